This design comes from an exercise in tuning for small area, a short achievable clock period and few clock cycles on the open sky130 flow, not from production work. Only simulation tests tie the RTL to the original design; equivalence was not proved. Order is by start time. A run may have started before the one above it ended, and the first run may already hold edits. The series may have gaps, and a smaller design here may also do less where the tests do not look. Power figures rest on the tool's default switching activity, not on a simulated workload.

==> design/flow/design.v <==
module bpce (
    input  wire        clk,
    input  wire        rst,
    input  wire        cmd_valid,
    output wire        cmd_ready,
    input  wire [31:0] cmd_data,
    output wire        rsp_valid,
    input  wire        rsp_ready,
    output wire [31:0] rsp_data,
    output reg         mem_en,
    output reg         mem_we,
    output reg  [11:0] mem_addr,
    output reg  [31:0] mem_wdata,
    input  wire [31:0] mem_rdata
);
    localparam NMAX = 1024;
    localparam [11:0] MAIN_BASE = 12'h000;
    localparam [11:0] OVF_BASE  = 12'h800;
    localparam [11:0] SCR_BASE  = 12'hC00;
    localparam [1:0] K_SPAN = 2'd0, K_NSPAN = 2'd1, K_OVF = 2'd2, K_NONE = 2'd3;
    localparam [31:0] ST_OK     = 32'd0;
    localparam [31:0] ST_BOUNDS = 32'd1;
    localparam [31:0] ST_CONFIG = 32'd2;
    localparam [31:0] ST_CAP    = 32'd3;
    localparam [31:0] ST_NOINST = 32'd4;
    localparam [31:0] ST_ILLEGAL= 32'd5;
    localparam [4:0]
        S_W0      = 5'd0,
        S_W1      = 5'd1,
        S_DRAIN   = 5'd2,
        S_LOAD    = 5'd3,
        S_SEARCH  = 5'd4,
        S_SETUP   = 5'd5,
        S_CLR_M   = 5'd6,
        S_CLR_O   = 5'd7,
        S_PK_RD   = 5'd8,
        S_PK_GOT  = 5'd9,
        S_RMW_RLO = 5'd10,
        S_RMW_WLO = 5'd11,
        S_RMW_RHI = 5'd12,
        S_RMW_WHI = 5'd13,
        S_PK_POST = 5'd14,
        S_EL_ADDR = 5'd15,
        S_EL_RLO  = 5'd16,
        S_EL_GLO  = 5'd17,
        S_EL_GHI  = 5'd18,
        S_EL_EXT  = 5'd19,
        S_SEND    = 5'd20,
        S_SETUP2  = 5'd21;
    reg [4:0] state;
    reg [1:0]  kind;
    reg [10:0] n_reg;       
    reg [5:0]  k_reg;       
    reg [5:0]  epw_reg;     
    reg [5:0]  kg_reg;      
    reg [5:0]  p_reg;       
    reg [5:0]  kp_reg;      
    reg [32:0] maxn_reg;    
    reg [10:0] m_reg;       
    reg [10:0] mainlen;     
    reg [10:0] ovflen;      
    reg [31:0] w0;
    reg [31:0] drain_cnt;
    reg [10:0] li;                  
    reg [5:0]  kmax;                
    reg [10:0] hist [1:32];         
    reg [5:0]  sp;                  
    reg [10:0] cum;                 
    reg [17:0] best_cost;
    reg [5:0]  best_p;
    reg [10:0] best_m;
    reg [10:0] ci;
    reg [10:0] pi;                  
    reg [15:0] ppos;                
    reg [10:0] pwi;                 
    reg [5:0]  pslot;               
    reg [15:0] opos;                
    reg [10:0] pe;                  
    reg [31:0] pval;                
    reg        need_ovf;
    reg [11:0] rmw_addr;
    reg [63:0] rmw_acc;
    reg        rmw_str;
    reg [10:0] ei;                  
    reg        e_decomp;            
    reg        e_ovf;               
    reg [11:0] e_addr;
    reg [5:0]  e_bo;
    reg [5:0]  e_w;
    reg        e_str;
    reg [31:0] e_lo;
    reg [31:0] e_hi;
    reg [31:0] snd_w0, snd_w1, snd_w2;
    reg [1:0]  snd_n;
    reg [1:0]  snd_idx;
    reg [4:0]  snd_next;
    integer b;
    function [5:0] bits_needed;
        input [31:0] v;
        integer j;
        begin
            bits_needed = 6'd1;
            for (j = 0; j < 32; j = j + 1)
                if (v[j]) bits_needed = j[5:0] + 6'd1;
        end
    endfunction
    function [63:0] mask64;
        input [5:0] w;
        begin
            mask64 = (64'd1 << w) - 64'd1;
        end
    endfunction
    assign cmd_ready = (state == S_W0) || (state == S_W1) ||
                       (state == S_DRAIN) || (state == S_LOAD);
    assign rsp_valid = (state == S_SEND);
    assign rsp_data  = (snd_idx == 2'd0) ? snd_w0 :
                       (snd_idx == 2'd1) ? snd_w1 : snd_w2;
    wire cmd_fire = cmd_valid && cmd_ready;
    wire [7:0] op      = w0[31:24];
    wire       op_ok   = (op >= 8'd1) && (op <= 8'd5);
    wire       rsv_ok  = (w0[23:0] == 24'd0);
    wire       w1_ok   = !((op == 8'd3 || op == 8'd5) && cmd_data != 32'd0);
    wire       legal   = op_ok && rsv_ok && w1_ok;
    wire [10:0] s_cum   = cum + hist[sp];
    wire [10:0] s_nov   = n_reg - s_cum;
    wire        s_valid = ({21'd0, s_nov} <= (32'd1 << sp));
    wire [17:0] s_cost  = n_reg * ({12'd0, sp} + 18'd1) + s_nov * kg_reg;
    wire [5:0]  ld_bn     = bits_needed(cmd_data);
    wire [5:0]  kmax_next = (ld_bn > kmax) ? ld_bn : kmax;
    wire [5:0]  main_w   = (kind == K_OVF) ? kp_reg : k_reg;
    wire [15:0] el_pos     = ei * main_w;
    wire [10:0] el_v2_wi   = ei / {5'd0, epw_reg};
    wire [10:0] el_v2_rem  = ei % {5'd0, epw_reg};
    wire [5:0]  el_v2_slot = el_v2_rem[5:0];
    wire [63:0] e_win   = {e_hi, e_lo} >> e_bo;
    wire [63:0] e_mask  = mask64(e_w);
    wire [32:0] e_field = e_win[32:0] & e_mask[32:0];
    wire [63:0] p_mask    = mask64(p_reg);
    wire [32:0] e_payload = e_field & p_mask[32:0];
    wire [15:0] ov_pos    = e_payload[10:0] * kg_reg;
    wire        pk_over  = (kind == K_OVF) && ({1'b0, mem_rdata} > maxn_reg);
    wire [32:0] pk_fval  = pk_over ? ((33'd1 << p_reg) + {22'd0, pe}) : {1'b0, mem_rdata};
    wire [5:0]  pk_bo    = (kind == K_NSPAN) ? (pslot * k_reg) : {1'b0, ppos[4:0]};
    wire [10:0] pk_wi    = (kind == K_NSPAN) ? pwi : ppos[15:5];
    always @(*) begin
        mem_en    = 1'b0;
        mem_we    = 1'b0;
        mem_addr  = 12'd0;
        mem_wdata = 32'd0;
        case (state)
            S_LOAD: begin
                mem_en    = cmd_valid;
                mem_we    = 1'b1;
                mem_addr  = SCR_BASE + {1'b0, li};
                mem_wdata = cmd_data;
            end
            S_CLR_M: begin
                mem_en   = (ci < mainlen);
                mem_we   = 1'b1;
                mem_addr = MAIN_BASE + {1'b0, ci};
            end
            S_CLR_O: begin
                mem_en   = (ci < ovflen);
                mem_we   = 1'b1;
                mem_addr = OVF_BASE + {1'b0, ci};
            end
            S_PK_RD: begin
                mem_en   = 1'b1;
                mem_addr = SCR_BASE + {1'b0, pi};
            end
            S_RMW_RLO: begin
                mem_en   = 1'b1;
                mem_addr = rmw_addr;
            end
            S_RMW_WLO: begin
                mem_en    = 1'b1;
                mem_we    = 1'b1;
                mem_addr  = rmw_addr;
                mem_wdata = mem_rdata | rmw_acc[31:0];
            end
            S_RMW_RHI: begin
                mem_en   = 1'b1;
                mem_addr = rmw_addr + 12'd1;
            end
            S_RMW_WHI: begin
                mem_en    = 1'b1;
                mem_we    = 1'b1;
                mem_addr  = rmw_addr + 12'd1;
                mem_wdata = mem_rdata | rmw_acc[63:32];
            end
            S_EL_RLO: begin
                mem_en   = 1'b1;
                mem_addr = e_addr;
            end
            S_EL_GLO: begin
                mem_en   = e_str;
                mem_addr = e_addr + 12'd1;
            end
            default: ;
        endcase
    end
    always @(posedge clk) begin
        if (rst) begin
            state   <= S_W0;
            kind    <= K_NONE;
            n_reg   <= 11'd0;
            k_reg   <= 6'd0;
            epw_reg <= 6'd0;
            kg_reg  <= 6'd0;
            p_reg   <= 6'd0;
            kp_reg  <= 6'd0;
            maxn_reg <= 33'd0;
            m_reg   <= 11'd0;
            mainlen <= 11'd0;
            ovflen  <= 11'd0;
            snd_idx <= 2'd0;
        end else begin
            case (state)
                S_W0: if (cmd_fire) begin
                    w0    <= cmd_data;
                    state <= S_W1;
                end
                S_W1: if (cmd_fire) begin
                    snd_idx  <= 2'd0;
                    snd_n    <= 2'd1;
                    snd_next <= S_W0;
                    snd_w1   <= 32'd0;
                    snd_w2   <= 32'd0;
                    if (op == 8'd2) begin
                        if (!legal || kind == K_NONE || cmd_data > NMAX) begin
                            snd_w0    <= !legal ? ST_ILLEGAL :
                                         (kind == K_NONE) ? ST_NOINST : ST_CAP;
                            drain_cnt <= cmd_data;
                            state     <= (cmd_data == 32'd0) ? S_SEND : S_DRAIN;
                        end else begin
                            n_reg <= cmd_data[10:0];
                            li    <= 11'd0;
                            kmax  <= 6'd1;
                            best_p <= 6'd1;
                            best_m <= 11'd0;
                            for (b = 1; b <= 32; b = b + 1)
                                hist[b] <= 11'd0;
                            snd_w0 <= ST_OK;
                            state  <= (cmd_data == 32'd0) ? S_SETUP : S_LOAD;
                        end
                    end else if (!legal) begin
                        snd_w0 <= ST_ILLEGAL;
                        state  <= S_SEND;
                    end else if (op != 8'd1 && kind == K_NONE) begin
                        snd_w0 <= ST_NOINST;
                        state  <= S_SEND;
                    end else begin
                        case (op)
                            8'd1: begin  
                                if (cmd_data > 32'd2) begin
                                    snd_w0 <= ST_CONFIG;
                                end else begin
                                    snd_w0   <= ST_OK;
                                    kind     <= cmd_data[1:0];
                                    n_reg    <= 11'd0;
                                    m_reg    <= 11'd0;
                                    mainlen  <= 11'd0;
                                    ovflen   <= 11'd0;
                                    k_reg    <= (cmd_data[1:0] == K_OVF) ? 6'd0 : 6'd1;
                                    epw_reg  <= (cmd_data[1:0] == K_NSPAN) ? 6'd32 : 6'd0;
                                    kg_reg   <= (cmd_data[1:0] == K_OVF) ? 6'd1 : 6'd0;
                                    p_reg    <= (cmd_data[1:0] == K_OVF) ? 6'd1 : 6'd0;
                                    kp_reg   <= (cmd_data[1:0] == K_OVF) ? 6'd2 : 6'd0;
                                    maxn_reg <= (cmd_data[1:0] == K_OVF) ? 33'd1 : 33'd0;
                                end
                                state <= S_SEND;
                            end
                            8'd3: begin  
                                snd_w0   <= ST_OK;
                                snd_w1   <= {21'd0, n_reg};
                                snd_n    <= 2'd2;
                                ei       <= 11'd0;
                                e_decomp <= 1'b1;
                                snd_next <= (n_reg == 11'd0) ? S_W0 : S_EL_ADDR;
                                state    <= S_SEND;
                            end
                            8'd4: begin  
                                if (cmd_data >= {21'd0, n_reg}) begin
                                    snd_w0 <= ST_BOUNDS;
                                    state  <= S_SEND;
                                end else begin
                                    ei       <= cmd_data[10:0];
                                    e_decomp <= 1'b0;
                                    state    <= S_EL_ADDR;
                                end
                            end
                            default: begin  
                                snd_w0 <= ST_OK;
                                snd_w1 <= ({21'd0, mainlen} + {21'd0, ovflen}) << 5;
                                snd_w2 <= 32'd0;
                                snd_n  <= 2'd3;
                                state  <= S_SEND;
                            end
                        endcase
                    end
                end
                S_DRAIN: if (cmd_fire) begin
                    drain_cnt <= drain_cnt - 32'd1;
                    if (drain_cnt == 32'd1)
                        state <= S_SEND;
                end
                S_LOAD: if (cmd_fire) begin
                    hist[ld_bn] <= hist[ld_bn] + 11'd1;
                    kmax <= kmax_next;
                    li <= li + 11'd1;
                    if (li + 11'd1 == n_reg) begin
                        if (kind == K_OVF) begin
                            kg_reg    <= kmax_next;
                            sp        <= 6'd1;
                            cum       <= 11'd0;
                            best_p    <= kmax_next;
                            best_m    <= 11'd0;
                            best_cost <= n_reg * kmax_next;
                            state     <= S_SEARCH;
                        end else begin
                            state <= S_SETUP;
                        end
                    end
                end
                S_SEARCH: begin
                    if (sp >= kg_reg) begin
                        state <= S_SETUP;
                    end else begin
                        cum <= s_cum;
                        if (s_valid && (s_cost < best_cost)) begin
                            best_cost <= s_cost;
                            best_p    <= sp;
                            best_m    <= s_nov;
                        end
                        sp <= sp + 6'd1;
                    end
                end
                S_SETUP: begin
                    ci <= 11'd0;
                    case (kind)
                        K_SPAN: begin
                            k_reg   <= kmax;
                            mainlen <= (n_reg * kmax + 17'd31) >> 5;
                            ovflen  <= 11'd0;
                            m_reg   <= 11'd0;
                        end
                        K_NSPAN: begin
                            k_reg   <= kmax;
                            epw_reg <= 6'd32 / kmax;
                            ovflen  <= 11'd0;
                            m_reg   <= 11'd0;
                        end
                        default: begin  
                            kg_reg   <= kmax;
                            p_reg    <= best_p;
                            kp_reg   <= best_p + 6'd1;
                            maxn_reg <= (33'd1 << best_p) - 33'd1;
                            m_reg    <= best_m;
                            mainlen  <= (n_reg * (best_p + 6'd1) + 17'd31) >> 5;
                            ovflen   <= (best_m * kg_reg + 17'd31) >> 5;
                        end
                    endcase
                    state <= S_SETUP2;
                end
                S_SETUP2: begin
                    if (kind == K_NSPAN)
                        mainlen <= (n_reg + {5'd0, epw_reg} - 11'd1) / {5'd0, epw_reg};
                    state <= S_CLR_M;
                end
                S_CLR_M: begin
                    if (ci >= mainlen) begin
                        ci    <= 11'd0;
                        state <= S_CLR_O;
                    end else begin
                        ci <= ci + 11'd1;
                    end
                end
                S_CLR_O: begin
                    if (ci >= ovflen) begin
                        pi       <= 11'd0;
                        ppos     <= 16'd0;
                        pwi      <= 11'd0;
                        pslot    <= 6'd0;
                        opos     <= 16'd0;
                        pe       <= 11'd0;
                        state    <= (n_reg == 11'd0) ? S_SEND : S_PK_RD;
                    end else begin
                        ci <= ci + 11'd1;
                    end
                end
                S_PK_RD: state <= S_PK_GOT;
                S_PK_GOT: begin
                    pval     <= mem_rdata;
                    need_ovf <= pk_over;
                    rmw_addr <= MAIN_BASE + {1'b0, pk_wi};
                    rmw_acc  <= ({31'd0, pk_fval} & mask64(main_w)) << pk_bo;
                    rmw_str  <= ({1'b0, pk_bo} + {1'b0, main_w}) > 7'd32;
                    state    <= S_RMW_RLO;
                end
                S_RMW_RLO: state <= S_RMW_WLO;
                S_RMW_WLO: state <= rmw_str ? S_RMW_RHI : S_PK_POST;
                S_RMW_RHI: state <= S_RMW_WHI;
                S_RMW_WHI: state <= S_PK_POST;
                S_PK_POST: begin
                    if (need_ovf) begin
                        need_ovf <= 1'b0;
                        rmw_addr <= OVF_BASE + {1'b0, opos[15:5]};
                        rmw_acc  <= ({32'd0, pval} & mask64(kg_reg)) << opos[4:0];
                        rmw_str  <= ({2'b0, opos[4:0]} + {1'b0, kg_reg}) > 7'd32;
                        opos     <= opos + {10'd0, kg_reg};
                        pe       <= pe + 11'd1;
                        state    <= S_RMW_RLO;
                    end else begin
                        pi   <= pi + 11'd1;
                        ppos <= ppos + {10'd0, main_w};
                        if (pslot + 6'd1 == epw_reg) begin
                            pslot <= 6'd0;
                            pwi   <= pwi + 11'd1;
                        end else begin
                            pslot <= pslot + 6'd1;
                        end
                        state <= (pi + 11'd1 == n_reg) ? S_SEND : S_PK_RD;
                    end
                end
                S_EL_ADDR: begin
                    e_ovf <= 1'b0;
                    if (kind == K_NSPAN) begin
                        e_addr <= MAIN_BASE + {1'b0, el_v2_wi};
                        e_bo   <= el_v2_slot * k_reg;
                        e_w    <= k_reg;
                        e_str  <= 1'b0;
                    end else begin
                        e_addr <= MAIN_BASE + {1'b0, el_pos[15:5]};
                        e_bo   <= {1'b0, el_pos[4:0]};
                        e_w    <= main_w;
                        e_str  <= ({2'b0, el_pos[4:0]} + {1'b0, main_w}) > 7'd32;
                    end
                    state <= S_EL_RLO;
                end
                S_EL_RLO: state <= S_EL_GLO;
                S_EL_GLO: begin
                    e_lo  <= mem_rdata;
                    e_hi  <= 32'd0;
                    state <= e_str ? S_EL_GHI : S_EL_EXT;
                end
                S_EL_GHI: begin
                    e_hi  <= mem_rdata;
                    state <= S_EL_EXT;
                end
                S_EL_EXT: begin
                    if (kind == K_OVF && !e_ovf && e_field[p_reg]) begin
                        e_ovf  <= 1'b1;
                        e_addr <= OVF_BASE + {1'b0, ov_pos[15:5]};
                        e_bo   <= {1'b0, ov_pos[4:0]};
                        e_w    <= kg_reg;
                        e_str  <= ({2'b0, ov_pos[4:0]} + {1'b0, kg_reg}) > 7'd32;
                        state  <= S_EL_RLO;
                    end else begin
                        snd_idx <= 2'd0;
                        if (e_decomp) begin
                            snd_w0   <= e_field[31:0];
                            snd_n    <= 2'd1;
                            ei       <= ei + 11'd1;
                            snd_next <= (ei + 11'd1 == n_reg) ? S_W0 : S_EL_ADDR;
                        end else begin
                            snd_w0   <= ST_OK;
                            snd_w1   <= e_field[31:0];
                            snd_n    <= 2'd2;
                            snd_next <= S_W0;
                        end
                        state <= S_SEND;
                    end
                end
                S_SEND: if (rsp_ready) begin
                    if (snd_idx + 2'd1 == snd_n) begin
                        snd_idx <= 2'd0;
                        state   <= snd_next;
                    end else begin
                        snd_idx <= snd_idx + 2'd1;
                    end
                end
                default: state <= S_W0;
            endcase
        end
    end
endmodule
==> design/flow/run.sh <==
#!/bin/bash
# synth_recipe.tcl (not shown) runs the flow's synth.tcl, then flattens the netlist and writes it again
# the make line also repeats each setting of config.mk as NAME=value (left out here)
make -C /OpenROAD-flow-scripts/flow DESIGN_CONFIG=/design/flow/config.mk WORK_HOME=/design/flow/orfs CLKGATE_MAP_FILE= SYNTH_SCRIPT=/design/flow/synth_recipe.tcl finish
==> design/flow/config.mk <==
export PLATFORM = sky130hd
export DESIGN_NAME = bpce
export DESIGN_NICKNAME = bpce
export VERILOG_FILES = /design/flow/design.v
export SDC_FILE = /design/flow/constraint.sdc
export NUM_CORES = 4
export LEC_CHECK = 0
export CAP_MARGIN = 20
export CORE_MARGIN = 2
export CORE_UTILIZATION = 40
export SLEW_MARGIN = 20
==> design/flow/constraint.sdc <==
create_clock -name core_clock -period 25.0 [get_ports {clk}]
set_input_delay 5.0000 -clock core_clock [delete_from_list [all_inputs] [get_ports {clk}]]
set_output_delay 5.0000 -clock core_clock [all_outputs]
set_load 0.01 [all_outputs]
==> run notes, run 1 <==
Critical R2R Capture = e_bo[5]$_SDFFCE_PP0P_
sequential share of the synthesized area = 0.385
Clock Latency Late Sink = 0.84 ns
required time worst endpoint = 25.65 ns
DRC violations left = 0
number of max-cap violations = 0
startpoint of the most critical hold path = maxn_reg[2]$_SDFFE_PP0P_
Max Buffers Root-to-Sink = 3
crit path max fanout = 10
most frequent standard cell in the layout excluding fill and tap cells = sky130_fd_sc_hd__edfxtp_1
total of flip-flops plus latches after synthesis = 1309
number of buffers added to fix hold violations after cts = 0
worst-case reg-to-reg path depth = 92
max-slew headroom at the worst pin = 0.176
Tcrit/Tclk final = 0.933
setup_tns = 0 ns
count of final hold-check violations = 0
worst hold path cell count = 2
number of buffer cells added on primary ports = 147
ratio of cells with drive above 1 in the final layout = 0.101
most frequent CP cell = sky130_fd_sc_hd__ha_1
Synth cell types = 103
antenna violations before repair = 29
Period minus WS final = 23.32 ns
total wire length after detailed routing = 362000 um
global router's overall resource usage = 0.282
Setup Viol. Count Final = 0
cell count after synthesis = 9902
count of pins over their slew limit = 0
number of sinks handled by clock tree synthesis = 1309
leading post-synthesis cells by cell area = sky130_fd_sc_hd__edfxtp_1, sky130_fd_sc_hd__ha_1, sky130_fd_sc_hd__fa_1
end point of the most critical hold path = maxn_reg[2]$_SDFFE_PP0P_
top flip-flop cell by instance count after synthesis = sky130_fd_sc_hd__edfxtp_1
Root Buffer = sky130_fd_sc_hd__clkbuf_16
end-of-flow core utilization = 0.452
Congestion Overflow GR = 0
critical path startpoint category = flip-flop
TritonCTS clock tree = built
setup repair after global routing missed its margin = false
Avg Inst Size Synth = 10.0 um2
Total Die Area = 0.252 mm2
top cell family by delay on the critical path = compound AO/OA/AOI/OAI gates
count of pins on the block boundary = 148
proportion of register bits with asynchronous set or reset after synthesis = 0
vias in the first global route = 79600
Final #Nets = 11200
master of the slowest instance on the critical path = sky130_fd_sc_hd__nor4_4
total clock buffers created by CTS = 150
chip width = 502 um
status = timing/DRC/antenna clean
Reg2Reg Launch Point = epw_reg[5]$_SDFFE_PP0P_
slew of the pin with the lowest slew margin = 1.24 ns
EDFF count, synth = 1198
Layout Skew = 0.0513 ns
area added between synthesis and finish = 12.1%
Hold Slack = 0.453 ns
post-synth design cell area = 0.0993 mm2
die boundary height = 502 um
DR iter-0 viols = 9175
standard-cell row count = 182
buffers plus inverters on the worst setup path = 3
min-delay worst type = flip-flop to flip-flop
Pre-Repair DR Iteration Count = 10
routed vias = 81300
Std-Cell Core Area = 0.246 mm2
placed wire-length estimate = 265000 um
Fillers = 23400
Clock transition at path regs = 0.06 ns
number of flip-flops in the largest register = 704
fraction of post-synthesis cell area in the top cell type by area = 0.362
stage delay of the slowest cell on the critical path = 0.54 ns
commonest cells after routing, fill and taps aside = sky130_fd_sc_hd__edfxtp_1, sky130_fd_sc_hd__nor2_1, sky130_fd_sc_hd__nand2_1
FMAX = 0.0429 GHz
sort of element at the end of the critical path = flip-flop
remaining antenna violation count = 0
Via density = 5.96
critical setup path kind = flip-flop to flip-flop
routed length per placed instance = 26.5 um
global-route wire length before repair = 528000 um
Worst R2R Setup Slack = 1.68 ns
effective utilization at floorplan = 0.403
largest area contributor in the netlist = sky130_fd_sc_hd__edfxtp_1
global placement routability congestion = 0.998
maximum number of pins on one net before global-route repair = 71
Yosys Warn Count = 1
Arrival @ worst endpoint = 23.97 ns
number of levels in the clock H-tree = 4
[cell families (layout without fill, tap and decap cells)]
family | after synthesis | count (layout) | share of synthesized area
muxes | 652 | 652 | 0.105
and+or+nand+nor | 3337 | 3337 | 0.150
adders and majority gates | 940 | 940 | 0.146
buffers and inverters | 1317 | 1386 | 0.0500
AOI/OAI and AO/OA | 1955 | 1955 | 0.130
xor gates and xnor gates | 391 | 391 | 0.0346
other | 1 | 362 | 0.0000378
DFF | 1309 | 1309 | 0.385
[cells in the mapped netlist (16+ instances only)]
cell type and number:
sky130_fd_sc_hd__a2111oi_0 23, sky130_fd_sc_hd__a211o_1 24, sky130_fd_sc_hd__a211oi_1 101, sky130_fd_sc_hd__a21o_1 103, sky130_fd_sc_hd__a21oi_1 505, sky130_fd_sc_hd__a221o_1 32, sky130_fd_sc_hd__a221oi_1 26, sky130_fd_sc_hd__a222oi_1 23
sky130_fd_sc_hd__a22o_1 41, sky130_fd_sc_hd__a22oi_1 85, sky130_fd_sc_hd__a31oi_1 79, sky130_fd_sc_hd__and2_1 215, sky130_fd_sc_hd__and3_1 56, sky130_fd_sc_hd__buf_1 77, sky130_fd_sc_hd__clkbuf_1 541, sky130_fd_sc_hd__dfxtp_1 111
sky130_fd_sc_hd__edfxtp_1 1198, sky130_fd_sc_hd__fa_1 360, sky130_fd_sc_hd__ha_1 579, sky130_fd_sc_hd__inv_1 675, sky130_fd_sc_hd__mux2_2 100, sky130_fd_sc_hd__mux2i_1 252, sky130_fd_sc_hd__mux4_2 297, sky130_fd_sc_hd__nand2_1 1101
sky130_fd_sc_hd__nand2b_1 85, sky130_fd_sc_hd__nand3_1 220, sky130_fd_sc_hd__nand4_1 45, sky130_fd_sc_hd__nor2_1 1141, sky130_fd_sc_hd__nor2b_1 81, sky130_fd_sc_hd__nor3_1 194, sky130_fd_sc_hd__nor4_1 59, sky130_fd_sc_hd__o211ai_1 50
sky130_fd_sc_hd__o21a_1 98, sky130_fd_sc_hd__o21ai_0 380, sky130_fd_sc_hd__o21ai_1 16, sky130_fd_sc_hd__o21bai_1 61, sky130_fd_sc_hd__o221ai_1 24, sky130_fd_sc_hd__o22ai_1 66, sky130_fd_sc_hd__o31ai_1 25, sky130_fd_sc_hd__or2_2 28
sky130_fd_sc_hd__or3_1 46, sky130_fd_sc_hd__xnor2_1 248, sky130_fd_sc_hd__xor2_1 142
[timing repair]
action	4_1_cts	5_1_grt
endpoints found under the setup margin	0	1
gates resized for setup	0	2
setup buffers	0	5
[per-layer routing]
metal / wire length (um) / track usage / up-vias
met4: 21400 / 0.145 / 16
met1: 140000 / 0.360 / 40500
met3: 34100 / 0.0596 / 870
li1: - / - / 35900
met2: 166000 / 0.451 / 4068
met5: 124 / 0 / -
[through the flow]
stage	cell area (um2)	std cells	setup slack (ns)
floorplan	101000	10300	4.16
global placement	106000	13400	1.74
detailed placement	106000	13400	1.45
CTS	111000	13600	1.34
global route	111000	13600	0.138
finish	111000	13600	1.68
[final cells by class]
cell class | instances | area (um2) | share of cell area
diodes | 10 | 25.0 | 0.000225
clock buffers | 186 | 4010 | 0.0360
clock inverters | 82 | 897 | 0.00806
inverters | 692 | 2600 | 0.0233
multi-input cells | 7627 | 57800 | 0.520
flip-flops and latches | 1309 | 38200 | 0.343
well taps | 3312 | 4140 | 0.0372
repair buffers | 426 | 3580 | 0.0322
[worst max-delay path by stage]
stage / start / end / depth (start not counted)
floorplan: epw_reg[0]$_SDFFE_PP0P_ / e_bo[5]$_SDFFCE_PP0P_ / 93
global placement: epw_reg[5]$_SDFFE_PP0P_ / e_bo[5]$_SDFFCE_PP0P_ / 91
detailed placement: epw_reg[5]$_SDFFE_PP0P_ / e_bo[5]$_SDFFCE_PP0P_ / 90
CTS: epw_reg[5]$_SDFFE_PP0P_ / e_bo[5]$_SDFFCE_PP0P_ / 91
global route: epw_reg[5]$_SDFFE_PP0P_ / e_bo[5]$_SDFFCE_PP0P_ / 92
finish: epw_reg[5]$_SDFFE_PP0P_ / e_bo[5]$_SDFFCE_PP0P_ / 92
[worst reg2reg max path, delay by kind of cell (launching register included)]
kind,cells,cell delay (ns)
buffers and inverters,3,0.31
flip-flops,1,0.40
XOR/XNOR,4,0.94
AO/OA/AOI/OAI,39,9.00
AND/OR/NAND/NOR,25,5.72
adder cells (fa/ha/maj),14,4.83
multiplexers,7,1.99
Testbench counts, summed over its fixed seeds: cycles 168,983.
Power of run 1 is not shown: default switching activity piles up to over one toggle a cycle in this logic, so the estimate is an artifact.
==> run 2: changes to the inputs <==
==> design/flow/design.v (replaced) <==
module bpce (
    input  wire        clk,
    input  wire        rst,
    input  wire        cmd_valid,
    output wire        cmd_ready,
    input  wire [31:0] cmd_data,
    output wire        rsp_valid,
    input  wire        rsp_ready,
    output wire [31:0] rsp_data,
    output wire        mem_en,
    output wire        mem_we,
    output wire [11:0] mem_addr,
    output wire [31:0] mem_wdata,
    input  wire [31:0] mem_rdata
);
    localparam [1:0] K_SPAN = 2'd0, K_NSPAN = 2'd1, K_OVF = 2'd2, K_NONE = 2'd3;
    localparam [3:0]
        S_IDLE  = 4'd0,    
        S_W1    = 4'd1,    
        S_DRAIN = 4'd2,    
        S_LOAD  = 4'd3,    
        S_LEND  = 4'd4,    
        S_LDEC  = 4'd5,    
        S_SINIT = 4'd6,    
        S_SRCH  = 4'd7,    
        S_PACK  = 4'd8,    
        S_GDIV  = 4'd9,    
        S_GADDR = 4'd10,   
        S_ELEM  = 4'd11,   
        S_RSP   = 4'd12;   
    reg [3:0]  st;
    reg        cmd_ready_r;
    reg        rsp_valid_r;
    reg [31:0] rsp_data_r;
    reg        rsp_last_r;
    reg        mem_en_r, mem_we_r;
    reg [11:0] mem_addr_r;
    reg [31:0] mem_wdata_r;
    assign cmd_ready = cmd_ready_r;
    assign rsp_valid = rsp_valid_r;
    assign rsp_data  = rsp_data_r;
    assign mem_en    = mem_en_r;
    assign mem_we    = mem_we_r;
    assign mem_addr  = mem_addr_r;
    assign mem_wdata = mem_wdata_r;
    reg [2:0]  op_r;         
    reg        w0ok;         
    reg [1:0]  hdr;          
    reg [1:0]  kind;
    reg [10:0] n_r;          
    reg [5:0]  kg;           
    reg [5:0]  pp;           
    reg [11:0] size_w;       
    reg [31:0] cnt32;        
    reg [10:0] li;           
    reg        ldv;          
    reg [10:0] hist [0:31];  
    reg [5:0]  sp, spB, spC;
    reg [10:0] cum, novB;
    reg        vB, vC, okC;
    reg [16:0] ncB, costC, best_cost;
    reg [5:0]  best_p;
    reg [31:0] q0, q1, q2, q3;
    reg [2:0]  qcnt;
    reg [5:0]  bo;
    reg [11:0] rd_addr;
    reg        d1, v2, d2;
    reg [5:0]  ew;
    reg        emode;        
    reg [10:0] eleft;        
    reg [15:0] mpos;         
    reg [10:0] epay;         
    reg        ors;          
    reg [10:0] idx_r;
    reg [10:0] dq;
    reg [3:0]  dr;
    reg [3:0]  dcnt;
    reg [31:0] part_m, part_o;
    reg [5:0]  cnt_m, cnt_o;
    reg [10:0] wp, opw;
    reg [10:0] ecnt;
    reg        ovph;
    integer b;
    function [5:0] bits_needed;
        input [31:0] v;
        integer j;
        begin
            bits_needed = 6'd1;
            for (j = 0; j < 32; j = j + 1)
                if (v[j]) bits_needed = j[5:0] + 6'd1;
        end
    endfunction
    wire        cmd_fire = cmd_valid && cmd_ready_r;
    wire        rsp_fire = rsp_valid_r && rsp_ready;
    wire        rsp_free = !rsp_valid_r || rsp_ready;
    wire        is_v3    = (kind == K_OVF);
    wire        is_v2    = (kind == K_NSPAN);
    wire [5:0]  kp       = pp + 6'd1;
    wire [5:0]  main_w   = is_v3 ? kp : kg;
    reg  [3:0]  epw_d;       
    reg         epw_p2;
    reg  [2:0]  epw_sh;
    always @(*) begin
        epw_p2 = 1'b1; epw_sh = 3'd0; epw_d = 4'd1;
        case (kg)
            6'd1:  epw_sh = 3'd5;
            6'd2:  epw_sh = 3'd4;
            6'd3:  begin epw_p2 = 1'b0; epw_d = 4'd10; end
            6'd4:  epw_sh = 3'd3;
            6'd5:  begin epw_p2 = 1'b0; epw_d = 4'd6; end
            6'd6:  begin epw_p2 = 1'b0; epw_d = 4'd5; end
            6'd7, 6'd8: epw_sh = 3'd2;
            6'd9, 6'd10: begin epw_p2 = 1'b0; epw_d = 4'd3; end
            6'd11, 6'd12, 6'd13, 6'd14, 6'd15, 6'd16: epw_sh = 3'd1;
            default: epw_sh = 3'd0;
        endcase
    end
    reg  [10:0] mul_a;
    reg  [5:0]  mul_b;
    wire [16:0] mul_p = mul_a * mul_b;
    wire [10:0] g_q = epw_p2 ? (idx_r >> epw_sh) : dq;
    wire [10:0] g_m = ~(11'h7FF << epw_sh);
    wire [4:0]  g_r = epw_p2 ? idx_r[4:0] & g_m[4:0] : {1'b0, dr};
    always @(*) begin
        mul_a = idx_r;
        mul_b = main_w;
        case (st)
            S_SINIT: begin mul_a = n_r;  mul_b = kg; end
            S_SRCH:  begin mul_a = novB; mul_b = kg; end
            S_GADDR: begin
                mul_a = is_v2 ? {6'd0, g_r} : idx_r;
                mul_b = main_w;
            end
            default: begin mul_a = epay; mul_b = kg; end
        endcase
    end
    wire [63:0] win64  = {q1, q0} >> bo[4:0];
    wire [31:0] win    = win64[31:0];
    wire [31:0] wmask  = (ew[5]) ? 32'hFFFFFFFF : ~(32'hFFFFFFFF << ew[4:0]);
    wire [31:0] field  = win & wmask;
    wire        flag   = is_v3 && !emode && !pp[5] && win[pp[4:0]];
    wire [31:0] pmask  = ~(32'hFFFFFFFF << pp[4:0]);
    wire [6:0]  bo_w   = {1'b0, bo} + {1'b0, ew};
    wire        need2  = bo_w > 7'd32;
    wire        e_have = (qcnt >= (need2 ? 3'd2 : 3'd1));
    wire        e_act  = (st == S_ELEM) && !ors && (eleft != 11'd0);
    wire        e_skip = e_act && bo[5] && (qcnt != 3'd0);
    wire        e_rdy  = e_act && !bo[5] && e_have;
    wire        e_out  = e_rdy && !flag && (hdr == 2'd0) && rsp_free;
    wire        e_flag = e_rdy && flag;
    wire        e_fire = e_out || e_flag;
    wire [6:0]  bo_2w  = bo_w + {1'b0, ew};
    wire [6:0]  bo_adv = is_v2 ? ((bo_2w > 7'd32) ? 7'd32 : bo_w) : bo_w;
    wire        e_pop  = e_skip || (e_fire && !e_flag && bo_adv[5]) || (e_fire && !e_flag && bo_adv[6]);
    wire        e_last = (eleft == 11'd1);
    wire [31:0] pk_v    = q0;
    wire [31:0] pk_hi   = pp[5] ? 32'd0 : (pk_v & ~pmask);
    wire        pk_over = is_v3 && (pk_hi != 32'd0);
    wire [31:0] pk_slot = pk_over ? ((32'd1 << pp[4:0]) | {21'd0, ecnt}) : pk_v;
    wire        pk_act  = (st == S_PACK);
    wire        pk_fm   = pk_act && cnt_m[5];                      
    wire        pk_ov   = pk_act && !pk_fm && ovph;                
    wire        pk_mn   = pk_act && !pk_fm && !ovph && (eleft != 11'd0) && (qcnt != 3'd0);
    wire        pk_end  = pk_act && !pk_fm && !ovph && (eleft == 11'd0);
    wire        pk_efm  = pk_end && (cnt_m != 6'd0);
    wire        pk_efo  = pk_end && (cnt_m == 6'd0) && (cnt_o != 6'd0);
    wire        pk_done = pk_end && (cnt_m == 6'd0) && (cnt_o == 6'd0);
    wire [31:0] sh_in   = pk_ov ? pk_v : pk_slot;
    wire [4:0]  sh_amt  = pk_ov ? cnt_o[4:0] : cnt_m[4:0];
    wire [31:0] sh_base = pk_ov ? part_o : part_m;
    wire [63:0] sh_out  = {32'd0, sh_base} | ({32'd0, sh_in} << sh_amt);
    wire [6:0]  pk_nc   = pk_ov ? ({1'b0, cnt_o} + {1'b0, kg}) : ({1'b0, cnt_m} + {1'b0, main_w});
    wire        pk_v2f  = is_v2 && ((pk_nc + {1'b0, kg}) > 7'd32);    
    wire        pk_cw   = (pk_ov || pk_mn) && (pk_nc[6] || pk_nc[5] || (!pk_ov && pk_v2f));
    wire        pk_wr   = pk_fm || pk_efm || pk_efo || pk_cw;
    wire        pk_pop  = pk_ov || (pk_mn && !pk_over);
    wire        r_mode  = (st == S_ELEM) || (st == S_PACK) || (st == S_LEND) ||
                          (st == S_LDEC) || (st == S_SINIT) || (st == S_SRCH);
    wire        q_push  = v2 && !d2;
    wire        q_pop   = e_pop || pk_pop;
    wire        v1      = mem_en_r && !mem_we_r && !d1;
    wire [3:0]  q_occ   = {1'b0, qcnt} - {3'd0, q_pop} + {3'd0, q_push} + {3'd0, v1};
    wire        r_issue = r_mode && !pk_wr && (q_occ < 4'd4) && !ors &&
                          !((st == S_ELEM) && (eleft == 11'd0));
    reg         s_go;
    reg  [11:0] s_addr;
    reg  [5:0]  s_bo;
    wire [15:0] g_pos   = is_v2 ? {g_q, mul_p[4:0]} : mul_p[15:0];
    wire [15:0] o_pos   = mul_p[15:0];
    wire [10:0] sA_cum  = cum + hist[sp - 6'd1];
    wire        sA_go   = (st == S_SRCH) && (sp < kg);
    wire [16:0] sB_cost = ncB + mul_p;
    wire [11:0] sB_lim  = (spB >= 6'd11) ? 12'hFFF : (12'd1 << spB);
    wire        sB_ok   = ({1'b0, novB} <= sB_lim);
    wire [5:0]  ld_bn   = bits_needed(mem_wdata_r);
    always @(posedge clk) begin
        if (rst) begin
            st          <= S_IDLE;
            cmd_ready_r <= 1'b1;
            rsp_valid_r <= 1'b0;
            mem_en_r    <= 1'b0;
            mem_we_r    <= 1'b0;
            kind        <= K_NONE;
            n_r         <= 11'd0;
            size_w      <= 12'd0;
            ldv         <= 1'b0;
            v2          <= 1'b0;
            d1          <= 1'b0;
            d2          <= 1'b0;
            qcnt        <= 3'd0;
            ors         <= 1'b0;
            eleft       <= 11'd0;
            hdr         <= 2'd0;
        end else begin
            mem_en_r <= 1'b0;
            mem_we_r <= 1'b0;
            ldv      <= 1'b0;
            if (rsp_fire) begin
                if (rsp_last_r) begin
                    rsp_valid_r <= 1'b0;
                    cmd_ready_r <= 1'b1;
                    st          <= S_IDLE;
                end else if (hdr != 2'd0) begin
                    rsp_data_r  <= (op_r == 3'd5) ? ((hdr == 2'd2) ? {15'd0, size_w, 5'd0} : 32'd0)
                                                  : {21'd0, n_r};
                    rsp_last_r  <= (hdr == 2'd1) && (eleft == 11'd0);
                    hdr         <= hdr - 2'd1;
                end else begin
                    rsp_valid_r <= 1'b0;
                end
            end
            if (e_out) begin
                rsp_valid_r <= 1'b1;
                rsp_data_r  <= field;
                rsp_last_r  <= e_last;
            end
            v2 <= mem_en_r && !mem_we_r;
            d2 <= d1;
            begin : qupd
                reg [2:0] cpop;
                cpop = qcnt - {2'd0, q_pop};
                if (q_pop) begin
                    q0 <= q1; q1 <= q2; q2 <= q3;
                end
                if (q_push) begin
                    case (cpop)
                        3'd0: q0 <= mem_rdata;
                        3'd1: q1 <= mem_rdata;
                        3'd2: q2 <= mem_rdata;
                        default: q3 <= mem_rdata;
                    endcase
                end
                qcnt <= cpop + {2'd0, q_push};
            end
            if (r_issue) begin
                mem_en_r   <= 1'b1;
                mem_addr_r <= rd_addr;
                rd_addr    <= rd_addr + 12'd1;
                d1         <= 1'b0;
            end
            if (ldv) begin
                hist[ld_bn - 6'd1] <= hist[ld_bn - 6'd1] + 11'd1;
                if (ld_bn > kg) kg <= ld_bn;
            end
            if (e_fire) begin
                eleft <= eleft - (e_flag ? 11'd0 : 11'd1);
                if (is_v3 && !emode)
                    mpos <= mpos + {10'd0, ew};
                if (e_flag) begin
                    epay <= field[10:0] & pmask[10:0];
                    ors  <= 1'b1;
                end else if (emode) begin
                end else begin
                    bo <= bo_adv[6] ? 6'd32 : {1'b0, bo_adv[4:0]} | {bo_adv[6], 5'd0};
                end
            end
            if (e_skip)
                bo <= bo - 6'd32;
            s_go   = 1'b0;
            s_addr = 12'd0;
            s_bo   = 6'd0;
            if (pk_wr) begin
                mem_en_r <= 1'b1;
                mem_we_r <= 1'b1;
                if (pk_fm || pk_efm) begin
                    mem_addr_r  <= {1'b0, wp};
                    mem_wdata_r <= part_m;
                    wp          <= wp + 11'd1;
                    cnt_m       <= 6'd0;
                    part_m      <= 32'd0;
                end else if (pk_efo) begin
                    mem_addr_r  <= 12'h800 + {1'b0, opw};
                    mem_wdata_r <= part_o;
                    opw         <= opw + 11'd1;
                    cnt_o       <= 6'd0;
                end else begin
                    mem_addr_r  <= pk_ov ? (12'h800 + {1'b0, opw}) : {1'b0, wp};
                    mem_wdata_r <= sh_out[31:0];
                    if (pk_ov) opw <= opw + 11'd1;
                    else       wp  <= wp + 11'd1;
                end
            end
            if (pk_ov) begin
                ovph <= 1'b0;
                ecnt <= ecnt + 11'd1;
                eleft <= eleft - 11'd1;
                if (pk_cw) begin
                    part_o <= sh_out[63:32];
                    cnt_o  <= pk_nc[5:0] - 6'd32;
                end else begin
                    part_o <= sh_out[31:0];
                    cnt_o  <= pk_nc[5:0];
                end
            end
            if (pk_mn) begin
                if (pk_over) ovph <= 1'b1;
                else         eleft <= eleft - 11'd1;
                if (is_v2) begin
                    part_m <= pk_cw ? 32'd0 : sh_out[31:0];
                    cnt_m  <= pk_cw ? 6'd0 : pk_nc[5:0];
                end else if (pk_cw) begin
                    part_m <= sh_out[63:32];
                    cnt_m  <= pk_nc[5:0] - 6'd32;
                end else begin
                    part_m <= sh_out[31:0];
                    cnt_m  <= pk_nc[5:0];
                end
            end
            if (pk_done) begin
                size_w      <= {1'b0, wp} + {1'b0, opw};
                rsp_valid_r <= 1'b1;
                rsp_data_r  <= 32'd0;
                rsp_last_r  <= 1'b1;
                st          <= S_RSP;
            end
            case (st)
                S_IDLE: if (cmd_fire) begin
                    op_r  <= (cmd_data[31:24] >= 8'd1 && cmd_data[31:24] <= 8'd5) ? cmd_data[26:24] : 3'd0;
                    w0ok  <= (cmd_data[31:24] >= 8'd1 && cmd_data[31:24] <= 8'd5) && (cmd_data[23:0] == 24'd0);
                    st    <= S_W1;
                end
                S_W1: if (cmd_fire) begin : w1dec
                    reg        legal;
                    reg        dz;
                    dz    = (cmd_data == 32'd0);
                    legal = w0ok && !((op_r == 3'd3 || op_r == 3'd5) && !dz);
                    hdr        <= 2'd0;
                    eleft      <= 11'd0;
                    rsp_last_r <= 1'b1;
                    rsp_data_r <= 32'd0;
                    if (op_r == 3'd2) begin
                        if (!legal || kind == K_NONE || cmd_data > 32'd1024) begin
                            rsp_data_r <= !legal ? 32'd5 : (kind == K_NONE) ? 32'd4 : 32'd3;
                            cnt32      <= cmd_data;
                            if (dz) begin
                                rsp_valid_r <= 1'b1;
                                cmd_ready_r <= 1'b0;
                                st          <= S_RSP;
                            end else begin
                                st <= S_DRAIN;
                            end
                        end else begin
                            n_r    <= cmd_data[10:0];
                            li     <= 11'd0;
                            kg     <= 6'd1;
                            pp     <= 6'd1;
                            rd_addr <= is_v3 ? 12'hC00 : 12'h000;
                            for (b = 0; b < 32; b = b + 1)
                                hist[b] <= 11'd0;
                            if (dz) begin
                                size_w      <= 12'd0;
                                rsp_valid_r <= 1'b1;
                                cmd_ready_r <= 1'b0;
                                st          <= S_RSP;
                            end else begin
                                st <= S_LOAD;
                            end
                        end
                    end else begin
                        rsp_valid_r <= 1'b1;
                        cmd_ready_r <= 1'b0;
                        st          <= S_RSP;
                        if (!legal) begin
                            rsp_data_r <= 32'd5;
                        end else if (op_r != 3'd1 && kind == K_NONE) begin
                            rsp_data_r <= 32'd4;
                        end else begin
                            case (op_r)
                                3'd1: begin
                                    if (cmd_data > 32'd2) begin
                                        rsp_data_r <= 32'd2;
                                    end else begin
                                        kind   <= cmd_data[1:0];
                                        n_r    <= 11'd0;
                                        size_w <= 12'd0;
                                    end
                                end
                                3'd3: begin
                                    hdr        <= 2'd1;
                                    eleft      <= n_r;
                                    rsp_last_r <= 1'b0;
                                    if (n_r != 11'd0) begin
                                        st    <= S_ELEM;
                                        ew    <= main_w;
                                        emode <= 1'b0;
                                        mpos  <= 16'd0;
                                        s_go   = 1'b1;
                                        s_addr = 12'd0;
                                        s_bo   = 6'd0;
                                    end
                                end
                                3'd4: begin
                                    if (cmd_data >= {21'd0, n_r}) begin
                                        rsp_data_r <= 32'd1;
                                    end else begin
                                        idx_r      <= cmd_data[10:0];
                                        eleft      <= 11'd1;
                                        rsp_last_r <= 1'b0;
                                        dq         <= cmd_data[10:0];
                                        dr         <= 4'd0;
                                        dcnt       <= 4'd0;
                                        st         <= (is_v2 && !epw_p2) ? S_GDIV : S_GADDR;
                                    end
                                end
                                default: begin  
                                    hdr        <= 2'd2;
                                    rsp_last_r <= 1'b0;
                                end
                            endcase
                        end
                    end
                end
                S_DRAIN: if (cmd_fire) begin
                    cnt32 <= cnt32 - 32'd1;
                    if (cnt32 == 32'd1) begin
                        rsp_valid_r <= 1'b1;
                        cmd_ready_r <= 1'b0;
                        st          <= S_RSP;
                    end
                end
                S_LOAD: if (cmd_fire) begin
                    mem_en_r    <= 1'b1;
                    mem_we_r    <= 1'b1;
                    mem_addr_r  <= is_v3 ? (12'hC00 + {1'b0, li}) : {1'b0, li};
                    mem_wdata_r <= cmd_data;
                    ldv         <= 1'b1;
                    li          <= li + 11'd1;
                    if (li + 11'd1 == n_r) begin
                        cmd_ready_r <= 1'b0;
                        st          <= S_LEND;
                    end
                end
                S_LEND: st <= S_LDEC;
                S_LDEC: begin
                    wp     <= 11'd0;
                    opw    <= 11'd0;
                    ecnt   <= 11'd0;
                    cnt_m  <= 6'd0;
                    cnt_o  <= 6'd0;
                    part_m <= 32'd0;
                    part_o <= 32'd0;
                    ovph   <= 1'b0;
                    eleft  <= n_r;
                    if (is_v3) begin
                        st <= S_SINIT;
                    end else if ((is_v2 && kg > 6'd16) || (!is_v2 && kg == 6'd32)) begin
                        size_w      <= {1'b0, n_r};
                        rsp_valid_r <= 1'b1;
                        rsp_data_r  <= 32'd0;
                        rsp_last_r  <= 1'b1;
                        st          <= S_RSP;
                    end else begin
                        st <= S_PACK;
                    end
                end
                S_SINIT: begin
                    best_cost <= mul_p;
                    best_p    <= kg;
                    sp        <= 6'd1;
                    cum       <= 11'd0;
                    ncB       <= {6'd0, n_r};
                    vB        <= 1'b0;
                    vC        <= 1'b0;
                    st        <= S_SRCH;
                end
                S_SRCH: begin
                    vB <= sA_go;
                    if (sA_go) begin
                        cum  <= sA_cum;
                        novB <= n_r - sA_cum;
                        spB  <= sp;
                        ncB  <= ncB + {6'd0, n_r};
                        sp   <= sp + 6'd1;
                    end
                    vC    <= vB;
                    costC <= sB_cost;
                    okC   <= sB_ok;
                    spC   <= spB;
                    if (vC && okC && costC < best_cost) begin
                        best_cost <= costC;
                        best_p    <= spC;
                    end
                    if (!sA_go && !vB && !vC) begin
                        pp <= best_p;
                        st <= S_PACK;
                    end
                end
                S_GDIV: begin
                    begin : gdiv
                        reg [4:0] r2;
                        r2 = {dr, dq[10]};
                        if (r2 >= {1'b0, epw_d}) begin
                            dr <= r2[3:0] - epw_d;
                            dq <= {dq[9:0], 1'b1};
                        end else begin
                            dr <= r2[3:0];
                            dq <= {dq[9:0], 1'b0};
                        end
                    end
                    dcnt <= dcnt + 4'd1;
                    if (dcnt == 4'd10) st <= S_GADDR;
                end
                S_GADDR: begin
                    st     <= S_ELEM;
                    ew     <= main_w;
                    emode  <= 1'b0;
                    s_go   = 1'b1;
                    s_addr = g_pos[15:5];
                    s_bo   = {1'b0, g_pos[4:0]};
                end
                S_ELEM: begin
                    if (ors) begin
                        ors    <= 1'b0;
                        ew     <= kg;
                        emode  <= 1'b1;
                        s_go   = 1'b1;
                        s_addr = 12'h800 + {1'b0, o_pos[15:5]};
                        s_bo   = {1'b0, o_pos[4:0]};
                    end else if (e_out && emode) begin
                        if (!e_last) begin
                            ew     <= kp;
                            emode  <= 1'b0;
                            s_go   = 1'b1;
                            s_addr = {1'b0, mpos[15:5]};
                            s_bo   = {1'b0, mpos[4:0]};
                        end
                    end
                    if (e_out && e_last)
                        st <= S_RSP;
                end
                default: ;
            endcase
            if (s_go) begin
                qcnt       <= 3'd0;
                bo         <= s_bo;
                d2         <= 1'b1;
                mem_en_r   <= 1'b1;
                mem_we_r   <= 1'b0;
                mem_addr_r <= s_addr;
                rd_addr    <= s_addr + 12'd1;
                d1         <= 1'b0;
            end
            if (st == S_W1)
                qcnt <= 3'd0;
        end
    end
endmodule
==> run 2 against run 1 <==
Against the previous run:
- still clean on timing, DRC and antenna
- final cell count decreased by 31%
- cell area is 32% lower
- synthesized cell count shrank 26%
- setup slack gained 12 ns
- flip-flop and latch count decreased by 340
- routed wire length decreased by 28%
- clock-buffer cell count fell by 37
- highest routed layer unchanged
==> run notes, run 2 <==
FMAX = 0.0886 GHz (+110%)
slew of the pin with the lowest slew margin = 1.17 ns (-0.0657 ns)
Clock transition at path regs = 0.06 ns (about the same)
Synth cell types = 103 (unchanged)
Setup Viol. Count Final = 0 (unchanged)
P_leak = 27.5 nW
total clock buffers created by CTS = 111 (-26%)
global-route wire length before repair = 384000 um (-27%)
Power Density = 81.3 mW/mm2
critical path startpoint category = primary input
critical path cell sequence = clkdlybuf4s50_1 -> nor4_1 -> nand3_1 -> or4_1 -> a21boi_1 -> nand3_1 -> nor2_1 -> nand2_1 -> nor2_4 -> buf_4 -> buf_4 -> nor3_1 -> a22oi_1 -> nand3_1
maximum number of pins on one net before global-route repair = 134 (+89%)
remaining antenna violation count = 0 (unchanged)
chip width = 416 um (-17%)
EDFF count, synth = 556 (-54%)
end-of-flow core utilization = 0.445 (-0.00644)
Arrival @ worst endpoint = 11.93 ns (-12.04 ns)
vias in the first global route = 57100 (-28%)
logic gate share of total power = 0.386
total of flip-flops plus latches after synthesis = 969 (-26%)
count of pins on the block boundary = 148 (unchanged)
Congestion Overflow GR = 0 (unchanged)
total power = 6.11 mW
DRC violations left = 0 (unchanged)
standard-cell row count = 151 (-17%)
count of final hold-check violations = 0 (unchanged)
Pre-Repair DR Iteration Count = 7 (-3)
required time worst endpoint = 25.65 ns (about the same)
Via density = 6.46 (+8.3%)
number of buffer cells added on primary ports = 147 (unchanged)
post-synth design cell area = 0.0678 mm2 (-32%)
master of the slowest instance on the critical path = sky130_fd_sc_hd__buf_4
library cell with the highest instance count after synthesis = sky130_fd_sc_hd__nor2_1
top flip-flop cell by instance count after synthesis = sky130_fd_sc_hd__edfxtp_1
Clock Latency Late Sink = 0.80 ns (-0.04 ns)
routed length per placed instance = 27.4 um (+3.3%)
setup repair after global routing missed its margin = false
Layout Skew = 0.0751 ns (+0.0237 ns)
commonest cells after routing, fill and taps aside = sky130_fd_sc_hd__nor2_1, sky130_fd_sc_hd__nand2_1, sky130_fd_sc_hd__edfxtp_1
worst-case vdd ir drop = 108 uV
Final #Nets = 7509 (-33%)
critical setup path kind = primary input to flip-flop
number of levels in the clock H-tree = 3 (-1)
Commonest cells post-synth = sky130_fd_sc_hd__nor2_1, sky130_fd_sc_hd__nand2_1, sky130_fd_sc_hd__edfxtp_1, sky130_fd_sc_hd__a21oi_1, sky130_fd_sc_hd__dfxtp_1
share of power burned in the clock network = 0.274
register with the highest flop count = hist
number of flip-flops in the largest register = 352 (-50%)
part of the total power dissipated in sequential elements = 0.340
total wire length after detailed routing = 259000 um (-28%)
min-delay worst type = flip-flop to flip-flop
leading post-synthesis cells by cell area = sky130_fd_sc_hd__edfxtp_1, sky130_fd_sc_hd__dfxtp_1, sky130_fd_sc_hd__mux4_2
top cell family by delay on the critical path = simple AND/OR/NAND/NOR gates
post-CTS setup buffers = 0 (unchanged)
area added between synthesis and finish = 10.9%
routed vias = 61200 (-25%)
max-slew headroom at the worst pin = 0.220 (+0.0438)
DR iter-0 viols = 7911 (-14%)
TritonCTS clock tree = built
Root Buffer = sky130_fd_sc_hd__clkbuf_16
setup_tns = 0 ns (unchanged)
status = timing/DRC/antenna clean
effective utilization at floorplan = 0.401 (-0.00145)
count of pins over their slew limit = 0 (unchanged)
Total Die Area = 0.173 mm2 (-31%)
post-CTS sizing = 0 (unchanged)
die boundary height = 416 um (-17%)
Std-Cell Core Area = 0.169 mm2 (-31%)
global placement routability congestion = 0.993 (-0.50%)
cell count after synthesis = 7290 (-26%)
switching power summed over all nets = 2.52 mW
antenna violations before repair = 13 (-55%)
sort of element at the end of the critical path = flip-flop
most frequent CP cell = sky130_fd_sc_hd__nand3_1
Switching Share = 0.413
proportion of register bits with asynchronous set or reset after synthesis = 0 (unchanged)
fraction of post-synthesis cell area in the top cell type by area = 0.246 (-0.116)
number of max-cap violations = 0 (unchanged)
largest area contributor in the netlist = sky130_fd_sc_hd__edfxtp_1
number of sinks handled by clock tree synthesis = 969 (-26%)
placed wire-length estimate = 184000 um (-31%)
number of buffers added to fix hold violations after cts = 0 (unchanged)
buffers plus inverters on the worst setup path = 3 (unchanged)
ratio of cells with drive above 1 in the final layout = 0.116 (+0.0151)
Yosys Warn Count = 1 (unchanged)
internal power contribution = 3.59 mW
stage delay of the slowest cell on the critical path = 1.02 ns (+0.48 ns)
Fillers = 16300 (-31%)
Avg Inst Size Synth = 9.30 um2 (-7.2%)
Period minus WS final = 11.29 ns (-12.03 ns)
crit path max fanout = 101 (+91)
most frequent standard cell in the layout excluding fill and tap cells = sky130_fd_sc_hd__nor2_1
sequential share of the synthesized area = 0.368 (-0.0166)
global router's overall resource usage = 0.291 (+0.00909)
Tcrit/Tclk final = 0.452 (-0.481)
Max Buffers Root-to-Sink = 3 (unchanged)
==> run 2: worst paths after layout <==
kind	startpoint	endpoint	slack [ns]	cells past startpoint
min reg2reg	hist[22][1]$_SDFFE_PP0P_	hist[22][1]$_SDFFE_PP0P_	0.47	2
max	cmd_data[2]	hist[11][10]$_SDFFE_PP0P_	13.71	14
min	hist[22][1]$_SDFFE_PP0P_	hist[22][1]$_SDFFE_PP0P_	0.47	2
max reg2reg	pp[3]$_SDFFCE_PN0P_	costC[16]$_DFFE_PP_	16.40	29
==> run 2: stage by stage <==
| stage | hold slack (ns) | std cells | setup WS, ns | area, um2 |
|---|---|---|---|---|
| 6_report | 0.467 | 9479 | 13.71 | 75200 |
| 5_1_grt | 0.500 | 9477 | 13.61 | 75200 |
| 4_1_cts | 0.468 | 9474 | 14.13 | 75200 |
| 3_5_place_dp | 0.462 | 9277 | 13.32 | 71500 |
| 3_3_place_gp | 0.450 | 9277 | 13.48 | 71500 |
| 2_1_floorplan | 0.424 | 7290 | 11.32 | 67800 |
==> run 2: metal layers <==
layer	up-vias	wire length, um	track usage
met2	3620	111000	0.430
met4	4	11700	0.119
li1	27000	-	-
met1	30000	109000	0.417
met5	-	28	0
met3	558	27700	0.0549
==> run 2: kinds of logic (layout without fill, tap and decap cells) <==
group | Yosys count | in the layout | synth area share
xor+xnor | 218 | 218 | 0.0282
fa+ha+maj | 269 | 269 | 0.0551
compound gates | 1925 | 1925 | 0.183
mux | 675 | 675 | 0.154
buf+inv | 776 | 742 | 0.0464
flops | 969 | 969 | 0.368
simple gates | 2458 | 2458 | 0.165
other cells | 0 | 5 | 0
==> run 2: area by class of cell <==
cell class	count	area, um2	share of cell area
multi-input combinational	5545	40100	0.534
clock inverter	48	554	0.00737
timing repair buffer	320	2790	0.0372
inverter	225	852	0.0113
clock buffer	149	3120	0.0414
sequential	969	25000	0.332
antenna	5	12.5	0.000166
tap	2218	2780	0.0369
==> run 2: power by group through the flow <==
stage	Clock (mW)	Sequential, mW	Combinational, mW
final	1.67	2.08	2.36
after global routing	1.75	2.08	2.50
after CTS	1.69	2.06	2.31
after detailed placement	0	2.10	2.30
after global placement	0	2.10	2.28
after floorplan	0	1.98	1.53
==> run 2: worst register-to-register path, delay by kind of cell, from the launching register on <==
family	cells	cell delay, ns
AO/OA/AOI/OAI	9	2.39
XOR/XNOR	3	0.86
adder cells (fa/ha/maj)	5	2.27
buffers and inverters	4	0.75
flip-flops	1	0.32
AND/OR/NAND/NOR	8	1.68
Testbench counts for the RTL of run 2, summed over its fixed seeds: cycles 53,688.
==> run 3: changes to the inputs <==
==> design/flow/design.v (replaced) <==
module bpce (
    input  wire        clk,
    input  wire        rst,
    input  wire        cmd_valid,
    output wire        cmd_ready,
    input  wire [31:0] cmd_data,
    output wire        rsp_valid,
    input  wire        rsp_ready,
    output wire [31:0] rsp_data,
    output wire        mem_en,
    output wire        mem_we,
    output wire [11:0] mem_addr,
    output wire [31:0] mem_wdata,
    input  wire [31:0] mem_rdata
);
    localparam [1:0] K_SPAN = 2'd0, K_NSPAN = 2'd1, K_OVF = 2'd2, K_NONE = 2'd3;
    localparam [3:0]
        S_IDLE  = 4'd0,    
        S_W1    = 4'd1,    
        S_DRAIN = 4'd2,    
        S_LOAD  = 4'd3,    
        S_LEND  = 4'd4,    
        S_LDEC  = 4'd5,    
        S_SINIT = 4'd6,    
        S_SRCH  = 4'd7,    
        S_PACK  = 4'd8,    
        S_GDIV  = 4'd9,    
        S_GADDR = 4'd10,   
        S_ELEM  = 4'd11,   
        S_RSP   = 4'd12,   
        S_DEC   = 4'd13;   
    reg [3:0]  st;
    reg        cmd_ready_r;
    reg        mem_en_r, mem_we_r;
    reg [11:0] mem_addr_r;
    reg [31:0] mem_wdata_r;
    reg        rsp_valid_r;
    reg [31:0] rq0, rq1;
    reg        rl0, rl1;
    reg        rfull;
    assign cmd_ready = cmd_ready_r;
    assign rsp_valid = rsp_valid_r;
    assign rsp_data  = rq0;
    assign mem_en    = mem_en_r;
    assign mem_we    = mem_we_r;
    assign mem_addr  = mem_addr_r;
    assign mem_wdata = mem_wdata_r;
    reg [2:0]  op_r;         
    reg        w0ok;         
    reg        w1nz;         
    reg        w1hi;         
    reg        cok;          
    reg [1:0]  hdr;          
    reg [1:0]  kind;
    reg [10:0] n_r;          
    reg [5:0]  kg;           
    reg [5:0]  pp;           
    reg [11:0] size_w;       
    reg [10:0] li;           
    reg [10:0] lrem;         
    reg        ldv;          
    localparam [11:0] HBASE = 12'h7E0;
    reg [3:0]  hl [0:30];
    reg [30:0] hv;
    reg [1:0]  fst;          
    reg [4:0]  fb;           
    reg        fvh;          
    reg [5:0]  sp, spB, spC;
    reg [10:0] cum;
    reg        vB, vC, okC;
    reg [16:0] ncB, costC, best_cost;
    reg [5:0]  best_p;
    reg [31:0] q0, q1, q2, q3;
    reg [2:0]  qcnt;
    reg [5:0]  bo;
    reg [11:0] rd_addr;
    reg        d1, v2, d2;
    reg [5:0]  ew;
    reg        emode;        
    reg [10:0] eleft;        
    reg [15:0] mpos;         
    reg        ors;          
    reg [10:0] dq;
    reg [3:0]  dr;
    reg [3:0]  dcnt;
    reg [31:0] part_m, part_o;
    reg [5:0]  cnt_m, cnt_o;
    reg [10:0] wp, opw;
    reg [10:0] ecnt;
    reg        ovph;
    integer b;
    function [5:0] bits_needed;
        input [31:0] v;
        integer j;
        begin
            bits_needed = 6'd1;
            for (j = 0; j < 32; j = j + 1)
                if (v[j]) bits_needed = j[5:0] + 6'd1;
        end
    endfunction
    wire        cmd_fire = cmd_valid && cmd_ready_r;
    wire        rsp_fire = rsp_valid_r && rsp_ready;
    wire        rroom    = !rfull;
    wire        is_v3    = (kind == K_OVF);
    wire        is_v2    = (kind == K_NSPAN);
    wire [5:0]  kp       = pp + 6'd1;
    wire [5:0]  main_w   = is_v3 ? kp : kg;
    reg  [3:0]  epw_d;       
    reg         epw_p2;
    reg  [2:0]  epw_sh;
    always @(*) begin
        epw_p2 = 1'b1; epw_sh = 3'd0; epw_d = 4'd1;
        case (kg)
            6'd1:  epw_sh = 3'd5;
            6'd2:  epw_sh = 3'd4;
            6'd3:  begin epw_p2 = 1'b0; epw_d = 4'd10; end
            6'd4:  epw_sh = 3'd3;
            6'd5:  begin epw_p2 = 1'b0; epw_d = 4'd6; end
            6'd6:  begin epw_p2 = 1'b0; epw_d = 4'd5; end
            6'd7, 6'd8: epw_sh = 3'd2;
            6'd9, 6'd10: begin epw_p2 = 1'b0; epw_d = 4'd3; end
            6'd11, 6'd12, 6'd13, 6'd14, 6'd15, 6'd16: epw_sh = 3'd1;
            default: epw_sh = 3'd0;
        endcase
    end
    wire        d_legal = w0ok && !((op_r == 3'd3 || op_r == 3'd5) && w1nz);
    wire        d_none  = (kind == K_NONE);
    reg         d_oob;       
    wire        d_get   = d_legal && !d_none && (op_r == 3'd4) && !d_oob;
    wire        d_gfast = d_get && !(is_v2 && !epw_p2);
    wire        d_dcmp  = d_legal && !d_none && (op_r == 3'd3);
    wire [2:0]  d_stat  = (op_r == 3'd2) ? (cok ? 3'd0 : !w0ok ? 3'd5 : d_none ? 3'd4 : 3'd3) :
                          !d_legal ? 3'd5 :
                          (d_none && op_r != 3'd1) ? 3'd4 :
                          (op_r == 3'd1) ? ((w1hi || dq > 11'd2) ? 3'd2 : 3'd0) :
                          (op_r == 3'd4) ? (d_oob ? 3'd1 : 3'd0) : 3'd0;
    reg  [10:0] ma;
    reg  [5:0]  mb;
    wire [16:0] mul_p = ma * mb;
    wire [10:0] g_q = epw_p2 ? (dq >> epw_sh) : dq;
    wire [10:0] g_m = ~(11'h7FF << epw_sh);
    wire [63:0] win64  = {q1, q0} >> bo[4:0];
    wire [31:0] win    = win64[31:0];
    wire [31:0] wmask  = (ew[5]) ? 32'hFFFFFFFF : ~(32'hFFFFFFFF << ew[4:0]);
    wire [31:0] field  = win & wmask;
    wire        flag   = is_v3 && !emode && !pp[5] && win[pp[4:0]];
    wire [31:0] pmask  = ~(32'hFFFFFFFF << pp[4:0]);
    wire [6:0]  bo_w   = {1'b0, bo} + {1'b0, ew};
    wire        need2  = bo_w > 7'd32;
    wire        e_have = (qcnt >= (need2 ? 3'd2 : 3'd1));
    wire        e_act  = (st == S_ELEM) && !ors && (eleft != 11'd0);
    wire        e_skip = e_act && bo[5] && (qcnt != 3'd0);
    wire        e_rdy  = e_act && !bo[5] && e_have;
    wire        e_out  = e_rdy && !flag && (hdr == 2'd0) && rroom;
    wire        e_flag = e_rdy && flag;
    wire        e_fire = e_out || e_flag;
    wire [6:0]  bo_2w  = bo_w + {1'b0, ew};
    wire [6:0]  bo_adv = is_v2 ? ((bo_2w > 7'd32) ? 7'd32 : bo_w) : bo_w;
    wire        e_pop  = e_skip || (e_out && !emode && (bo_adv[5] || bo_adv[6]));
    wire        e_last = (eleft == 11'd1);
    wire [31:0] pk_v    = q0;
    wire [31:0] pk_hi   = pp[5] ? 32'd0 : (pk_v & ~pmask);
    wire        pk_over = is_v3 && (pk_hi != 32'd0);
    wire [31:0] pk_slot = pk_over ? ((32'd1 << pp[4:0]) | {21'd0, ecnt}) : pk_v;
    wire        pk_act  = (st == S_PACK);
    wire        pk_fm   = pk_act && cnt_m[5];                      
    wire        pk_ov   = pk_act && !pk_fm && ovph;                
    wire        pk_mn   = pk_act && !pk_fm && !ovph && (eleft != 11'd0) && (qcnt != 3'd0);
    wire        pk_end  = pk_act && !pk_fm && !ovph && (eleft == 11'd0);
    wire        pk_efm  = pk_end && (cnt_m != 6'd0);
    wire        pk_efo  = pk_end && (cnt_m == 6'd0) && (cnt_o != 6'd0);
    wire        pk_done = pk_end && (cnt_m == 6'd0) && (cnt_o == 6'd0);
    wire [31:0] sh_in   = pk_ov ? pk_v : pk_slot;
    wire [4:0]  sh_amt  = pk_ov ? cnt_o[4:0] : cnt_m[4:0];
    wire [31:0] sh_base = pk_ov ? part_o : part_m;
    wire [63:0] sh_out  = {32'd0, sh_base} | ({32'd0, sh_in} << sh_amt);
    wire [6:0]  pk_nc   = pk_ov ? ({1'b0, cnt_o} + {1'b0, kg}) : ({1'b0, cnt_m} + {1'b0, main_w});
    wire        pk_v2f  = is_v2 && ((pk_nc + {1'b0, kg}) > 7'd32);    
    wire        pk_cw   = (pk_ov || pk_mn) && (pk_nc[6] || pk_nc[5] || (!pk_ov && pk_v2f));
    wire        pk_wr   = pk_fm || pk_efm || pk_efo || pk_cw;
    wire        pk_pop  = pk_ov || (pk_mn && !pk_over);
    wire        r_mode  = (st == S_ELEM) || (st == S_PACK) || (st == S_SINIT) || (st == S_SRCH) ||
                          (!is_v3 && ((st == S_LEND) || (st == S_LDEC)));
    wire        q_push  = v2 && !d2;
    wire        q_pop   = e_pop || pk_pop || sA_go;
    wire        v1      = mem_en_r && !mem_we_r && !d1;
    wire [3:0]  q_occ   = {1'b0, qcnt} - {3'd0, q_pop} + {3'd0, q_push} + {3'd0, v1};
    wire        r_issue = r_mode && !pk_wr && (q_occ < 4'd4) && !ors &&
                          !((st == S_ELEM) && (eleft == 11'd0));
    reg         s_go;
    reg  [11:0] s_addr;
    reg  [5:0]  s_bo;
    wire [15:0] g_pos   = is_v2 ? {g_q, mul_p[4:0]} : mul_p[15:0];
    wire [15:0] o_pos   = mul_p[15:0];
    wire [5:0]  ld_bn   = bits_needed(mem_wdata_r);
    reg  [5:0]  bn_r;        
    reg         ldv2;
    wire [4:0]  h_sel   = ldv2 ? (bn_r[4:0] - 5'd1) : (sp[4:0] - 5'd1);
    wire [3:0]  h_rd    = hl[h_sel];
    wire        h_inc   = ldv2 && is_v3 && !bn_r[5];
    wire [10:0] sA_hi   = hv[h_sel] ? q0[10:0] : 11'd0;
    wire [10:0] sA_cum  = cum + sA_hi + {7'd0, h_rd};
    wire        sA_want = (st == S_SRCH) && (sp < kg);
    wire        sA_go   = sA_want && (qcnt != 3'd0);
    reg         f_any;
    reg  [4:0]  f_bin;
    integer     fi;
    always @(*) begin
        f_any = 1'b0;
        f_bin = 5'd0;
        for (fi = 30; fi >= 0; fi = fi - 1)
            if (hl[fi][3]) begin
                f_any = 1'b1;
                f_bin = fi[4:0];
            end
    end
    wire [2:0]  f_lo    = hl[f_bin][2:0];
    wire        f_go    = (fst == 2'd0) && f_any && ((st == S_LOAD) || (st == S_LEND));
    wire [16:0] sB_cost = ncB + mul_p;
    wire [11:0] sB_lim  = (spB >= 6'd11) ? 12'hFFF : (12'd1 << spB);
    wire        sB_ok   = ({1'b0, ma} <= sB_lim);
    reg         p_go;
    reg  [31:0] p_word;
    reg         p_last;
    always @(posedge clk) begin
        if (rst) begin
            st          <= S_IDLE;
            cmd_ready_r <= 1'b1;
            rsp_valid_r <= 1'b0;
            rfull       <= 1'b0;
            mem_en_r    <= 1'b0;
            mem_we_r    <= 1'b0;
            kind        <= K_NONE;
            n_r         <= 11'd0;
            size_w      <= 12'd0;
            ldv         <= 1'b0;
            v2          <= 1'b0;
            d1          <= 1'b0;
            d2          <= 1'b0;
            qcnt        <= 3'd0;
            ors         <= 1'b0;
            eleft       <= 11'd0;
            hdr         <= 2'd0;
            fst         <= 2'd0;
        end else begin
            mem_en_r <= 1'b0;
            mem_we_r <= 1'b0;
            ldv      <= 1'b0;
            p_go     = 1'b0;
            p_word   = 32'd0;
            p_last   = 1'b0;
            s_go     = 1'b0;
            s_addr   = 12'd0;
            s_bo     = 6'd0;
            if (hdr != 2'd0 && rroom && st != S_DEC) begin
                p_go   = 1'b1;
                p_word = (op_r == 3'd5) ? ((hdr == 2'd2) ? {15'd0, size_w, 5'd0} : 32'd0)
                                        : {21'd0, n_r};
                p_last = (hdr == 2'd1) && (eleft == 11'd0);
                hdr    <= hdr - 2'd1;
            end
            if (e_out) begin
                p_go   = 1'b1;
                p_word = field;
                p_last = e_last;
            end
            v2 <= mem_en_r && !mem_we_r;
            d2 <= d1;
            begin : qupd
                reg [2:0] cpop;
                cpop = qcnt - {2'd0, q_pop};
                if (q_pop) begin
                    q0 <= q1; q1 <= q2; q2 <= q3;
                end
                if (q_push) begin
                    case (cpop)
                        3'd0: q0 <= mem_rdata;
                        3'd1: q1 <= mem_rdata;
                        3'd2: q2 <= mem_rdata;
                        default: q3 <= mem_rdata;
                    endcase
                end
                qcnt <= cpop + {2'd0, q_push};
            end
            if (r_issue) begin
                mem_en_r   <= 1'b1;
                mem_addr_r <= rd_addr;
                rd_addr    <= rd_addr + 12'd1;
                d1         <= 1'b0;
            end
            bn_r <= ld_bn;
            ldv2 <= ldv;
            if (ldv2 && bn_r > kg)
                kg <= bn_r;
            if (st == S_LOAD && li == 11'd0)
                kg <= 6'd1;
            if (h_inc)
                hl[h_sel] <= {h_rd[3] && !(f_go && f_bin == h_sel), h_rd[2:0]} + 4'd1;
            if (f_go && !(h_inc && f_bin == h_sel))
                hl[f_bin] <= {1'b0, f_lo};
            if (f_go)
                hv[f_bin] <= 1'b1;
            if (e_fire) begin
                eleft <= eleft - (e_flag ? 11'd0 : 11'd1);
                if (is_v3 && !emode)
                    mpos <= mpos + {10'd0, ew};
                if (e_flag) begin
                    ma   <= field[10:0] & pmask[10:0];
                    mb   <= kg;
                    ors  <= 1'b1;
                end else if (!emode) begin
                    bo <= bo_adv[6] ? 6'd32 : {1'b0, bo_adv[4:0]};
                end
            end
            if (e_skip)
                bo <= bo - 6'd32;
            if (pk_wr) begin
                mem_en_r <= 1'b1;
                mem_we_r <= 1'b1;
                if (pk_fm || pk_efm) begin
                    mem_addr_r  <= {1'b0, wp};
                    mem_wdata_r <= part_m;
                    wp          <= wp + 11'd1;
                    cnt_m       <= 6'd0;
                    part_m      <= 32'd0;
                end else if (pk_efo) begin
                    mem_addr_r  <= 12'h800 + {1'b0, opw};
                    mem_wdata_r <= part_o;
                    opw         <= opw + 11'd1;
                    cnt_o       <= 6'd0;
                end else begin
                    mem_addr_r  <= pk_ov ? (12'h800 + {1'b0, opw}) : {1'b0, wp};
                    mem_wdata_r <= sh_out[31:0];
                    if (pk_ov) opw <= opw + 11'd1;
                    else       wp  <= wp + 11'd1;
                end
            end
            if (pk_ov) begin
                ovph  <= 1'b0;
                ecnt  <= ecnt + 11'd1;
                eleft <= eleft - 11'd1;
                if (pk_cw) begin
                    part_o <= sh_out[63:32];
                    cnt_o  <= pk_nc[5:0] - 6'd32;
                end else begin
                    part_o <= sh_out[31:0];
                    cnt_o  <= pk_nc[5:0];
                end
            end
            if (pk_mn) begin
                if (pk_over) ovph <= 1'b1;
                else         eleft <= eleft - 11'd1;
                if (is_v2) begin
                    part_m <= pk_cw ? 32'd0 : sh_out[31:0];
                    cnt_m  <= pk_cw ? 6'd0 : pk_nc[5:0];
                end else if (pk_cw) begin
                    part_m <= sh_out[63:32];
                    cnt_m  <= pk_nc[5:0] - 6'd32;
                end else begin
                    part_m <= sh_out[31:0];
                    cnt_m  <= pk_nc[5:0];
                end
            end
            if (pk_done) begin
                size_w <= {1'b0, wp} + {1'b0, opw};
                p_go   = 1'b1;
                p_last = 1'b1;
                st     <= S_RSP;
            end
            case (st)
                S_IDLE: if (cmd_fire) begin
                    op_r  <= (cmd_data[31:24] >= 8'd1 && cmd_data[31:24] <= 8'd5) ? cmd_data[26:24] : 3'd0;
                    w0ok  <= (cmd_data[31:24] >= 8'd1 && cmd_data[31:24] <= 8'd5) && (cmd_data[23:0] == 24'd0);
                    st    <= S_W1;
                end
                S_W1: begin
                    dq          <= cmd_data[10:0];
                    lrem        <= cmd_data[10:0];
                    mem_wdata_r <= cmd_data;
                    w1nz        <= (cmd_data != 32'd0);
                    w1hi        <= (cmd_data[31:11] != 21'd0);
                    d_oob       <= (cmd_data[31:11] != 21'd0) || (cmd_data[10:0] >= n_r);
                    ma          <= is_v2 ? {6'd0, cmd_data[4:0] & g_m[4:0]} : cmd_data[10:0];
                    mb          <= main_w;
                    cok         <= w0ok && (kind != K_NONE) && (cmd_data <= 32'd1024);
                    li          <= 11'd0;
                    dr          <= 4'd0;
                    dcnt        <= 4'd0;
                    rd_addr     <= is_v3 ? 12'hC00 : 12'h000;
                    if (op_r == 3'd2) begin
                        for (b = 0; b < 31; b = b + 1)
                            hl[b] <= 4'd0;
                        hv <= 31'd0;
                    end
                    if (cmd_fire) begin
                        if (op_r == 3'd2 && cmd_data != 32'd0) begin
                            if (w0ok && (kind != K_NONE) && (cmd_data <= 32'd1024)) begin
                                st <= S_LOAD;
                            end else begin
                                st <= S_DRAIN;
                            end
                        end else begin
                            cmd_ready_r <= 1'b0;
                            st          <= S_DEC;
                        end
                    end
                end
                S_DEC: begin
                    hdr   <= 2'd0;
                    eleft <= 11'd0;
                    st    <= S_RSP;
                    p_go   = 1'b1;
                    p_word = {29'd0, d_stat};
                    p_last = 1'b1;
                    if (op_r == 3'd2) begin
                        if (cok) begin
                            n_r    <= 11'd0;
                            size_w <= 12'd0;
                        end
                    end else if (d_legal && !(d_none && op_r != 3'd1)) begin
                        case (op_r)
                            3'd1: begin
                                if (d_stat == 3'd0) begin
                                    kind   <= dq[1:0];
                                    n_r    <= 11'd0;
                                    size_w <= 12'd0;
                                end
                            end
                            3'd3: begin
                                hdr    <= 2'd1;
                                eleft  <= n_r;
                                p_last = 1'b0;
                                if (n_r != 11'd0) begin
                                    st     <= S_ELEM;
                                    ew     <= main_w;
                                    emode  <= 1'b0;
                                    mpos   <= 16'd0;
                                    s_go   = 1'b1;
                                    s_addr = 12'd0;
                                    s_bo   = 6'd0;
                                end
                            end
                            3'd4: begin
                                if (!d_oob) begin
                                    eleft  <= 11'd1;
                                    p_last = 1'b0;
                                    if (d_gfast) begin
                                        st     <= S_ELEM;
                                        ew     <= main_w;
                                        emode  <= 1'b0;
                                        s_go   = 1'b1;
                                        s_addr = g_pos[15:5];
                                        s_bo   = {1'b0, g_pos[4:0]};
                                    end else begin
                                        st <= S_GDIV;
                                    end
                                end
                            end
                            default: begin  
                                hdr    <= 2'd2;
                                p_last = 1'b0;
                            end
                        endcase
                    end
                end
                S_DRAIN: if (cmd_fire) begin
                    mem_wdata_r <= mem_wdata_r - 32'd1;
                    if (mem_wdata_r == 32'd1) begin
                        cmd_ready_r <= 1'b0;
                        st          <= S_DEC;
                    end
                end
                S_LOAD: begin
                    mem_addr_r  <= is_v3 ? (12'hC00 + {1'b0, li}) : {1'b0, li};
                    mem_wdata_r <= cmd_data;
                    if (cmd_fire) begin
                        mem_en_r <= 1'b1;
                        mem_we_r <= 1'b1;
                        ldv      <= 1'b1;
                        li       <= li + 11'd1;
                        lrem     <= lrem - 11'd1;
                        if (lrem == 11'd1)
                            st <= S_LEND;
                    end
                end
                S_LEND: begin
                    n_r <= li;
                    if (!ldv && !ldv2 && fst == 2'd0 && !f_any)
                        st <= S_LDEC;
                end
                S_LDEC: begin
                    wp     <= 11'd0;
                    opw    <= 11'd0;
                    ecnt   <= 11'd0;
                    cnt_m  <= 6'd0;
                    cnt_o  <= 6'd0;
                    part_m <= 32'd0;
                    part_o <= 32'd0;
                    ovph   <= 1'b0;
                    eleft  <= n_r;
                    ma <= n_r;
                    mb <= kg;
                    if (is_v3) begin
                        rd_addr <= HBASE;
                        st      <= S_SINIT;
                    end else if ((is_v2 && kg > 6'd16) || (!is_v2 && kg == 6'd32)) begin
                        size_w <= {1'b0, n_r};
                        p_go   = 1'b1;
                        p_last = 1'b1;
                        st     <= S_RSP;
                    end else begin
                        st <= S_PACK;
                    end
                end
                S_SINIT: begin
                    best_cost <= mul_p;
                    best_p    <= kg;
                    sp        <= 6'd1;
                    cum       <= 11'd0;
                    ncB       <= {6'd0, n_r};
                    vB        <= 1'b0;
                    vC        <= 1'b0;
                    st        <= S_SRCH;
                end
                S_SRCH: begin
                    vB <= sA_go;
                    if (sA_go) begin
                        cum  <= sA_cum;
                        ma   <= n_r - sA_cum;
                        spB  <= sp;
                        ncB  <= ncB + {6'd0, n_r};
                        sp   <= sp + 6'd1;
                    end
                    vC    <= vB;
                    costC <= sB_cost;
                    okC   <= sB_ok;
                    spC   <= spB;
                    if (vC && okC && costC < best_cost) begin
                        best_cost <= costC;
                        best_p    <= spC;
                    end
                    if (!sA_want && !vB && !vC) begin
                        pp      <= best_p;
                        st      <= S_PACK;
                        rd_addr <= 12'hC00;
                        qcnt    <= 3'd0;
                        d1      <= 1'b1;
                        d2      <= 1'b1;
                    end
                end
                S_GDIV: begin
                    begin : gdiv
                        reg [4:0] r2;
                        r2 = {dr, dq[10]};
                        if (r2 >= {1'b0, epw_d}) begin
                            dr <= r2[3:0] - epw_d;
                            ma <= {7'd0, r2[3:0] - epw_d};
                            dq <= {dq[9:0], 1'b1};
                        end else begin
                            dr <= r2[3:0];
                            ma <= {7'd0, r2[3:0]};
                            dq <= {dq[9:0], 1'b0};
                        end
                    end
                    dcnt <= dcnt + 4'd1;
                    if (dcnt == 4'd10) st <= S_GADDR;
                end
                S_GADDR: begin
                    st     <= S_ELEM;
                    ew     <= main_w;
                    emode  <= 1'b0;
                    s_go   = 1'b1;
                    s_addr = g_pos[15:5];
                    s_bo   = {1'b0, g_pos[4:0]};
                end
                S_ELEM: begin
                    if (ors) begin
                        ors    <= 1'b0;
                        ew     <= kg;
                        emode  <= 1'b1;
                        s_go   = 1'b1;
                        s_addr = 12'h800 + {1'b0, o_pos[15:5]};
                        s_bo   = {1'b0, o_pos[4:0]};
                    end else if (e_out && emode && !e_last) begin
                        ew     <= kp;
                        emode  <= 1'b0;
                        s_go   = 1'b1;
                        s_addr = {1'b0, mpos[15:5]};
                        s_bo   = {1'b0, mpos[4:0]};
                    end
                    if (e_out && e_last)
                        st <= S_RSP;
                end
                default: ;
            endcase
            case (fst)
                2'd0: if (f_go) begin
                    fb  <= f_bin;
                    fvh <= hv[f_bin];
                    fst <= 2'd1;
                end
                2'd1: begin
                    d1         <= 1'b1;
                    mem_en_r   <= 1'b1;
                    mem_we_r   <= !fvh;
                    mem_addr_r <= HBASE + {7'd0, fb};
                    mem_wdata_r <= 32'd8;
                    fst        <= fvh ? 2'd2 : 2'd0;
                end
                2'd2: fst <= 2'd3;
                default: begin
                    mem_en_r    <= 1'b1;
                    mem_we_r    <= 1'b1;
                    mem_addr_r  <= HBASE + {7'd0, fb};
                    mem_wdata_r <= mem_rdata + 32'd8;
                    fst         <= 2'd0;
                end
            endcase
            if (st == S_LOAD) begin
                if (cmd_fire && lrem == 11'd1)
                    cmd_ready_r <= 1'b0;
                else if (f_go || fst == 2'd2)
                    cmd_ready_r <= 1'b0;
                else if (fst == 2'd1 || fst == 2'd3)
                    cmd_ready_r <= !f_any;
                else
                    cmd_ready_r <= !f_any;
            end
            if (s_go) begin
                qcnt       <= 3'd0;
                bo         <= s_bo;
                d2         <= 1'b1;
                mem_en_r   <= 1'b1;
                mem_we_r   <= 1'b0;
                mem_addr_r <= s_addr;
                rd_addr    <= s_addr + 12'd1;
                d1         <= 1'b0;
            end
            if (st == S_W1)
                qcnt <= 3'd0;
            begin : rq
                reg pop;
                pop = rsp_fire;
                if (pop && rl0) begin
                    cmd_ready_r <= 1'b1;
                    st          <= S_IDLE;
                end
                if (pop) begin
                    if (rfull) begin
                        rq0 <= rq1;
                        rl0 <= rl1;
                        if (p_go) begin
                            rq1 <= p_word;
                            rl1 <= p_last;
                        end else begin
                            rfull <= 1'b0;
                        end
                    end else if (p_go) begin
                        rq0 <= p_word;
                        rl0 <= p_last;
                    end else begin
                        rsp_valid_r <= 1'b0;
                    end
                end else if (p_go) begin
                    if (rsp_valid_r) begin
                        rq1   <= p_word;
                        rl1   <= p_last;
                        rfull <= 1'b1;
                    end else begin
                        rq0         <= p_word;
                        rl0         <= p_last;
                        rsp_valid_r <= 1'b1;
                    end
                end
            end
        end
    end
endmodule
--- a/design/flow/config.mk
+++ b/design/flow/config.mk
@@ -6,6 +6,6 @@
 export NUM_CORES = 4
 export LEC_CHECK = 0
-export CAP_MARGIN = 20
+export CAP_MARGIN = 30
 export CORE_MARGIN = 2
 export CORE_UTILIZATION = 40
-export SLEW_MARGIN = 20
+export SLEW_MARGIN = 45
==> run 3 against run 2 <==
Against the previous run:
- highest routed layer is now met4
- maximum frequency is 34% higher
- clock power is 14% lower
- largest power group unchanged
- combinational power is 24% higher
- register-to-register slack better by 0.19 ns
- still clean
- largest cell class unchanged
==> run notes, run 3 <==
largest area contributor in the netlist = sky130_fd_sc_hd__edfxtp_1
number of flip-flops in the largest register = 128 (-64%)
Layout Skew = 0.0883 ns (+0.0132 ns)
register with the highest flop count = hl
status = timing/DRC/antenna clean
ratio of cells with drive above 1 in the final layout = 0.0985 (-0.0171)
standard-cell row count = 140 (-7.3%)
total wire length after detailed routing = 239000 um (-7.9%)
maximum number of pins on one net before global-route repair = 73 (-46%)
remaining antenna violation count = 0 (unchanged)
min-delay worst type = flip-flop to flip-flop
setup repair after global routing missed its margin = false
Commonest cells post-synth = sky130_fd_sc_hd__nand2_1, sky130_fd_sc_hd__nor2_1, sky130_fd_sc_hd__edfxtp_1, sky130_fd_sc_hd__a21oi_1, sky130_fd_sc_hd__clkbuf_1
Pre-Repair DR Iteration Count = 9 (+2)
effective utilization at floorplan = 0.403 (+0.00114)
area added between synthesis and finish = 12.1%
critical path startpoint category = flip-flop
number of buffers added to fix hold violations after cts = 0 (unchanged)
max-slew headroom at the worst pin = 0.382 (+0.162)
Synth cell types = 103 (unchanged)
setup_tns = 0 ns (unchanged)
proportion of register bits with asynchronous set or reset after synthesis = 0 (unchanged)
TritonCTS clock tree = built
worst-case vdd ir drop = 135 uV (+26%)
master of the slowest instance on the critical path = sky130_fd_sc_hd__edfxtp_1
global router's overall resource usage = 0.308 (+0.0170)
placed wire-length estimate = 173000 um (-5.7%)
commonest cells after routing, fill and taps aside = sky130_fd_sc_hd__nand2_1, sky130_fd_sc_hd__nor2_1, sky130_fd_sc_hd__edfxtp_1
global placement routability congestion = 1.03 (+3.7%)
sort of element at the end of the critical path = flip-flop
fraction of post-synthesis cell area in the top cell type by area = 0.309 (+0.0628)
global-route wire length before repair = 349000 um (-9.0%)
crit path max fanout = 43 (-57%)
EDFF count, synth = 603 (+8.5%)
count of pins on the block boundary = 148 (unchanged)
die boundary height = 387 um (-7.0%)
routed vias = 55200 (-9.9%)
Std-Cell Core Area = 0.146 mm2 (-14%)
Setup Viol. Count Final = 0 (unchanged)
most frequent standard cell in the layout excluding fill and tap cells = sky130_fd_sc_hd__nand2_1
required time worst endpoint = 25.60 ns (-0.05 ns)
Yosys Warn Count = 1 (unchanged)
Avg Inst Size Synth = 8.99 um2 (-3.3%)
Power Density = 95.1 mW/mm2 (+17%)
Clock Latency Late Sink = 0.79 ns (about the same)
Root Buffer = sky130_fd_sc_hd__clkbuf_16
Via density = 6.51 (+0.79%)
DRC violations left = 0 (unchanged)
Max Buffers Root-to-Sink = 3 (unchanged)
number of buffer cells added on primary ports = 147 (unchanged)
P_leak = 24.2 nW (-12%)
FMAX = 0.119 GHz (+34%)
Total Die Area = 0.150 mm2 (-13%)
vias in the first global route = 51200 (-10%)
stage delay of the slowest cell on the critical path = 0.76 ns (-0.26 ns)
Arrival @ worst endpoint = 9.00 ns (-2.93 ns)
count of final hold-check violations = 0 (unchanged)
post-route insts no fill = 8477 (-11%)
Period minus WS final = 8.41 ns (-2.88 ns)
number of max-cap violations = 0 (unchanged)
leading post-synthesis cells by cell area = sky130_fd_sc_hd__edfxtp_1, sky130_fd_sc_hd__dfxtp_1, sky130_fd_sc_hd__ha_1
Tcrit/Tclk final = 0.336 (-0.115)
count of pins over their slew limit = 0 (unchanged)
post-synth design cell area = 0.0586 mm2 (-14%)
dpl cells = 8293 (-11%)
DR iter-0 viols = 8053 (+1.8%)
post-CTS setup buffers = 0 (unchanged)
critical setup path kind = flip-flop to flip-flop
total of flip-flops plus latches after synthesis = 793 (-18%)
Worst R2R Setup Slack = 16.59 ns (+0.19 ns)
sequential share of the synthesized area = 0.374 (+0.00573)
Clock transition at path regs = 0.06 ns (about the same)
number of sinks handled by clock tree synthesis = 793 (-18%)
Final #Nets = 6833 (-9.0%)
number of levels in the clock H-tree = 3 (unchanged)
Congestion Overflow GR = 0 (unchanged)
total clock buffers created by CTS = 95 (-14%)
library cell with the highest instance count after synthesis = sky130_fd_sc_hd__nand2_1
slew of the pin with the lowest slew margin = 0.913 ns (-0.257 ns)
top flip-flop cell by instance count after synthesis = sky130_fd_sc_hd__edfxtp_1
post-CTS sizing = 0 (unchanged)
antenna violations before repair = 8 (-5)
routed length per placed instance = 28.2 um (+3.0%)
cell count after synthesis = 6518 (-11%)
chip width = 387 um (-7.0%)
==> run 3: cell count changes after synthesis, moves of 49 or more <==
cell,before,now
sky130_fd_sc_hd__nand2_1,662,751
sky130_fd_sc_hd__nor2_1,910,651
sky130_fd_sc_hd__clkbuf_1,395,346
sky130_fd_sc_hd__a211oi_1,203,77
sky130_fd_sc_hd__o21ai_0,403,317
sky130_fd_sc_hd__mux4_2,288,104
sky130_fd_sc_hd__dfxtp_1,413,190
sky130_fd_sc_hd__a22oi_1,132,67
==> run 3: layer usage <==
metal,track usage,share of wire
met1,0.442,0.42
met5,0,0
met3,0.0756,0.12
met2,0.437,0.41
met4,0.134,0.048
==> run 3: worst max-delay path: cells and delay by family (launching register included) <==
kind                       cells  cell delay (ns)
muxes                          1             0.11
DFF                            1             0.76
adders and majority gates      3             1.16
xor gates and xnor gates       1             0.15
AOI/OAI and AO/OA             10             2.22
and+or+nand+nor               10             2.35
buffers and inverters          4             1.50
==> run 3: worst paths after layout <==
kind                               from                    end  depth (start not counted)
hold reg to reg   hl[4][2]$_SDFFE_PP0P_  hl[4][2]$_SDFFE_PP0P_                          2
hold / removal    hl[4][2]$_SDFFE_PP0P_  hl[4][2]$_SDFFE_PP0P_                          2
setup reg to reg        pp[0]$_DFFE_PP_   rd_addr[5]$_DFFE_PN_                         29
setup / recovery        pp[0]$_DFFE_PP_   rd_addr[5]$_DFFE_PN_                         29
==> run 3: cell type report <==
type	count	area (um2)
diodes	1	2.50
clock buffers	128	2700
clock inverters	51	527
fillers	14000	79900
inverters	223	845
multi-input cells	5054	34500
flip-flops and latches	793	21900
well taps	1917	2400
repair buffers	310	2740
==> run 3: stage by stage <==
step	util	total power, mW	hold slack, ns	instance area, um2	setup slack [ns]
2_1_floorplan	-	3.67	0.400	58600	10.04
3_5_place_dp	0.428	4.76	0.428	62300	16.50
4_1_cts	0.450	6.20	0.420	65500	16.50
5_1_grt	0.451	6.55	0.472	65700	16.18
6_report	0.451	6.25	0.453	65700	16.59
3_3_place_gp	0.426	4.69	0.425	62000	16.72
==> run 3: kinds of logic (layout without fill, tap and decap cells) <==
group / Yosys count / after routing / synth area share
other: 0 / 1 / 0
multiplexers: 449 / 449 / 0.101
AO/OA/AOI/OAI: 1775 / 1775 / 0.196
XOR/XNOR: 243 / 243 / 0.0363
buffers and inverters: 671 / 712 / 0.0454
AND/OR/NAND/NOR: 2298 / 2298 / 0.179
adder cells (fa/ha/maj): 289 / 289 / 0.0685
flip-flops: 793 / 793 / 0.374
==> run 3: power breakdown <==
group | internal, mW | total [mW] | switching (mW)
Combinational | 1.11 | 2.92 | 1.81
Sequential | 1.67 | 1.90 | 0.228
Clock | 0.808 | 1.43 | 0.622
Testbench counts for the RTL of run 3, summed over its fixed seeds: cycles 55,019.
==> run 4: changes to the inputs <==
--- a/design/flow/design.v
+++ b/design/flow/design.v
@@ -67,5 +67,4 @@
     reg        fvh;          
     reg [5:0]  sp, spB, spC;
-    reg [10:0] cum;
     reg        vB, vC, okC;
     reg [16:0] ncB, costC, best_cost;
@@ -74,5 +73,5 @@
     reg [2:0]  qcnt;
     reg [5:0]  bo;
-    reg [11:0] rd_addr;
+    reg [11:0] rd_addr;      
     reg        d1, v2, d2;
     reg [5:0]  ew;
@@ -81,4 +80,5 @@
     reg [15:0] mpos;         
     reg        ors;          
+    reg        mrs;          
     reg [10:0] dq;
     reg [3:0]  dr;
@@ -149,5 +149,5 @@
     wire        need2  = bo_w > 7'd32;
     wire        e_have = (qcnt >= (need2 ? 3'd2 : 3'd1));
-    wire        e_act  = (st == S_ELEM) && !ors && (eleft != 11'd0);
+    wire        e_act  = (st == S_ELEM) && !ors && !mrs && (eleft != 11'd0);
     wire        e_skip = e_act && bo[5] && (qcnt != 3'd0);
     wire        e_rdy  = e_act && !bo[5] && e_have;
@@ -186,5 +186,5 @@
     wire        v1      = mem_en_r && !mem_we_r && !d1;
     wire [3:0]  q_occ   = {1'b0, qcnt} - {3'd0, q_pop} + {3'd0, q_push} + {3'd0, v1};
-    wire        r_issue = r_mode && !pk_wr && (q_occ < 4'd4) && !ors &&
+    wire        r_issue = r_mode && !pk_wr && (q_occ < 4'd4) && !ors && !mrs &&
                           !((st == S_ELEM) && (eleft == 11'd0));
     reg         s_go;
@@ -196,9 +196,10 @@
     reg  [5:0]  bn_r;        
     reg         ldv2;
-    wire [4:0]  h_sel   = ldv2 ? (bn_r[4:0] - 5'd1) : (sp[4:0] - 5'd1);
+    wire [4:0]  h_sel   = bn_r[4:0] - 5'd1;
     wire [3:0]  h_rd    = hl[h_sel];
+    wire [4:0]  s_sel   = sp[4:0] - 5'd1;
     wire        h_inc   = ldv2 && is_v3 && !bn_r[5];
-    wire [10:0] sA_hi   = hv[h_sel] ? q0[10:0] : 11'd0;
-    wire [10:0] sA_cum  = cum + sA_hi + {7'd0, h_rd};
+    wire [10:0] sA_hi   = hv[s_sel] ? q0[10:0] : 11'd0;
+    wire [10:0] sA_cnt  = sA_hi + {7'd0, hl[s_sel]};
     wire        sA_want = (st == S_SRCH) && (sp < kg);
     wire        sA_go   = sA_want && (qcnt != 3'd0);
@@ -240,4 +241,5 @@
             qcnt        <= 3'd0;
             ors         <= 1'b0;
+            mrs         <= 1'b0;
             eleft       <= 11'd0;
             hdr         <= 2'd0;
@@ -285,5 +287,5 @@
             if (r_issue) begin
                 mem_en_r   <= 1'b1;
-                mem_addr_r <= rd_addr;
+                mem_addr_r <= rd_addr + 12'd1;
                 rd_addr    <= rd_addr + 12'd1;
                 d1         <= 1'b0;
@@ -293,5 +295,5 @@
             if (ldv2 && bn_r > kg)
                 kg <= bn_r;
-            if (st == S_LOAD && li == 11'd0)
+            if (st == S_LOAD && cok && li == 11'd0)
                 kg <= 6'd1;
             if (h_inc)
@@ -387,5 +389,5 @@
                     dr          <= 4'd0;
                     dcnt        <= 4'd0;
-                    rd_addr     <= is_v3 ? 12'hC00 : 12'h000;
+                    rd_addr     <= is_v3 ? 12'hBFF : 12'hFFF;
                     if (op_r == 3'd2) begin
                         for (b = 0; b < 31; b = b + 1)
@@ -395,9 +397,5 @@
                     if (cmd_fire) begin
                         if (op_r == 3'd2 && cmd_data != 32'd0) begin
-                            if (w0ok && (kind != K_NONE) && (cmd_data <= 32'd1024)) begin
-                                st <= S_LOAD;
-                            end else begin
-                                st <= S_DRAIN;
-                            end
+                            st <= S_LOAD;
                         end else begin
                             cmd_ready_r <= 1'b0;
@@ -464,12 +462,11 @@
                     end
                 end
-                S_DRAIN: if (cmd_fire) begin
-                    mem_wdata_r <= mem_wdata_r - 32'd1;
-                    if (mem_wdata_r == 32'd1) begin
-                        cmd_ready_r <= 1'b0;
-                        st          <= S_DEC;
+                S_LOAD: if (!cok) begin
+                    if (cmd_fire) begin
+                        mem_wdata_r <= mem_wdata_r - 32'd1;
+                        if (mem_wdata_r == 32'd1)
+                            st <= S_DEC;
                     end
-                end
-                S_LOAD: begin
+                end else begin
                     mem_addr_r  <= is_v3 ? (12'hC00 + {1'b0, li}) : {1'b0, li};
                     mem_wdata_r <= cmd_data;
@@ -502,5 +499,5 @@
                     mb <= kg;
                     if (is_v3) begin
-                        rd_addr <= HBASE;
+                        rd_addr <= HBASE - 12'd1;
                         st      <= S_SINIT;
                     end else if ((is_v2 && kg > 6'd16) || (!is_v2 && kg == 6'd32)) begin
@@ -517,5 +514,4 @@
                     best_p    <= kg;
                     sp        <= 6'd1;
-                    cum       <= 11'd0;
                     ncB       <= {6'd0, n_r};
                     vB        <= 1'b0;
@@ -526,6 +522,5 @@
                     vB <= sA_go;
                     if (sA_go) begin
-                        cum  <= sA_cum;
-                        ma   <= n_r - sA_cum;
+                        ma   <= ma - sA_cnt;
                         spB  <= sp;
                         ncB  <= ncB + {6'd0, n_r};
@@ -543,5 +538,5 @@
                         pp      <= best_p;
                         st      <= S_PACK;
-                        rd_addr <= 12'hC00;
+                        rd_addr <= 12'hBFF;
                         qcnt    <= 3'd0;
                         d1      <= 1'b1;
@@ -582,5 +577,6 @@
                         s_addr = 12'h800 + {1'b0, o_pos[15:5]};
                         s_bo   = {1'b0, o_pos[4:0]};
-                    end else if (e_out && emode && !e_last) begin
+                    end else if (mrs) begin
+                        mrs    <= 1'b0;
                         ew     <= kp;
                         emode  <= 1'b0;
@@ -588,4 +584,6 @@
                         s_addr = {1'b0, mpos[15:5]};
                         s_bo   = {1'b0, mpos[4:0]};
+                    end else if (e_out && emode && !e_last) begin
+                        mrs    <= 1'b1;
                     end
                     if (e_out && e_last)
@@ -618,5 +616,7 @@
             endcase
             if (st == S_LOAD) begin
-                if (cmd_fire && lrem == 11'd1)
+                if (!cok)
+                    cmd_ready_r <= !(cmd_fire && mem_wdata_r == 32'd1);
+                else if (cmd_fire && lrem == 11'd1)
                     cmd_ready_r <= 1'b0;
                 else if (f_go || fst == 2'd2)
@@ -634,5 +634,5 @@
                 mem_we_r   <= 1'b0;
                 mem_addr_r <= s_addr;
-                rd_addr    <= s_addr + 12'd1;
+                rd_addr    <= s_addr;
                 d1         <= 1'b0;
             end
==> run 4 against run 3 <==
Against the previous run:
- critical path depth fell by 3
- clock power is 3% lower
- sequential power rose by 7%
- maximum frequency is 4.4% lower
- critical path type unchanged
- highest routed layer is now met5
==> run notes, run 4 <==
status = timing/DRC/antenna clean
most frequent standard cell in the layout excluding fill and tap cells = sky130_fd_sc_hd__nor2_1
register with the highest flop count = hl
vias in the first global route = 52800 (+3.1%)
FMAX = 0.114 GHz (-4.4%)
Arrival @ worst endpoint = 9.35 ns (+0.35 ns)
global placement routability congestion = 1.01 (-1.7%)
dominant combinational cell family by area after synthesis = compound AO/OA/AOI/OAI gates
ratio of cells with drive above 1 in the final layout = 0.0980 (-0.000448)
post-synthesis compound-gate area fraction = 0.205 (+0.00885)
Critical R2R Capture = rd_addr[5]$_DFFE_PN_
startpoint of the most critical hold path = ldv$_SDFF_PP0_
Switching Share = 0.450 (+0.0236)
worst-case vdd ir drop = 155 uV (+14%)
Worst R2R Setup Slack = 16.21 ns (-0.38 ns)
Yosys Warn Count = 1 (unchanged)
proportion of register bits with asynchronous set or reset after synthesis = 0 (unchanged)
routed length per placed instance = 28.3 um (+0.35%)
mux cell area share after synthesis = 0.111 (+0.00999)
Post-Place Worst Slack = 16.17 ns (-0.326 ns)
standard-cell row count = 142 (+1.4%)
global-route wire length before repair = 361000 um (+3.4%)
adder and majority cell fraction of the synthesized area = 0.0645 (-0.00392)
slew of the pin with the lowest slew margin = 0.928 ns (+0.0147 ns)
placed wire-length estimate = 179000 um (+3.4%)
Clock transition at path regs = 0.06 ns (about the same)
critical setup path kind = flip-flop to flip-flop
critical path startpoint category = flip-flop
simple-gate portion of the synthesized area = 0.177 (-0.00215)
least setup slack across all paths after layout = 16.21 ns (-0.383 ns)
largest area contributor in the netlist = sky130_fd_sc_hd__edfxtp_1
global router's overall resource usage = 0.313 (+0.00483)
count of pins on the block boundary = 148 (unchanged)
logic gate share of total power = 0.505 (+0.037)
setup_tns = 0 ns (unchanged)
launch point of the critical path = pp[2]$_DFFE_PP_
Total Die Area = 0.154 mm2 (+2.9%)
effective utilization at floorplan = 0.403 (about the same)
most frequent CP cell = sky130_fd_sc_hd__buf_4
Layout Skew = 0.0562 ns (-0.0321 ns)
Root Buffer = sky130_fd_sc_hd__clkbuf_16
post-CTS sizing = 0 (unchanged)
number of max-cap violations = 0 (unchanged)
Commonest cells post-synth = sky130_fd_sc_hd__nor2_1, sky130_fd_sc_hd__edfxtp_1, sky130_fd_sc_hd__nand2_1, sky130_fd_sc_hd__a21oi_1, sky130_fd_sc_hd__clkbuf_1
routed vias = 57200 (+3.8%)
maximum number of pins on one net before global-route repair = 111 (+52%)
Clock Latency Late Sink = 0.74 ns (-0.05 ns)
end point of the most critical hold path = ldv2$_DFFE_PN_
sequential share of the synthesized area = 0.358 (-0.0159)
total of flip-flops plus latches after synthesis = 783 (-1.3%)
part of the total power dissipated in sequential elements = 0.294 (-0.010)
min-delay worst type = flip-flop to flip-flop
library cell with the highest instance count after synthesis = sky130_fd_sc_hd__nor2_1
Max Buffers Root-to-Sink = 3 (unchanged)
internal power contribution = 3.81 mW (+6.3%)
fraction of post-synthesis cell area in the top cell type by area = 0.295 (-0.0144)
Final #Nets = 7014 (+2.6%)
share of power burned in the clock network = 0.201 (-0.028)
Avg Inst Size Synth = 8.91 um2 (-0.90%)
setup repair after global routing missed its margin = false
DRC violations left = 0 (unchanged)
antenna violations before repair = 12 (+4)
number of buffer cells added on primary ports = 147 (unchanged)
Reg2Reg Launch Point = pp[2]$_DFFE_PP_
stage delay of the slowest cell on the critical path = 0.72 ns (-0.04 ns)
leading post-synthesis cells by cell area = sky130_fd_sc_hd__edfxtp_1, sky130_fd_sc_hd__dfxtp_1, sky130_fd_sc_hd__nor2_1
total wire length after detailed routing = 248000 um (+3.8%)
post-CTS setup buffers = 0 (unchanged)
Tcrit/Tclk final = 0.352 (+0.0153)
total power = 6.92 mW (+11%)
TritonCTS clock tree = built
number of sinks handled by clock tree synthesis = 783 (-1.3%)
remaining antenna violation count = 0 (unchanged)
EDFF count, synth = 592 (-1.8%)
worst-case reg-to-reg path depth = 26 (-10%)
buffers plus inverters on the worst setup path = 7 (+3)
end-of-flow core utilization = 0.450 (-0.00144)
Synth cell types = 94 (-8.7%)
commonest cells after routing, fill and taps aside = sky130_fd_sc_hd__nor2_1, sky130_fd_sc_hd__edfxtp_1, sky130_fd_sc_hd__nand2_1
Pre-Repair DR Iteration Count = 7 (-2)
die boundary height = 392 um (+1.5%)
number of levels in the clock H-tree = 3 (unchanged)
master of the slowest instance on the critical path = sky130_fd_sc_hd__o21ai_1
crit path max fanout = 34 (-21%)
Std-Cell Core Area = 0.150 mm2 (+2.9%)
worst hold path cell count = 0 (-2)
area added between synthesis and finish = 11.6%
Placed Area = 0.0642 mm2 (+3.0%)
P_leak = 24.9 nW (+2.8%)
Via density = 6.53 (+0.36%)
Period minus WS final = 8.79 ns (+0.383 ns)
switching power summed over all nets = 3.11 mW (+17%)
number of buffers added to fix hold violations after cts = 0 (unchanged)
chip width = 392 um (+1.5%)
Setup Viol. Count Final = 0 (unchanged)
synthesized-area fraction occupied by xor and xnor cells = 0.0343 (-0.00206)
sort of element at the end of the critical path = flip-flop
top flip-flop cell by instance count after synthesis = sky130_fd_sc_hd__edfxtp_1
post-synth design cell area = 0.0603 mm2 (+3.0%)
number of flip-flops in the largest register = 128 (unchanged)
cell area after layout = 0.0673 mm2 (+2.6%)
top cell family by delay on the critical path = compound AO/OA/AOI/OAI gates
required time worst endpoint = 25.56 ns (-0.04 ns)
Congestion Overflow GR = 0 (unchanged)
count of final hold-check violations = 0 (unchanged)
count of pins over their slew limit = 0 (unchanged)
total clock buffers created by CTS = 93 (-2.1%)
DR iter-0 viols = 8147 (+1.2%)
max-slew headroom at the worst pin = 0.380 (-0.00171)
cell count after synthesis = 6772 (+3.9%)
Power Density = 103 mW/mm2 (+8.1%)
-- run 4: area by class of cell --
cell class,count,area [um2]
Tap cell,2016,2520
Inverter,280,1060
Clock inverter,55,543
Timing Repair Buffer,306,2780
Fill cell,14400,82400
Sequential cell,783,21600
Clock buffer,115,2490
Antenna cell,7,17.5
Multi-Input combinational cell,5203,36300
-- run 4: layer usage --
metal / wire [um] / vias to the layer above / track usage
li1: - / 25100 / -
met1: 104000 / 28000 / 0.441
met2: 103000 / 3526 / 0.449
met3: 28200 / 673 / 0.0794
met4: 12500 / 12 / 0.137
met5: 306 / - / 0.0118
-- run 4: cell families after synthesis --
group	Yosys count
flip-flops	783
buffers and inverters	786
AO/OA/AOI/OAI	1858
XOR/XNOR	236
adder cells (fa/ha/maj)	281
multiplexers	487
AND/OR/NAND/NOR	2341
-- run 4: worst register-to-register path, delay by kind of cell, from the launching register on --
kind            cells  cell delay (ns)
compound gates      9             2.78
xor+xnor            2             0.37
fa+ha+maj           3             1.19
buf+inv             7             2.49
flops               1             0.32
simple gates        5             1.47
-- run 4: through the flow --
step,std cells,hold slack [ns]
finish,8765,0.446
floorplan,6772,0.400
global route,8758,0.454
global placement,8573,0.424
CTS,8754,0.445
detailed placement,8584,0.430
-- run 4: how the worst max path moves through the flow --
| stage | to | slack [ns] | cells past startpoint |
|---|---|---|---|
| finish | rd_addr[5]$_DFFE_PN_ | 16.21 | 26 |
| global route | rd_addr[5]$_DFFE_PN_ | 15.85 | 26 |
| CTS | rd_addr[5]$_DFFE_PN_ | 16.14 | 26 |
| floorplan | flip-flop | 12.30 | 8 |
| global placement | rd_addr[5]$_DFFE_PN_ | 16.27 | 26 |
| detailed placement | rd_addr[5]$_DFFE_PN_ | 16.17 | 26 |
-- run 4: power by group through the flow --
stage | Sequential [mW] | Clock, mW | Combinational (mW)
6_report | 2.04 | 1.39 | 3.50
5_1_grt | 2.05 | 1.45 | 3.77
4_1_cts | 2.02 | 1.41 | 3.43
3_5_place_dp | 2.04 | 0 | 3.41
3_3_place_gp | 2.05 | 0 | 3.33
2_1_floorplan | 1.87 | 0 | 2.24
Testbench counts for the RTL of run 4, summed over its fixed seeds: cycles 55,124.
==> run 5: changes to the inputs <==
--- a/design/flow/design.v
+++ b/design/flow/design.v
@@ -63,5 +63,5 @@
     reg [3:0]  hl [0:30];
     reg [30:0] hv;
-    reg [1:0]  fst;          
+    reg [2:0]  fst;          
     reg [4:0]  fb;           
     reg        fvh;          
@@ -81,4 +81,6 @@
     reg        ors;          
     reg        mrs;          
+    reg        nd2;          
+    reg  [5:0] bo_nx, ew_nx;
     reg [10:0] dq;
     reg [3:0]  dr;
@@ -105,5 +107,5 @@
     wire        is_v2    = (kind == K_NSPAN);
     wire [5:0]  kp       = pp + 6'd1;
-    wire [5:0]  main_w   = is_v3 ? kp : kg;
+    reg  [5:0]  mw;          
     reg  [3:0]  epw_d;       
     reg         epw_p2;
@@ -147,15 +149,15 @@
     wire [31:0] pmask  = ~(32'hFFFFFFFF << pp[4:0]);
     wire [6:0]  bo_w   = {1'b0, bo} + {1'b0, ew};
-    wire        need2  = bo_w > 7'd32;
+    wire        need2  = nd2;
     wire        e_have = (qcnt >= (need2 ? 3'd2 : 3'd1));
     wire        e_act  = (st == S_ELEM) && !ors && !mrs && (eleft != 11'd0);
     wire        e_skip = e_act && bo[5] && (qcnt != 3'd0);
     wire        e_rdy  = e_act && !bo[5] && e_have;
-    wire        e_out  = e_rdy && !flag && (hdr == 2'd0) && rroom;
-    wire        e_flag = e_rdy && flag;
-    wire        e_fire = e_out || e_flag;
+    wire        e_fire = e_rdy && (hdr == 2'd0) && rroom;
+    wire        e_out  = e_fire && !flag;
+    wire        e_flag = e_fire && flag;
     wire [6:0]  bo_2w  = bo_w + {1'b0, ew};
     wire [6:0]  bo_adv = is_v2 ? ((bo_2w > 7'd32) ? 7'd32 : bo_w) : bo_w;
-    wire        e_pop  = e_skip || (e_out && !emode && (bo_adv[5] || bo_adv[6]));
+    wire        e_pop  = e_skip || (e_fire && !emode && (bo_adv[5] || bo_adv[6]));
     wire        e_last = (eleft == 11'd1);
     wire [31:0] pk_v    = q0;
@@ -175,5 +177,5 @@
     wire [31:0] sh_base = pk_ov ? part_o : part_m;
     wire [63:0] sh_out  = {32'd0, sh_base} | ({32'd0, sh_in} << sh_amt);
-    wire [6:0]  pk_nc   = pk_ov ? ({1'b0, cnt_o} + {1'b0, kg}) : ({1'b0, cnt_m} + {1'b0, main_w});
+    wire [6:0]  pk_nc   = pk_ov ? ({1'b0, cnt_o} + {1'b0, kg}) : ({1'b0, cnt_m} + {1'b0, mw});
     wire        pk_v2f  = is_v2 && ((pk_nc + {1'b0, kg}) > 7'd32);    
     wire        pk_cw   = (pk_ov || pk_mn) && (pk_nc[6] || pk_nc[5] || (!pk_ov && pk_v2f));
@@ -217,5 +219,5 @@
     end
     wire [2:0]  f_lo    = hl[f_bin][2:0];
-    wire        f_go    = (fst == 2'd0) && f_any && ((st == S_LOAD) || (st == S_LEND));
+    wire        f_go    = (fst == 3'd0) && f_any && ((st == S_LOAD) || (st == S_LEND));
     wire [16:0] sB_cost = ncB + mul_p;
     wire [11:0] sB_lim  = (spB >= 6'd11) ? 12'hFFF : (12'd1 << spB);
@@ -244,5 +246,5 @@
             eleft       <= 11'd0;
             hdr         <= 2'd0;
-            fst         <= 2'd0;
+            fst         <= 3'd0;
         end else begin
             mem_en_r <= 1'b0;
@@ -250,4 +252,6 @@
             ldv      <= 1'b0;
             p_go     = 1'b0;
+            bo_nx    = bo;
+            ew_nx    = ew;
             p_word   = 32'd0;
             p_last   = 1'b0;
@@ -311,10 +315,10 @@
                     mb   <= kg;
                     ors  <= 1'b1;
-                end else if (!emode) begin
-                    bo <= bo_adv[6] ? 6'd32 : {1'b0, bo_adv[4:0]};
                 end
+                if (!emode)
+                    bo_nx = bo_adv[6] ? 6'd32 : {1'b0, bo_adv[4:0]};
             end
             if (e_skip)
-                bo <= bo - 6'd32;
+                bo_nx = bo - 6'd32;
             if (pk_wr) begin
                 mem_en_r <= 1'b1;
@@ -384,5 +388,5 @@
                     d_oob       <= (cmd_data[31:11] != 21'd0) || (cmd_data[10:0] >= n_r);
                     ma          <= is_v2 ? {6'd0, cmd_data[4:0] & g_m[4:0]} : cmd_data[10:0];
-                    mb          <= main_w;
+                    mb          <= mw;
                     cok         <= w0ok && (kind != K_NONE) && (cmd_data <= 32'd1024);
                     li          <= 11'd0;
@@ -431,5 +435,5 @@
                                 if (n_r != 11'd0) begin
                                     st     <= S_ELEM;
-                                    ew     <= main_w;
+                                    ew_nx     = mw;
                                     emode  <= 1'b0;
                                     mpos   <= 16'd0;
@@ -445,5 +449,5 @@
                                     if (d_gfast) begin
                                         st     <= S_ELEM;
-                                        ew     <= main_w;
+                                        ew_nx     = mw;
                                         emode  <= 1'b0;
                                         s_go   = 1'b1;
@@ -483,5 +487,5 @@
                 S_LEND: begin
                     n_r <= li;
-                    if (!ldv && !ldv2 && fst == 2'd0 && !f_any)
+                    if (!ldv && !ldv2 && fst == 3'd0 && !f_any)
                         st <= S_LDEC;
                 end
@@ -498,4 +502,5 @@
                     ma <= n_r;
                     mb <= kg;
+                    mw <= kg;
                     if (is_v3) begin
                         rd_addr <= HBASE - 12'd1;
@@ -537,4 +542,5 @@
                     if (!sA_want && !vB && !vC) begin
                         pp      <= best_p;
+                        mw      <= best_p + 6'd1;
                         st      <= S_PACK;
                         rd_addr <= 12'hBFF;
@@ -563,5 +569,5 @@
                 S_GADDR: begin
                     st     <= S_ELEM;
-                    ew     <= main_w;
+                    ew_nx     = mw;
                     emode  <= 1'b0;
                     s_go   = 1'b1;
@@ -572,5 +578,5 @@
                     if (ors) begin
                         ors    <= 1'b0;
-                        ew     <= kg;
+                        ew_nx     = kg;
                         emode  <= 1'b1;
                         s_go   = 1'b1;
@@ -579,5 +585,5 @@
                     end else if (mrs) begin
                         mrs    <= 1'b0;
-                        ew     <= kp;
+                        ew_nx     = kp;
                         emode  <= 1'b0;
                         s_go   = 1'b1;
@@ -593,24 +599,28 @@
             endcase
             case (fst)
-                2'd0: if (f_go) begin
+                3'd0: if (f_go) begin
                     fb  <= f_bin;
                     fvh <= hv[f_bin];
-                    fst <= 2'd1;
+                    fst <= 3'd1;
                 end
-                2'd1: begin
-                    d1         <= 1'b1;
-                    mem_en_r   <= 1'b1;
-                    mem_we_r   <= !fvh;
-                    mem_addr_r <= HBASE + {7'd0, fb};
+                3'd1: begin
+                    d1          <= 1'b1;
+                    mem_en_r    <= 1'b1;
+                    mem_we_r    <= !fvh;
+                    mem_addr_r  <= HBASE + {7'd0, fb};
                     mem_wdata_r <= 32'd8;
-                    fst        <= fvh ? 2'd2 : 2'd0;
+                    fst         <= fvh ? 3'd2 : 3'd0;
+                end
+                3'd2: fst <= 3'd3;
+                3'd3: begin
+                    ma  <= mem_rdata[10:0];
+                    fst <= 3'd4;
                 end
-                2'd2: fst <= 2'd3;
                 default: begin
                     mem_en_r    <= 1'b1;
                     mem_we_r    <= 1'b1;
                     mem_addr_r  <= HBASE + {7'd0, fb};
-                    mem_wdata_r <= mem_rdata + 32'd8;
-                    fst         <= 2'd0;
+                    mem_wdata_r <= {21'd0, ma + 11'd8};
+                    fst         <= 3'd0;
                 end
             endcase
@@ -620,8 +630,6 @@
                 else if (cmd_fire && lrem == 11'd1)
                     cmd_ready_r <= 1'b0;
-                else if (f_go || fst == 2'd2)
+                else if (f_go || fst == 3'd3)
                     cmd_ready_r <= 1'b0;
-                else if (fst == 2'd1 || fst == 2'd3)
-                    cmd_ready_r <= !f_any;
                 else
                     cmd_ready_r <= !f_any;
@@ -629,5 +637,5 @@
             if (s_go) begin
                 qcnt       <= 3'd0;
-                bo         <= s_bo;
+                bo_nx         = s_bo;
                 d2         <= 1'b1;
                 mem_en_r   <= 1'b1;
@@ -639,4 +647,7 @@
             if (st == S_W1)
                 qcnt <= 3'd0;
+            bo  <= bo_nx;
+            ew  <= ew_nx;
+            nd2 <= ({1'b0, bo_nx} + {1'b0, ew_nx}) > 7'd32;
             begin : rq
                 reg pop;
==> run 5 against run 4 <==
Against the previous run:
- routed wire length shrank 5.8%
- sequential power is 3% lower
- clock-buffer cell count increased by 15
- highest routed layer is now met4
- utilization grew 0.23 points
- flip-flop and latch count grew 8
- largest power group unchanged
- maximum frequency increased by 12%
- critical path type unchanged
- total power rose by 2.1%
- area after synthesis decreased by 3.5%
- non-clock buffer count grew 24
==> run notes, run 5 <==
status = timing/DRC/antenna clean
setup_tns = 0 ns (unchanged)
total power = 7.07 mW (+2.1%)
Clock Latency Late Sink = 0.76 ns (+0.02 ns)
total of flip-flops plus latches after synthesis = 791 (+1.0%)
least setup slack across all paths after layout = 17.14 ns (+0.924 ns)
global placement routability congestion = 0.986 (-2.6%)
worst-case reg-to-reg path depth = 27 (+3.8%)
top flip-flop cell by instance count after synthesis = sky130_fd_sc_hd__edfxtp_1
crit path max fanout = 38 (+12%)
Std-Cell Core Area = 0.145 mm2 (-3.2%)
Pre-Repair DR Iteration Count = 8 (+1)
Fillers = 14000 (-2.8%)
buffers plus inverters on the worst setup path = 6 (-1)
number of buffers added to fix hold violations after cts = 0 (unchanged)
launch point of the critical path = pp[0]$_DFFE_PP_
placed wire-length estimate = 171000 um (-4.3%)
vias in the first global route = 50700 (-4.0%)
stage delay of the slowest cell on the critical path = 0.71 ns (about the same)
sort of element at the end of the critical path = flip-flop
global-route wire length before repair = 344000 um (-4.8%)
routed length per placed instance = 27.9 um (-1.5%)
count of pins over their slew limit = 0 (unchanged)
Worst R2R Setup Slack = 17.14 ns (+0.92 ns)
remaining antenna violation count = 0 (unchanged)
worst hold path cell count = 0 (unchanged)
required time worst endpoint = 25.55 ns (about the same)
maximum number of pins on one net before global-route repair = 129 (+16%)
number of levels in the clock H-tree = 3 (unchanged)
die boundary height = 386 um (-1.7%)
Root Buffer = sky130_fd_sc_hd__clkbuf_16
Via density = 6.39 (-2.2%)
logic gate share of total power = 0.520 (+0.015)
commonest cells after routing, fill and taps aside = sky130_fd_sc_hd__nor2_1, sky130_fd_sc_hd__nand2_1, sky130_fd_sc_hd__edfxtp_1
Tcrit/Tclk final = 0.315 (-0.0370)
share of power burned in the clock network = 0.201 (about the same)
post-CTS setup buffers = 0 (unchanged)
startpoint of the most critical hold path = ldv$_SDFF_PP0_
number of sinks handled by clock tree synthesis = 791 (+1.0%)
number of max-cap violations = 0 (unchanged)
FMAX = 0.127 GHz (+12%)
min-delay worst type = flip-flop to flip-flop
number of flip-flops in the largest register = 128 (unchanged)
Power Density = 108 mW/mm2 (+4.9%)
area added between synthesis and finish = 12.6%
global router's overall resource usage = 0.307 (-0.00545)
Post-Place Worst Slack = 17.32 ns (+1.15 ns)
ratio of cells with drive above 1 in the final layout = 0.103 (+0.00511)
max-slew headroom at the worst pin = 0.437 (+0.0570)
most frequent standard cell in the layout excluding fill and tap cells = sky130_fd_sc_hd__nor2_1
cell area after layout = 0.0655 mm2 (-2.7%)
Placed Area = 0.0622 mm2 (-3.0%)
leading post-synthesis cells by cell area = sky130_fd_sc_hd__edfxtp_1, sky130_fd_sc_hd__dfxtp_1, sky130_fd_sc_hd__mux4_2
end point of the most critical hold path = ldv2$_DFFE_PN_
Clock transition at path regs = 0.06 ns (about the same)
Arrival @ worst endpoint = 8.41 ns (-0.94 ns)
master of the slowest instance on the critical path = sky130_fd_sc_hd__edfxtp_1
part of the total power dissipated in sequential elements = 0.279 (-0.015)
Total Die Area = 0.149 mm2 (-3.5%)
proportion of register bits with asynchronous set or reset after synthesis = 0 (unchanged)
routed vias = 53500 (-6.5%)
P_leak = 25.1 nW (+0.89%)
critical setup path kind = flip-flop to flip-flop
Layout Skew = 0.0715 ns (+0.0153 ns)
Antenna Cells = 0 (-7)
Avg Inst Size Synth = 9.12 um2 (+2.4%)
total clock buffers created by CTS = 97 (+4.3%)
Critical R2R Capture = rd_addr[6]$_DFFE_PN_
register with the highest flop count = hl
antenna violations before repair = 3 (-9)
switching power summed over all nets = 3.19 mW (+2.5%)
largest area contributor in the netlist = sky130_fd_sc_hd__edfxtp_1
slew of the pin with the lowest slew margin = 0.841 ns (-0.0864 ns)
Period minus WS final = 7.86 ns (-0.924 ns)
standard-cell row count = 140 (-1.4%)
top cell family by delay on the critical path = simple AND/OR/NAND/NOR gates
Reg2Reg Launch Point = pp[0]$_DFFE_PP_
sequential share of the synthesized area = 0.375 (+0.0169)
DR iter-0 viols = 6750 (-17%)
Final #Nets = 6739 (-3.9%)
post-CTS sizing = 0 (unchanged)
internal power contribution = 3.87 mW (+1.7%)
Setup Viol. Count Final = 0 (unchanged)
post-synth design cell area = 0.0582 mm2 (-3.5%)
fraction of post-synthesis cell area in the top cell type by area = 0.309 (+0.0143)
effective utilization at floorplan = 0.401 (-0.00139)
critical path startpoint category = flip-flop
number of buffer cells added on primary ports = 147 (unchanged)
end-of-flow core utilization = 0.452 (+0.00230)
worst-case vdd ir drop = 128 uV (-18%)
Yosys Warn Count = 1 (unchanged)
setup repair after global routing missed its margin = false
Switching Share = 0.452 (+0.00211)
Max Buffers Root-to-Sink = 3 (unchanged)
Commonest cells post-synth = sky130_fd_sc_hd__nor2_1, sky130_fd_sc_hd__nand2_1, sky130_fd_sc_hd__edfxtp_1, sky130_fd_sc_hd__a21oi_1, sky130_fd_sc_hd__clkbuf_1
cell count after synthesis = 6381 (-5.8%)
TritonCTS clock tree = built
DRC violations left = 0 (unchanged)
count of final hold-check violations = 0 (unchanged)
Synth cell types = 101 (+7.4%)
library cell with the highest instance count after synthesis = sky130_fd_sc_hd__nor2_1
count of pins on the block boundary = 148 (unchanged)
Congestion Overflow GR = 0 (unchanged)
EDFF count, synth = 599 (+1.2%)
total wire length after detailed routing = 234000 um (-5.8%)
chip width = 386 um (-1.7%)
run 5: cell count changes in the layout (fill, tap and decap cells not counted), sizes merged, moves of 28 or more:
| cell | change |
|---|---|
| nor3 | -147 |
| nor2 | -100 |
| nand2 | +81 |
| o211a | -60 |
| o21ai | +49 |
| a311o | -31 |
| a31oi | -28 |
run 5: layout make-up:
| type | instances | area [um2] | area share |
|---|---|---|---|
| tap | 1917 | 2400 | 0.0366 |
| sequential | 791 | 21800 | 0.333 |
| clock buffer | 130 | 2640 | 0.0403 |
| timing repair buffer | 330 | 2940 | 0.0449 |
| multi-input combinational | 4901 | 34200 | 0.522 |
| inverter | 263 | 1000 | 0.0153 |
| clock inverter | 51 | 514 | 0.00785 |
run 5: cell families after synthesis:
logic type               share of synthesized area
AO/OA/AOI/OAI                                0.199
XOR/XNOR                                    0.0353
adder cells (fa/ha/maj)                     0.0686
buffers and inverters                       0.0455
flip-flops                                   0.375
multiplexers                                 0.112
AND/OR/NAND/NOR                              0.165
run 5: how the worst max path moves through the flow:
stage                           end  cells after the start
2_1_floorplan             flip-flop                      8
3_3_place_gp      rq1[21]$_DFFE_PP_                      4
3_5_place_dp   rd_addr[9]$_DFFE_PN_                     28
4_1_cts        rd_addr[9]$_DFFE_PN_                     28
5_1_grt        rd_addr[6]$_DFFE_PN_                     27
6_report       rd_addr[6]$_DFFE_PN_                     27
run 5: per-layer routing:
metal / part of all wire / global-route usage / vias to the layer above
li1: - / - / 23800
met1: 0.40 / 0.406 / 26200
met2: 0.45 / 0.484 / 2978
met3: 0.091 / 0.0533 / 633
met4: 0.057 / 0.158 / 0
met5: 0 / 0 / -
run 5: power groups by stage:
| stage | clock [mW] | sequential [mW] | combinational, mW |
|---|---|---|---|
| after CTS | 1.44 | 1.96 | 3.62 |
| final | 1.42 | 1.97 | 3.67 |
| after global routing | 1.49 | 1.98 | 3.97 |
| after floorplan | 0 | 1.88 | 2.36 |
| after global placement | 0 | 1.99 | 3.51 |
| after detailed placement | 0 | 1.99 | 3.60 |
run 5: metrics by stage:
| stage | instances | hold slack, ns |
|---|---|---|
| 4_1_cts | 8377 | 0.451 |
| 2_1_floorplan | 6381 | 0.409 |
| 5_1_grt | 8383 | 0.462 |
| 3_3_place_gp | 8185 | 0.434 |
| 6_report | 8383 | 0.461 |
| 3_5_place_dp | 8196 | 0.430 |
Testbench counts for the RTL of run 5, summed over its fixed seeds: cycles 55,185.
==> run 6: changes to the inputs <==
--- a/design/flow/design.v
+++ b/design/flow/design.v
@@ -108,4 +108,5 @@
     wire [5:0]  kp       = pp + 6'd1;
     reg  [5:0]  mw;          
+    reg         gdir;        
     reg  [3:0]  epw_d;       
     reg         epw_p2;
@@ -187,5 +188,5 @@
     wire        q_pop   = e_pop || pk_pop || sA_go;
     wire        v1      = mem_en_r && !mem_we_r && !d1;
-    wire [3:0]  q_occ   = {1'b0, qcnt} - {3'd0, q_pop} + {3'd0, q_push} + {3'd0, v1};
+    wire [3:0]  q_occ   = {1'b0, qcnt} - {3'd0, e_pop} + {3'd0, q_push} + {3'd0, v1};
     wire        r_issue = r_mode && !pk_wr && (q_occ < 4'd4) && !ors && !mrs &&
                           !((st == S_ELEM) && (eleft == 11'd0));
@@ -244,4 +245,5 @@
             ors         <= 1'b0;
             mrs         <= 1'b0;
+            gdir        <= 1'b0;
             eleft       <= 11'd0;
             hdr         <= 2'd0;
@@ -394,4 +396,12 @@
                     dcnt        <= 4'd0;
                     rd_addr     <= is_v3 ? 12'hBFF : 12'hFFF;
+                    if (op_r == 3'd3 || (op_r == 3'd4 && gdir)) begin
+                        ew_nx  = mw;
+                        emode  <= 1'b0;
+                        mpos   <= 16'd0;
+                        s_go   = 1'b1;
+                        s_addr = (op_r == 3'd3) ? 12'd0 : {1'b0, cmd_data[10:0]};
+                        s_bo   = 6'd0;
+                    end
                     if (op_r == 3'd2) begin
                         for (b = 0; b < 31; b = b + 1)
@@ -433,13 +443,6 @@
                                 eleft  <= n_r;
                                 p_last = 1'b0;
-                                if (n_r != 11'd0) begin
-                                    st     <= S_ELEM;
-                                    ew_nx     = mw;
-                                    emode  <= 1'b0;
-                                    mpos   <= 16'd0;
-                                    s_go   = 1'b1;
-                                    s_addr = 12'd0;
-                                    s_bo   = 6'd0;
-                                end
+                                if (n_r != 11'd0)
+                                    st <= S_ELEM;
                             end
                             3'd4: begin
@@ -447,5 +450,7 @@
                                     eleft  <= 11'd1;
                                     p_last = 1'b0;
-                                    if (d_gfast) begin
+                                    if (gdir) begin
+                                        st     <= S_ELEM;
+                                    end else if (d_gfast) begin
                                         st     <= S_ELEM;
                                         ew_nx     = mw;
@@ -500,7 +505,8 @@
                     ovph   <= 1'b0;
                     eleft  <= n_r;
-                    ma <= n_r;
-                    mb <= kg;
-                    mw <= kg;
+                    ma   <= n_r;
+                    mb   <= kg;
+                    mw   <= kg;
+                    gdir <= (is_v2 && kg > 6'd16) || (kind == K_SPAN && kg == 6'd32);
                     if (is_v3) begin
                         rd_addr <= HBASE - 12'd1;
--- a/design/flow/config.mk
+++ b/design/flow/config.mk
@@ -8,4 +8,5 @@
 export CAP_MARGIN = 30
 export CORE_MARGIN = 2
-export CORE_UTILIZATION = 40
+export CORE_UTILIZATION = 55
+export PLACE_DENSITY = 0.7
 export SLEW_MARGIN = 45
==> run 6 against run 5 <==
Against the previous run:
- flip-flop and latch count up 1
- sequential power is 4% higher
- critical path depth fell by 9
- hold slack got worse by 0.0047 ns
- via count down 2.6%
- synthesized cell count fell by 3.5%
- clock power down 5%
- total power down 1.3%
- global-route usage rose by 8.3 points
- non-clock buffer count shrank 54
- setup slack gained 0.51 ns
- cell area shrank 3.2%
- largest power group unchanged
==> run notes, run 6 <==
number of sinks handled by clock tree synthesis = 792 (+0.13%)
worst-case vdd ir drop = 248 uV (+95%)
routed vias = 52200 (-2.6%)
EDFF count, synth = 599 (unchanged)
Layout Skew = 0.0322 ns (-0.0393 ns)
global-route wire length before repair = 316000 um (-7.9%)
TritonCTS clock tree = built
Via density = 6.89 (+7.8%)
Tcrit/Tclk final = 0.294 (-0.0204)
commonest cells after routing, fill and taps aside = sky130_fd_sc_hd__nor2_1, sky130_fd_sc_hd__nand2_1, sky130_fd_sc_hd__edfxtp_1
routed length per placed instance = 28.2 um (+1.0%)
most frequent CP cell = sky130_fd_sc_hd__ha_1
P_leak = 24.1 nW (-3.9%)
buffers plus inverters on the worst setup path = 3 (-3)
Congestion Overflow GR = 0 (unchanged)
post-CTS sizing = 0 (unchanged)
master of the slowest instance on the critical path = sky130_fd_sc_hd__edfxtp_1
number of max-cap violations = 0 (unchanged)
total wire length after detailed routing = 213000 um (-8.7%)
top flip-flop cell by instance count after synthesis = sky130_fd_sc_hd__edfxtp_1
number of buffer cells added on primary ports = 147 (unchanged)
min-delay worst type = flip-flop to flip-flop
post-CTS setup buffers = 0 (unchanged)
global router's overall resource usage = 0.390 (+0.0830)
leading post-synthesis cells by cell area = sky130_fd_sc_hd__edfxtp_1, sky130_fd_sc_hd__dfxtp_1, sky130_fd_sc_hd__mux4_2
required time worst endpoint = 25.42 ns (-0.13 ns)
count of final hold-check violations = 0 (unchanged)
number of flip-flops in the largest register = 128 (unchanged)
Power Density = 110 mW/mm2 (+2.0%)
DR iter-0 viols = 8348 (+24%)
total clock buffers created by CTS = 89 (-8.2%)
Final #Nets = 6471 (-4.0%)
effective utilization at floorplan = 0.555 (+0.153)
post-synth design cell area = 0.0575 mm2 (-1.3%)
Avg Inst Size Synth = 9.33 um2 (+2.3%)
Period minus WS final = 7.35 ns (-0.510 ns)
proportion of register bits with asynchronous set or reset after synthesis = 0 (unchanged)
critical path startpoint category = flip-flop
Pre-Repair DR Iteration Count = 8 (unchanged)
antenna violations before repair = 2 (-1)
Fillers = 8879 (-37%)
vias in the first global route = 48600 (-4.2%)
chip width = 327 um (-15%)
cell count after synthesis = 6158 (-3.5%)
ratio of cells with drive above 1 in the final layout = 0.105 (+0.00184)
Max Buffers Root-to-Sink = 3 (unchanged)
Root Buffer = sky130_fd_sc_hd__clkbuf_16
remaining antenna violation count = 0 (unchanged)
area added between synthesis and finish = 10.3%
total power = 6.98 mW (-1.3%)
max-slew headroom at the worst pin = 0.384 (-0.0534)
Clock transition at path regs = 0.07 ns (about the same)
critical path cell sequence = clkinv_1 -> ha_1 -> nor2b_1 -> o21ai_0 -> o221ai_1 -> a211oi_1 -> nand4_2 -> nand2_1 -> a21oi_1 -> and3_4 -> inv_1 -> ha_1 -> ha_1 -> xor2_1 -> nor2_1 -> nand3_2 -> buf_4 -> a21oi_1
stage delay of the slowest cell on the critical path = 0.83 ns (+0.12 ns)
setup_tns = 0 ns (unchanged)
top cell family by delay on the critical path = simple AND/OR/NAND/NOR gates
Std-Cell Core Area = 0.104 mm2 (-29%)
Synth cell types = 101 (unchanged)
fraction of post-synthesis cell area in the top cell type by area = 0.313 (+0.00404)
Yosys Warn Count = 1 (unchanged)
setup repair after global routing missed its margin = false
die boundary height = 327 um (-15%)
Commonest cells post-synth = sky130_fd_sc_hd__nor2_1, sky130_fd_sc_hd__nand2_1, sky130_fd_sc_hd__edfxtp_1, sky130_fd_sc_hd__a21oi_1, sky130_fd_sc_hd__clkbuf_1
most frequent standard cell in the layout excluding fill and tap cells = sky130_fd_sc_hd__nor2_1
DRC violations left = 0 (unchanged)
Clock Latency Late Sink = 0.72 ns (-0.04 ns)
standard-cell row count = 118 (-16%)
total of flip-flops plus latches after synthesis = 792 (+0.13%)
global placement routability congestion = 1.05 (+6.1%)
number of levels in the clock H-tree = 3 (unchanged)
slew of the pin with the lowest slew margin = 0.918 ns (+0.0767 ns)
register with the highest flop count = hl
sort of element at the end of the critical path = flip-flop
Setup Viol. Count Final = 0 (unchanged)
Arrival @ worst endpoint = 7.77 ns (-0.64 ns)
count of pins over their slew limit = 0 (unchanged)
placed wire-length estimate = 155000 um (-9.6%)
status = timing/DRC/antenna clean
count of pins on the block boundary = 148 (unchanged)
library cell with the highest instance count after synthesis = sky130_fd_sc_hd__nor2_1
number of buffers added to fix hold violations after cts = 0 (unchanged)
maximum number of pins on one net before global-route repair = 68 (-47%)
Hold Slack = 0.456 ns (-0.00466 ns)
critical setup path kind = flip-flop to flip-flop
sequential share of the synthesized area = 0.380 (+0.00525)
Total Die Area = 0.107 mm2 (-28%)
largest area contributor in the netlist = sky130_fd_sc_hd__edfxtp_1
crit path max fanout = 64 (+68%)
FMAX = 0.136 GHz (+6.9%)
==> run 6: changes by cell type in the layout (fill, tap and decap cells not counted), moves of 18 or more <==
cell                       previous run  this run
sky130_fd_sc_hd__o221ai_1            66        41
sky130_fd_sc_hd__mux2_2              56       100
sky130_fd_sc_hd__a21o_1              92        69
sky130_fd_sc_hd__and3_1              65        47
sky130_fd_sc_hd__nand2_1            663       638
sky130_fd_sc_hd__buf_4              165       113
sky130_fd_sc_hd__nand4_1             37        19
sky130_fd_sc_hd__o21ai_0            344       290
sky130_fd_sc_hd__a21oi_1            510       449
sky130_fd_sc_hd__a211oi_1           133       167
==> run 6: final cells by class <==
| class | instances | area (um2) | area share |
|---|---|---|---|
| antenna | 3 | 7.51 | 0.000118 |
| clock buffer | 100 | 2280 | 0.0359 |
| clock inverter | 65 | 626 | 0.00986 |
| inverter | 267 | 1010 | 0.0159 |
| multi-input combinational | 4691 | 33400 | 0.527 |
| sequential | 792 | 21900 | 0.345 |
| tap | 1380 | 1730 | 0.0272 |
| timing repair buffer | 276 | 2500 | 0.0394 |
==> run 6: logic make-up after synthesis <==
logic type      Yosys count  share of synthesized area
simple gates           2027                      0.157
compound gates         1636                      0.186
flops                   792                      0.380
buf+inv                 675                     0.0465
mux                     508                      0.125
fa+ha+maj               288                     0.0694
xor+xnor                232                     0.0357
==> run 6: worst paths after layout <==
path / start / end / slack, ns / cells past startpoint
max reg2reg: pp[0]$_DFFE_PP_ / q0[30]$_DFFE_PN_ / 17.65 / 18
min reg2reg: ldv$_SDFF_PP0_ / ldv2$_DFFE_PN_ / 0.46 / 0
min: ldv$_SDFF_PP0_ / ldv2$_DFFE_PN_ / 0.46 / 0
max: pp[0]$_DFFE_PP_ / q0[30]$_DFFE_PN_ / 17.65 / 18
==> run 6: power by group <==
part	leakage (nW)	switching, mW	internal (mW)
clock	1.40	0.600	0.746
combinational	15.5	2.23	1.35
sequential	7.23	0.305	1.74
==> run 6: through the flow <==
stage / cells / setup slack, ns / util / instance area, um2
floorplan: 6158 / 14.82 / - / 57500
global placement: 7394 / 17.30 / 0.580 / 60100
detailed placement: 7401 / 17.35 / 0.582 / 60400
CTS: 7566 / 17.77 / 0.610 / 63300
global route: 7571 / 17.24 / 0.612 / 63400
finish: 7574 / 17.65 / 0.612 / 63400
==> run 6: routing by layer <==
metal,share of wire,wire length [um],global-route usage,vias up
met5,0.00015,32,0,-
met1,0.39,83000,0.543,25000
met2,0.42,89000,0.562,3651
li1,-,-,-,22800
met4,0.057,12200,0.182,4
met3,0.14,29200,0.113,698
Testbench counts for the RTL of run 6, summed over its fixed seeds: cycles 54,760.
==> run 7: changes to the inputs <==
--- a/design/flow/design.v
+++ b/design/flow/design.v
@@ -66,6 +66,8 @@
     reg [4:0]  fb;           
     reg        fvh;          
-    reg [5:0]  sp, spB, spC;
-    reg        vB, vC, okC;
+    reg [5:0]  sp, spA, spB, spC;
+    reg [4:0]  si;           
+    reg [10:0] cntA;
+    reg        vA, vB, vC, okC;
     reg [16:0] ncB, costC, best_cost;
     reg [5:0]  best_p;
@@ -82,4 +84,6 @@
     reg        mrs;          
     reg        nd2;          
+    reg        np_r;         
+    reg        ovq0;         
     reg  [5:0] bo_nx, ew_nx;
     reg [10:0] dq;
@@ -160,9 +164,10 @@
     wire [6:0]  bo_2w  = bo_w + {1'b0, ew};
     wire [6:0]  bo_adv = is_v2 ? ((bo_2w > 7'd32) ? 7'd32 : bo_w) : bo_w;
-    wire        e_pop  = e_skip || (e_fire && !emode && (bo_adv[5] || bo_adv[6]));
+    wire        e_pop  = e_skip || (e_fire && !emode && np_r);
     wire        e_last = (eleft == 11'd1);
     wire [31:0] pk_v    = q0;
-    wire [31:0] pk_hi   = pp[5] ? 32'd0 : (pk_v & ~pmask);
-    wire        pk_over = is_v3 && (pk_hi != 32'd0);
+    wire        pk_over = ovq0;
+    wire        ov_rd   = is_v3 && !pp[5] && ((mem_rdata & ~pmask) != 32'd0);
+    wire        ov_q1   = is_v3 && !pp[5] && ((q1 & ~pmask) != 32'd0);
     wire [31:0] pk_slot = pk_over ? ((32'd1 << pp[4:0]) | {21'd0, ecnt}) : pk_v;
     wire        pk_act  = (st == S_PACK);
@@ -188,6 +193,7 @@
     wire        q_pop   = e_pop || pk_pop || sA_go;
     wire        v1      = mem_en_r && !mem_we_r && !d1;
-    wire [3:0]  q_occ   = {1'b0, qcnt} - {3'd0, e_pop} + {3'd0, q_push} + {3'd0, v1};
-    wire        r_issue = r_mode && !pk_wr && (q_occ < 4'd4) && !ors && !mrs &&
+    wire [3:0]  q_occ   = {1'b0, qcnt} + {3'd0, q_push} + {3'd0, v1};
+    wire        q_room  = (q_occ < 4'd4) || ((q_occ == 4'd4) && e_pop);
+    wire        r_issue = r_mode && !pk_wr && q_room && !ors && !mrs &&
                           !((st == S_ELEM) && (eleft == 11'd0));
     reg         s_go;
@@ -201,5 +207,5 @@
     wire [4:0]  h_sel   = bn_r[4:0] - 5'd1;
     wire [3:0]  h_rd    = hl[h_sel];
-    wire [4:0]  s_sel   = sp[4:0] - 5'd1;
+    wire [4:0]  s_sel   = si;
     wire        h_inc   = ldv2 && is_v3 && !bn_r[5];
     wire [10:0] sA_hi   = hv[s_sel] ? q0[10:0] : 11'd0;
@@ -281,4 +287,8 @@
                     q0 <= q1; q1 <= q2; q2 <= q3;
                 end
+                if (q_push && cpop == 3'd0)
+                    ovq0 <= ov_rd;
+                else if (q_pop)
+                    ovq0 <= ov_q1;
                 if (q_push) begin
                     case (cpop)
@@ -525,5 +535,7 @@
                     best_p    <= kg;
                     sp        <= 6'd1;
+                    si        <= 5'd0;
                     ncB       <= {6'd0, n_r};
+                    vA        <= 1'b0;
                     vB        <= 1'b0;
                     vC        <= 1'b0;
@@ -531,10 +543,16 @@
                 end
                 S_SRCH: begin
-                    vB <= sA_go;
+                    vA <= sA_go;
                     if (sA_go) begin
-                        ma   <= ma - sA_cnt;
-                        spB  <= sp;
-                        ncB  <= ncB + {6'd0, n_r};
+                        cntA <= sA_cnt;
+                        spA  <= sp;
                         sp   <= sp + 6'd1;
+                        si   <= si + 5'd1;
+                    end
+                    vB <= vA;
+                    if (vA) begin
+                        ma   <= ma - cntA;
+                        spB  <= spA;
+                        ncB  <= ncB + {6'd0, n_r};
                     end
                     vC    <= vB;
@@ -546,5 +564,5 @@
                         best_p    <= spC;
                     end
-                    if (!sA_want && !vB && !vC) begin
+                    if (!sA_want && !vA && !vB && !vC) begin
                         pp      <= best_p;
                         mw      <= best_p + 6'd1;
@@ -656,4 +674,6 @@
             ew  <= ew_nx;
             nd2 <= ({1'b0, bo_nx} + {1'b0, ew_nx}) > 7'd32;
+            np_r <= is_v2 ? (({1'b0, bo_nx} + {1'b0, ew_nx} + {1'b0, ew_nx}) > 7'd32)
+                          : (({1'b0, bo_nx} + {1'b0, ew_nx}) > 7'd31);
             begin : rq
                 reg pop;
==> design/flow/flow/run.sh (new file) <==
#!/bin/bash
# Layout flow: the standard flow (standard.sh, all steps), except that the
# input and output port buffers are sky130_fd_sc_hd__buf_2 cells instead of the
# default delay buffers.  Every port still gets its own buffer.
# The full output of the flow goes to standard.log in this folder.
set -o pipefail
export BUFFER_PORTS_ARGS="-buffer_cell sky130_fd_sc_hd__buf_2"
bash standard.sh > standard.log 2>&1
==> design/flow/standard.sh (new file) <==
#!/bin/bash
# synth_recipe.tcl (not shown) runs the flow's synth.tcl, then flattens the netlist and writes it again
# the make line also repeats each setting of config.mk as NAME=value (left out here)
make -C /OpenROAD-flow-scripts/flow DESIGN_CONFIG=/design/flow/config.mk WORK_HOME=/design/flow/orfs CLKGATE_MAP_FILE= SYNTH_SCRIPT=/design/flow/synth_recipe.tcl "${@:-finish}"
removed: design/flow/run.sh
==> run 7 against run 6 <==
Against the previous run:
- setup slack improved by 0.12 ns
- clock-buffer cell count increased by 18
- still clean
- synthesized cell count increased by 0.11%
- largest power group unchanged
- sequential power about the same
- total power increased by 5.0%
- flip-flop and latch count increased by 30
- register-to-register slack improved by 0.53 ns
- clock skew increased by 0.026 ns
- area after synthesis increased by 2.7%
- via count increased by 0.19%
- largest cell class unchanged
- critical path depth decreased by 12
==> run notes, run 7 <==
chip width = 332 um (+1.3%)
register with the highest flop count = hl
number of levels in the clock H-tree = 3 (unchanged)
Via density = 6.85 (-0.58%)
cell count after synthesis = 6165 (+0.11%)
setup repair after global routing missed its margin = false
EDFF count, synth = 624 (+4.2%)
critical path cell sequence = buf_4 -> inv_12 -> and3_1 -> o211ai_1 -> a21oi_2 -> buf_4
number of buffer cells added on primary ports = 147 (unchanged)
Period minus WS final = 7.24 ns (-0.116 ns)
Layout Skew = 0.0583 ns (+0.0260 ns)
Clock Latency Late Sink = 0.73 ns (about the same)
maximum number of pins on one net before global-route repair = 116 (+71%)
area added between synthesis and finish = 9.52%
master of the slowest instance on the critical path = sky130_fd_sc_hd__and3_1
DR iter-0 viols = 7669 (-8.1%)
number of sinks handled by clock tree synthesis = 822 (+3.8%)
setup_tns = 0 ns (unchanged)
count of pins on the block boundary = 148 (unchanged)
number of buffers added to fix hold violations after cts = 0 (unchanged)
post-CTS setup buffers = 0 (unchanged)
stage delay of the slowest cell on the critical path = 0.51 ns (-0.32 ns)
TritonCTS clock tree = built
Std-Cell Core Area = 0.107 mm2 (+3.0%)
total clock buffers created by CTS = 93 (+4.5%)
routed vias = 52300 (+0.19%)
Root Buffer = sky130_fd_sc_hd__clkbuf_16
Total Die Area = 0.110 mm2 (+2.7%)
top flip-flop cell by instance count after synthesis = sky130_fd_sc_hd__edfxtp_1
post-synth design cell area = 0.0590 mm2 (+2.7%)
critical setup path kind = primary input to flip-flop
sort of element at the end of the critical path = flip-flop
buffers plus inverters on the worst setup path = 3 (unchanged)
global router's overall resource usage = 0.378 (-0.0125)
global placement routability congestion = 1.01 (-3.3%)
remaining antenna violation count = 0 (unchanged)
total of flip-flops plus latches after synthesis = 822 (+3.8%)
DRC violations left = 0 (unchanged)
most frequent CP cell = sky130_fd_sc_hd__buf_4
required time worst endpoint = 25.40 ns (-0.02 ns)
crit path max fanout = 115 (+80%)
max-slew headroom at the worst pin = 0.427 (+0.0430)
placed wire-length estimate = 155000 um (about the same)
Avg Inst Size Synth = 9.57 um2 (+2.6%)
Congestion Overflow GR = 0 (unchanged)
count of pins over their slew limit = 0 (unchanged)
post-CTS sizing = 0 (unchanged)
number of flip-flops in the largest register = 128 (unchanged)
top cell family by delay on the critical path = buffers and inverters
status = timing/DRC/antenna clean
Synth cell types = 91 (-9.9%)
count of final hold-check violations = 0 (unchanged)
number of max-cap violations = 0 (unchanged)
leading post-synthesis cells by cell area = sky130_fd_sc_hd__edfxtp_1, sky130_fd_sc_hd__mux4_2, sky130_fd_sc_hd__dfxtp_1
Setup Viol. Count Final = 0 (unchanged)
Pre-Repair DR Iteration Count = 7 (-1)
most frequent standard cell in the layout excluding fill and tap cells = sky130_fd_sc_hd__nor2_1
min-delay worst type = flip-flop to flip-flop
Tcrit/Tclk final = 0.290 (-0.00463)
P_leak = 25.3 nW (+4.7%)
sequential share of the synthesized area = 0.385 (+0.00446)
commonest cells after routing, fill and taps aside = sky130_fd_sc_hd__nor2_1, sky130_fd_sc_hd__edfxtp_1, sky130_fd_sc_hd__nand2_1
fraction of post-synthesis cell area in the top cell type by area = 0.317 (+0.00453)
proportion of register bits with asynchronous set or reset after synthesis = 0 (unchanged)
Fillers = 9137 (+2.9%)
Power Density = 113 mW/mm2 (+3.0%)
FMAX = 0.138 GHz (+1.6%)
worst-case vdd ir drop = 195 uV (-22%)
largest area contributor in the netlist = sky130_fd_sc_hd__edfxtp_1
effective utilization at floorplan = 0.553 (-0.00167)
vias in the first global route = 49300 (+1.5%)
least setup slack across all paths after layout = 17.76 ns (+0.116 ns)
Post-Place Worst Slack = 17.19 ns (-0.162 ns)
Yosys Warn Count = 1 (unchanged)
Max Buffers Root-to-Sink = 3 (unchanged)
standard-cell row count = 120 (+1.7%)
routed length per placed instance = 28.0 um (-0.66%)
Commonest cells post-synth = sky130_fd_sc_hd__nor2_1, sky130_fd_sc_hd__edfxtp_1, sky130_fd_sc_hd__nand2_1, sky130_fd_sc_hd__a21oi_1, sky130_fd_sc_hd__mux2i_1
total wire length after detailed routing = 214000 um (+0.11%)
global-route wire length before repair = 317000 um (+0.14%)
library cell with the highest instance count after synthesis = sky130_fd_sc_hd__nor2_1
Arrival @ worst endpoint = 7.64 ns (-0.13 ns)
die boundary height = 332 um (+1.3%)
Clock transition at path regs = 0.06 ns (about the same)
ratio of cells with drive above 1 in the final layout = 0.137 (+0.0318)
critical path startpoint category = primary input
antenna violations before repair = 4 (+2)
Final #Nets = 6502 (+0.48%)
slew of the pin with the lowest slew margin = 0.860 ns (-0.0579 ns)
[run 7: changes by cell type after synthesis, moves of 26 or more]
cell	change
sky130_fd_sc_hd__nor2_1	+53
sky130_fd_sc_hd__mux2i_1	+81
sky130_fd_sc_hd__o21ai_0	-27
sky130_fd_sc_hd__mux4_2	+26
sky130_fd_sc_hd__a21o_1	+32
sky130_fd_sc_hd__xor2_1	+26
sky130_fd_sc_hd__nand2_1	-77
sky130_fd_sc_hd__inv_1	-26
sky130_fd_sc_hd__nor3_1	-33
sky130_fd_sc_hd__a211oi_1	-42
[run 7: cell families (layout without fill, tap and decap cells)]
| group | count (synthesis) | count (layout) | synth area share |
|---|---|---|---|
| adders and majority gates | 289 | 289 | 0.0678 |
| other | 0 | 1 | 0 |
| xor gates and xnor gates | 251 | 251 | 0.0375 |
| and+or+nand+nor | 1987 | 1987 | 0.151 |
| DFF | 822 | 822 | 0.385 |
| muxes | 638 | 638 | 0.149 |
| buffers and inverters | 640 | 704 | 0.0424 |
| AOI/OAI and AO/OA | 1538 | 1538 | 0.167 |
[run 7: final timing paths]
path / from / end / cells after the start / slack [ns]
max: rst / best_cost[13]$_DFFE_PP_ / 6 / 17.76
min: spA[0]$_DFFE_PP_ / spB[0]$_DFFE_PP_ / 0 / 0.42
max reg2reg: ma[2]$_DFFE_PN_ / costC[16]$_DFFE_PP_ / 20 / 18.18
min reg2reg: spA[0]$_DFFE_PP_ / spB[0]$_DFFE_PP_ / 0 / 0.42
[run 7: layer usage]
layer,up-vias,wire [um],GRT usage
met3,747,25200,0.0861
met1,25000,80200,0.495
li1,22900,-,-
met4,4,14800,0.221
met5,-,25,0
met2,3586,93400,0.576
[run 7: final cells by class]
cell class | count | area, um2 | area share
well taps | 1403 | 1760 | 0.0272
flip-flops and latches | 822 | 22700 | 0.351
multi-input cells | 4703 | 34200 | 0.529
diodes | 1 | 2.50 | 0.0000387
inverters | 240 | 916 | 0.0142
clock inverters | 58 | 624 | 0.00966
repair buffers | 288 | 1870 | 0.0289
clock buffers | 118 | 2550 | 0.0395
[run 7: stage by stage]
step / utilization / std cells / hold WS [ns] / cell area, um2 / power (mW)
2_1_floorplan: - / 6165 / 0.400 / 59000 / 4.52
3_3_place_gp: 0.572 / 7441 / 0.403 / 61100 / 5.66
3_5_place_dp: 0.575 / 7453 / 0.405 / 61400 / 5.77
4_1_cts: 0.605 / 7629 / 0.424 / 64500 / 7.22
5_1_grt: 0.605 / 7632 / 0.430 / 64600 / 7.67
6_report: 0.605 / 7633 / 0.421 / 64600 / 7.32
[run 7: report_power, final]
part	total [mW]	leakage, nW	switching (mW)	internal, mW
Clock	1.44	1.54	0.616	0.822
Combinational	3.82	16.2	2.35	1.46
Sequential	2.07	7.51	0.277	1.79
[run 7: worst reg2reg max path: cells and delay by family (launching register included)]
kind                       cells  cell delay, ns
DFF                            1            0.88
AOI/OAI and AO/OA              7            1.55
adders and majority gates      5            2.23
buffers and inverters          2            0.15
xor gates and xnor gates       2            1.06
and+or+nand+nor                4            0.69
Testbench counts for the RTL of run 7, summed over its fixed seeds: cycles 54,784.
==> run 8: changes to the inputs <==
--- a/design/flow/design.v
+++ b/design/flow/design.v
@@ -56,5 +56,4 @@
     reg [5:0]  kg;           
     reg [5:0]  pp;           
-    reg [11:0] size_w;       
     reg [10:0] li;           
     reg [10:0] lrem;         
@@ -80,5 +79,4 @@
     reg        emode;        
     reg [10:0] eleft;        
-    reg [15:0] mpos;         
     reg        ors;          
     reg        mrs;          
@@ -243,5 +241,6 @@
             kind        <= K_NONE;
             n_r         <= 11'd0;
-            size_w      <= 12'd0;
+            wp          <= 11'd0;
+            opw         <= 11'd0;
             ldv         <= 1'b0;
             v2          <= 1'b0;
@@ -269,5 +268,5 @@
             if (hdr != 2'd0 && rroom && st != S_DEC) begin
                 p_go   = 1'b1;
-                p_word = (op_r == 3'd5) ? ((hdr == 2'd2) ? {15'd0, size_w, 5'd0} : 32'd0)
+                p_word = (op_r == 3'd5) ? ((hdr == 2'd2) ? {15'd0, {1'b0, wp} + {1'b0, opw}, 5'd0} : 32'd0)
                                         : {21'd0, n_r};
                 p_last = (hdr == 2'd1) && (eleft == 11'd0);
@@ -321,6 +320,4 @@
             if (e_fire) begin
                 eleft <= eleft - (e_flag ? 11'd0 : 11'd1);
-                if (is_v3 && !emode)
-                    mpos <= mpos + {10'd0, ew};
                 if (e_flag) begin
                     ma   <= field[10:0] & pmask[10:0];
@@ -381,5 +378,4 @@
             end
             if (pk_done) begin
-                size_w <= {1'b0, wp} + {1'b0, opw};
                 p_go   = 1'b1;
                 p_last = 1'b1;
@@ -409,5 +405,4 @@
                         ew_nx  = mw;
                         emode  <= 1'b0;
-                        mpos   <= 16'd0;
                         s_go   = 1'b1;
                         s_addr = (op_r == 3'd3) ? 12'd0 : {1'b0, cmd_data[10:0]};
@@ -438,5 +433,6 @@
                         if (cok) begin
                             n_r    <= 11'd0;
-                            size_w <= 12'd0;
+                            wp     <= 11'd0;
+                            opw    <= 11'd0;
                         end
                     end else if (d_legal && !(d_none && op_r != 3'd1)) begin
@@ -446,5 +442,6 @@
                                     kind   <= dq[1:0];
                                     n_r    <= 11'd0;
-                                    size_w <= 12'd0;
+                                    wp     <= 11'd0;
+                            opw    <= 11'd0;
                                 end
                             end
@@ -523,5 +520,5 @@
                         st      <= S_SINIT;
                     end else if ((is_v2 && kg > 6'd16) || (!is_v2 && kg == 6'd32)) begin
-                        size_w <= {1'b0, n_r};
+                        wp     <= n_r;
                         p_go   = 1'b1;
                         p_last = 1'b1;
@@ -612,8 +609,10 @@
                         emode  <= 1'b0;
                         s_go   = 1'b1;
-                        s_addr = {1'b0, mpos[15:5]};
-                        s_bo   = {1'b0, mpos[4:0]};
+                        s_addr = {1'b0, o_pos[15:5]};
+                        s_bo   = {1'b0, o_pos[4:0]};
                     end else if (e_out && emode && !e_last) begin
                         mrs    <= 1'b1;
+                        ma     <= n_r - eleft + 11'd1;
+                        mb     <= mw;
                     end
                     if (e_out && e_last)
==> run 8 against run 7 <==
Against the previous run:
- still clean on timing, DRC and antenna
- sequential share of layout area is 0.18 points lower
- synthesized cell count is 0.75% lower
- critical path depth is 2 higher
- global-route usage is 0.29 points higher
- hold slack worse by 0.0028 ns
- via count is 2.4% lower
- setup slack worse by 0.30 ns
- clock-buffer cell count is 9 higher
- critical path type unchanged
- highest routed layer unchanged
==> run notes, run 8 <==
required time worst endpoint = 25.56 ns (+0.16 ns)
commonest cells after routing, fill and taps aside = sky130_fd_sc_hd__nand2_1, sky130_fd_sc_hd__nor2_1, sky130_fd_sc_hd__edfxtp_1
library cell with the highest instance count after synthesis = sky130_fd_sc_hd__nand2_1
Via density = 6.77 (-1.1%)
setup_tns = 0 ns (unchanged)
Critical R2R Capture = costC[16]$_DFFE_PP_
post-CTS sizing = 0 (unchanged)
sort of element at the end of the critical path = flip-flop
TritonCTS clock tree = built
register with the highest flop count = hl
setup repair after global routing missed its margin = false
post-synth design cell area = 0.0569 mm2 (-3.6%)
chip width = 326 um (-1.8%)
placed wire-length estimate = 151000 um (-2.5%)
number of sinks handled by clock tree synthesis = 794 (-3.4%)
worst-case vdd ir drop = 505 uV (+160%)
total of flip-flops plus latches after synthesis = 794 (-3.4%)
Pre-Repair DR Iteration Count = 8 (+1)
DRC violations left = 0 (unchanged)
area added between synthesis and finish = 9.42% (about the same)
Clock Latency Late Sink = 0.70 ns (-0.03 ns)
fraction of post-synthesis cell area in the top cell type by area = 0.309 (-0.00828)
critical path startpoint category = primary input
Total Die Area = 0.106 mm2 (-3.5%)
standard-cell row count = 117 (-2.5%)
Arrival @ worst endpoint = 8.10 ns (+0.46 ns)
count of pins over their slew limit = 0 (unchanged)
remaining antenna violation count = 0 (unchanged)
Final #Nets = 6451 (-0.78%)
die boundary height = 326 um (-1.8%)
Root Buffer = sky130_fd_sc_hd__clkbuf_16
vias in the first global route = 48000 (-2.6%)
sequential share of the synthesized area = 0.382 (-0.00227)
routed vias = 51000 (-2.4%)
global router's overall resource usage = 0.381 (+0.00294)
Layout Skew = 0.0272 ns (-0.0311 ns)
proportion of register bits with asynchronous set or reset after synthesis = 0 (unchanged)
ratio of cells with drive above 1 in the final layout = 0.122 (-0.0149)
worst hold path cell count = 0 (unchanged)
Max Buffers Root-to-Sink = 3 (unchanged)
EDFF count, synth = 586 (-6.1%)
count of pins on the block boundary = 148 (unchanged)
count of final hold-check violations = 0 (unchanged)
Setup Viol. Count Final = 0 (unchanged)
number of buffer cells added on primary ports = 147 (unchanged)
total power = 6.98 mW (-4.7%)
Synth cell types = 92 (+1.1%)
Yosys Warn Count = 1 (unchanged)
total wire length after detailed routing = 208000 um (-2.8%)
P_leak = 23.9 nW (-5.6%)
total clock buffers created by CTS = 93 (unchanged)
maximum number of pins on one net before global-route repair = 105 (-9.5%)
Period minus WS final = 7.53 ns (+0.297 ns)
Clock transition at path regs = 0.06 ns (about the same)
number of buffers added to fix hold violations after cts = 0 (unchanged)
crit path max fanout = 104 (-9.6%)
cell count after synthesis = 6119 (-0.75%)
DR iter-0 viols = 6281 (-18%)
critical setup path kind = primary input to flip-flop
max-slew headroom at the worst pin = 0.432 (+0.00541)
leading post-synthesis cells by cell area = sky130_fd_sc_hd__edfxtp_1, sky130_fd_sc_hd__dfxtp_1, sky130_fd_sc_hd__mux4_2
largest area contributor in the netlist = sky130_fd_sc_hd__edfxtp_1
Commonest cells post-synth = sky130_fd_sc_hd__nand2_1, sky130_fd_sc_hd__nor2_1, sky130_fd_sc_hd__edfxtp_1, sky130_fd_sc_hd__a21oi_1, sky130_fd_sc_hd__clkbuf_1
end-of-flow core utilization = 0.609 (+0.00392)
global-route wire length before repair = 308000 um (-2.8%)
FMAX = 0.133 GHz (-3.9%)
Power Density = 112 mW/mm2 (-1.1%)
top flip-flop cell by instance count after synthesis = sky130_fd_sc_hd__edfxtp_1
startpoint of the most critical hold path = spA[0]$_DFFE_PP_
antenna violations before repair = 5 (+1)
number of max-cap violations = 0 (unchanged)
post-CTS setup buffers = 0 (unchanged)
status = timing/DRC/antenna clean
number of levels in the clock H-tree = 3 (unchanged)
Std-Cell Core Area = 0.102 mm2 (-4.3%)
Tcrit/Tclk final = 0.301 (+0.0119)
global placement routability congestion = 1.01 (-0.30%)
effective utilization at floorplan = 0.557 (+0.00408)
worst-case reg-to-reg path depth = 20 (unchanged)
Avg Inst Size Synth = 9.30 um2 (-2.9%)
end point of the most critical hold path = spB[0]$_DFFE_PP_
number of flip-flops in the largest register = 128 (unchanged)
slew of the pin with the lowest slew margin = 0.844 ns (-0.0159 ns)
min-delay worst type = flip-flop to flip-flop
Worst R2R Setup Slack = 18.24 ns (+0.06 ns)
Congestion Overflow GR = 0 (unchanged)
routed length per placed instance = 27.6 um (-1.5%)
most frequent standard cell in the layout excluding fill and tap cells = sky130_fd_sc_hd__nand2_1
Reg2Reg Launch Point = mb[0]$_DFFE_PN_
==> run 8: cell count changes in the layout (fill, tap and decap cells not counted), moves of 38 or more <==
cell,delta
sky130_fd_sc_hd__a21oi_1,-55
sky130_fd_sc_hd__a31oi_1,+53
sky130_fd_sc_hd__edfxtp_1,-38
sky130_fd_sc_hd__mux2_2,-62
sky130_fd_sc_hd__mux2i_1,-76
sky130_fd_sc_hd__nand2_1,+207
sky130_fd_sc_hd__nor2_1,-52
sky130_fd_sc_hd__o21ai_0,+38
==> run 8: area by class of cell <==
cell class / instances / area [um2]
Fill cell: 8881 / 39900
Timing Repair Buffer: 272 / 1730
Inverter: 242 / 916
Clock inverter: 47 / 435
Clock buffer: 127 / 2610
Sequential cell: 794 / 21800
Tap cell: 1368 / 1710
Multi-Input combinational cell: 4682 / 33100
Antenna cell: 1 / 2.50
==> run 8: cells by family (layout without fill, tap and decap cells) <==
kind of cell	count (synthesis)	in the layout	synth area share
flip-flops	794	794	0.382
AND/OR/NAND/NOR	2113	2113	0.164
XOR/XNOR	245	245	0.0379
adder cells (fa/ha/maj)	299	299	0.0726
AO/OA/AOI/OAI	1542	1542	0.174
other	0	1	0
multiplexers	483	483	0.124
buffers and inverters	643	688	0.0446
==> run 8: layer usage <==
| metal | up-vias | wire length, um | share of wire | global-route usage |
|---|---|---|---|---|
| li1 | 22500 | - | - | - |
| met1 | 24700 | 79100 | 0.38 | 0.497 |
| met2 | 3132 | 91900 | 0.44 | 0.586 |
| met3 | 701 | 21900 | 0.11 | 0.0816 |
| met4 | 4 | 14700 | 0.071 | 0.224 |
| met5 | - | 25 | 0.00012 | 0 |
==> run 8: worst max-delay path by stage <==
stage | to | slack (ns) | depth (start not counted) | startpoint
detailed placement | hl[13][3]$_SDFFE_PP0P_ | 16.86 | 8 | rst
global placement | hl[9][3]$_SDFFE_PP0P_ | 16.87 | 8 | rst
floorplan | rl1$_DFFE_PP_ | 10.78 | 5 | rst
finish | hl[13][3]$_SDFFE_PP0P_ | 17.47 | 8 | rst
CTS | hl[13][3]$_SDFFE_PP0P_ | 17.58 | 8 | rst
global route | hl[9][3]$_SDFFE_PP0P_ | 17.37 | 8 | rst
==> run 8: critical path: stages <==
cell and delay [ns]:
sky130_fd_sc_hd__buf_4 0.28, sky130_fd_sc_hd__inv_8 0.52, sky130_fd_sc_hd__buf_12 0.56, sky130_fd_sc_hd__buf_4 0.72
sky130_fd_sc_hd__and3_1 0.41, sky130_fd_sc_hd__nand2_1 0.10, sky130_fd_sc_hd__o221ai_1 0.22, sky130_fd_sc_hd__a21oi_1 0.06
==> run 8: metrics by stage <==
stage                     instances  instance area (um2)  worst slack [ns]  hold slack [ns]
final                          7533                62300             17.47            0.419
after global routing           7533                62300             17.37            0.429
after CTS                      7531                62200             17.58            0.419
after detailed placement       7357                59200             16.86            0.405
after global placement         7349                58900             16.87            0.408
after floorplan                6119                56900             10.78            0.400
==> run 8: where the power goes <==
part	total [mW]	internal [mW]	leakage [nW]	switching (mW)
clock	1.39	0.788	1.49	0.598
combinational	3.62	1.38	15.2	2.25
sequential	1.97	1.74	7.19	0.236
total	6.98	3.90	23.9	3.08
Testbench counts for the RTL of run 8, summed over its fixed seeds: cycles 54,784.
==> run 9: changes to the inputs <==
--- a/design/flow/design.v
+++ b/design/flow/design.v
@@ -225,5 +225,5 @@
     wire [2:0]  f_lo    = hl[f_bin][2:0];
     wire        f_go    = (fst == 3'd0) && f_any && ((st == S_LOAD) || (st == S_LEND));
-    wire [16:0] sB_cost = ncB + mul_p;
+    wire [16:0] sC_cost = ncB + costC;
     wire [11:0] sB_lim  = (spB >= 6'd11) ? 12'hFFF : (12'd1 << spB);
     wire        sB_ok   = ({1'b0, ma} <= sB_lim);
@@ -232,27 +232,5 @@
     reg         p_last;
     always @(posedge clk) begin
-        if (rst) begin
-            st          <= S_IDLE;
-            cmd_ready_r <= 1'b1;
-            rsp_valid_r <= 1'b0;
-            rfull       <= 1'b0;
-            mem_en_r    <= 1'b0;
-            mem_we_r    <= 1'b0;
-            kind        <= K_NONE;
-            n_r         <= 11'd0;
-            wp          <= 11'd0;
-            opw         <= 11'd0;
-            ldv         <= 1'b0;
-            v2          <= 1'b0;
-            d1          <= 1'b0;
-            d2          <= 1'b0;
-            qcnt        <= 3'd0;
-            ors         <= 1'b0;
-            mrs         <= 1'b0;
-            gdir        <= 1'b0;
-            eleft       <= 11'd0;
-            hdr         <= 2'd0;
-            fst         <= 3'd0;
-        end else begin
+        begin
             mem_en_r <= 1'b0;
             mem_we_r <= 1'b0;
@@ -415,10 +393,6 @@
                     end
                     if (cmd_fire) begin
-                        if (op_r == 3'd2 && cmd_data != 32'd0) begin
-                            st <= S_LOAD;
-                        end else begin
-                            cmd_ready_r <= 1'b0;
-                            st          <= S_DEC;
-                        end
+                        cmd_ready_r <= (op_r == 3'd2) && (cmd_data != 32'd0);
+                        st          <= (op_r == 3'd2) ? S_LOAD : S_DEC;
                     end
                 end
@@ -478,5 +452,7 @@
                     end
                 end
-                S_LOAD: if (!cok) begin
+                S_LOAD: if (!w1nz) begin
+                    st <= S_DEC;
+                end else if (!cok) begin
                     if (cmd_fire) begin
                         mem_wdata_r <= mem_wdata_r - 32'd1;
@@ -551,12 +527,13 @@
                         ma   <= ma - cntA;
                         spB  <= spA;
-                        ncB  <= ncB + {6'd0, n_r};
                     end
                     vC    <= vB;
-                    costC <= sB_cost;
+                    costC <= mul_p;
+                    if (vB)
+                        ncB <= ncB + {6'd0, n_r};
                     okC   <= sB_ok;
                     spC   <= spB;
-                    if (vC && okC && costC < best_cost) begin
-                        best_cost <= costC;
+                    if (vC && okC && sC_cost < best_cost) begin
+                        best_cost <= sC_cost;
                         best_p    <= spC;
                     end
@@ -649,5 +626,7 @@
             endcase
             if (st == S_LOAD) begin
-                if (!cok)
+                if (!w1nz)
+                    cmd_ready_r <= 1'b0;
+                else if (!cok)
                     cmd_ready_r <= !(cmd_fire && mem_wdata_r == 32'd1);
                 else if (cmd_fire && lrem == 11'd1)
@@ -711,4 +690,23 @@
             end
         end
+        if (rst) begin
+            st          <= S_IDLE;
+            cmd_ready_r <= 1'b1;
+            rsp_valid_r <= 1'b0;
+            rfull       <= 1'b0;
+            mem_en_r    <= 1'b0;
+            mem_we_r    <= 1'b0;
+            kind        <= K_NONE;
+            ldv         <= 1'b0;
+            v2          <= 1'b0;
+            d1          <= 1'b0;
+            d2          <= 1'b0;
+            qcnt        <= 3'd0;
+            ors         <= 1'b0;
+            mrs         <= 1'b0;
+            gdir        <= 1'b0;
+            hdr         <= 2'd0;
+            fst         <= 3'd0;
+        end
     end
 endmodule
==> run 9 against run 8 <==
Against the previous run:
- area after synthesis down 2.0%
- flip-flop and latch count did not move
- clock skew is 0.0083 ns higher
- final cell count increased by 2.4%
- still clean on timing, DRC and antenna
- sequential power increased by 12%
- critical endpoint is now rd_addr[3]$_DFF_P_
==> run notes, run 9 <==
number of sinks handled by clock tree synthesis = 794 (unchanged)
cell area after layout = 0.0610 mm2 (-2.0%)
Synth cell types = 102 (+11%)
critical setup path kind = flip-flop to flip-flop
post-synth design cell area = 0.0558 mm2 (-2.0%)
least setup slack across all paths after layout = 18.05 ns (+0.587 ns)
count of final hold-check violations = 0 (unchanged)
Std-Cell Core Area = 0.100 mm2 (-1.8%)
Total Die Area = 0.104 mm2 (-2.0%)
DRC violations left = 0 (unchanged)
Via density = 6.82 (+0.63%)
Storage cell area = 0.0187 mm2 (-14%)
global router's overall resource usage = 0.393 (+0.0124)
Final #Nets = 6645 (+3.0%)
min-delay worst type = flip-flop to flip-flop
register with the highest flop count = hl
number of levels in the clock H-tree = 3 (unchanged)
Period minus WS final = 6.95 ns (-0.587 ns)
cell count after synthesis = 6321 (+3.3%)
Arrival @ worst endpoint = 7.48 ns (-0.62 ns)
fraction of post-synthesis cell area in the top cell type by area = 0.184 (-0.125)
worst hold path cell count = 0 (unchanged)
remaining antenna violation count = 0 (unchanged)
busiest metal layer after global routing = met2
Clock transition at path regs = 0.07 ns (about the same)
placed wire-length estimate = 154000 um (+2.0%)
Layout Skew = 0.0355 ns (+0.00832 ns)
FMAX = 0.144 GHz (+8.4%)
total clock buffers created by CTS = 91 (-2.2%)
leading post-synthesis cells by cell area = sky130_fd_sc_hd__dfxtp_1, sky130_fd_sc_hd__edfxtp_1, sky130_fd_sc_hd__mux2i_1
Setup Viol. Count Final = 0 (unchanged)
post-CTS sizing = 0 (unchanged)
Tcrit/Tclk final = 0.278 (-0.0235)
EDFF count, synth = 282 (-52%)
GR Util met3 = 0.0773 (-0.00431)
Pre-Repair DR Iteration Count = 8 (unchanged)
global placement routability congestion = 1.04 (+3.4%)
number of max-cap violations = 0 (unchanged)
standard-cell row count = 116 (-0.85%)
sequential share of the synthesized area = 0.336 (-0.0468)
library cell with the highest instance count after synthesis = sky130_fd_sc_hd__nor2_1
top flip-flop cell by instance count after synthesis = sky130_fd_sc_hd__dfxtp_1
commonest cells after routing, fill and taps aside = sky130_fd_sc_hd__nand2_1, sky130_fd_sc_hd__nor2_1, sky130_fd_sc_hd__dfxtp_1
worst-case reg-to-reg path depth = 18 (-10%)
number of buffers added to fix hold violations after cts = 0 (unchanged)
setup_tns = 0 ns (unchanged)
Avg Inst Size Synth = 8.82 um2 (-5.1%)
DR iter-0 viols = 7797 (+24%)
largest area contributor in the netlist = sky130_fd_sc_hd__dfxtp_1
required time worst endpoint = 25.54 ns (-0.02 ns)
Fillers = 8754 (-1.4%)
area of the multi-input gates = 0.0348 mm2 (+5.0%)
TritonCTS clock tree = built
Post-Place Worst Slack = 17.64 ns (+0.781 ns)
Congestion Overflow GR = 0 (unchanged)
Yosys Warn Count = 1 (unchanged)
antenna violations before repair = 5 (unchanged)
ratio of cells with drive above 1 in the final layout = 0.122 (+0.000272)
number of buffer cells added on primary ports = 147 (unchanged)
slew of the pin with the lowest slew margin = 0.848 ns (+0.00388 ns)
routed vias = 52600 (+3.0%)
Root Buffer = sky130_fd_sc_hd__clkbuf_16
worst-case vdd ir drop = 206 uV (-59%)
effective utilization at floorplan = 0.556 (-0.000786)
P_leak = 25.0 nW (+4.7%)
total of flip-flops plus latches after synthesis = 794 (unchanged)
area added between synthesis and finish = 9.42% (about the same)
count of pins on the block boundary = 148 (unchanged)
Placed Area = 0.0578 mm2 (-2.4%)
global-route wire length before repair = 311000 um (+0.81%)
total wire length after detailed routing = 209000 um (+0.54%)
die boundary height = 322 um (-0.99%)
Clock Latency Late Sink = 0.71 ns (about the same)
chip width = 322 um (-0.99%)
count of pins over their slew limit = 0 (unchanged)
total power = 7.59 mW (+8.8%)
setup repair after global routing missed its margin = false
crit path max fanout = 56 (-46%)
critical path startpoint category = flip-flop
Power Density = 124 mW/mm2 (+11%)
met1 layer usage reported by global route = 0.519 (+0.0216)
maximum number of pins on one net before global-route repair = 69 (-34%)
most frequent standard cell in the layout excluding fill and tap cells = sky130_fd_sc_hd__nand2_1
status = timing/DRC/antenna clean
met2 track demand over resource in global routing = 0.590 (+0.00402)
number of flip-flops in the largest register = 128 (unchanged)
sort of element at the end of the critical path = flip-flop
Commonest cells post-synth = sky130_fd_sc_hd__nor2_1, sky130_fd_sc_hd__nand2_1, sky130_fd_sc_hd__dfxtp_1, sky130_fd_sc_hd__a21oi_1, sky130_fd_sc_hd__mux2i_1
routed length per placed instance = 27.1 um (-1.8%)
Max Buffers Root-to-Sink = 3 (unchanged)
proportion of register bits with asynchronous set or reset after synthesis = 0 (unchanged)
vias in the first global route = 48500 (+1.0%)
max-slew headroom at the worst pin = 0.429 (-0.00337)
post-CTS setup buffers = 0 (unchanged)
run 9: cell types whose count changed in the layout (fill, tap and decap cells not counted), moves of 27 or more:
cell                       delta
sky130_fd_sc_hd__edfxtp_1   -304
sky130_fd_sc_hd__mux2i_1    +102
sky130_fd_sc_hd__mux2_2      +34
sky130_fd_sc_hd__dfxtp_1    +299
sky130_fd_sc_hd__nand2_1    -112
sky130_fd_sc_hd__a31oi_1     -46
sky130_fd_sc_hd__o221ai_1    +34
sky130_fd_sc_hd__a22o_1      +27
sky130_fd_sc_hd__a21oi_1     +94
sky130_fd_sc_hd__o21ai_0     +52
sky130_fd_sc_hd__a211oi_1    -41
sky130_fd_sc_hd__nor2_1      -71
run 9: path summary, 6_finish.rpt:
kind | startpoint | endpoint | slack (ns)
max | st[3]$_SDFF_PP0_ | rd_addr[3]$_DFF_P_ | 18.05
min | ldv$_SDFF_PP0_ | ldv2$_DFF_P_ | 0.35
max reg2reg | st[3]$_SDFF_PP0_ | rd_addr[3]$_DFF_P_ | 18.05
min reg2reg | ldv$_SDFF_PP0_ | ldv2$_DFF_P_ | 0.35
run 9: report_power, final:
part	total, mW	internal, mW	leakage [nW]	switching [mW]
Sequential	2.20	1.72	6.68	0.480
Clock	1.42	0.809	1.54	0.608
Combinational	3.98	1.52	16.8	2.46
Total	7.59	4.04	25.0	3.55
run 9: logic make-up (layout without fill, tap and decap cells):
group | Yosys count | in the layout | share of synthesized area
compound gates | 1706 | 1706 | 0.198
xor+xnor | 235 | 235 | 0.0369
fa+ha+maj | 304 | 304 | 0.0750
buf+inv | 669 | 703 | 0.0482
flops | 794 | 794 | 0.336
mux | 594 | 594 | 0.141
other cells | 0 | 1 | 0
simple gates | 2019 | 2019 | 0.165
run 9: cell type report:
class | count | area share
Antenna cell | 1 | 0.0000410
Tap cell | 1357 | 0.0278
Sequential cell | 794 | 0.307
Clock inverter | 49 | 0.00861
Timing Repair Buffer | 269 | 0.0279
Multi-Input combinational cell | 4858 | 0.570
Inverter | 263 | 0.0162
Clock buffer | 122 | 0.0429
run 9: critical path, cell delays in order (launching register included):
cell and delay, ns:
sky130_fd_sc_hd__dfxtp_1 0.75, sky130_fd_sc_hd__or4b_1 0.75, sky130_fd_sc_hd__nor2_4 0.62, sky130_fd_sc_hd__buf_4 0.63
sky130_fd_sc_hd__nand2_1 0.17, sky130_fd_sc_hd__nand2_1 0.12, sky130_fd_sc_hd__ha_1 0.19, sky130_fd_sc_hd__fa_1 0.43
sky130_fd_sc_hd__or3_1 0.39, sky130_fd_sc_hd__nor3_1 0.18, sky130_fd_sc_hd__o21ai_0 0.11, sky130_fd_sc_hd__a311o_2 0.36
sky130_fd_sc_hd__buf_4 0.32, sky130_fd_sc_hd__inv_2 0.18, sky130_fd_sc_hd__nand3_2 0.47, sky130_fd_sc_hd__buf_4 0.47
sky130_fd_sc_hd__nor3_1 0.28, sky130_fd_sc_hd__xnor2_1 0.16, sky130_fd_sc_hd__a41oi_1 0.14
run 9: through the flow:
step / util / hold slack (ns) / instances
2_1_floorplan: - / 0.331 / 6321
3_3_place_gp: 0.574 / 0.342 / 7534
3_5_place_dp: 0.576 / 0.340 / 7537
4_1_cts: 0.607 / 0.351 / 7708
5_1_grt: 0.609 / 0.359 / 7712
6_report: 0.609 / 0.352 / 7713
run 9: metal layers:
metal  routed length (um)  part of all wire
met5                   45           0.00022
met1                79800              0.38
met4                16200             0.078
met2                89400              0.43
met3                23200              0.11
Testbench counts for the RTL of run 9, summed over its fixed seeds: cycles 54,784.
==> run 10: changes to the inputs <==
--- a/design/flow/design.v
+++ b/design/flow/design.v
@@ -651,7 +651,12 @@
             bo  <= bo_nx;
             ew  <= ew_nx;
-            nd2 <= ({1'b0, bo_nx} + {1'b0, ew_nx}) > 7'd32;
-            np_r <= is_v2 ? (({1'b0, bo_nx} + {1'b0, ew_nx} + {1'b0, ew_nx}) > 7'd32)
-                          : (({1'b0, bo_nx} + {1'b0, ew_nx}) > 7'd31);
+            begin : nxt
+                reg [5:0] bo_st;
+                bo_st = e_skip ? (bo - 6'd32) :
+                        (e_fire && !emode) ? (bo_adv[6] ? 6'd32 : {1'b0, bo_adv[4:0]}) : bo;
+                nd2  <= ({1'b0, bo_st} + {1'b0, ew}) > 7'd32;
+                np_r <= is_v2 ? (({1'b0, bo_st} + {1'b0, ew} + {1'b0, ew}) > 7'd32)
+                              : (({1'b0, bo_st} + {1'b0, ew}) > 7'd31);
+            end
             begin : rq
                 reg pop;
@@ -708,4 +713,6 @@
             hdr         <= 2'd0;
             fst         <= 3'd0;
+            bo          <= 6'd0;
+            ew          <= 6'd1;
         end
     end
--- a/design/flow/config.mk
+++ b/design/flow/config.mk
@@ -9,4 +9,6 @@
 export CORE_MARGIN = 2
 export CORE_UTILIZATION = 55
+export CTS_CLUSTER_DIAMETER = 100
+export CTS_CLUSTER_SIZE = 20
 export PLACE_DENSITY = 0.7
 export SLEW_MARGIN = 45
==> run 10 against run 9 <==
Against the previous run:
- still clean on timing, DRC and antenna
- synthesized cell count is 2.0% higher
- die area is 1.2% higher
- sequential power is 2% higher
- clock skew is 0.015 ns higher
- register-to-register slack better by 0.56 ns
- via count is 0.41% lower
- clock power is 39% lower
- hold slack better by 0.0062 ns
- highest routed layer unchanged
==> run notes, run 10 <==
total wire length after detailed routing = 211000 um (+0.94%)
register with the highest flop count = hl
Period minus WS final = 6.80 ns (-0.146 ns)
post-synth design cell area = 0.0565 mm2 (+1.3%)
Root Buffer = sky130_fd_sc_hd__clkbuf_16
global placement routability congestion = 1.04 (-0.27%)
cell count after synthesis = 6450 (+2.0%)
FMAX = 0.147 GHz (+2.1%)
global router's overall resource usage = 0.387 (-0.00595)
worst-case vdd ir drop = 208 uV (+1.2%)
Synth cell types = 103 (+0.98%)
leading post-synthesis cells by cell area = sky130_fd_sc_hd__dfxtp_1, sky130_fd_sc_hd__edfxtp_1, sky130_fd_sc_hd__mux2i_1
Total Die Area = 0.105 mm2 (+1.2%)
Arrival @ worst endpoint = 7.34 ns (-0.14 ns)
chip width = 324 um (+0.62%)
max-slew headroom at the worst pin = 0.441 (+0.0123)
post-CTS setup buffers = 0 (unchanged)
ratio of cells with drive above 1 in the final layout = 0.109 (-0.0130)
die boundary height = 324 um (+0.62%)
global-route wire length before repair = 313000 um (+0.78%)
Via density = 6.77 (-0.72%)
Tcrit/Tclk final = 0.272 (-0.00584)
Yosys Warn Count = 1 (unchanged)
antenna violations before repair = 19 (+14)
total clock buffers created by CTS = 48 (-47%)
number of flip-flops in the largest register = 128 (unchanged)
count of final hold-check violations = 0 (unchanged)
min-delay worst type = flip-flop to flip-flop
library cell with the highest instance count after synthesis = sky130_fd_sc_hd__nor2_1
DR iter-0 viols = 7690 (-1.4%)
TritonCTS clock tree = built
most frequent standard cell in the layout excluding fill and tap cells = sky130_fd_sc_hd__nor2_1
Max Buffers Root-to-Sink = 3 (unchanged)
count of pins on the block boundary = 148 (unchanged)
slew of the pin with the lowest slew margin = 0.830 ns (-0.0182 ns)
Clock Latency Late Sink = 0.70 ns (about the same)
number of buffers added to fix hold violations after cts = 0 (unchanged)
standard-cell row count = 117 (+0.86%)
fraction of post-synthesis cell area in the top cell type by area = 0.181 (-0.00228)
count of pins over their slew limit = 0 (unchanged)
sequential share of the synthesized area = 0.331 (-0.00416)
Setup Viol. Count Final = 0 (unchanged)
placed wire-length estimate = 154000 um (about the same)
P_leak = 24.3 nW (-3.0%)
setup_tns = 0 ns (unchanged)
effective utilization at floorplan = 0.555 (-0.00104)
Fillers = 9097 (+3.9%)
number of levels in the clock H-tree = 2 (-1)
critical path startpoint category = primary input
proportion of register bits with asynchronous set or reset after synthesis = 0 (unchanged)
least setup slack across all paths after layout = 18.20 ns (+0.146 ns)
sort of element at the end of the critical path = flip-flop
number of buffer cells added on primary ports = 147 (unchanged)
Pre-Repair DR Iteration Count = 7 (-1)
setup repair after global routing missed its margin = false
post-CTS sizing = 0 (unchanged)
Hold Slack = 0.358 ns (+0.00617 ns)
maximum number of pins on one net before global-route repair = 95 (+38%)
area added between synthesis and finish = 6.07%
required time worst endpoint = 25.54 ns (about the same)
remaining antenna violation count = 0 (unchanged)
DRC violations left = 0 (unchanged)
EDFF count, synth = 282 (unchanged)
routed vias = 52400 (-0.41%)
routed length per placed instance = 27.2 um (+0.62%)
number of max-cap violations = 0 (unchanged)
status = timing/DRC/antenna clean
crit path max fanout = 4 (-93%)
Final #Nets = 6694 (+0.74%)
Clock transition at path regs = 0.09 ns (+0.02 ns)
Congestion Overflow GR = 0 (unchanged)
Commonest cells post-synth = sky130_fd_sc_hd__nor2_1, sky130_fd_sc_hd__nand2_1, sky130_fd_sc_hd__a21oi_1, sky130_fd_sc_hd__dfxtp_1, sky130_fd_sc_hd__mux2i_1
commonest cells after routing, fill and taps aside = sky130_fd_sc_hd__nor2_1, sky130_fd_sc_hd__nand2_1, sky130_fd_sc_hd__a21oi_1
top flip-flop cell by instance count after synthesis = sky130_fd_sc_hd__dfxtp_1
Layout Skew = 0.0509 ns (+0.0154 ns)
vias in the first global route = 48900 (+0.77%)
Post-Place Worst Slack = 17.57 ns (-0.0654 ns)
critical setup path kind = primary input to flip-flop
number of sinks handled by clock tree synthesis = 794 (unchanged)
largest area contributor in the netlist = sky130_fd_sc_hd__dfxtp_1
Avg Inst Size Synth = 8.76 um2 (-0.77%)
Std-Cell Core Area = 0.102 mm2 (+1.4%)
total of flip-flops plus latches after synthesis = 794 (unchanged)
Power Density = 125 mW/mm2 (+0.66%)
run 10: cell type report:
class / count / area, um2 / share of cell area
multi-input cells: 4964 / 35400 / 0.590
diodes: 6 / 15.0 / 0.000251
flip-flops and latches: 794 / 18700 / 0.313
clock inverters: 10 / 101 / 0.00169
clock buffers: 76 / 1350 / 0.0225
inverters: 262 / 983 / 0.0164
well taps: 1368 / 1710 / 0.0286
repair buffers: 257 / 1650 / 0.0276
run 10: critical path, cell delays in order:
cell and delay (ns):
sky130_fd_sc_hd__buf_2 0.11, sky130_fd_sc_hd__nor4_1 0.37, sky130_fd_sc_hd__nand4_1 0.44, sky130_fd_sc_hd__or3_1 0.56, sky130_fd_sc_hd__or2_2 0.31, sky130_fd_sc_hd__a21boi_0 0.17
sky130_fd_sc_hd__o21ai_0 0.13, sky130_fd_sc_hd__a21oi_1 0.17, sky130_fd_sc_hd__o21ai_0 0.08
run 10: cells by family after synthesis:
group	after synthesis	synth area share
and+or+nand+nor	2076	0.168
AOI/OAI and AO/OA	1722	0.193
DFF	794	0.331
buffers and inverters	692	0.0488
muxes	621	0.147
adders and majority gates	302	0.0737
xor gates and xnor gates	243	0.0377
run 10: per-stage QoR:
stage,utilization,power (mW),std cells,area [um2]
after global routing,0.589,7.90,7733,59900
final,0.589,7.50,7737,59900
after global placement,0.571,6.36,7635,58100
after CTS,0.588,7.33,7727,59800
after detailed placement,0.573,6.45,7641,58300
after floorplan,-,5.02,6450,56500
run 10: routing by layer:
| layer | vias up | wire length (um) | track usage |
|---|---|---|---|
| li1 | 23300 | - | - |
| met1 | 25100 | 80800 | 0.505 |
| met2 | 3195 | 91300 | 0.590 |
| met3 | 732 | 22900 | 0.0816 |
| met4 | 24 | 15400 | 0.236 |
| met5 | - | 171 | 0 |
run 10: path summary, 6_finish.rpt:
kind	start	end	slack, ns	cells after the start
worst max-delay path	cmd_data[16]	cmd_ready_r$_SDFFE_PP1P_	18.20	9
worst min-delay path	ldv$_SDFF_PP0_	ldv2$_DFF_P_	0.36	0
worst max register to register	st[3]$_SDFF_PP0_	mem_we_r$_SDFF_PP0_	18.61	22
worst min register to register	ldv$_SDFF_PP0_	ldv2$_DFF_P_	0.36	0
run 10: where the power goes:
group          leakage [nW]  switching [mW]  internal [mW]
combinational          16.9            2.75           1.64
sequential             6.71           0.503           1.74
clock                 0.690           0.490          0.379
total                  24.3            3.75           3.76
Testbench counts for the RTL of run 10, summed over its fixed seeds: cycles 54,784.
==> run 11: changes to the inputs <==
--- a/design/flow/design.v
+++ b/design/flow/design.v
@@ -31,4 +31,7 @@
         S_DEC   = 4'd13;   
     reg [3:0]  st;
+    reg [3:0]  st_nx;
+    reg        in_pack;      
+    reg        in_elem;      
     reg        cmd_ready_r;
     reg        mem_en_r, mem_we_r;
@@ -57,5 +60,4 @@
     reg [5:0]  pp;           
     reg [10:0] li;           
-    reg [10:0] lrem;         
     reg        ldv;          
     localparam [11:0] HBASE = 12'h7E0;
@@ -86,5 +88,4 @@
     reg  [5:0] bo_nx, ew_nx;
     reg [10:0] dq;
-    reg [3:0]  dr;
     reg [3:0]  dcnt;
     reg [31:0] part_m, part_o;
@@ -144,4 +145,5 @@
     wire [16:0] mul_p = ma * mb;
     wire [10:0] g_q = epw_p2 ? (dq >> epw_sh) : dq;
+    wire        l_last = (li + 11'd1 == dq);    
     wire [10:0] g_m = ~(11'h7FF << epw_sh);
     wire [63:0] win64  = {q1, q0} >> bo[4:0];
@@ -154,5 +156,5 @@
     wire        need2  = nd2;
     wire        e_have = (qcnt >= (need2 ? 3'd2 : 3'd1));
-    wire        e_act  = (st == S_ELEM) && !ors && !mrs && (eleft != 11'd0);
+    wire        e_act  = in_elem && !ors && !mrs && (eleft != 11'd0);
     wire        e_skip = e_act && bo[5] && (qcnt != 3'd0);
     wire        e_rdy  = e_act && !bo[5] && e_have;
@@ -169,5 +171,5 @@
     wire        ov_q1   = is_v3 && !pp[5] && ((q1 & ~pmask) != 32'd0);
     wire [31:0] pk_slot = pk_over ? ((32'd1 << pp[4:0]) | {21'd0, ecnt}) : pk_v;
-    wire        pk_act  = (st == S_PACK);
+    wire        pk_act  = in_pack;
     wire        pk_fm   = pk_act && cnt_m[5];                      
     wire        pk_ov   = pk_act && !pk_fm && ovph;                
@@ -186,5 +188,5 @@
     wire        pk_wr   = pk_fm || pk_efm || pk_efo || pk_cw;
     wire        pk_pop  = pk_ov || (pk_mn && !pk_over);
-    wire        r_mode  = (st == S_ELEM) || (st == S_PACK) || (st == S_SINIT) || (st == S_SRCH) ||
+    wire        r_mode  = in_elem || in_pack || (st == S_SINIT) || (st == S_SRCH) ||
                           (!is_v3 && ((st == S_LEND) || (st == S_LDEC)));
     wire        q_push  = v2 && !d2;
@@ -194,5 +196,5 @@
     wire        q_room  = (q_occ < 4'd4) || ((q_occ == 4'd4) && e_pop);
     wire        r_issue = r_mode && !pk_wr && q_room && !ors && !mrs &&
-                          !((st == S_ELEM) && (eleft == 11'd0));
+                          !(in_elem && (eleft == 11'd0));
     reg         s_go;
     reg  [11:0] s_addr;
@@ -237,4 +239,5 @@
             ldv      <= 1'b0;
             p_go     = 1'b0;
+            st_nx    = st;
             bo_nx    = bo;
             ew_nx    = ew;
@@ -358,5 +361,5 @@
                 p_go   = 1'b1;
                 p_last = 1'b1;
-                st     <= S_RSP;
+                st_nx     = S_RSP;
             end
             case (st)
@@ -364,9 +367,8 @@
                     op_r  <= (cmd_data[31:24] >= 8'd1 && cmd_data[31:24] <= 8'd5) ? cmd_data[26:24] : 3'd0;
                     w0ok  <= (cmd_data[31:24] >= 8'd1 && cmd_data[31:24] <= 8'd5) && (cmd_data[23:0] == 24'd0);
-                    st    <= S_W1;
+                    st_nx    = S_W1;
                 end
                 S_W1: begin
                     dq          <= cmd_data[10:0];
-                    lrem        <= cmd_data[10:0];
                     mem_wdata_r <= cmd_data;
                     w1nz        <= (cmd_data != 32'd0);
@@ -377,5 +379,4 @@
                     cok         <= w0ok && (kind != K_NONE) && (cmd_data <= 32'd1024);
                     li          <= 11'd0;
-                    dr          <= 4'd0;
                     dcnt        <= 4'd0;
                     rd_addr     <= is_v3 ? 12'hBFF : 12'hFFF;
@@ -394,5 +395,5 @@
                     if (cmd_fire) begin
                         cmd_ready_r <= (op_r == 3'd2) && (cmd_data != 32'd0);
-                        st          <= (op_r == 3'd2) ? S_LOAD : S_DEC;
+                        st_nx          = (op_r == 3'd2) ? S_LOAD : S_DEC;
                     end
                 end
@@ -400,5 +401,5 @@
                     hdr   <= 2'd0;
                     eleft <= 11'd0;
-                    st    <= S_RSP;
+                    st_nx    = S_RSP;
                     p_go   = 1'b1;
                     p_word = {29'd0, d_stat};
@@ -425,5 +426,5 @@
                                 p_last = 1'b0;
                                 if (n_r != 11'd0)
-                                    st <= S_ELEM;
+                                    st_nx = S_ELEM;
                             end
                             3'd4: begin
@@ -432,7 +433,7 @@
                                     p_last = 1'b0;
                                     if (gdir) begin
-                                        st     <= S_ELEM;
+                                        st_nx     = S_ELEM;
                                     end else if (d_gfast) begin
-                                        st     <= S_ELEM;
+                                        st_nx     = S_ELEM;
                                         ew_nx     = mw;
                                         emode  <= 1'b0;
@@ -441,5 +442,5 @@
                                         s_bo   = {1'b0, g_pos[4:0]};
                                     end else begin
-                                        st <= S_GDIV;
+                                        st_nx = S_GDIV;
                                     end
                                 end
@@ -453,10 +454,10 @@
                 end
                 S_LOAD: if (!w1nz) begin
-                    st <= S_DEC;
+                    st_nx = S_DEC;
                 end else if (!cok) begin
                     if (cmd_fire) begin
                         mem_wdata_r <= mem_wdata_r - 32'd1;
                         if (mem_wdata_r == 32'd1)
-                            st <= S_DEC;
+                            st_nx = S_DEC;
                     end
                 end else begin
@@ -468,7 +469,6 @@
                         ldv      <= 1'b1;
                         li       <= li + 11'd1;
-                        lrem     <= lrem - 11'd1;
-                        if (lrem == 11'd1)
-                            st <= S_LEND;
+                        if (l_last)
+                            st_nx = S_LEND;
                     end
                 end
@@ -476,5 +476,5 @@
                     n_r <= li;
                     if (!ldv && !ldv2 && fst == 3'd0 && !f_any)
-                        st <= S_LDEC;
+                        st_nx = S_LDEC;
                 end
                 S_LDEC: begin
@@ -494,12 +494,12 @@
                     if (is_v3) begin
                         rd_addr <= HBASE - 12'd1;
-                        st      <= S_SINIT;
+                        st_nx      = S_SINIT;
                     end else if ((is_v2 && kg > 6'd16) || (!is_v2 && kg == 6'd32)) begin
                         wp     <= n_r;
                         p_go   = 1'b1;
                         p_last = 1'b1;
-                        st     <= S_RSP;
+                        st_nx     = S_RSP;
                     end else begin
-                        st <= S_PACK;
+                        st_nx = S_PACK;
                     end
                 end
@@ -513,5 +513,5 @@
                     vB        <= 1'b0;
                     vC        <= 1'b0;
-                    st        <= S_SRCH;
+                    st_nx        = S_SRCH;
                 end
                 S_SRCH: begin
@@ -541,5 +541,5 @@
                         pp      <= best_p;
                         mw      <= best_p + 6'd1;
-                        st      <= S_PACK;
+                        st_nx      = S_PACK;
                         rd_addr <= 12'hBFF;
                         qcnt    <= 3'd0;
@@ -551,11 +551,9 @@
                     begin : gdiv
                         reg [4:0] r2;
-                        r2 = {dr, dq[10]};
+                        r2 = {ma[3:0], dq[10]};
                         if (r2 >= {1'b0, epw_d}) begin
-                            dr <= r2[3:0] - epw_d;
                             ma <= {7'd0, r2[3:0] - epw_d};
                             dq <= {dq[9:0], 1'b1};
                         end else begin
-                            dr <= r2[3:0];
                             ma <= {7'd0, r2[3:0]};
                             dq <= {dq[9:0], 1'b0};
@@ -563,8 +561,8 @@
                     end
                     dcnt <= dcnt + 4'd1;
-                    if (dcnt == 4'd10) st <= S_GADDR;
+                    if (dcnt == 4'd10) st_nx = S_GADDR;
                 end
                 S_GADDR: begin
-                    st     <= S_ELEM;
+                    st_nx     = S_ELEM;
                     ew_nx     = mw;
                     emode  <= 1'b0;
@@ -594,5 +592,5 @@
                     end
                     if (e_out && e_last)
-                        st <= S_RSP;
+                        st_nx = S_RSP;
                 end
                 default: ;
@@ -630,5 +628,5 @@
                 else if (!cok)
                     cmd_ready_r <= !(cmd_fire && mem_wdata_r == 32'd1);
-                else if (cmd_fire && lrem == 11'd1)
+                else if (cmd_fire && l_last)
                     cmd_ready_r <= 1'b0;
                 else if (f_go || fst == 3'd3)
@@ -664,5 +662,5 @@
                 if (pop && rl0) begin
                     cmd_ready_r <= 1'b1;
-                    st          <= S_IDLE;
+                    st_nx       = S_IDLE;
                 end
                 if (pop) begin
@@ -695,6 +693,11 @@
             end
         end
+        st      <= st_nx;
+        in_pack <= (st_nx == S_PACK);
+        in_elem <= (st_nx == S_ELEM);
         if (rst) begin
             st          <= S_IDLE;
+            in_pack     <= 1'b0;
+            in_elem     <= 1'b0;
             cmd_ready_r <= 1'b1;
             rsp_valid_r <= 1'b0;
==> run 11 against run 10 <==
Against the previous run:
- sequential share of layout area down 0.88 points
- flip-flop and latch count shrank 13
- critical endpoint unchanged
- register-to-register slack gained 0.21 ns
- critical path type unchanged
- utilization rose by 0.20 points
- via count increased by 3.1%
- clock-buffer cell count is 5 lower
- die area up 0.29%
- hold slack improved by 0.0093 ns
==> run notes, run 11 <==
placed wire-length estimate = 163000 um (+5.5%)
Commonest cells post-synth = sky130_fd_sc_hd__nor2_1, sky130_fd_sc_hd__nand2_1, sky130_fd_sc_hd__a21oi_1, sky130_fd_sc_hd__dfxtp_1, sky130_fd_sc_hd__mux2i_1
largest area contributor in the netlist = sky130_fd_sc_hd__dfxtp_1
DR iter-0 viols = 8072 (+5.0%)
critical setup path kind = primary input to flip-flop
Root Buffer = sky130_fd_sc_hd__clkbuf_16
Worst R2R Setup Slack = 18.82 ns (+0.21 ns)
number of sinks handled by clock tree synthesis = 781 (-1.6%)
master of the slowest instance on the critical path = sky130_fd_sc_hd__nor4_1
P_leak = 23.8 nW (-1.9%)
total clock buffers created by CTS = 48 (unchanged)
area added between synthesis and finish = 6.43%
antenna violations before repair = 12 (-7)
crit path max fanout = 3 (-1)
number of max-cap violations = 0 (unchanged)
min-delay worst type = flip-flop to flip-flop
max-slew headroom at the worst pin = 0.436 (-0.00500)
FMAX = 0.151 GHz (+2.5%)
wire length on met2 = 91200 um (-0.11%)
total wire length after detailed routing = 219000 um (+3.9%)
dpl cells = 7703 (+0.81%)
DRC violations left = 0 (unchanged)
library cell with the highest instance count after synthesis = sky130_fd_sc_hd__nor2_1
Hold Slack = 0.367 ns (+0.00928 ns)
post-CTS sizing = 0 (unchanged)
Placed Area = 0.0587 mm2 (+0.62%)
Post-Place Worst Slack = 17.75 ns (+0.174 ns)
slew of the pin with the lowest slew margin = 0.840 ns (+0.00981 ns)
end point of the most critical hold path = ldv2$_DFF_P_
vias in the first global route = 49500 (+1.2%)
top cell family by delay on the critical path = simple AND/OR/NAND/NOR gates
startpoint of the most critical hold path = ldv$_SDFF_PP0_
stage delay of the slowest cell on the critical path = 0.67 ns (+0.11 ns)
cell count after synthesis = 6518 (+1.1%)
ratio of cells with drive above 1 in the final layout = 0.112 (+0.00274)
worst-case vdd ir drop = 154 uV (-26%)
top routing layer used = met5
total length of routed met3 wires = 27600 um (+21%)
total of flip-flops plus latches after synthesis = 781 (-1.6%)
Std-Cell Core Area = 0.102 mm2 (+0.29%)
most frequent CP cell = sky130_fd_sc_hd__nand2_1
commonest cells after routing, fill and taps aside = sky130_fd_sc_hd__nor2_1, sky130_fd_sc_hd__nand2_1, sky130_fd_sc_hd__a21oi_1
Via density = 6.92 (+2.3%)
Pre-Repair DR Iteration Count = 7 (unchanged)
Final #Nets = 6753 (+0.88%)
Total Die Area = 0.106 mm2 (+0.29%)
cell area after layout = 0.0603 mm2 (+0.63%)
critical path startpoint category = primary input
routed vias = 54000 (+3.1%)
register with the highest flop count = hl
post-route insts no fill = 7797 (+0.78%)
maximum number of pins on one net before global-route repair = 84 (-12%)
setup_tns = 0 ns (unchanged)
Reg2Reg Launch Point = bo[0]$_SDFFE_PP0P_
sort of element at the end of the critical path = flip-flop
Clock Latency Late Sink = 0.72 ns (+0.02 ns)
chip width = 325 um (+0.15%)
most frequent standard cell in the layout excluding fill and tap cells = sky130_fd_sc_hd__nor2_1
routed length per placed instance = 28.1 um (+3.1%)
count of pins on the block boundary = 148 (unchanged)
least setup slack across all paths after layout = 18.36 ns (+0.165 ns)
Layout Skew = 0.0543 ns (+0.00342 ns)
EDFF count, synth = 267 (-5.3%)
Synth cell types = 95 (-7.8%)
global placement routability congestion = 1.01 (-2.5%)
top flip-flop cell by instance count after synthesis = sky130_fd_sc_hd__dfxtp_1
number of flip-flops in the largest register = 128 (unchanged)
Arrival @ worst endpoint = 7.19 ns (-0.15 ns)
Critical R2R Capture = np_r$_DFF_P_
post-synth design cell area = 0.0566 mm2 (+0.30%)
setup repair after global routing missed its margin = false
fraction of post-synthesis cell area in the top cell type by area = 0.182 (about the same)
count of final hold-check violations = 0 (unchanged)
number of buffers added to fix hold violations after cts = 0 (unchanged)
die boundary height = 325 um (+0.15%)
worst hold path cell count = 0 (unchanged)
sequential share of the synthesized area = 0.323 (-0.00823)
global router's overall resource usage = 0.400 (+0.0130)
number of levels in the clock H-tree = 2 (unchanged)
Clock transition at path regs = 0.10 ns (about the same)
remaining antenna violation count = 0 (unchanged)
Setup Viol. Count Final = 0 (unchanged)
proportion of register bits with asynchronous set or reset after synthesis = 0 (unchanged)
Power Density = 97.2 mW/mm2 (-22%)
count of pins over their slew limit = 0 (unchanged)
end-of-flow core utilization = 0.591 (+0.00203)
status = timing/DRC/antenna clean
number of buffer cells added on primary ports = 147 (unchanged)
total power = 5.86 mW (-22%)
effective utilization at floorplan = 0.555 (about the same)
Tcrit/Tclk final = 0.265 (-0.00658)
critical path cell sequence = buf_2 -> nor4_1 -> nand4_1 -> nor3_1 -> nand2_1 -> nand2_1 -> a21oi_1 -> o21ai_0 -> nand3_1
Period minus WS final = 6.64 ns (-0.165 ns)
worst-case reg-to-reg path depth = 26 (+18%)
Congestion Overflow GR = 0 (unchanged)
post-CTS setup buffers = 0 (unchanged)
required time worst endpoint = 25.56 ns (+0.02 ns)
Yosys Warn Count = 1 (unchanged)
Avg Inst Size Synth = 8.69 um2 (-0.75%)
buffers plus inverters on the worst setup path = 1 (unchanged)
TritonCTS clock tree = built
global-route wire length before repair = 324000 um (+3.5%)
standard-cell row count = 117 (unchanged)
leading post-synthesis cells by cell area = sky130_fd_sc_hd__dfxtp_1, sky130_fd_sc_hd__edfxtp_1, sky130_fd_sc_hd__mux2i_1
Max Buffers Root-to-Sink = 3 (unchanged)
met1 wire length = 87700 um (+8.5%)
## run 11: changes by cell type in the layout (fill, tap and decap cells not counted), moves of 15 or more
cell	change
sky130_fd_sc_hd__and3_1	-15
sky130_fd_sc_hd__a221oi_1	+15
sky130_fd_sc_hd__nand3_1	+22
sky130_fd_sc_hd__a31oi_1	+24
sky130_fd_sc_hd__nand2_1	+21
sky130_fd_sc_hd__a211oi_1	+50
sky130_fd_sc_hd__or3_1	-20
sky130_fd_sc_hd__mux2i_1	+24
sky130_fd_sc_hd__buf_4	+21
sky130_fd_sc_hd__a21oi_1	-57
sky130_fd_sc_hd__edfxtp_1	-15
sky130_fd_sc_hd__o221ai_1	-22
sky130_fd_sc_hd__o21ai_0	-29
## run 11: worst register-to-register path, stage by stage (launching register included)
cell and delay, ns:
sky130_fd_sc_hd__dfxtp_4 0.76, sky130_fd_sc_hd__ha_1 0.29, sky130_fd_sc_hd__inv_1 0.05, sky130_fd_sc_hd__fa_1 0.52
sky130_fd_sc_hd__inv_1 0.11, sky130_fd_sc_hd__ha_1 0.28, sky130_fd_sc_hd__a21o_1 0.15, sky130_fd_sc_hd__a21oi_1 0.22
sky130_fd_sc_hd__o21bai_1 0.09, sky130_fd_sc_hd__a21oi_1 0.18, sky130_fd_sc_hd__xor2_1 0.17, sky130_fd_sc_hd__a21oi_1 0.07
sky130_fd_sc_hd__o21ai_0 0.23, sky130_fd_sc_hd__nand2b_1 0.21, sky130_fd_sc_hd__o31ai_1 0.47, sky130_fd_sc_hd__ha_1 0.33
sky130_fd_sc_hd__a21o_1 0.16, sky130_fd_sc_hd__a21oi_1 0.22, sky130_fd_sc_hd__o21bai_1 0.09, sky130_fd_sc_hd__a21oi_1 0.23
sky130_fd_sc_hd__xor2_1 0.24, sky130_fd_sc_hd__inv_1 0.07, sky130_fd_sc_hd__ha_1 0.31, sky130_fd_sc_hd__xor2_1 0.17
sky130_fd_sc_hd__a21oi_1 0.16, sky130_fd_sc_hd__nor3_1 0.07, sky130_fd_sc_hd__a31oi_1 0.23
## run 11: final cells by class
class | instances | area (um2)
inverter | 253 | 951
clock buffer | 71 | 1310
fill | 9178 | 41700
sequential | 781 | 18300
timing repair buffer | 274 | 1780
clock inverter | 13 | 165
multi-input combinational | 5030 | 36000
antenna | 7 | 17.5
tap | 1368 | 1710
## run 11: per-layer routing
layer | vias to the layer above | global-route usage
met5 | - | 0
met4 | 12 | 0.190
met3 | 675 | 0.0985
met2 | 3609 | 0.583
met1 | 26000 | 0.557
li1 | 23700 | -
## run 11: where the power goes
| group | switching [mW] | total (mW) | internal, mW | leakage (nW) |
|---|---|---|---|---|
| clock network | 0.494 | 0.879 | 0.385 | 0.714 |
| registers | 0.370 | 1.93 | 1.56 | 6.56 |
| logic | 1.96 | 3.05 | 1.09 | 16.5 |
| total | 2.83 | 5.86 | 3.03 | 23.8 |
## run 11: worst max-delay path by stage
stage | from | endpoint | slack [ns] | cells after the start
after floorplan | rsp_ready | rl0$_DFFE_PP_ | 16.72 | 3
after global placement | cmd_valid | mem_wdata_r[4]$_DFF_P_ | 17.49 | 11
after detailed placement | cmd_data[22] | cmd_ready_r$_SDFFE_PP1P_ | 17.75 | 9
after CTS | mem_wdata_r[7]$_DFF_P_ | mem_wdata[7] | 18.41 | 1
after global routing | cmd_valid | in_elem$_SDFF_PP0_ | 18.24 | 11
final | cmd_data[22] | cmd_ready_r$_SDFFE_PP1P_ | 18.36 | 9
## run 11: logic make-up (layout without fill, tap and decap cells)
group                      count (synthesis)  count (layout)  synth area share
adders and majority gates                298             298            0.0727
buffers and inverters                    707             611            0.0487
xor gates and xnor gates                 248             248            0.0383
other                                      0               7                 0
muxes                                    632             632             0.148
AOI/OAI and AO/OA                       1782            1782             0.204
DFF                                      781             781             0.323
and+or+nand+nor                         2070            2070             0.165
Testbench counts for the RTL of run 11, summed over its fixed seeds: cycles 54,784.
==> run 12: changes to the inputs <==
--- a/design/flow/design.v
+++ b/design/flow/design.v
@@ -60,5 +60,4 @@
     reg [5:0]  pp;           
     reg [10:0] li;           
-    reg        ldv;          
     localparam [11:0] HBASE = 12'h7E0;
     reg [3:0]  hl [0:30];
@@ -145,5 +144,6 @@
     wire [16:0] mul_p = ma * mb;
     wire [10:0] g_q = epw_p2 ? (dq >> epw_sh) : dq;
-    wire        l_last = (li + 11'd1 == dq);    
+    reg         l_last;      
+    reg         d_last;      
     wire [10:0] g_m = ~(11'h7FF << epw_sh);
     wire [63:0] win64  = {q1, q0} >> bo[4:0];
@@ -202,5 +202,5 @@
     wire [15:0] g_pos   = is_v2 ? {g_q, mul_p[4:0]} : mul_p[15:0];
     wire [15:0] o_pos   = mul_p[15:0];
-    wire [5:0]  ld_bn   = bits_needed(mem_wdata_r);
+    wire [5:0]  ld_bn   = bits_needed(cmd_data);
     reg  [5:0]  bn_r;        
     reg         ldv2;
@@ -237,5 +237,4 @@
             mem_en_r <= 1'b0;
             mem_we_r <= 1'b0;
-            ldv      <= 1'b0;
             p_go     = 1'b0;
             st_nx    = st;
@@ -288,5 +287,5 @@
             end
             bn_r <= ld_bn;
-            ldv2 <= ldv;
+            ldv2 <= 1'b0;
             if (ldv2 && bn_r > kg)
                 kg <= bn_r;
@@ -379,4 +378,6 @@
                     cok         <= w0ok && (kind != K_NONE) && (cmd_data <= 32'd1024);
                     li          <= 11'd0;
+                    l_last      <= (cmd_data[10:0] == 11'd1);
+                    d_last      <= (cmd_data == 32'd1);
                     dcnt        <= 4'd0;
                     rd_addr     <= is_v3 ? 12'hBFF : 12'hFFF;
@@ -394,5 +395,4 @@
                     end
                     if (cmd_fire) begin
-                        cmd_ready_r <= (op_r == 3'd2) && (cmd_data != 32'd0);
                         st_nx          = (op_r == 3'd2) ? S_LOAD : S_DEC;
                     end
@@ -458,5 +458,6 @@
                     if (cmd_fire) begin
                         mem_wdata_r <= mem_wdata_r - 32'd1;
-                        if (mem_wdata_r == 32'd1)
+                        d_last      <= (mem_wdata_r == 32'd2);
+                        if (d_last)
                             st_nx = S_DEC;
                     end
@@ -467,6 +468,7 @@
                         mem_en_r <= 1'b1;
                         mem_we_r <= 1'b1;
-                        ldv      <= 1'b1;
+                        ldv2     <= 1'b1;
                         li       <= li + 11'd1;
+                        l_last   <= (li + 11'd2 == dq);
                         if (l_last)
                             st_nx = S_LEND;
@@ -475,5 +477,5 @@
                 S_LEND: begin
                     n_r <= li;
-                    if (!ldv && !ldv2 && fst == 3'd0 && !f_any)
+                    if (!ldv2 && fst == 3'd0 && !f_any)
                         st_nx = S_LDEC;
                 end
@@ -627,5 +629,5 @@
                     cmd_ready_r <= 1'b0;
                 else if (!cok)
-                    cmd_ready_r <= !(cmd_fire && mem_wdata_r == 32'd1);
+                    cmd_ready_r <= !(cmd_fire && d_last);
                 else if (cmd_fire && l_last)
                     cmd_ready_r <= 1'b0;
@@ -693,4 +695,6 @@
             end
         end
+        if (st == S_W1 && cmd_fire)
+            cmd_ready_r <= (op_r == 3'd2) && (cmd_data != 32'd0);
         st      <= st_nx;
         in_pack <= (st_nx == S_PACK);
@@ -706,5 +710,5 @@
             mem_we_r    <= 1'b0;
             kind        <= K_NONE;
-            ldv         <= 1'b0;
+            ldv2        <= 1'b0;
             v2          <= 1'b0;
             d1          <= 1'b0;
==> run 12 against run 11 <==
Against the previous run:
- routed wire length decreased by 1.4%
- combinational power increased by about 20%
- via count decreased by 2.0%
- sequential power increased by 13%
- clock power decreased by 1%
- utilization decreased by 0.35 points
- highest routed layer unchanged
- register-to-register slack got worse by 0.69 ns
- critical path type is now flip-flop to flip-flop
- final cell count decreased by 1.8%
- still clean on timing, DRC and antenna
==> run notes, run 12 <==
status = timing/DRC/antenna clean
Root Buffer = sky130_fd_sc_hd__clkbuf_16
FMAX = 0.145 GHz (-3.4%)
proportion of register bits with asynchronous set or reset after synthesis = 0 (unchanged)
TritonCTS clock tree = built
remaining antenna violation count = 0 (unchanged)
sequential share of the synthesized area = 0.326 (+0.00309)
leading post-synthesis cells by cell area = sky130_fd_sc_hd__dfxtp_1, sky130_fd_sc_hd__edfxtp_1, sky130_fd_sc_hd__mux4_2
count of final hold-check violations = 0 (unchanged)
EDFF count, synth = 269 (+0.75%)
Pre-Repair DR Iteration Count = 10 (+3)
commonest cells after routing, fill and taps aside = sky130_fd_sc_hd__nor2_1, sky130_fd_sc_hd__nand2_1, sky130_fd_sc_hd__a21oi_1
critical setup path kind = flip-flop to flip-flop
chip width = 324 um (-0.36%)
antenna violations before repair = 14 (+2)
area of the multi-input gates = 0.0355 mm2 (-1.5%)
Std-Cell Core Area = 0.102 mm2 (-0.43%)
total wire length after detailed routing = 216000 um (-1.4%)
Synth cell types = 95 (unchanged)
Setup Viol. Count Final = 0 (unchanged)
slew of the pin with the lowest slew margin = 0.854 ns (+0.0141 ns)
total power = 6.72 mW (+15%)
Placed Area = 0.0581 mm2 (-0.97%)
cell count after synthesis = 6372 (-2.2%)
Reg2Reg Launch Point = bo[1]$_SDFFE_PP0P_
Congestion Overflow GR = 0 (unchanged)
cell area after layout = 0.0597 mm2 (-1.0%)
number of max-cap violations = 0 (unchanged)
setup repair after global routing missed its margin = false
top flip-flop cell by instance count after synthesis = sky130_fd_sc_hd__dfxtp_1
Commonest cells post-synth = sky130_fd_sc_hd__nor2_1, sky130_fd_sc_hd__nand2_1, sky130_fd_sc_hd__a21oi_1, sky130_fd_sc_hd__dfxtp_1, sky130_fd_sc_hd__clkbuf_1
post-CTS sizing = 0 (unchanged)
total of flip-flops plus latches after synthesis = 782 (+0.13%)
number of flip-flops in the largest register = 128 (unchanged)
setup_tns = 0 ns (unchanged)
Tcrit/Tclk final = 0.275 (+0.00944)
register with the highest flop count = hl
ratio of cells with drive above 1 in the final layout = 0.117 (+0.00507)
most frequent standard cell in the layout excluding fill and tap cells = sky130_fd_sc_hd__nor2_1
post-CTS setup buffers = 0 (unchanged)
library cell with the highest instance count after synthesis = sky130_fd_sc_hd__nor2_1
maximum number of pins on one net before global-route repair = 105 (+25%)
P_leak = 22.5 nW (-5.4%)
Storage cell area = 0.0184 mm2 (+0.18%)
Arrival @ worst endpoint = 7.45 ns (+0.26 ns)
Layout Skew = 0.0460 ns (-0.00832 ns)
launch point of the critical path = bo[1]$_SDFFE_PP0P_
number of sinks handled by clock tree synthesis = 782 (+0.13%)
count of pins on the block boundary = 148 (unchanged)
worst-case vdd ir drop = 147 uV (-4.9%)
worst-case reg-to-reg path depth = 25 (-3.8%)
DR iter-0 viols = 7324 (-9.3%)
number of buffers added to fix hold violations after cts = 0 (unchanged)
max-slew headroom at the worst pin = 0.429 (-0.00718)
fraction of post-synthesis cell area in the top cell type by area = 0.183 (+0.000982)
post-synth design cell area = 0.0562 mm2 (-0.73%)
sort of element at the end of the critical path = flip-flop
Avg Inst Size Synth = 8.82 um2 (+1.5%)
die boundary height = 324 um (-0.36%)
placed wire-length estimate = 159000 um (-2.4%)
Power Density = 113 mW/mm2 (+16%)
largest area contributor in the netlist = sky130_fd_sc_hd__dfxtp_1
Clock transition at path regs = 0.09 ns (about the same)
effective utilization at floorplan = 0.553 (-0.00168)
count of pins over their slew limit = 0 (unchanged)
Max Buffers Root-to-Sink = 3 (unchanged)
required time worst endpoint = 25.57 ns (about the same)
Fillers = 9140 (-0.41%)
Period minus WS final = 6.87 ns (+0.236 ns)
vias in the first global route = 48500 (-1.9%)
total clock buffers created by CTS = 47 (-2.1%)
Final #Nets = 6601 (-2.3%)
number of levels in the clock H-tree = 2 (unchanged)
Via density = 6.91 (-0.17%)
Yosys Warn Count = 1 (unchanged)
area added between synthesis and finish = 6.12%
global placement routability congestion = 1.03 (+1.9%)
number of buffer cells added on primary ports = 147 (unchanged)
critical path startpoint category = flip-flop
crit path capture = np_r$_DFF_P_
Worst R2R Setup Slack = 18.13 ns (-0.69 ns)
routed length per placed instance = 28.2 um (+0.47%)
DRC violations left = 0 (unchanged)
standard-cell row count = 117 (unchanged)
crit path max fanout = 49 (+46)
Total Die Area = 0.105 mm2 (-0.72%)
Critical R2R Capture = np_r$_DFF_P_
global-route wire length before repair = 317000 um (-2.0%)
routed vias = 52900 (-2.0%)
global router's overall resource usage = 0.403 (+0.00316)
Clock Latency Late Sink = 0.72 ns (about the same)
min-delay worst type = flip-flop to flip-flop
==> run 12: cell types whose count changed in the layout (fill, tap and decap cells not counted), sizes merged, moves of 19 or more <==
cell / delta
a22oi: +24
a311oi: +24
a31oi: -27
mux2i: -83
mux4: +40
nand2: -45
or3: +19
xnor2: -19
==> run 12: how the worst min path moves through the flow <==
stage                            end  cells past startpoint        startpoint  slack [ns]
floorplan           spB[0]$_DFFE_PP_                      0  spA[0]$_DFFE_PP_        0.40
global placement    spB[4]$_DFFE_PP_                      0  spA[4]$_DFFE_PP_        0.40
detailed placement  spB[0]$_DFFE_PP_                      0  spA[0]$_DFFE_PP_        0.41
CTS                 spB[0]$_DFFE_PP_                      0  spA[0]$_DFFE_PP_        0.43
global route        spB[0]$_DFFE_PP_                      0  spA[0]$_DFFE_PP_        0.43
finish              spB[0]$_DFFE_PP_                      0  spA[0]$_DFFE_PP_        0.42
==> run 12: cell families after synthesis <==
kind of cell,count (synthesis),share of synthesized area
simple gates,2001,0.161
compound gates,1761,0.203
flops,782,0.326
buf+inv,697,0.0484
mux,589,0.150
fa+ha+maj,301,0.0738
xor+xnor,241,0.0375
==> run 12: metrics by stage <==
stage,setup slack [ns],hold slack [ns],instances,utilization
floorplan,16.74,0.400,6372,-
global placement,17.67,0.401,7542,0.569
detailed placement,17.59,0.405,7552,0.572
CTS,18.24,0.426,7638,0.586
global route,17.55,0.433,7647,0.587
finish,18.13,0.424,7653,0.587
==> run 12: critical path, stage by stage (launching register included) <==
cell and delay [ns]:
sky130_fd_sc_hd__dfxtp_4 0.82, sky130_fd_sc_hd__inv_1 0.53, sky130_fd_sc_hd__fa_1 0.58, sky130_fd_sc_hd__xnor2_1 0.32, sky130_fd_sc_hd__ha_1 0.33, sky130_fd_sc_hd__a21oi_1 0.22
sky130_fd_sc_hd__o21bai_1 0.09, sky130_fd_sc_hd__a21oi_1 0.18, sky130_fd_sc_hd__xor2_1 0.16, sky130_fd_sc_hd__a21oi_1 0.05, sky130_fd_sc_hd__o21ai_0 0.22, sky130_fd_sc_hd__nor2b_1 0.60
sky130_fd_sc_hd__nand3_1 0.14, sky130_fd_sc_hd__o21ai_0 0.20, sky130_fd_sc_hd__ha_1 0.31, sky130_fd_sc_hd__a21o_1 0.15, sky130_fd_sc_hd__a21oi_1 0.22, sky130_fd_sc_hd__o21bai_1 0.09
sky130_fd_sc_hd__a21oi_1 0.18, sky130_fd_sc_hd__xor2_1 0.30, sky130_fd_sc_hd__inv_1 0.08, sky130_fd_sc_hd__ha_1 0.32, sky130_fd_sc_hd__a21oi_1 0.18, sky130_fd_sc_hd__xor2_1 0.17
sky130_fd_sc_hd__nor3_1 0.06, sky130_fd_sc_hd__a31oi_1 0.24
==> run 12: layout make-up <==
| type | count | share of cell area |
|---|---|---|
| well taps | 1368 | 0.0287 |
| diodes | 13 | 0.000545 |
| inverters | 247 | 0.0156 |
| clock inverters | 11 | 0.00254 |
| multi-input cells | 4893 | 0.595 |
| clock buffers | 75 | 0.0216 |
| flip-flops and latches | 782 | 0.308 |
| repair buffers | 264 | 0.0287 |
==> run 12: routing by layer <==
layer | global-route usage | vias up | part of all wire
met5 | 0 | - | 0.00064
met4 | 0.221 | 20 | 0.066
met3 | 0.0948 | 704 | 0.12
met2 | 0.597 | 3495 | 0.42
met1 | 0.545 | 25400 | 0.39
li1 | - | 23200 | -
==> run 12: where the power goes <==
part	total [mW]	switching (mW)	internal [mW]
sequential	2.18	0.511	1.67
combinational	3.67	2.26	1.42
clock	0.866	0.491	0.376
total	6.72	3.26	3.46
Testbench counts for the RTL of run 12, summed over its fixed seeds: cycles 54,709.
==> run 13: changes to the inputs <==
--- a/design/flow/design.v
+++ b/design/flow/design.v
@@ -131,5 +131,5 @@
     wire        d_legal = w0ok && !((op_r == 3'd3 || op_r == 3'd5) && w1nz);
     wire        d_none  = (kind == K_NONE);
-    reg         d_oob;       
+    wire        d_oob   = w1hi || (dq >= n_r);    
     wire        d_get   = d_legal && !d_none && (op_r == 3'd4) && !d_oob;
     wire        d_gfast = d_get && !(is_v2 && !epw_p2);
@@ -370,8 +370,7 @@
                 S_W1: begin
                     dq          <= cmd_data[10:0];
-                    mem_wdata_r <= cmd_data;
+                    rq1         <= cmd_data;
                     w1nz        <= (cmd_data != 32'd0);
                     w1hi        <= (cmd_data[31:11] != 21'd0);
-                    d_oob       <= (cmd_data[31:11] != 21'd0) || (cmd_data[10:0] >= n_r);
                     ma          <= is_v2 ? {6'd0, cmd_data[4:0] & g_m[4:0]} : cmd_data[10:0];
                     mb          <= mw;
@@ -457,6 +456,6 @@
                 end else if (!cok) begin
                     if (cmd_fire) begin
-                        mem_wdata_r <= mem_wdata_r - 32'd1;
-                        d_last      <= (mem_wdata_r == 32'd2);
+                        rq1         <= rq1 - 32'd1;
+                        d_last      <= (rq1 == 32'd2);
                         if (d_last)
                             st_nx = S_DEC;
==> run 13 against run 12 <==
Against the previous run:
- final cell count increased by 0.13%
- sequential power decreased by 2%
- non-clock buffer count increased by 20
- combinational power decreased by 11%
- hold slack improved by 0.0049 ns
- critical path type is now primary input to flip-flop
==> run notes, run 13 <==
status = timing/DRC/antenna clean
global-route wire length before repair = 323000 um (+1.9%)
total clock buffers created by CTS = 48 (+2.1%)
largest area contributor in the netlist = sky130_fd_sc_hd__dfxtp_1
count of pins on the block boundary = 148 (unchanged)
Tcrit/Tclk final = 0.278 (+0.00274)
switching power summed over all nets = 3.02 mW (-7.2%)
worst-case vdd ir drop = 89.4 uV (-39%)
fraction of post-synthesis cell area in the top cell type by area = 0.197 (+0.0140)
Max Buffers Root-to-Sink = 3 (unchanged)
Root Buffer = sky130_fd_sc_hd__clkbuf_16
logic gate share of total power = 0.519 (-0.028)
post-route insts no fill = 7663 (+0.13%)
count of final hold-check violations = 0 (unchanged)
Placed Area = 0.0576 mm2 (-0.90%)
count of pins over their slew limit = 0 (unchanged)
effective utilization at floorplan = 0.555 (+0.00150)
post-CTS sizing = 0 (unchanged)
number of buffer cells added on primary ports = 147 (unchanged)
max-slew headroom at the worst pin = 0.425 (-0.00343)
critical setup path kind = primary input to flip-flop
Fillers = 8930 (-2.3%)
Synth cell types = 87 (-8.4%)
routed length per placed instance = 28.6 um (+1.4%)
global placement routability congestion = 1.05 (+1.1%)
EDFF count, synth = 236 (-12%)
Hold Slack = 0.429 ns (+0.00488 ns)
DRC violations left = 0 (unchanged)
Setup Viol. Count Final = 0 (unchanged)
global router's overall resource usage = 0.414 (+0.0103)
proportion of register bits with asynchronous set or reset after synthesis = 0 (unchanged)
setup repair after global routing missed its margin = false
die boundary height = 322 um (-0.65%)
leading post-synthesis cells by cell area = sky130_fd_sc_hd__dfxtp_1, sky130_fd_sc_hd__edfxtp_1, sky130_fd_sc_hd__mux4_2
master of the slowest instance on the critical path = sky130_fd_sc_hd__or4_1
total of flip-flops plus latches after synthesis = 781 (-0.13%)
part of the total power dissipated in sequential elements = 0.340 (+0.015)
crit path max fanout = 7 (-86%)
total wire length after detailed routing = 219000 um (+1.6%)
maximum number of pins on one net before global-route repair = 100 (-4.8%)
critical path startpoint category = primary input
DR iter-0 viols = 6839 (-6.6%)
commonest cells after routing, fill and taps aside = sky130_fd_sc_hd__nor2_1, sky130_fd_sc_hd__nand2_1, sky130_fd_sc_hd__dfxtp_1
Final #Nets = 6693 (+1.4%)
Clock transition at path regs = 0.09 ns (about the same)
Total Die Area = 0.103 mm2 (-1.3%)
required time worst endpoint = 25.62 ns (+0.05 ns)
number of flip-flops in the largest register = 128 (unchanged)
internal power contribution = 3.27 mW (-5.5%)
Yosys Warn Count = 1 (unchanged)
Switching Share = 0.480 (-0.00435)
number of buffers added to fix hold violations after cts = 0 (unchanged)
Clock Latency Late Sink = 0.74 ns (+0.02 ns)
number of max-cap violations = 0 (unchanged)
top flip-flop cell by instance count after synthesis = sky130_fd_sc_hd__dfxtp_1
FMAX = 0.144 GHz (-0.99%)
Pre-Repair DR Iteration Count = 9 (-1)
slew of the pin with the lowest slew margin = 0.860 ns (+0.00622 ns)
ratio of cells with drive above 1 in the final layout = 0.111 (-0.00607)
dpl cells = 7574 (+0.29%)
library cell with the highest instance count after synthesis = sky130_fd_sc_hd__nor2_1
number of levels in the clock H-tree = 2 (unchanged)
register with the highest flop count = hl
vias in the first global route = 49500 (+2.1%)
sort of element at the end of the critical path = flip-flop
min-delay worst type = flip-flop to flip-flop
cell area after layout = 0.0592 mm2 (-0.78%)
total power = 6.29 mW (-6.3%)
TritonCTS clock tree = built
chip width = 322 um (-0.65%)
area added between synthesis and finish = 6.68%
Via density = 6.89 (-0.33%)
share of power burned in the clock network = 0.141 (+0.012)
Avg Inst Size Synth = 8.63 um2 (-2.2%)
number of sinks handled by clock tree synthesis = 781 (-0.13%)
placed wire-length estimate = 162000 um (+2.3%)
Arrival @ worst endpoint = 7.56 ns (+0.11 ns)
Layout Skew = 0.0502 ns (+0.00424 ns)
antenna violations before repair = 7 (-7)
critical path cell sequence = buf_2 -> and2_1 -> nand3b_1 -> nor4_1 -> buf_4 -> nand4_1 -> or4_1 -> a21o_1 -> a222oi_1 -> inv_1 -> mux2_2
Std-Cell Core Area = 0.100 mm2 (-1.6%)
most frequent standard cell in the layout excluding fill and tap cells = sky130_fd_sc_hd__nor2_1
stage delay of the slowest cell on the critical path = 0.48 ns (-0.34 ns)
Congestion Overflow GR = 0 (unchanged)
Power Density = 106 mW/mm2 (-5.6%)
cell count after synthesis = 6432 (+0.94%)
P_leak = 22.7 nW (+1.0%)
Period minus WS final = 6.94 ns (+0.0684 ns)
routed vias = 52800 (-0.19%)
Commonest cells post-synth = sky130_fd_sc_hd__nor2_1, sky130_fd_sc_hd__nand2_1, sky130_fd_sc_hd__dfxtp_1, sky130_fd_sc_hd__a21oi_1, sky130_fd_sc_hd__clkbuf_1
setup_tns = 0 ns (unchanged)
post-synth design cell area = 0.0555 mm2 (-1.3%)
sequential share of the synthesized area = 0.324 (-0.00201)
post-CTS setup buffers = 0 (unchanged)
standard-cell row count = 116 (-0.85%)
remaining antenna violation count = 0 (unchanged)
[run 13: cell count changes in the layout (fill, tap and decap cells not counted), sizes merged, moves of 28 or more]
cell    before  now
a22oi       70   42
dfxtp      513  545
edfxtp     269  236
mux2i      304  337
mux4       195  156
o22ai       80  108
[run 13: power by group through the flow]
stage | Combinational, mW | Sequential, mW | Clock (mW)
2_1_floorplan | 2.16 | 1.88 | 0
3_3_place_gp | 3.10 | 2.13 | 0
3_5_place_dp | 3.15 | 2.13 | 0
4_1_cts | 3.16 | 2.10 | 0.889
5_1_grt | 3.51 | 2.15 | 0.931
6_report | 3.27 | 2.14 | 0.885
[run 13: final timing paths]
check | from | to | slack, ns | cells after the start
setup / recovery | cmd_valid | rq1[23]$_DFF_P_ | 18.06 | 11
hold reg to reg | spA[4]$_DFFE_PP_ | spB[4]$_DFFE_PP_ | 0.43 | 0
setup reg to reg | eleft[4]$_DFF_P_ | ovq0$_DFFE_PP_ | 18.21 | 17
hold / removal | spA[4]$_DFFE_PP_ | spB[4]$_DFFE_PP_ | 0.43 | 0
[run 13: worst max-delay path: cells and delay by family]
family,cells,cell delay [ns]
AND/OR/NAND/NOR,5,1.46
AO/OA/AOI/OAI,2,0.44
buffers and inverters,3,0.41
multiplexers,1,0.26
[run 13: cell type report]
type,instances,area [um2],area share
multi-input cells,4964,35300,0.596
flip-flops and latches,781,18000,0.304
repair buffers,284,1810,0.0305
well taps,1298,1620,0.0274
clock buffers,75,1340,0.0227
inverters,248,931,0.0157
clock inverters,11,178,0.00300
diodes,2,5.00,0.0000845
[run 13: cells by family after synthesis]
kind of cell | synth area share
AO/OA/AOI/OAI | 0.205
multiplexers | 0.143
flip-flops | 0.324
adder cells (fa/ha/maj) | 0.0742
buffers and inverters | 0.0479
XOR/XNOR | 0.0344
AND/OR/NAND/NOR | 0.171
[run 13: per-layer routing]
| layer | up-vias | share of wire | GRT usage |
|---|---|---|---|
| met5 | - | 0.00020 | 0 |
| met4 | 8 | 0.074 | 0.255 |
| met3 | 720 | 0.11 | 0.0872 |
| met2 | 3229 | 0.43 | 0.623 |
| met1 | 25400 | 0.39 | 0.544 |
| li1 | 23500 | - | - |
[run 13: per-stage QoR]
step           setup WS (ns)  utilization
2_1_floorplan          16.76            -
3_3_place_gp           17.48        0.574
3_5_place_dp           17.44        0.576
4_1_cts                18.19        0.591
5_1_grt                17.80        0.592
6_report               18.06        0.592
Testbench counts for the RTL of run 13, summed over its fixed seeds: cycles 54,709.
==> run 14: changes to the inputs <==
--- a/design/flow/design.v
+++ b/design/flow/design.v
@@ -651,10 +651,23 @@
             ew  <= ew_nx;
             begin : nxt
-                reg [5:0] bo_st;
-                bo_st = e_skip ? (bo - 6'd32) :
-                        (e_fire && !emode) ? (bo_adv[6] ? 6'd32 : {1'b0, bo_adv[4:0]}) : bo;
-                nd2  <= ({1'b0, bo_st} + {1'b0, ew}) > 7'd32;
-                np_r <= is_v2 ? (({1'b0, bo_st} + {1'b0, ew} + {1'b0, ew}) > 7'd32)
-                              : (({1'b0, bo_st} + {1'b0, ew}) > 7'd31);
+                reg [7:0] s0, t0, u0;
+                s0 = {2'd0, bo} + {2'd0, ew};
+                t0 = s0 + {2'd0, ew};
+                u0 = t0 + {2'd0, ew};
+                if (e_skip) begin
+                    nd2  <= s0 > 8'd64;
+                    np_r <= s0 > 8'd63;
+                end else if (e_fire && !emode) begin
+                    if (is_v2) begin
+                        nd2  <= 1'b0;
+                        np_r <= (t0 > 8'd32) ? ({ew, 1'b0} > 7'd32) : (u0 > 8'd32);
+                    end else begin
+                        nd2  <= s0[7:5] != 3'd0 ? (t0 > 8'd64) : (t0 > 8'd32);
+                        np_r <= s0[7:5] != 3'd0 ? (t0 > 8'd63) : (t0 > 8'd31);
+                    end
+                end else begin
+                    nd2  <= s0 > 8'd32;
+                    np_r <= is_v2 ? (t0 > 8'd32) : (s0 > 8'd31);
+                end
             end
             begin : rq
@@ -697,6 +710,11 @@
             cmd_ready_r <= (op_r == 3'd2) && (cmd_data != 32'd0);
         st      <= st_nx;
-        in_pack <= (st_nx == S_PACK);
-        in_elem <= (st_nx == S_ELEM);
+        in_elem <= (in_elem && !(e_out && e_last)) || (st == S_GADDR) ||
+                   ((st == S_DEC) && d_legal && !d_none &&
+                    (((op_r == 3'd3) && (n_r != 11'd0)) ||
+                     ((op_r == 3'd4) && !d_oob && (gdir || d_gfast))));
+        in_pack <= (in_pack && !pk_done) ||
+                   ((st == S_LDEC) && !is_v3 && !((is_v2 && kg > 6'd16) || (!is_v2 && kg == 6'd32))) ||
+                   ((st == S_SRCH) && !sA_want && !vA && !vB && !vC);
         if (rst) begin
             st          <= S_IDLE;
==> run 14 against run 13 <==
Against the previous run:
- hold slack better by 0.044 ns
- highest routed layer unchanged
- utilization is 0.052 points higher
- combinational power is 25% higher
- setup slack worse by 0.20 ns
- die area is 0.70% higher
==> run notes, run 14 <==
status = timing/DRC/antenna clean
Clock Latency Late Sink = 0.73 ns (about the same)
number of sinks handled by clock tree synthesis = 781 (unchanged)
count of final hold-check violations = 0 (unchanged)
TritonCTS clock tree = built
Final #Nets = 6700 (+0.10%)
global router's overall resource usage = 0.422 (+0.00782)
total wire length after detailed routing = 225000 um (+2.7%)
proportion of register bits with asynchronous set or reset after synthesis = 0 (unchanged)
FMAX = 0.140 GHz (-2.8%)
remaining antenna violation count = 0 (unchanged)
total of flip-flops plus latches after synthesis = 781 (unchanged)
Switching Share = 0.496 (+0.0159)
end point of the most critical hold path = part_o[13]$_SDFFE_PP0P_
worst-case reg-to-reg path depth = 20 (+3)
fraction of post-synthesis cell area in the top cell type by area = 0.195 (-0.00138)
Pre-Repair DR Iteration Count = 9 (unchanged)
post-CTS setup buffers = 0 (unchanged)
cell count after synthesis = 6472 (+0.62%)
setup repair after global routing missed its margin = false
P_leak = 23.0 nW (+0.92%)
setup_tns = 0 ns (unchanged)
standard-cell row count = 116 (unchanged)
antenna violations before repair = 24 (+17)
worst hold path cell count = 2 (+2)
Total Die Area = 0.104 mm2 (+0.70%)
stage delay of the slowest cell on the critical path = 0.51 ns (+0.03 ns)
part of the total power dissipated in sequential elements = 0.308 (-0.032)
required time worst endpoint = 25.61 ns (about the same)
Synth cell types = 95 (+9.2%)
Period minus WS final = 7.14 ns (+0.200 ns)
ratio of cells with drive above 1 in the final layout = 0.116 (+0.00474)
area added between synthesis and finish = 6.49%
crit path max fanout = 7 (unchanged)
Reg2Reg Launch Point = kg[2]$_SDFFE_PP0P_
Avg Inst Size Synth = 8.64 um2 (about the same)
worst-case vdd ir drop = 179 uV (+100%)
most frequent standard cell in the layout excluding fill and tap cells = sky130_fd_sc_hd__nor2_1
Std-Cell Core Area = 0.100 mm2 (+0.43%)
Max Buffers Root-to-Sink = 3 (unchanged)
commonest cells after routing, fill and taps aside = sky130_fd_sc_hd__nor2_1, sky130_fd_sc_hd__nand2_1, sky130_fd_sc_hd__dfxtp_1
top flip-flop cell by instance count after synthesis = sky130_fd_sc_hd__dfxtp_1
largest area contributor in the netlist = sky130_fd_sc_hd__dfxtp_1
EDFF count, synth = 236 (unchanged)
Worst R2R Setup Slack = 19.03 ns (+0.82 ns)
maximum number of pins on one net before global-route repair = 95 (-5.0%)
most frequent CP cell = sky130_fd_sc_hd__nand2_1
min-delay worst type = flip-flop to flip-flop
leading post-synthesis cells by cell area = sky130_fd_sc_hd__dfxtp_1, sky130_fd_sc_hd__edfxtp_1, sky130_fd_sc_hd__mux4_2
Tcrit/Tclk final = 0.286 (+0.00799)
share of power burned in the clock network = 0.123 (-0.018)
Critical R2R Capture = ovq0$_DFFE_PP_
DRC violations left = 0 (unchanged)
Via density = 6.93 (+0.63%)
Commonest cells post-synth = sky130_fd_sc_hd__nor2_1, sky130_fd_sc_hd__nand2_1, sky130_fd_sc_hd__dfxtp_1, sky130_fd_sc_hd__a21oi_1, sky130_fd_sc_hd__o21ai_0
critical path startpoint category = primary input
library cell with the highest instance count after synthesis = sky130_fd_sc_hd__nor2_1
Congestion Overflow GR = 0 (unchanged)
post-synth design cell area = 0.0559 mm2 (+0.71%)
Layout Skew = 0.0661 ns (+0.0158 ns)
Arrival @ worst endpoint = 7.75 ns (+0.19 ns)
number of flip-flops in the largest register = 128 (unchanged)
DR iter-0 viols = 6966 (+1.9%)
vias in the first global route = 49500 (-0.069%)
end-of-flow core utilization = 0.593 (about the same)
max-slew headroom at the worst pin = 0.378 (-0.0470)
Clock transition at path regs = 0.09 ns (about the same)
top cell family by delay on the critical path = simple AND/OR/NAND/NOR gates
die boundary height = 323 um (+0.35%)
count of pins over their slew limit = 0 (unchanged)
Fillers = 9102 (+1.9%)
routed length per placed instance = 29.1 um (+1.7%)
sequential share of the synthesized area = 0.322 (-0.00227)
number of buffers added to fix hold violations after cts = 0 (unchanged)
number of levels in the clock H-tree = 2 (unchanged)
master of the slowest instance on the critical path = sky130_fd_sc_hd__nor3b_2
global-route wire length before repair = 329000 um (+1.6%)
Root Buffer = sky130_fd_sc_hd__clkbuf_16
area of the multi-input gates = 0.0355 mm2 (+0.55%)
routed vias = 53600 (+1.6%)
post-CTS sizing = 0 (unchanged)
number of buffer cells added on primary ports = 147 (unchanged)
effective utilization at floorplan = 0.556 (+0.00149)
Storage cell area = 0.0180 mm2 (about the same)
Yosys Warn Count = 1 (unchanged)
register with the highest flop count = hl
startpoint of the most critical hold path = part_o[13]$_SDFFE_PP0P_
sort of element at the end of the critical path = flip-flop
count of pins on the block boundary = 148 (unchanged)
chip width = 323 um (+0.35%)
internal power contribution = 3.62 mW (+11%)
placed wire-length estimate = 167000 um (+2.6%)
logic gate share of total power = 0.570 (+0.051)
Setup Viol. Count Final = 0 (unchanged)
switching power summed over all nets = 3.57 mW (+18%)
slew of the pin with the lowest slew margin = 0.925 ns (+0.0647 ns)
total clock buffers created by CTS = 48 (unchanged)
buffers plus inverters on the worst setup path = 1 (-2)
critical path cell sequence = buf_2 -> nand2_1 -> nor3b_2 -> nand2_1 -> nor4_1 -> and3_1 -> nand2_1 -> or3_1 -> a21o_1 -> a222oi_1 -> mux2i_1
critical setup path kind = primary input to flip-flop
Power Density = 121 mW/mm2 (+14%)
global placement routability congestion = 1.05 (about the same)
number of max-cap violations = 0 (unchanged)
[run 14: cell count changes after synthesis, moves of 16 or more]
cell / before / now
sky130_fd_sc_hd__a31oi_1: 43 / 67
sky130_fd_sc_hd__clkbuf_1: 350 / 366
sky130_fd_sc_hd__nor2_1: 741 / 681
sky130_fd_sc_hd__o221ai_1: 47 / 30
sky130_fd_sc_hd__nand2_1: 634 / 658
sky130_fd_sc_hd__a21oi_1: 509 / 485
sky130_fd_sc_hd__o21ai_0: 340 / 384
sky130_fd_sc_hd__a222oi_1: 27 / 49
[run 14: cell families (layout without fill, tap and decap cells)]
family          Yosys count  count (layout)  share of synthesized area
fa+ha+maj               291             291                     0.0719
simple gates           2093            2093                      0.171
buf+inv                 715             622                     0.0504
flops                   781             781                      0.322
xor+xnor                217             217                     0.0340
compound gates         1789            1789                      0.207
mux                     586             586                      0.143
other cells               0               3                          0
[run 14: worst max-delay path by stage]
| stage | from | endpoint | slack (ns) | cells past startpoint |
|---|---|---|---|---|
| 6_report | cmd_valid | rq1[28]$_DFF_P_ | 17.86 | 11 |
| 2_1_floorplan | rsp_ready | rl0$_DFFE_PP_ | 16.94 | 3 |
| 4_1_cts | cmd_valid | rq1[28]$_DFF_P_ | 17.88 | 11 |
| 5_1_grt | cmd_valid | rq1[19]$_DFF_P_ | 17.77 | 10 |
| 3_5_place_dp | cmd_valid | rq1[28]$_DFF_P_ | 17.12 | 11 |
| 3_3_place_gp | cmd_valid | rq1[28]$_DFF_P_ | 16.78 | 11 |
[run 14: per-stage QoR]
step | worst slack, ns | power [mW] | hold WS, ns | cells | instance area (um2)
final | 17.86 | 7.20 | 0.473 | 7739 | 59500
after global routing | 17.77 | 7.55 | 0.491 | 7736 | 59500
after CTS | 17.88 | 7.04 | 0.473 | 7733 | 59400
after detailed placement | 17.12 | 6.14 | 0.460 | 7647 | 57900
after global placement | 16.78 | 6.07 | 0.456 | 7641 | 57600
after floorplan | 16.94 | 4.68 | 0.400 | 6472 | 55900
[run 14: area by class of cell]
class                      instances  area share
clock inverter                    12     0.00301
antenna                            3    0.000126
clock buffer                      74      0.0223
inverter                         250      0.0158
multi-input combinational       4976       0.596
sequential                       781       0.303
tap                             1357      0.0285
timing repair buffer             286      0.0312
[run 14: per-layer routing]
metal  wire [um]  share of wire  track usage  up-vias
met4       14400          0.064        0.231       22
li1            -              -            -    23500
met2       94200           0.42        0.616     3413
met3       27100           0.12        0.112      692
met5         137        0.00061            0        -
met1       89100           0.40        0.566    26000
[run 14: power groups by stage]
| stage | clock network [mW] | registers (mW) | logic (mW) |
|---|---|---|---|
| after floorplan | 0 | 1.94 | 2.74 |
| after global placement | 0 | 2.20 | 3.87 |
| after detailed placement | 0 | 2.20 | 3.93 |
| after CTS | 0.886 | 2.18 | 3.97 |
| after global routing | 0.924 | 2.22 | 4.41 |
| final | 0.881 | 2.21 | 4.10 |
[run 14: tightest hold or removal path, delay by kind of cell (launching register included)]
| kind | cells | cell delay [ns] |
|---|---|---|
| AND/OR/NAND/NOR | 1 | 0.05 |
| AO/OA/AOI/OAI | 1 | 0.05 |
| flip-flops | 1 | 0.33 |
Testbench counts for the RTL of run 14, summed over its fixed seeds: cycles 54,709.
==> run 15: changes to the inputs <==
--- a/design/flow/design.v
+++ b/design/flow/design.v
@@ -145,5 +145,6 @@
     wire [10:0] g_q = epw_p2 ? (dq >> epw_sh) : dq;
     reg         l_last;      
-    reg         d_last;      
+    reg         dfr;         
+    wire        d_last  = dfr ? (rq1 == 32'd2) : (rq1 == 32'd1);    
     wire [10:0] g_m = ~(11'h7FF << epw_sh);
     wire [63:0] win64  = {q1, q0} >> bo[4:0];
@@ -366,5 +367,4 @@
                     op_r  <= (cmd_data[31:24] >= 8'd1 && cmd_data[31:24] <= 8'd5) ? cmd_data[26:24] : 3'd0;
                     w0ok  <= (cmd_data[31:24] >= 8'd1 && cmd_data[31:24] <= 8'd5) && (cmd_data[23:0] == 24'd0);
-                    st_nx    = S_W1;
                 end
                 S_W1: begin
@@ -378,5 +378,5 @@
                     li          <= 11'd0;
                     l_last      <= (cmd_data[10:0] == 11'd1);
-                    d_last      <= (cmd_data == 32'd1);
+                    dfr         <= 1'b0;
                     dcnt        <= 4'd0;
                     rd_addr     <= is_v3 ? 12'hBFF : 12'hFFF;
@@ -393,7 +393,4 @@
                         hv <= 31'd0;
                     end
-                    if (cmd_fire) begin
-                        st_nx          = (op_r == 3'd2) ? S_LOAD : S_DEC;
-                    end
                 end
                 S_DEC: begin
@@ -455,10 +452,7 @@
                     st_nx = S_DEC;
                 end else if (!cok) begin
-                    if (cmd_fire) begin
-                        rq1         <= rq1 - 32'd1;
-                        d_last      <= (rq1 == 32'd2);
-                        if (d_last)
-                            st_nx = S_DEC;
-                    end
+                    dfr <= cmd_fire;
+                    if (dfr)
+                        rq1 <= rq1 - 32'd1;
                 end else begin
                     mem_addr_r  <= is_v3 ? (12'hC00 + {1'b0, li}) : {1'b0, li};
@@ -470,6 +464,4 @@
                         li       <= li + 11'd1;
                         l_last   <= (li + 11'd2 == dq);
-                        if (l_last)
-                            st_nx = S_LEND;
                     end
                 end
@@ -709,4 +701,12 @@
         if (st == S_W1 && cmd_fire)
             cmd_ready_r <= (op_r == 3'd2) && (cmd_data != 32'd0);
+        if (cmd_fire) begin
+            if (st == S_IDLE)
+                st_nx = S_W1;
+            else if (st == S_W1)
+                st_nx = (op_r == 3'd2) ? S_LOAD : S_DEC;
+            else if (st == S_LOAD && w1nz && (cok ? l_last : d_last))
+                st_nx = cok ? S_LEND : S_DEC;
+        end
         st      <= st_nx;
         in_elem <= (in_elem && !(e_out && e_last)) || (st == S_GADDR) ||
==> run 15 against run 14 <==
Against the previous run:
- routed wire length grew 3.1%
- utilization down 0.45 points
- final cell count down 0.75%
- synthesized cell count about the same
- clock-buffer cell count decreased by 2
- clock skew decreased by 0.023 ns
- register-to-register slack got worse by 0.62 ns
- area after synthesis decreased by 0.64%
==> run notes, run 15 <==
commonest cells after routing, fill and taps aside = sky130_fd_sc_hd__nor2_1, sky130_fd_sc_hd__nand2_1, sky130_fd_sc_hd__dfxtp_1
Root Buffer = sky130_fd_sc_hd__clkbuf_16
setup_tns = 0 ns (unchanged)
Yosys Warn Count = 1 (unchanged)
worst-case vdd ir drop = 396 uV (+120%)
number of buffer cells added on primary ports = 147 (unchanged)
FMAX = 0.152 GHz (+8.4%)
Total Die Area = 0.104 mm2 (-0.63%)
P_leak = 22.7 nW (-1.1%)
total power = 7.84 mW (+8.9%)
fraction of post-synthesis cell area in the top cell type by area = 0.196 (+0.00125)
slew of the pin with the lowest slew margin = 0.954 ns (+0.0294 ns)
post-CTS sizing = 0 (unchanged)
count of pins on the block boundary = 148 (unchanged)
global router's overall resource usage = 0.437 (+0.0152)
setup repair after global routing missed its margin = false
Fillers = 9110 (+0.088%)
library cell with the highest instance count after synthesis = sky130_fd_sc_hd__nor2_1
global placement routability congestion = 1.05 (+0.84%)
total clock buffers created by CTS = 46 (-4.2%)
Placed Area = 0.0574 mm2 (-0.86%)
Final #Nets = 6699 (-0.015%)
number of flip-flops in the largest register = 128 (unchanged)
maximum number of pins on one net before global-route repair = 109 (+15%)
Congestion Overflow GR = 0 (unchanged)
Layout Skew = 0.0428 ns (-0.0233 ns)
number of sinks handled by clock tree synthesis = 781 (unchanged)
Synth cell types = 100 (+5.3%)
Clock transition at path regs = 0.10 ns (about the same)
post-CTS setup buffers = 0 (unchanged)
register with the highest flop count = hl
Post-Place Worst Slack = 17.72 ns (+0.594 ns)
standard-cell row count = 116 (unchanged)
Period minus WS final = 6.59 ns (-0.555 ns)
total of flip-flops plus latches after synthesis = 781 (unchanged)
largest area contributor in the netlist = sky130_fd_sc_hd__dfxtp_1
Max Buffers Root-to-Sink = 3 (unchanged)
routed vias = 53800 (+0.34%)
min-delay worst type = flip-flop to flip-flop
Arrival @ worst endpoint = 7.01 ns (-0.74 ns)
Pre-Repair DR Iteration Count = 7 (-2)
proportion of register bits with asynchronous set or reset after synthesis = 0 (unchanged)
routed length per placed instance = 30.2 um (+3.9%)
effective utilization at floorplan = 0.555 (-0.00194)
area of the multi-input gates = 0.0353 mm2 (-0.67%)
Std-Cell Core Area = 0.100 mm2 (-0.29%)
count of pins over their slew limit = 0 (unchanged)
Clock Latency Late Sink = 0.71 ns (-0.02 ns)
Power Density = 133 mW/mm2 (+10%)
Commonest cells post-synth = sky130_fd_sc_hd__nor2_1, sky130_fd_sc_hd__nand2_1, sky130_fd_sc_hd__dfxtp_1, sky130_fd_sc_hd__a21oi_1, sky130_fd_sc_hd__o21ai_0
required time worst endpoint = 25.43 ns (-0.18 ns)
placed wire-length estimate = 174000 um (+4.4%)
status = timing/DRC/antenna clean
count of final hold-check violations = 0 (unchanged)
vias in the first global route = 49600 (+0.24%)
die boundary height = 322 um (-0.31%)
DRC violations left = 0 (unchanged)
global-route wire length before repair = 336000 um (+2.2%)
Tcrit/Tclk final = 0.263 (-0.0222)
most frequent standard cell in the layout excluding fill and tap cells = sky130_fd_sc_hd__nor2_1
cell area after layout = 0.0589 mm2 (-1.0%)
ratio of cells with drive above 1 in the final layout = 0.113 (-0.00226)
top flip-flop cell by instance count after synthesis = sky130_fd_sc_hd__dfxtp_1
max-slew headroom at the worst pin = 0.362 (-0.0167)
area added between synthesis and finish = 6.05%
remaining antenna violation count = 0 (unchanged)
Avg Inst Size Synth = 8.58 um2 (-0.68%)
crit path max fanout = 41 (+34)
critical setup path kind = flip-flop to flip-flop
leading post-synthesis cells by cell area = sky130_fd_sc_hd__dfxtp_1, sky130_fd_sc_hd__edfxtp_1, sky130_fd_sc_hd__mux4_2
EDFF count, synth = 236 (unchanged)
Setup Viol. Count Final = 0 (unchanged)
critical path startpoint category = flip-flop
sequential share of the synthesized area = 0.324 (+0.00206)
cell count after synthesis = 6475 (+0.046%)
DR iter-0 viols = 8606 (+24%)
Via density = 7.01 (+1.1%)
antenna violations before repair = 15 (-38%)
TritonCTS clock tree = built
least setup slack across all paths after layout = 18.41 ns (+0.555 ns)
number of buffers added to fix hold violations after cts = 0 (unchanged)
post-synth design cell area = 0.0555 mm2 (-0.64%)
number of max-cap violations = 0 (unchanged)
chip width = 322 um (-0.31%)
total wire length after detailed routing = 232000 um (+3.1%)
number of levels in the clock H-tree = 2 (unchanged)
sort of element at the end of the critical path = flip-flop
Storage cell area = 0.0180 mm2 (about the same)
[run 15: final timing paths]
path | from | endpoint | slack (ns) | cells past startpoint
max reg2reg | kg[1]$_SDFFE_PP0P_ | ovq0$_DFFE_PP_ | 18.41 | 21
max | kg[1]$_SDFFE_PP0P_ | ovq0$_DFFE_PP_ | 18.41 | 21
min reg2reg | spA[5]$_DFFE_PP_ | spB[5]$_DFFE_PP_ | 0.43 | 0
min | spA[5]$_DFFE_PP_ | spB[5]$_DFFE_PP_ | 0.43 | 0
[run 15: area by class of cell]
| type | count | area share |
|---|---|---|
| Sequential cell | 781 | 0.306 |
| Timing Repair Buffer | 269 | 0.0289 |
| Inverter | 240 | 0.0153 |
| Antenna cell | 9 | 0.000382 |
| Multi-Input combinational cell | 5003 | 0.599 |
| Clock inverter | 9 | 0.00176 |
| Clock buffer | 72 | 0.0216 |
| Tap cell | 1298 | 0.0276 |
[run 15: through the flow]
stage,instances,utilization,hold slack [ns]
after global placement,7587,0.571,0.402
after global routing,7672,0.588,0.445
after CTS,7670,0.587,0.425
after detailed placement,7589,0.573,0.405
after floorplan,6475,-,0.400
final,7681,0.588,0.425
[run 15: power by group]
part	internal [mW]	leakage [nW]	switching (mW)
logic	1.66	15.4	3.11
registers	1.72	6.59	0.501
clock network	0.366	0.662	0.481
[run 15: routing by layer]
| metal | global-route usage | wire length [um] | up-vias |
|---|---|---|---|
| met5 | 0 | 126 | - |
| li1 | - | - | 23400 |
| met3 | 0.111 | 28900 | 827 |
| met1 | 0.560 | 85900 | 25800 |
| met4 | 0.293 | 18800 | 20 |
| met2 | 0.649 | 98300 | 3743 |
[run 15: kinds of logic (layout without fill, tap and decap cells)]
kind of cell,count (synthesis),count (layout),share of synthesized area
adder cells (fa/ha/maj),291,291,0.0724
buffers and inverters,691,590,0.0492
other,0,9,0
XOR/XNOR,219,219,0.0345
flip-flops,781,781,0.324
AO/OA/AOI/OAI,1761,1761,0.204
multiplexers,560,560,0.140
AND/OR/NAND/NOR,2172,2172,0.176
[run 15: worst max-delay path, cell delays in order (launching register included)]
cell                       delay [ns]
sky130_fd_sc_hd__dfxtp_1         0.71
sky130_fd_sc_hd__inv_1           0.32
sky130_fd_sc_hd__ha_1            0.38
sky130_fd_sc_hd__a21o_1          0.16
sky130_fd_sc_hd__a21o_1          0.17
sky130_fd_sc_hd__a21o_1          0.17
sky130_fd_sc_hd__a21o_1          0.17
sky130_fd_sc_hd__a21oi_1         0.27
sky130_fd_sc_hd__nor3b_2         0.21
sky130_fd_sc_hd__buf_4           0.33
sky130_fd_sc_hd__or3_4           0.67
sky130_fd_sc_hd__ha_1            0.28
sky130_fd_sc_hd__ha_1            0.16
sky130_fd_sc_hd__xor2_1          0.11
sky130_fd_sc_hd__nor2_1          0.30
sky130_fd_sc_hd__nand3_2         0.10
sky130_fd_sc_hd__buf_4           0.24
sky130_fd_sc_hd__buf_12          0.22
sky130_fd_sc_hd__or4_1           0.53
sky130_fd_sc_hd__a2111o_1        0.34
sky130_fd_sc_hd__a221o_1         0.28
sky130_fd_sc_hd__nor4b_1         0.14
Testbench counts for the RTL of run 15, summed over its fixed seeds: cycles 54,709.

static timing again, ports no longer ideal:
How much do the figures lean on ideal ports? The routed layouts below were timed once more, with nothing changed but the port constraints. Step 1 assumes that a clkbuf_16 drives the clock port and a buf_2 every other input. Step 2 also shifts input and output timing later by t, the mid clock arrival at the registers, as if the neighbouring blocks saw the same clock. Three values: ideal, step 1, step 2; two values: the first two.
| run | t, ns | setup slack, ns | latest minus earliest clock arrival (ns) | worst slew at a driven data input, ns | cell pins on the clock port's net |
|---|---|---|---|---|---|
| run 1 | 0.911 | 1.684 / 1.684 / 1.684 | 0.054 / 0.053 | 0.23 | 1 |
| run 2 | 0.851 | 13.712 / 13.713 / 12.862 | 0.075 / 0.075 | 0.17 | 1 |
| run 3 | 0.831 | 16.595 / 16.595 / 16.551 | 0.091 / 0.091 | 0.06 | 1 |
| run 4 | 0.800 | 16.212 / 16.212 / 16.212 | 0.061 / 0.061 | 0.10 | 1 |
| run 5 | 0.807 | 17.136 / 17.136 / 17.136 | 0.073 / 0.073 | 0.06 | 1 |
| run 6 | 0.784 | 17.647 / 17.647 / 17.272 | 0.035 / 0.035 | 0.09 | 1 |
| run 7 | 0.777 | 17.762 / 17.818 / 17.041 | 0.059 / 0.058 | 0.06 | 1 |
| run 8 | 0.768 | 17.465 / 17.520 / 16.752 | 0.029 / 0.029 | 0.10 | 1 |
| run 9 | 0.764 | 18.052 / 18.052 / 17.374 | 0.037 / 0.038 | 0.09 | 1 |
| run 10 | 0.749 | 18.198 / 18.249 / 17.500 | 0.052 / 0.052 | 0.09 | 1 |
| run 11 | 0.772 | 18.363 / 18.305 / 17.652 | 0.055 / 0.055 | 0.09 | 1 |
| run 12 | 0.774 | 18.127 / 18.127 / 17.512 | 0.046 / 0.046 | 0.11 | 1 |
| run 13 | 0.786 | 18.058 / 18.036 / 17.250 | 0.051 / 0.050 | 0.14 | 1 |
| run 14 | 0.778 | 17.859 / 17.866 / 17.087 | 0.072 / 0.071 | 0.07 | 1 |
| run 15 | 0.766 | 18.414 / 18.370 / 17.707 | 0.044 / 0.043 | 0.11 | 1 |
After both steps every run listed still meets setup and hold. The setup slack of run 2, which loses most, moves by +0.001 ns with the drivers and by -0.850 ns with both steps.
